Background: an optimization exercise with open tools, aiming at small area, a short achievable clock period and few clock cycles. Do not read the settings as production practice. The RTL was checked by simulation tests, not by an equivalence proof against the original design. Runs are listed by start time; runs that overlapped did not see each other's results, and the first one shown may already differ from the original design. The series may have gaps, and a smaller design here may also do less where the tests do not look.

`flow/design.v`:
```
module pmhf_engine (
    input  wire        clk,
    input  wire        rst,
    input  wire        req_valid,
    input  wire        req_write,
    input  wire [11:0] req_addr,
    input  wire [63:0] req_wdata,
    output reg  [63:0] rdata,
    output wire        irq
);
  localparam integer W     = 16;
  localparam integer B     = 32;
  localparam integer N_MAX = 32;
  localparam integer L_MAX = 4;
  localparam [63:0] ID_VALUE = 64'h0000_0004_2010_0001;
  localparam [63:0] HA       = 64'd845897321;
  localparam [63:0] HB       = 64'd217728422;
  localparam [11:0] A_ID      = 12'h000;
  localparam [11:0] A_NMAX    = 12'h008;
  localparam [11:0] A_CMD     = 12'h010;
  localparam [11:0] A_STATUS  = 12'h018;
  localparam [11:0] A_INTEN   = 12'h020;
  localparam [11:0] A_OPA     = 12'h028;
  localparam [11:0] A_OPB     = 12'h030;
  localparam [11:0] A_SIZE    = 12'h038;
  localparam [11:0] A_SEED    = 12'h040;
  localparam [11:0] A_L       = 12'h048;
  localparam [11:0] A_ERRDET  = 12'h050;
  localparam [11:0] A_ACTN    = 12'h058;
  localparam [3:0] E_NONE     = 4'd0;
  localparam [3:0] E_INVALID  = 4'd1;
  localparam [3:0] E_NOTCFG   = 4'd2;
  localparam [3:0] E_ILLEGAL  = 4'd3;
  localparam [3:0] E_ORDER    = 4'd4;
  localparam [3:0] E_KEYW     = 4'd5;
  localparam [3:0] P_IDLE   = 4'd0;
  localparam [3:0] P_ERR    = 4'd1;
  localparam [3:0] P_CFG    = 4'd2;
  localparam [3:0] P_RQSTART = 4'd3;
  localparam [3:0] P_HASH   = 4'd4;
  localparam [3:0] P_GSUM   = 4'd5;
  localparam [3:0] P_DIV    = 4'd6;
  localparam [3:0] P_PROBE  = 4'd7;
  localparam [3:0] P_RUN    = 4'd8;    
  localparam [3:0] P_RQITEM = 4'd9;
  localparam [3:0] P_RQSEG  = 4'd10;
  localparam [3:0] P_RQSWAP = 4'd11;
  localparam [1:0] OP_ADD = 2'd0;
  localparam [1:0] OP_CON = 2'd1;
  localparam [1:0] OP_OVL = 2'd2;
  reg        st_busy, st_done, st_result, st_err, st_cfg_valid, st_ovr;
  reg [3:0]  st_errcode, st_lastop;
  reg        inten;
  reg [63:0] opa, opb, cfg_size, cfg_seed, cfg_l;
  reg [63:0] cfg_delta [0:L_MAX-1];
  reg [6:0]  errdetail;
  reg [5:0]  act_n;
  reg [63:0] act_seed, act_seed2;
  reg [2:0]  act_l;
  reg [4:0]  act_delta [0:L_MAX-1];
  reg [4:0]  act_shift [0:L_MAX-1];
  reg [B-1:0] cells [0:N_MAX-1];
  reg [3:0]  phase;
  reg [3:0]  cur_op;
  reg [1:0]  op_kind;
  reg [3:0]  err_code_lat;
  reg [6:0]  lat_det;
  reg [5:0]  lat_n;
  reg [63:0] lat_seed;
  reg [2:0]  lat_l;
  reg [4:0]  lat_delta [0:L_MAX-1];
  reg [W-1:0] key_lo, key_hi;
  reg [1:0]  lidx;           
  reg [W-1:0] pkey;          
  reg [W-1:0] ekey;          
  reg        p_cov;          
  reg [63:0] ha_r, hb_r;
  reg [63:0] gq;             
  reg [10:0] rem;
  reg [6:0]  dcnt;
  reg [4:0]  rcell, rcell_end;
  reg [4:0]  rhib;
  reg [W:0]   cursor;
  reg [W-1:0] seg_lo [0:1];
  reg [W-1:0] seg_hi [0:1];
  reg         seg_v  [0:1];
  reg [W-1:0] nseg_lo [0:1];
  reg [W-1:0] nseg_hi [0:1];
  reg         nseg_v  [0:1];
  reg [1:0]   ncount;
  reg         segidx;
  reg [W:0]   item_end;      
  integer j;
  function [63:0] hash64;
    input [W-1:0] x;
    input [63:0]  seed;
    reg   [63:0]  v;
    begin
      v = seed ^ {48'd0, x};
      v = v + 64'h9E37_79B9_7F4A_7C15;
      v = v ^ (v >> 29);
      v = v + (v << 23);
      v = v ^ (v >> 31);
      v = v + (v << 17);
      v = v ^ (v >> 33);
      hash64 = v;
    end
  endfunction
  reg [6:0]  v_det;
  reg [64:0] v_n;
  reg [66:0] v_sum;
  reg        v_dzero, v_wover;
  reg [2:0]  v_nl;
  reg [63:0] v_d;
  reg [15:0] v_bits;
  always @* begin
    v_n     = ({1'b0, cfg_size} + 65'd3) >> 2;
    v_nl    = (cfg_l > L_MAX) ? L_MAX[2:0] : cfg_l[2:0];
    v_sum   = 67'd0;
    v_dzero = 1'b0;
    v_wover = 1'b0;
    v_bits  = {v_n[10:0], 5'd0};
    for (j = 0; j < L_MAX; j = j + 1) begin
      if (j < v_nl) begin
        v_d   = cfg_delta[j];
        v_sum = v_sum + {3'd0, v_d};
        if (v_d == 64'd0) v_dzero = 1'b1;
        else if (v_d > 64'd12) v_wover = 1'b1;
        else if ((16'd1 << (v_d[3:0] - 4'd1)) > v_bits) v_wover = 1'b1;
      end
    end
    v_det[0] = (cfg_size == 64'd0);
    v_det[1] = (cfg_l == 64'd0);
    v_det[2] = (cfg_l > L_MAX);
    v_det[3] = v_dzero;
    v_det[4] = (v_sum > W);
    v_det[5] = (v_n > N_MAX);
    v_det[6] = (cfg_size != 64'd0) && (v_n <= N_MAX) && v_wover;
  end
  wire [4:0]  l_delta = act_delta[lidx];
  wire [4:0]  l_shift = act_shift[lidx];
  wire [3:0]  l_wbits = l_delta[3:0] - 4'd1;            
  wire [4:0]  l_pshift = l_shift + l_delta - 5'd1;       
  wire [10:0] l_nbits = {act_n[5:0], 5'd0};              
  wire [10:0] l_m     = l_nbits >> l_wbits;               
  wire [15:0] l_omask = (16'd1 << l_wbits) - 16'd1;
  wire [W-1:0] l_prefix = pkey >> l_pshift;
  wire [W-1:0] l_off_p  = (pkey >> l_shift) & l_omask;
  wire [W-1:0] l_off_e  = (ekey >> l_shift) & l_omask;
  wire [15:0] q1 = ({5'd0, rem} << l_wbits) + l_off_p;
  wire [15:0] q2 = ({5'd0, rem} << l_wbits) + l_off_e;
  wire [11:0] d_shift = {rem, gq[63]};
  wire [11:0] d_sub   = d_shift - {1'b0, l_m};
  wire        d_ge    = ~d_sub[11];
  wire [B-1:0] rd_cell = cells[q1[9:5]];
  wire [B-1:0] run_cell = cells[rcell];
  wire [B-1:0] run_mask = ((32'hFFFF_FFFF) << ((rcell == q1[9:5]) ? q1[4:0] : 5'd0)) &
                          ((32'hFFFF_FFFF) >> (5'd31 - ((rcell == rcell_end) ? rhib : 5'd31)));
  wire [4:0]  c_shift  = act_shift[lidx];
  wire [4:0]  c_pshift = act_shift[lidx] + act_delta[lidx] - 5'd1;
  wire [W:0]  c_bw     = 17'd1 << c_shift;
  wire [W:0]  c_xe     = cursor + c_bw - 17'd1;
  wire        c_cover  = (cursor < {1'b0, key_lo}) || (c_xe > {1'b0, key_hi});
  wire [W:0]  c_wend   = cursor | ((17'd1 << c_pshift) - 17'd1);
  wire [W:0]  c_hic    = (({1'b0, key_hi} + 17'd1) & ~((17'd1 << c_shift) - 17'd1)) - 17'd1;
  wire [W:0]  c_sh     = {1'b0, seg_hi[segidx]};
  wire [W:0]  c_e1     = (c_sh < c_wend) ? c_sh : c_wend;
  wire [W:0]  c_e      = (c_e1 < c_hic) ? c_e1 : c_hic;
  wire [4:0]  ch_w     = act_shift[lidx - 2'd1];
  wire [W-1:0] ch_amask = ~((16'd1 << ch_w) - 16'd1);
  wire [W-1:0] ch_lo0  = (pkey > key_lo) ? pkey : key_lo;
  wire [W-1:0] ch_hi0  = (item_end[W-1:0] < key_hi) ? item_end[W-1:0] : key_hi;
  wire [W-1:0] ch_lo   = ch_lo0 & ch_amask;
  wire [W-1:0] ch_hi   = (ch_hi0 & ch_amask) + ((16'd1 << ch_w) - 16'd1);
  wire [4:0]  t_w      = act_shift[act_l - 3'd1];
  wire [W-1:0] t_amask = ~((16'd1 << t_w) - 16'd1);
  wire        wr       = req_valid & req_write;
  wire        rd       = req_valid & ~req_write;
  wire        wr_cmd   = wr && (req_addr == A_CMD);
  wire        wr_stat  = wr && (req_addr == A_STATUS);
  wire [63:0] status_word = {48'd0, st_lastop, st_errcode, 2'b00, st_ovr,
                             st_cfg_valid, st_err, st_result, st_done, st_busy};
  reg [63:0] rd_value;
  always @* begin
    rd_value = 64'd0;
    case (req_addr)
      A_ID:     rd_value = ID_VALUE;
      A_NMAX:   rd_value = N_MAX;
      A_STATUS: rd_value = status_word;
      A_INTEN:  rd_value = {63'd0, inten};
      A_OPA:    rd_value = opa;
      A_OPB:    rd_value = opb;
      A_SIZE:   rd_value = cfg_size;
      A_SEED:   rd_value = cfg_seed;
      A_L:      rd_value = cfg_l;
      A_ERRDET: rd_value = {57'd0, errdetail};
      A_ACTN:   rd_value = st_cfg_valid ? {58'd0, act_n} : 64'd0;
      12'h100:  rd_value = cfg_delta[0];
      12'h108:  rd_value = cfg_delta[1];
      12'h110:  rd_value = cfg_delta[2];
      12'h118:  rd_value = cfg_delta[3];
      default:  rd_value = 64'd0;
    endcase
  end
  assign irq = st_done & inten & ~rst;
  wire        cmd_legal = (req_wdata >= 64'd1) && (req_wdata <= 64'd4);
  wire        key_bad   = (opa[63:W] != 0) ||
                          ((req_wdata == 64'd4) && (opb[63:W] != 0));
  reg  [3:0]  launch_err;
  always @* begin
    if (!cmd_legal)                                   launch_err = E_ILLEGAL;
    else if (req_wdata == 64'd1)                      launch_err = E_NONE;
    else if (!st_cfg_valid)                           launch_err = E_NOTCFG;
    else if (key_bad)                                 launch_err = E_KEYW;
    else if ((req_wdata == 64'd4) && (opa[W-1:0] > opb[W-1:0])) launch_err = E_ORDER;
    else                                              launch_err = E_NONE;
  end
  task complete_ok;
    input r;
    begin
      st_busy    <= 1'b0;
      st_done    <= 1'b1;
      st_result  <= r;
      st_err     <= 1'b0;
      st_errcode <= E_NONE;
      st_lastop  <= cur_op;
      phase      <= P_IDLE;
    end
  endtask
  always @(posedge clk) begin
    if (rst) begin
      rdata        <= 64'd0;
      st_busy      <= 1'b0;
      st_done      <= 1'b0;
      st_result    <= 1'b0;
      st_err       <= 1'b0;
      st_cfg_valid <= 1'b0;
      st_ovr       <= 1'b0;
      st_errcode   <= 4'd0;
      st_lastop    <= 4'd0;
      inten        <= 1'b0;
      opa          <= 64'd0;
      opb          <= 64'd0;
      cfg_size     <= 64'd0;
      cfg_seed     <= 64'd0;
      cfg_l        <= 64'd0;
      for (j = 0; j < L_MAX; j = j + 1) cfg_delta[j] <= 64'd0;
      errdetail    <= 7'd0;
      act_n        <= 6'd0;
      phase        <= P_IDLE;
    end else begin
      if (rd) rdata <= rd_value;
      if (wr) begin
        case (req_addr)
          A_INTEN: inten    <= req_wdata[0];
          A_OPA:   opa      <= req_wdata;
          A_OPB:   opb      <= req_wdata;
          A_SIZE:  cfg_size <= req_wdata;
          A_SEED:  cfg_seed <= req_wdata;
          A_L:     cfg_l    <= req_wdata;
          12'h100: cfg_delta[0] <= req_wdata;
          12'h108: cfg_delta[1] <= req_wdata;
          12'h110: cfg_delta[2] <= req_wdata;
          12'h118: cfg_delta[3] <= req_wdata;
          default: ;
        endcase
      end
      if (wr_stat) begin
        if (req_wdata[1] && !st_busy) st_done <= 1'b0;
        if (req_wdata[5]) st_ovr <= 1'b0;
      end
      if (wr_cmd && st_busy) st_ovr <= 1'b1;
      if (wr_cmd && !st_busy) begin
        st_busy      <= 1'b1;
        st_done      <= 1'b0;
        st_result    <= 1'b0;
        st_err       <= 1'b0;
        st_errcode   <= 4'd0;
        errdetail    <= 7'd0;
        cur_op       <= req_wdata[3:0];
        err_code_lat <= launch_err;
        lat_det      <= v_det;
        lat_n        <= v_n[5:0];
        lat_seed     <= cfg_seed;
        lat_l        <= cfg_l[2:0];
        for (j = 0; j < L_MAX; j = j + 1) lat_delta[j] <= cfg_delta[j][4:0];
        key_lo       <= opa[W-1:0];
        key_hi       <= opb[W-1:0];
        pkey         <= opa[W-1:0];
        lidx         <= 2'd0;
        op_kind      <= (req_wdata[2:0] == 3'd2) ? OP_ADD :
                        (req_wdata[2:0] == 3'd3) ? OP_CON : OP_OVL;
        if (launch_err != E_NONE)   phase <= P_ERR;
        else if (req_wdata == 64'd1) phase <= P_CFG;
        else if (req_wdata == 64'd4) phase <= P_RQSTART;
        else                         phase <= P_HASH;
      end
      case (phase)
        P_ERR: begin
          st_busy    <= 1'b0;
          st_done    <= 1'b1;
          st_result  <= 1'b0;
          st_err     <= 1'b1;
          st_errcode <= err_code_lat;
          st_lastop  <= cur_op;
          phase      <= P_IDLE;
        end
        P_CFG: begin
          if (lat_det != 7'd0) begin
            errdetail  <= lat_det;
            st_busy    <= 1'b0;
            st_done    <= 1'b1;
            st_result  <= 1'b0;
            st_err     <= 1'b1;
            st_errcode <= E_INVALID;
            st_lastop  <= cur_op;
            phase      <= P_IDLE;
          end else begin
            for (j = 0; j < N_MAX; j = j + 1) cells[j] <= {B{1'b0}};
            act_n     <= lat_n;
            act_seed  <= lat_seed;
            act_seed2 <= HA * lat_seed + HB;
            act_l     <= lat_l;
            for (j = 0; j < L_MAX; j = j + 1) act_delta[j] <= lat_delta[j];
            act_shift[0] <= 5'd0;
            act_shift[1] <= lat_delta[0];
            act_shift[2] <= lat_delta[0] + lat_delta[1];
            act_shift[3] <= lat_delta[0] + lat_delta[1] + lat_delta[2];
            st_cfg_valid <= 1'b1;
            complete_ok(1'b0);
          end
        end
        P_RQSTART: begin
          lidx      <= act_l[1:0] - 2'd1;
          seg_lo[0] <= key_lo & t_amask;
          seg_hi[0] <= (key_hi & t_amask) + ~t_amask;
          seg_v[0]  <= 1'b1;
          seg_v[1]  <= 1'b0;
          nseg_v[0] <= 1'b0;
          nseg_v[1] <= 1'b0;
          ncount    <= 2'd0;
          segidx    <= 1'b0;
          cursor    <= {1'b0, key_lo & t_amask};
          phase     <= P_RQITEM;
        end
        P_HASH: begin
          ha_r  <= hash64(l_prefix, act_seed);
          hb_r  <= hash64(l_prefix, act_seed2);
          phase <= P_GSUM;
        end
        P_GSUM: begin
          gq    <= ha_r + hb_r * lidx + lidx * lidx;
          rem   <= 11'd0;
          dcnt  <= 7'd0;
          phase <= P_DIV;
        end
        P_DIV: begin
          rem  <= d_ge ? d_sub[10:0] : d_shift[10:0];
          gq   <= {gq[62:0], 1'b0};
          dcnt <= dcnt + 7'd1;
          if (dcnt == 7'd63) begin
            phase <= P_PROBE;
          end
        end
        P_PROBE: begin
          case (op_kind)
            OP_ADD: begin
              cells[q1[9:5]] <= rd_cell | (32'd1 << q1[4:0]);
              if ({1'b0, lidx} == act_l - 3'd1) complete_ok(1'b0);
              else begin
                lidx  <= lidx + 2'd1;
                phase <= P_HASH;
              end
            end
            OP_CON: begin
              if (!rd_cell[q1[4:0]]) complete_ok(1'b0);
              else if ({1'b0, lidx} == act_l - 3'd1) complete_ok(1'b1);
              else begin
                lidx  <= lidx + 2'd1;
                phase <= P_HASH;
              end
            end
            default: begin
              if (p_cov) begin
                if (rd_cell[q1[4:0]]) begin
                  nseg_lo[ncount[0]] <= ch_lo;
                  nseg_hi[ncount[0]] <= ch_hi;
                  nseg_v[ncount[0]]  <= 1'b1;
                  ncount <= ncount + 2'd1;
                end
                cursor <= item_end + 17'd1;
                phase  <= P_RQITEM;
              end else begin
                rcell     <= q1[9:5];
                rcell_end <= q2[9:5];
                rhib      <= q2[4:0];
                phase     <= P_RUN;
              end
            end
          endcase
        end
        P_RUN: begin
          if ((run_cell & run_mask) != {B{1'b0}}) complete_ok(1'b1);
          else if (rcell == rcell_end) begin
            cursor <= item_end + 17'd1;
            phase  <= P_RQITEM;
          end else begin
            rcell <= rcell + 5'd1;
          end
        end
        P_RQITEM: begin
          if (cursor > c_sh) begin
            phase <= P_RQSEG;
          end else if (c_cover) begin
            p_cov    <= 1'b1;
            item_end <= c_xe;
            pkey     <= cursor[W-1:0];
            phase    <= P_HASH;
          end else begin
            p_cov    <= 1'b0;
            item_end <= c_e;
            pkey     <= cursor[W-1:0];
            ekey     <= c_e[W-1:0];
            phase    <= P_HASH;
          end
        end
        P_RQSEG: begin
          if (segidx == 1'b1 || !seg_v[1]) begin
            phase <= P_RQSWAP;
          end else begin
            segidx <= 1'b1;
            cursor <= {1'b0, seg_lo[1]};
            phase  <= P_RQITEM;
          end
        end
        P_RQSWAP: begin
          if (ncount == 2'd0 || lidx == 2'd0) begin
            complete_ok(1'b0);
          end else begin
            seg_lo[0] <= nseg_lo[0];
            seg_hi[0] <= nseg_hi[0];
            seg_v[0]  <= nseg_v[0];
            seg_lo[1] <= nseg_lo[1];
            seg_hi[1] <= nseg_hi[1];
            seg_v[1]  <= nseg_v[1];
            nseg_v[0] <= 1'b0;
            nseg_v[1] <= 1'b0;
            ncount    <= 2'd0;
            lidx      <= lidx - 2'd1;
            segidx    <= 1'b0;
            cursor    <= {1'b0, nseg_lo[0]};
            phase     <= P_RQITEM;
          end
        end
        default: ;
      endcase
    end
  end
endmodule
```
`flow/run.sh`:
```
#!/bin/bash
# synth_recipe.tcl (not shown) runs the flow's synth.tcl, then flattens the netlist and writes it again
# the make line also repeats each setting of config.mk as NAME=value (left out here)
make -C /OpenROAD-flow-scripts/flow DESIGN_CONFIG=/design/flow/config.mk WORK_HOME=/design/flow/orfs CLKGATE_MAP_FILE= SYNTH_SCRIPT=/design/flow/synth_recipe.tcl finish
```
`flow/config.mk`:
```
export PLATFORM = sky130hd
export DESIGN_NAME = pmhf_engine
export DESIGN_NICKNAME = pmhf_engine
export VERILOG_FILES = /design/flow/design.v
export SDC_FILE = /design/flow/constraint.sdc
export NUM_CORES = 4
export LEC_CHECK = 0
export CAP_MARGIN = 20
export CORE_MARGIN = 2
export CORE_UTILIZATION = 40
export PLACE_DENSITY = 0.6
export SLEW_MARGIN = 20
```
`flow/constraint.sdc`:
```
create_clock -name core_clock -period 15.0 [get_ports {clk}]
set_input_delay 3.0000 -clock core_clock [delete_from_list [all_inputs] [get_ports {clk}]]
set_output_delay 3.0000 -clock core_clock [all_outputs]
set_load 0.01 [all_outputs]
```
==> flow_summary.json, run 1 <==
{
  "avgViaCountPerCell": 6.047,
  "port_buffers": 144,
  "dpl.cell_count": 23620,
  "synth-edff-count": 1735,
  "drive_gt1_frac": 0.1082,
  "ios": 145,
  "clkTransAtPathRegs_ps": 60,
  "cts_root_buffer": "clkbuf_16",
  "critPathBufInv": 10,
  "status": "no timing/DRC/antenna violations",
  "hold_end": "seg_hi[1][0]",
  "cts_tree": "built",
  "crit_family": "compound AO/OA/AOI/OAI gates",
  "instances_no_fill": 24170,
  "async_flop_share": 0,
  "grt_overflow": 0,
  "yosys_warnings": 8,
  "numCtsBuffers": 283,
  "required_ps": 15690,
  "drt-pass1-iter-count": 10,
  "drt_iter0_markers": 19830,
  "clk_path_buf_depth": 4,
  "ys_seq_area_frac": 0.3644,
  "tightest_slew_ps": 1331,
  "antenna_found_initial": 63,
  "die_w_um": 675.2,
  "slowest_stage": "a2111oi_2",
  "r2r_slack_ps": 680,
  "drv_slew": 0,
  "setup_viol": 0,
  "ctsHoldBuffers": 0,
  "antenna_left": 0,
  "cp_data_arrival_time_ps": 15000,
  "hp-class": "reg -> reg",
  "fill_cells": 42490,
  "min_from": "nseg_hi[1][0]",
  "die_area_um2": 455900,
  "synth_area_um2": 180200,
  "syn_area_per_cell_um2": 10.02,
  "synth_ff_type": "edfxtp_1",
  "grt_max_degree": 130,
  "crit_path_frequent_cell": "xnor2_1",
  "fin_tns_setup_ps": 0,
  "grt_use_total": 0.3010,
  "hold_ws_ps": 376.9,
  "fin_crit_sh": 0.9545,
  "nNetsFinal": 20060,
  "htreeDepth": 5,
  "rsz0062_at_grt": "yes",
  "synth-seq-cells": 2413,
  "die_y_um": 675.2,
  "clkLatencyLatePin_ps": 1000,
  "reg2regPathDepth": 66,
  "fin_skew_ps": 104.0,
  "syn_to_final_growth_pct": 10.83,
  "crit_path_end_kind": "register",
  "layout_setup_ws_ps": 682.2,
  "start_util": 0.4016,
  "hold_depth": 0,
  "cts.sinks": 2413,
  "r2r_start": "lidx[0]",
  "place_ws_ps": 65.49,
  "synthDistinctLibCells": 112,
  "period_minus_slack_ps": 14320,
  "critPathKind": "reg -> reg",
  "drt-total-wl_um": 702900,
  "crit_fanout": 7,
  "maxCapViolCount": 0,
  "globalplace.congestion": 1.018,
  "slew_headroom": 0.1083,
  "grt_pass1_vias": 140100,
  "grt_pass1_wl_um": 1001000,
  "start_kind": "register",
  "wire_per_inst_um": 29.08,
  "syn-instance-count": 17980,
  "critPathMaxStageDelay_ps": 500,
  "core_area_um2": 448800,
  "hold_viol": 0,
  "row_count": 246,
  "r2r_end": "ha_r[30]",
  "fmax_mhz": 69.84,
  "hpwl_um": 511400,
  "drc_errors": 0,
  "via_count": 146100
}
stage by stage:
stage          cell area [µm²]  utilization
2_1_floorplan           180200            -
3_3_place_gp            190000       0.4234
3_5_place_dp            190100       0.4236
4_1_cts                 199400       0.4444
5_1_grt                 199700       0.4450
6_report                199700       0.4451
worst reg2reg max path: cells and delay by family (launching register included):
kind | cells | cell delay, ps
buf+inv | 10 | 1270
xor+xnor | 10 | 1600
compound gates | 29 | 6840
fa+ha+maj | 8 | 2310
simple gates | 8 | 1290
flops | 1 | 400
mux | 1 | 360
cell usage in the layout (no fill, tap or decap), types with 146 or more instances in the layout:
master / instances
fa_1: 768
a21oi_1: 1330
ha_1: 1247
clkbuf_16: 287
a21o_1: 374
nand3_1: 219
buf_4: 533
nor4_1: 163
edfxtp_1: 1735
nand4_1: 156
a31oi_1: 146
xor2_1: 362
nand2_1: 1913
inv_1: 1590
o21ai_0: 492
xnor2_1: 572
nor2_1: 1805
and2_1: 251
dfxtp_1: 673
nor3_1: 225
mux4_2: 601
mux2i_1: 358
sequential cells by signal, summed over array words and instances (netlist names), 63 cells and up, named ones only:
name       count
cfg_delta    256
cfg_l         64
cfg_size      64
ha_r          64
opa           64
cells       1024
act_seed      64
cfg_seed      64
gq            64
hb_r          64
lat_seed      64
rdata         64
opb           64
act_seed2     63
routing by layer:
metal  GRT usage  wire length (µm)  vias to the layer above
met3     0.07905             85270                     1490
met2      0.4380            293800                     8639
met1      0.4144            283100                    72140
met4      0.1475             40570                       18
met5           0                96                        -
li1            -                 -                    63870
cell type report:
type	instances	area [µm²]	share of cell area
multi-input cells	12970	105500	0.5283
repair buffers	686	5633	0.02820
inverters	1599	6007	0.03007
flip-flops and latches	2413	65690	0.3289
well taps	5952	7447	0.03728
diodes	36	90.09	0.0004510
clock buffers	369	7634	0.03822
clock inverters	140	1717	0.008595
Yosys cell counts (375+ instances only):
cell,n,area [µm²]
nand2_1,1977,7421
dfxtp_1,678,13570
mux4_2,601,13540
edfxtp_1,1735,52100
clkbuf_1,815,3059
fa_1,768,15370
xnor2_1,579,5071
o21ai_0,494,2472
ha_1,1251,15650
nor2_1,1821,6835
a21oi_1,1344,6726
inv_1,1592,5976
a21o_1,375,2815
cell families after synthesis:
kind of cell | after synthesis | share of synthesized area
other | 1 | 0.00002081
AND/OR/NAND/NOR | 5430 | 0.1339
flip-flops | 2413 | 0.3644
multiplexers | 1101 | 0.1038
AO/OA/AOI/OAI | 3457 | 0.1228
buffers and inverters | 2596 | 0.05500
adder cells (fa/ha/maj) | 2021 | 0.1723
XOR/XNOR | 962 | 0.04770
how the worst max path moves through the flow:
stage               endpoint  slack (ps)  depth (start not counted)  startpoint
floorplan           hb_r[25]         220                         67     lidx[0]
global placement    ha_r[30]         170                         61     lidx[0]
detailed placement  ha_r[30]          70                         62     lidx[1]
CTS                 ha_r[30]          40                         62     lidx[1]
global route        ha_r[30]         -70                         66     lidx[0]
finish              ha_r[30]         680                         66     lidx[0]
repair_timing:
item	CTS	global route
gates resized for setup	0	28
setup buffers	0	4
setup endpoints to repair	0	53
Testbench counts, summed over its fixed seeds: cycles 113,405.
Power of run 1 is not shown: the default activity estimate is doubtful for this run.
==> run 2: changes to the inputs <==
==> flow/design.v (replaced) <==
module pmhf_engine (
    input  wire        clk,
    input  wire        rst,
    input  wire        req_valid,
    input  wire        req_write,
    input  wire [11:0] req_addr,
    input  wire [63:0] req_wdata,
    output reg  [63:0] rdata,
    output wire        irq
);
  localparam integer W     = 16;
  localparam integer B     = 32;
  localparam integer N_MAX = 32;
  localparam integer L_MAX = 4;
  localparam [63:0] ID_VALUE = 64'h0000_0004_2010_0001;
  localparam [29:0] HA       = 30'd845897321;
  localparam [63:0] HB       = 64'd217728422;
  localparam [11:0] A_ID      = 12'h000;
  localparam [11:0] A_NMAX    = 12'h008;
  localparam [11:0] A_CMD     = 12'h010;
  localparam [11:0] A_STATUS  = 12'h018;
  localparam [11:0] A_INTEN   = 12'h020;
  localparam [11:0] A_OPA     = 12'h028;
  localparam [11:0] A_OPB     = 12'h030;
  localparam [11:0] A_SIZE    = 12'h038;
  localparam [11:0] A_SEED    = 12'h040;
  localparam [11:0] A_L       = 12'h048;
  localparam [11:0] A_ERRDET  = 12'h050;
  localparam [11:0] A_ACTN    = 12'h058;
  localparam [3:0] E_NONE     = 4'd0;
  localparam [3:0] E_INVALID  = 4'd1;
  localparam [3:0] E_NOTCFG   = 4'd2;
  localparam [3:0] E_ILLEGAL  = 4'd3;
  localparam [3:0] E_ORDER    = 4'd4;
  localparam [3:0] E_KEYW     = 4'd5;
  localparam [2:0] M_IDLE = 3'd0;
  localparam [2:0] M_ERR  = 3'd1;
  localparam [2:0] M_CFG  = 3'd2;
  localparam [2:0] M_ADD  = 3'd3;
  localparam [2:0] M_CON  = 3'd4;
  localparam [2:0] M_OVL  = 3'd5;
  localparam [2:0] T_PT   = 3'd0;    
  localparam [2:0] T_BLO  = 3'd1;    
  localparam [2:0] T_BHI  = 3'd2;    
  localparam [2:0] T_BLH  = 3'd3;    
  localparam [2:0] T_RLO  = 3'd4;    
  localparam [2:0] T_RHI  = 3'd5;    
  localparam [2:0] T_TOP  = 3'd6;    
  integer j, jv, jd, jc;
  function [319:0] wtab;
    input [3:0] idx;
    begin
      case (idx)
        4'd0: wtab = 320'h00000000000000000000000000000000000000000000000000000000000000000000000000000000;
        4'd1: wtab = 320'h10441104411044110441104411044110441104411044110441104411044110441104411044110441;
        4'd2: wtab = 320'h19041190411904119041190411904119041190411904119041190411904119041190411904119041;
        4'd3: wtab = 320'h09041208241048209041208241048209041208241048209041208241048209041208241048209041;
        4'd4: wtab = 320'h4104129d04104a74104129d04104a74104129d04104a74104129d04104a74104129d04104a741041;
        4'd5: wtab = 320'h4104130ce951504104c33a5454104130ce951504104c33a5454104130ce951504104c33a54541041;
        4'd6: wtab = 320'h410413a8a95b0c3410413a8a95b0c3410413a8a95b0c3410413a8a95b0c3410413a8a95b0c341041;
        4'd7: wtab = 320'h41041410414104141041410414104141041410414104141041410414104141041410414104141041;
        4'd8: wtab = 320'h4b5f0410414b5f0410414b5f0410414b5f0410414b5f0410414b5f0410414b5f0410414b5f041041;
        4'd9: wtab = 320'h925c76c104105456186b7c64971db041041515861adf1925c76c104105456186b7c64971db041041;
        4'd10: wtab = 320'h410415c10410570410415c10410570410415c10410570410415c10410570410415c1041057041041;
        4'd11: wtab = 320'h1b649820820b0c36c930410416186d926082082c30db24c104105861b649820820b0c36c93041041;
        4'd12: wtab = 320'h410416cecb92635be1861b8f0410416cecb92635be1861b8f0410416cecb92635be1861b8f041041;
        4'd13: wtab = 320'hd368a2c104105c78d973be74da28b04104171e365cef9d368a2c104105c78d973be74da28b041041;
        4'd14: wtab = 320'h61870410417d97451637d36b9df1c79267861870410417d97451637d36b9df1c7926786187041041;
        4'd15: wtab = 320'h41041820820c104106082083041041820820c104106082083041041820820c104106082083041041;
        default: wtab = 320'd0;
      endcase
    end
  endfunction
  function [10:0] rsum;
    input [63:0]  x;
    input [319:0] w;
    reg [963:0] n;
    reg [11:0] ra, rb;
    begin
      n[0] = x[0] & w[0];
      n[1] = x[0] & w[1];
      n[2] = x[0] & w[2];
      n[3] = x[0] & w[3];
      n[4] = x[0] & w[4];
      n[5] = x[1] & w[5];
      n[6] = x[1] & w[6];
      n[7] = x[1] & w[7];
      n[8] = x[1] & w[8];
      n[9] = x[1] & w[9];
      n[10] = x[2] & w[10];
      n[11] = x[2] & w[11];
      n[12] = x[2] & w[12];
      n[13] = x[2] & w[13];
      n[14] = x[2] & w[14];
      n[15] = x[3] & w[15];
      n[16] = x[3] & w[16];
      n[17] = x[3] & w[17];
      n[18] = x[3] & w[18];
      n[19] = x[3] & w[19];
      n[20] = x[4] & w[20];
      n[21] = x[4] & w[21];
      n[22] = x[4] & w[22];
      n[23] = x[4] & w[23];
      n[24] = x[4] & w[24];
      n[25] = x[5] & w[25];
      n[26] = x[5] & w[26];
      n[27] = x[5] & w[27];
      n[28] = x[5] & w[28];
      n[29] = x[5] & w[29];
      n[30] = x[6] & w[30];
      n[31] = x[6] & w[31];
      n[32] = x[6] & w[32];
      n[33] = x[6] & w[33];
      n[34] = x[6] & w[34];
      n[35] = x[7] & w[35];
      n[36] = x[7] & w[36];
      n[37] = x[7] & w[37];
      n[38] = x[7] & w[38];
      n[39] = x[7] & w[39];
      n[40] = x[8] & w[40];
      n[41] = x[8] & w[41];
      n[42] = x[8] & w[42];
      n[43] = x[8] & w[43];
      n[44] = x[8] & w[44];
      n[45] = x[9] & w[45];
      n[46] = x[9] & w[46];
      n[47] = x[9] & w[47];
      n[48] = x[9] & w[48];
      n[49] = x[9] & w[49];
      n[50] = x[10] & w[50];
      n[51] = x[10] & w[51];
      n[52] = x[10] & w[52];
      n[53] = x[10] & w[53];
      n[54] = x[10] & w[54];
      n[55] = x[11] & w[55];
      n[56] = x[11] & w[56];
      n[57] = x[11] & w[57];
      n[58] = x[11] & w[58];
      n[59] = x[11] & w[59];
      n[60] = x[12] & w[60];
      n[61] = x[12] & w[61];
      n[62] = x[12] & w[62];
      n[63] = x[12] & w[63];
      n[64] = x[12] & w[64];
      n[65] = x[13] & w[65];
      n[66] = x[13] & w[66];
      n[67] = x[13] & w[67];
      n[68] = x[13] & w[68];
      n[69] = x[13] & w[69];
      n[70] = x[14] & w[70];
      n[71] = x[14] & w[71];
      n[72] = x[14] & w[72];
      n[73] = x[14] & w[73];
      n[74] = x[14] & w[74];
      n[75] = x[15] & w[75];
      n[76] = x[15] & w[76];
      n[77] = x[15] & w[77];
      n[78] = x[15] & w[78];
      n[79] = x[15] & w[79];
      n[80] = x[16] & w[80];
      n[81] = x[16] & w[81];
      n[82] = x[16] & w[82];
      n[83] = x[16] & w[83];
      n[84] = x[16] & w[84];
      n[85] = x[17] & w[85];
      n[86] = x[17] & w[86];
      n[87] = x[17] & w[87];
      n[88] = x[17] & w[88];
      n[89] = x[17] & w[89];
      n[90] = x[18] & w[90];
      n[91] = x[18] & w[91];
      n[92] = x[18] & w[92];
      n[93] = x[18] & w[93];
      n[94] = x[18] & w[94];
      n[95] = x[19] & w[95];
      n[96] = x[19] & w[96];
      n[97] = x[19] & w[97];
      n[98] = x[19] & w[98];
      n[99] = x[19] & w[99];
      n[100] = x[20] & w[100];
      n[101] = x[20] & w[101];
      n[102] = x[20] & w[102];
      n[103] = x[20] & w[103];
      n[104] = x[20] & w[104];
      n[105] = x[21] & w[105];
      n[106] = x[21] & w[106];
      n[107] = x[21] & w[107];
      n[108] = x[21] & w[108];
      n[109] = x[21] & w[109];
      n[110] = x[22] & w[110];
      n[111] = x[22] & w[111];
      n[112] = x[22] & w[112];
      n[113] = x[22] & w[113];
      n[114] = x[22] & w[114];
      n[115] = x[23] & w[115];
      n[116] = x[23] & w[116];
      n[117] = x[23] & w[117];
      n[118] = x[23] & w[118];
      n[119] = x[23] & w[119];
      n[120] = x[24] & w[120];
      n[121] = x[24] & w[121];
      n[122] = x[24] & w[122];
      n[123] = x[24] & w[123];
      n[124] = x[24] & w[124];
      n[125] = x[25] & w[125];
      n[126] = x[25] & w[126];
      n[127] = x[25] & w[127];
      n[128] = x[25] & w[128];
      n[129] = x[25] & w[129];
      n[130] = x[26] & w[130];
      n[131] = x[26] & w[131];
      n[132] = x[26] & w[132];
      n[133] = x[26] & w[133];
      n[134] = x[26] & w[134];
      n[135] = x[27] & w[135];
      n[136] = x[27] & w[136];
      n[137] = x[27] & w[137];
      n[138] = x[27] & w[138];
      n[139] = x[27] & w[139];
      n[140] = x[28] & w[140];
      n[141] = x[28] & w[141];
      n[142] = x[28] & w[142];
      n[143] = x[28] & w[143];
      n[144] = x[28] & w[144];
      n[145] = x[29] & w[145];
      n[146] = x[29] & w[146];
      n[147] = x[29] & w[147];
      n[148] = x[29] & w[148];
      n[149] = x[29] & w[149];
      n[150] = x[30] & w[150];
      n[151] = x[30] & w[151];
      n[152] = x[30] & w[152];
      n[153] = x[30] & w[153];
      n[154] = x[30] & w[154];
      n[155] = x[31] & w[155];
      n[156] = x[31] & w[156];
      n[157] = x[31] & w[157];
      n[158] = x[31] & w[158];
      n[159] = x[31] & w[159];
      n[160] = x[32] & w[160];
      n[161] = x[32] & w[161];
      n[162] = x[32] & w[162];
      n[163] = x[32] & w[163];
      n[164] = x[32] & w[164];
      n[165] = x[33] & w[165];
      n[166] = x[33] & w[166];
      n[167] = x[33] & w[167];
      n[168] = x[33] & w[168];
      n[169] = x[33] & w[169];
      n[170] = x[34] & w[170];
      n[171] = x[34] & w[171];
      n[172] = x[34] & w[172];
      n[173] = x[34] & w[173];
      n[174] = x[34] & w[174];
      n[175] = x[35] & w[175];
      n[176] = x[35] & w[176];
      n[177] = x[35] & w[177];
      n[178] = x[35] & w[178];
      n[179] = x[35] & w[179];
      n[180] = x[36] & w[180];
      n[181] = x[36] & w[181];
      n[182] = x[36] & w[182];
      n[183] = x[36] & w[183];
      n[184] = x[36] & w[184];
      n[185] = x[37] & w[185];
      n[186] = x[37] & w[186];
      n[187] = x[37] & w[187];
      n[188] = x[37] & w[188];
      n[189] = x[37] & w[189];
      n[190] = x[38] & w[190];
      n[191] = x[38] & w[191];
      n[192] = x[38] & w[192];
      n[193] = x[38] & w[193];
      n[194] = x[38] & w[194];
      n[195] = x[39] & w[195];
      n[196] = x[39] & w[196];
      n[197] = x[39] & w[197];
      n[198] = x[39] & w[198];
      n[199] = x[39] & w[199];
      n[200] = x[40] & w[200];
      n[201] = x[40] & w[201];
      n[202] = x[40] & w[202];
      n[203] = x[40] & w[203];
      n[204] = x[40] & w[204];
      n[205] = x[41] & w[205];
      n[206] = x[41] & w[206];
      n[207] = x[41] & w[207];
      n[208] = x[41] & w[208];
      n[209] = x[41] & w[209];
      n[210] = x[42] & w[210];
      n[211] = x[42] & w[211];
      n[212] = x[42] & w[212];
      n[213] = x[42] & w[213];
      n[214] = x[42] & w[214];
      n[215] = x[43] & w[215];
      n[216] = x[43] & w[216];
      n[217] = x[43] & w[217];
      n[218] = x[43] & w[218];
      n[219] = x[43] & w[219];
      n[220] = x[44] & w[220];
      n[221] = x[44] & w[221];
      n[222] = x[44] & w[222];
      n[223] = x[44] & w[223];
      n[224] = x[44] & w[224];
      n[225] = x[45] & w[225];
      n[226] = x[45] & w[226];
      n[227] = x[45] & w[227];
      n[228] = x[45] & w[228];
      n[229] = x[45] & w[229];
      n[230] = x[46] & w[230];
      n[231] = x[46] & w[231];
      n[232] = x[46] & w[232];
      n[233] = x[46] & w[233];
      n[234] = x[46] & w[234];
      n[235] = x[47] & w[235];
      n[236] = x[47] & w[236];
      n[237] = x[47] & w[237];
      n[238] = x[47] & w[238];
      n[239] = x[47] & w[239];
      n[240] = x[48] & w[240];
      n[241] = x[48] & w[241];
      n[242] = x[48] & w[242];
      n[243] = x[48] & w[243];
      n[244] = x[48] & w[244];
      n[245] = x[49] & w[245];
      n[246] = x[49] & w[246];
      n[247] = x[49] & w[247];
      n[248] = x[49] & w[248];
      n[249] = x[49] & w[249];
      n[250] = x[50] & w[250];
      n[251] = x[50] & w[251];
      n[252] = x[50] & w[252];
      n[253] = x[50] & w[253];
      n[254] = x[50] & w[254];
      n[255] = x[51] & w[255];
      n[256] = x[51] & w[256];
      n[257] = x[51] & w[257];
      n[258] = x[51] & w[258];
      n[259] = x[51] & w[259];
      n[260] = x[52] & w[260];
      n[261] = x[52] & w[261];
      n[262] = x[52] & w[262];
      n[263] = x[52] & w[263];
      n[264] = x[52] & w[264];
      n[265] = x[53] & w[265];
      n[266] = x[53] & w[266];
      n[267] = x[53] & w[267];
      n[268] = x[53] & w[268];
      n[269] = x[53] & w[269];
      n[270] = x[54] & w[270];
      n[271] = x[54] & w[271];
      n[272] = x[54] & w[272];
      n[273] = x[54] & w[273];
      n[274] = x[54] & w[274];
      n[275] = x[55] & w[275];
      n[276] = x[55] & w[276];
      n[277] = x[55] & w[277];
      n[278] = x[55] & w[278];
      n[279] = x[55] & w[279];
      n[280] = x[56] & w[280];
      n[281] = x[56] & w[281];
      n[282] = x[56] & w[282];
      n[283] = x[56] & w[283];
      n[284] = x[56] & w[284];
      n[285] = x[57] & w[285];
      n[286] = x[57] & w[286];
      n[287] = x[57] & w[287];
      n[288] = x[57] & w[288];
      n[289] = x[57] & w[289];
      n[290] = x[58] & w[290];
      n[291] = x[58] & w[291];
      n[292] = x[58] & w[292];
      n[293] = x[58] & w[293];
      n[294] = x[58] & w[294];
      n[295] = x[59] & w[295];
      n[296] = x[59] & w[296];
      n[297] = x[59] & w[297];
      n[298] = x[59] & w[298];
      n[299] = x[59] & w[299];
      n[300] = x[60] & w[300];
      n[301] = x[60] & w[301];
      n[302] = x[60] & w[302];
      n[303] = x[60] & w[303];
      n[304] = x[60] & w[304];
      n[305] = x[61] & w[305];
      n[306] = x[61] & w[306];
      n[307] = x[61] & w[307];
      n[308] = x[61] & w[308];
      n[309] = x[61] & w[309];
      n[310] = x[62] & w[310];
      n[311] = x[62] & w[311];
      n[312] = x[62] & w[312];
      n[313] = x[62] & w[313];
      n[314] = x[62] & w[314];
      n[315] = x[63] & w[315];
      n[316] = x[63] & w[316];
      n[317] = x[63] & w[317];
      n[318] = x[63] & w[318];
      n[319] = x[63] & w[319];
      n[320] = n[0] ^ n[5] ^ n[10];
      n[321] = (n[0] & n[5]) | (n[0] & n[10]) | (n[5] & n[10]);
      n[322] = n[15] ^ n[20] ^ n[25];
      n[323] = (n[15] & n[20]) | (n[15] & n[25]) | (n[20] & n[25]);
      n[324] = n[30] ^ n[35] ^ n[40];
      n[325] = (n[30] & n[35]) | (n[30] & n[40]) | (n[35] & n[40]);
      n[326] = n[45] ^ n[50] ^ n[55];
      n[327] = (n[45] & n[50]) | (n[45] & n[55]) | (n[50] & n[55]);
      n[328] = n[60] ^ n[65] ^ n[70];
      n[329] = (n[60] & n[65]) | (n[60] & n[70]) | (n[65] & n[70]);
      n[330] = n[75] ^ n[80] ^ n[85];
      n[331] = (n[75] & n[80]) | (n[75] & n[85]) | (n[80] & n[85]);
      n[332] = n[90] ^ n[95] ^ n[100];
      n[333] = (n[90] & n[95]) | (n[90] & n[100]) | (n[95] & n[100]);
      n[334] = n[105] ^ n[110] ^ n[115];
      n[335] = (n[105] & n[110]) | (n[105] & n[115]) | (n[110] & n[115]);
      n[336] = n[120] ^ n[125] ^ n[130];
      n[337] = (n[120] & n[125]) | (n[120] & n[130]) | (n[125] & n[130]);
      n[338] = n[135] ^ n[140] ^ n[145];
      n[339] = (n[135] & n[140]) | (n[135] & n[145]) | (n[140] & n[145]);
      n[340] = n[150] ^ n[155] ^ n[160];
      n[341] = (n[150] & n[155]) | (n[150] & n[160]) | (n[155] & n[160]);
      n[342] = n[165] ^ n[170] ^ n[175];
      n[343] = (n[165] & n[170]) | (n[165] & n[175]) | (n[170] & n[175]);
      n[344] = n[180] ^ n[185] ^ n[190];
      n[345] = (n[180] & n[185]) | (n[180] & n[190]) | (n[185] & n[190]);
      n[346] = n[195] ^ n[200] ^ n[205];
      n[347] = (n[195] & n[200]) | (n[195] & n[205]) | (n[200] & n[205]);
      n[348] = n[210] ^ n[215] ^ n[220];
      n[349] = (n[210] & n[215]) | (n[210] & n[220]) | (n[215] & n[220]);
      n[350] = n[225] ^ n[230] ^ n[235];
      n[351] = (n[225] & n[230]) | (n[225] & n[235]) | (n[230] & n[235]);
      n[352] = n[240] ^ n[245] ^ n[250];
      n[353] = (n[240] & n[245]) | (n[240] & n[250]) | (n[245] & n[250]);
      n[354] = n[255] ^ n[260] ^ n[265];
      n[355] = (n[255] & n[260]) | (n[255] & n[265]) | (n[260] & n[265]);
      n[356] = n[270] ^ n[275] ^ n[280];
      n[357] = (n[270] & n[275]) | (n[270] & n[280]) | (n[275] & n[280]);
      n[358] = n[285] ^ n[290] ^ n[295];
      n[359] = (n[285] & n[290]) | (n[285] & n[295]) | (n[290] & n[295]);
      n[360] = n[300] ^ n[305] ^ n[310];
      n[361] = (n[300] & n[305]) | (n[300] & n[310]) | (n[305] & n[310]);
      n[362] = n[1] ^ n[6] ^ n[11];
      n[363] = (n[1] & n[6]) | (n[1] & n[11]) | (n[6] & n[11]);
      n[364] = n[16] ^ n[21] ^ n[26];
      n[365] = (n[16] & n[21]) | (n[16] & n[26]) | (n[21] & n[26]);
      n[366] = n[31] ^ n[36] ^ n[41];
      n[367] = (n[31] & n[36]) | (n[31] & n[41]) | (n[36] & n[41]);
      n[368] = n[46] ^ n[51] ^ n[56];
      n[369] = (n[46] & n[51]) | (n[46] & n[56]) | (n[51] & n[56]);
      n[370] = n[61] ^ n[66] ^ n[71];
      n[371] = (n[61] & n[66]) | (n[61] & n[71]) | (n[66] & n[71]);
      n[372] = n[76] ^ n[81] ^ n[86];
      n[373] = (n[76] & n[81]) | (n[76] & n[86]) | (n[81] & n[86]);
      n[374] = n[91] ^ n[96] ^ n[101];
      n[375] = (n[91] & n[96]) | (n[91] & n[101]) | (n[96] & n[101]);
      n[376] = n[106] ^ n[111] ^ n[116];
      n[377] = (n[106] & n[111]) | (n[106] & n[116]) | (n[111] & n[116]);
      n[378] = n[121] ^ n[126] ^ n[131];
      n[379] = (n[121] & n[126]) | (n[121] & n[131]) | (n[126] & n[131]);
      n[380] = n[136] ^ n[141] ^ n[146];
      n[381] = (n[136] & n[141]) | (n[136] & n[146]) | (n[141] & n[146]);
      n[382] = n[151] ^ n[156] ^ n[161];
      n[383] = (n[151] & n[156]) | (n[151] & n[161]) | (n[156] & n[161]);
      n[384] = n[166] ^ n[171] ^ n[176];
      n[385] = (n[166] & n[171]) | (n[166] & n[176]) | (n[171] & n[176]);
      n[386] = n[181] ^ n[186] ^ n[191];
      n[387] = (n[181] & n[186]) | (n[181] & n[191]) | (n[186] & n[191]);
      n[388] = n[196] ^ n[201] ^ n[206];
      n[389] = (n[196] & n[201]) | (n[196] & n[206]) | (n[201] & n[206]);
      n[390] = n[211] ^ n[216] ^ n[221];
      n[391] = (n[211] & n[216]) | (n[211] & n[221]) | (n[216] & n[221]);
      n[392] = n[226] ^ n[231] ^ n[236];
      n[393] = (n[226] & n[231]) | (n[226] & n[236]) | (n[231] & n[236]);
      n[394] = n[241] ^ n[246] ^ n[251];
      n[395] = (n[241] & n[246]) | (n[241] & n[251]) | (n[246] & n[251]);
      n[396] = n[256] ^ n[261] ^ n[266];
      n[397] = (n[256] & n[261]) | (n[256] & n[266]) | (n[261] & n[266]);
      n[398] = n[271] ^ n[276] ^ n[281];
      n[399] = (n[271] & n[276]) | (n[271] & n[281]) | (n[276] & n[281]);
      n[400] = n[286] ^ n[291] ^ n[296];
      n[401] = (n[286] & n[291]) | (n[286] & n[296]) | (n[291] & n[296]);
      n[402] = n[301] ^ n[306] ^ n[311];
      n[403] = (n[301] & n[306]) | (n[301] & n[311]) | (n[306] & n[311]);
      n[404] = n[2] ^ n[7] ^ n[12];
      n[405] = (n[2] & n[7]) | (n[2] & n[12]) | (n[7] & n[12]);
      n[406] = n[17] ^ n[22] ^ n[27];
      n[407] = (n[17] & n[22]) | (n[17] & n[27]) | (n[22] & n[27]);
      n[408] = n[32] ^ n[37] ^ n[42];
      n[409] = (n[32] & n[37]) | (n[32] & n[42]) | (n[37] & n[42]);
      n[410] = n[47] ^ n[52] ^ n[57];
      n[411] = (n[47] & n[52]) | (n[47] & n[57]) | (n[52] & n[57]);
      n[412] = n[62] ^ n[67] ^ n[72];
      n[413] = (n[62] & n[67]) | (n[62] & n[72]) | (n[67] & n[72]);
      n[414] = n[77] ^ n[82] ^ n[87];
      n[415] = (n[77] & n[82]) | (n[77] & n[87]) | (n[82] & n[87]);
      n[416] = n[92] ^ n[97] ^ n[102];
      n[417] = (n[92] & n[97]) | (n[92] & n[102]) | (n[97] & n[102]);
      n[418] = n[107] ^ n[112] ^ n[117];
      n[419] = (n[107] & n[112]) | (n[107] & n[117]) | (n[112] & n[117]);
      n[420] = n[122] ^ n[127] ^ n[132];
      n[421] = (n[122] & n[127]) | (n[122] & n[132]) | (n[127] & n[132]);
      n[422] = n[137] ^ n[142] ^ n[147];
      n[423] = (n[137] & n[142]) | (n[137] & n[147]) | (n[142] & n[147]);
      n[424] = n[152] ^ n[157] ^ n[162];
      n[425] = (n[152] & n[157]) | (n[152] & n[162]) | (n[157] & n[162]);
      n[426] = n[167] ^ n[172] ^ n[177];
      n[427] = (n[167] & n[172]) | (n[167] & n[177]) | (n[172] & n[177]);
      n[428] = n[182] ^ n[187] ^ n[192];
      n[429] = (n[182] & n[187]) | (n[182] & n[192]) | (n[187] & n[192]);
      n[430] = n[197] ^ n[202] ^ n[207];
      n[431] = (n[197] & n[202]) | (n[197] & n[207]) | (n[202] & n[207]);
      n[432] = n[212] ^ n[217] ^ n[222];
      n[433] = (n[212] & n[217]) | (n[212] & n[222]) | (n[217] & n[222]);
      n[434] = n[227] ^ n[232] ^ n[237];
      n[435] = (n[227] & n[232]) | (n[227] & n[237]) | (n[232] & n[237]);
      n[436] = n[242] ^ n[247] ^ n[252];
      n[437] = (n[242] & n[247]) | (n[242] & n[252]) | (n[247] & n[252]);
      n[438] = n[257] ^ n[262] ^ n[267];
      n[439] = (n[257] & n[262]) | (n[257] & n[267]) | (n[262] & n[267]);
      n[440] = n[272] ^ n[277] ^ n[282];
      n[441] = (n[272] & n[277]) | (n[272] & n[282]) | (n[277] & n[282]);
      n[442] = n[287] ^ n[292] ^ n[297];
      n[443] = (n[287] & n[292]) | (n[287] & n[297]) | (n[292] & n[297]);
      n[444] = n[302] ^ n[307] ^ n[312];
      n[445] = (n[302] & n[307]) | (n[302] & n[312]) | (n[307] & n[312]);
      n[446] = n[3] ^ n[8] ^ n[13];
      n[447] = (n[3] & n[8]) | (n[3] & n[13]) | (n[8] & n[13]);
      n[448] = n[18] ^ n[23] ^ n[28];
      n[449] = (n[18] & n[23]) | (n[18] & n[28]) | (n[23] & n[28]);
      n[450] = n[33] ^ n[38] ^ n[43];
      n[451] = (n[33] & n[38]) | (n[33] & n[43]) | (n[38] & n[43]);
      n[452] = n[48] ^ n[53] ^ n[58];
      n[453] = (n[48] & n[53]) | (n[48] & n[58]) | (n[53] & n[58]);
      n[454] = n[63] ^ n[68] ^ n[73];
      n[455] = (n[63] & n[68]) | (n[63] & n[73]) | (n[68] & n[73]);
      n[456] = n[78] ^ n[83] ^ n[88];
      n[457] = (n[78] & n[83]) | (n[78] & n[88]) | (n[83] & n[88]);
      n[458] = n[93] ^ n[98] ^ n[103];
      n[459] = (n[93] & n[98]) | (n[93] & n[103]) | (n[98] & n[103]);
      n[460] = n[108] ^ n[113] ^ n[118];
      n[461] = (n[108] & n[113]) | (n[108] & n[118]) | (n[113] & n[118]);
      n[462] = n[123] ^ n[128] ^ n[133];
      n[463] = (n[123] & n[128]) | (n[123] & n[133]) | (n[128] & n[133]);
      n[464] = n[138] ^ n[143] ^ n[148];
      n[465] = (n[138] & n[143]) | (n[138] & n[148]) | (n[143] & n[148]);
      n[466] = n[153] ^ n[158] ^ n[163];
      n[467] = (n[153] & n[158]) | (n[153] & n[163]) | (n[158] & n[163]);
      n[468] = n[168] ^ n[173] ^ n[178];
      n[469] = (n[168] & n[173]) | (n[168] & n[178]) | (n[173] & n[178]);
      n[470] = n[183] ^ n[188] ^ n[193];
      n[471] = (n[183] & n[188]) | (n[183] & n[193]) | (n[188] & n[193]);
      n[472] = n[198] ^ n[203] ^ n[208];
      n[473] = (n[198] & n[203]) | (n[198] & n[208]) | (n[203] & n[208]);
      n[474] = n[213] ^ n[218] ^ n[223];
      n[475] = (n[213] & n[218]) | (n[213] & n[223]) | (n[218] & n[223]);
      n[476] = n[228] ^ n[233] ^ n[238];
      n[477] = (n[228] & n[233]) | (n[228] & n[238]) | (n[233] & n[238]);
      n[478] = n[243] ^ n[248] ^ n[253];
      n[479] = (n[243] & n[248]) | (n[243] & n[253]) | (n[248] & n[253]);
      n[480] = n[258] ^ n[263] ^ n[268];
      n[481] = (n[258] & n[263]) | (n[258] & n[268]) | (n[263] & n[268]);
      n[482] = n[273] ^ n[278] ^ n[283];
      n[483] = (n[273] & n[278]) | (n[273] & n[283]) | (n[278] & n[283]);
      n[484] = n[288] ^ n[293] ^ n[298];
      n[485] = (n[288] & n[293]) | (n[288] & n[298]) | (n[293] & n[298]);
      n[486] = n[303] ^ n[308] ^ n[313];
      n[487] = (n[303] & n[308]) | (n[303] & n[313]) | (n[308] & n[313]);
      n[488] = n[4] ^ n[9] ^ n[14];
      n[489] = (n[4] & n[9]) | (n[4] & n[14]) | (n[9] & n[14]);
      n[490] = n[19] ^ n[24] ^ n[29];
      n[491] = (n[19] & n[24]) | (n[19] & n[29]) | (n[24] & n[29]);
      n[492] = n[34] ^ n[39] ^ n[44];
      n[493] = (n[34] & n[39]) | (n[34] & n[44]) | (n[39] & n[44]);
      n[494] = n[49] ^ n[54] ^ n[59];
      n[495] = (n[49] & n[54]) | (n[49] & n[59]) | (n[54] & n[59]);
      n[496] = n[64] ^ n[69] ^ n[74];
      n[497] = (n[64] & n[69]) | (n[64] & n[74]) | (n[69] & n[74]);
      n[498] = n[79] ^ n[84] ^ n[89];
      n[499] = (n[79] & n[84]) | (n[79] & n[89]) | (n[84] & n[89]);
      n[500] = n[94] ^ n[99] ^ n[104];
      n[501] = (n[94] & n[99]) | (n[94] & n[104]) | (n[99] & n[104]);
      n[502] = n[109] ^ n[114] ^ n[119];
      n[503] = (n[109] & n[114]) | (n[109] & n[119]) | (n[114] & n[119]);
      n[504] = n[124] ^ n[129] ^ n[134];
      n[505] = (n[124] & n[129]) | (n[124] & n[134]) | (n[129] & n[134]);
      n[506] = n[139] ^ n[144] ^ n[149];
      n[507] = (n[139] & n[144]) | (n[139] & n[149]) | (n[144] & n[149]);
      n[508] = n[154] ^ n[159] ^ n[164];
      n[509] = (n[154] & n[159]) | (n[154] & n[164]) | (n[159] & n[164]);
      n[510] = n[169] ^ n[174] ^ n[179];
      n[511] = (n[169] & n[174]) | (n[169] & n[179]) | (n[174] & n[179]);
      n[512] = n[184] ^ n[189] ^ n[194];
      n[513] = (n[184] & n[189]) | (n[184] & n[194]) | (n[189] & n[194]);
      n[514] = n[199] ^ n[204] ^ n[209];
      n[515] = (n[199] & n[204]) | (n[199] & n[209]) | (n[204] & n[209]);
      n[516] = n[214] ^ n[219] ^ n[224];
      n[517] = (n[214] & n[219]) | (n[214] & n[224]) | (n[219] & n[224]);
      n[518] = n[229] ^ n[234] ^ n[239];
      n[519] = (n[229] & n[234]) | (n[229] & n[239]) | (n[234] & n[239]);
      n[520] = n[244] ^ n[249] ^ n[254];
      n[521] = (n[244] & n[249]) | (n[244] & n[254]) | (n[249] & n[254]);
      n[522] = n[259] ^ n[264] ^ n[269];
      n[523] = (n[259] & n[264]) | (n[259] & n[269]) | (n[264] & n[269]);
      n[524] = n[274] ^ n[279] ^ n[284];
      n[525] = (n[274] & n[279]) | (n[274] & n[284]) | (n[279] & n[284]);
      n[526] = n[289] ^ n[294] ^ n[299];
      n[527] = (n[289] & n[294]) | (n[289] & n[299]) | (n[294] & n[299]);
      n[528] = n[304] ^ n[309] ^ n[314];
      n[529] = (n[304] & n[309]) | (n[304] & n[314]) | (n[309] & n[314]);
      n[530] = n[320] ^ n[322] ^ n[324];
      n[531] = (n[320] & n[322]) | (n[320] & n[324]) | (n[322] & n[324]);
      n[532] = n[326] ^ n[328] ^ n[330];
      n[533] = (n[326] & n[328]) | (n[326] & n[330]) | (n[328] & n[330]);
      n[534] = n[332] ^ n[334] ^ n[336];
      n[535] = (n[332] & n[334]) | (n[332] & n[336]) | (n[334] & n[336]);
      n[536] = n[338] ^ n[340] ^ n[342];
      n[537] = (n[338] & n[340]) | (n[338] & n[342]) | (n[340] & n[342]);
      n[538] = n[344] ^ n[346] ^ n[348];
      n[539] = (n[344] & n[346]) | (n[344] & n[348]) | (n[346] & n[348]);
      n[540] = n[350] ^ n[352] ^ n[354];
      n[541] = (n[350] & n[352]) | (n[350] & n[354]) | (n[352] & n[354]);
      n[542] = n[356] ^ n[358] ^ n[360];
      n[543] = (n[356] & n[358]) | (n[356] & n[360]) | (n[358] & n[360]);
      n[544] = n[321] ^ n[323] ^ n[325];
      n[545] = (n[321] & n[323]) | (n[321] & n[325]) | (n[323] & n[325]);
      n[546] = n[327] ^ n[329] ^ n[331];
      n[547] = (n[327] & n[329]) | (n[327] & n[331]) | (n[329] & n[331]);
      n[548] = n[333] ^ n[335] ^ n[337];
      n[549] = (n[333] & n[335]) | (n[333] & n[337]) | (n[335] & n[337]);
      n[550] = n[339] ^ n[341] ^ n[343];
      n[551] = (n[339] & n[341]) | (n[339] & n[343]) | (n[341] & n[343]);
      n[552] = n[345] ^ n[347] ^ n[349];
      n[553] = (n[345] & n[347]) | (n[345] & n[349]) | (n[347] & n[349]);
      n[554] = n[351] ^ n[353] ^ n[355];
      n[555] = (n[351] & n[353]) | (n[351] & n[355]) | (n[353] & n[355]);
      n[556] = n[357] ^ n[359] ^ n[361];
      n[557] = (n[357] & n[359]) | (n[357] & n[361]) | (n[359] & n[361]);
      n[558] = n[362] ^ n[364] ^ n[366];
      n[559] = (n[362] & n[364]) | (n[362] & n[366]) | (n[364] & n[366]);
      n[560] = n[368] ^ n[370] ^ n[372];
      n[561] = (n[368] & n[370]) | (n[368] & n[372]) | (n[370] & n[372]);
      n[562] = n[374] ^ n[376] ^ n[378];
      n[563] = (n[374] & n[376]) | (n[374] & n[378]) | (n[376] & n[378]);
      n[564] = n[380] ^ n[382] ^ n[384];
      n[565] = (n[380] & n[382]) | (n[380] & n[384]) | (n[382] & n[384]);
      n[566] = n[386] ^ n[388] ^ n[390];
      n[567] = (n[386] & n[388]) | (n[386] & n[390]) | (n[388] & n[390]);
      n[568] = n[392] ^ n[394] ^ n[396];
      n[569] = (n[392] & n[394]) | (n[392] & n[396]) | (n[394] & n[396]);
      n[570] = n[398] ^ n[400] ^ n[402];
      n[571] = (n[398] & n[400]) | (n[398] & n[402]) | (n[400] & n[402]);
      n[572] = n[363] ^ n[365] ^ n[367];
      n[573] = (n[363] & n[365]) | (n[363] & n[367]) | (n[365] & n[367]);
      n[574] = n[369] ^ n[371] ^ n[373];
      n[575] = (n[369] & n[371]) | (n[369] & n[373]) | (n[371] & n[373]);
      n[576] = n[375] ^ n[377] ^ n[379];
      n[577] = (n[375] & n[377]) | (n[375] & n[379]) | (n[377] & n[379]);
      n[578] = n[381] ^ n[383] ^ n[385];
      n[579] = (n[381] & n[383]) | (n[381] & n[385]) | (n[383] & n[385]);
      n[580] = n[387] ^ n[389] ^ n[391];
      n[581] = (n[387] & n[389]) | (n[387] & n[391]) | (n[389] & n[391]);
      n[582] = n[393] ^ n[395] ^ n[397];
      n[583] = (n[393] & n[395]) | (n[393] & n[397]) | (n[395] & n[397]);
      n[584] = n[399] ^ n[401] ^ n[403];
      n[585] = (n[399] & n[401]) | (n[399] & n[403]) | (n[401] & n[403]);
      n[586] = n[404] ^ n[406] ^ n[408];
      n[587] = (n[404] & n[406]) | (n[404] & n[408]) | (n[406] & n[408]);
      n[588] = n[410] ^ n[412] ^ n[414];
      n[589] = (n[410] & n[412]) | (n[410] & n[414]) | (n[412] & n[414]);
      n[590] = n[416] ^ n[418] ^ n[420];
      n[591] = (n[416] & n[418]) | (n[416] & n[420]) | (n[418] & n[420]);
      n[592] = n[422] ^ n[424] ^ n[426];
      n[593] = (n[422] & n[424]) | (n[422] & n[426]) | (n[424] & n[426]);
      n[594] = n[428] ^ n[430] ^ n[432];
      n[595] = (n[428] & n[430]) | (n[428] & n[432]) | (n[430] & n[432]);
      n[596] = n[434] ^ n[436] ^ n[438];
      n[597] = (n[434] & n[436]) | (n[434] & n[438]) | (n[436] & n[438]);
      n[598] = n[440] ^ n[442] ^ n[444];
      n[599] = (n[440] & n[442]) | (n[440] & n[444]) | (n[442] & n[444]);
      n[600] = n[405] ^ n[407] ^ n[409];
      n[601] = (n[405] & n[407]) | (n[405] & n[409]) | (n[407] & n[409]);
      n[602] = n[411] ^ n[413] ^ n[415];
      n[603] = (n[411] & n[413]) | (n[411] & n[415]) | (n[413] & n[415]);
      n[604] = n[417] ^ n[419] ^ n[421];
      n[605] = (n[417] & n[419]) | (n[417] & n[421]) | (n[419] & n[421]);
      n[606] = n[423] ^ n[425] ^ n[427];
      n[607] = (n[423] & n[425]) | (n[423] & n[427]) | (n[425] & n[427]);
      n[608] = n[429] ^ n[431] ^ n[433];
      n[609] = (n[429] & n[431]) | (n[429] & n[433]) | (n[431] & n[433]);
      n[610] = n[435] ^ n[437] ^ n[439];
      n[611] = (n[435] & n[437]) | (n[435] & n[439]) | (n[437] & n[439]);
      n[612] = n[441] ^ n[443] ^ n[445];
      n[613] = (n[441] & n[443]) | (n[441] & n[445]) | (n[443] & n[445]);
      n[614] = n[446] ^ n[448] ^ n[450];
      n[615] = (n[446] & n[448]) | (n[446] & n[450]) | (n[448] & n[450]);
      n[616] = n[452] ^ n[454] ^ n[456];
      n[617] = (n[452] & n[454]) | (n[452] & n[456]) | (n[454] & n[456]);
      n[618] = n[458] ^ n[460] ^ n[462];
      n[619] = (n[458] & n[460]) | (n[458] & n[462]) | (n[460] & n[462]);
      n[620] = n[464] ^ n[466] ^ n[468];
      n[621] = (n[464] & n[466]) | (n[464] & n[468]) | (n[466] & n[468]);
      n[622] = n[470] ^ n[472] ^ n[474];
      n[623] = (n[470] & n[472]) | (n[470] & n[474]) | (n[472] & n[474]);
      n[624] = n[476] ^ n[478] ^ n[480];
      n[625] = (n[476] & n[478]) | (n[476] & n[480]) | (n[478] & n[480]);
      n[626] = n[482] ^ n[484] ^ n[486];
      n[627] = (n[482] & n[484]) | (n[482] & n[486]) | (n[484] & n[486]);
      n[628] = n[447] ^ n[449] ^ n[451];
      n[629] = (n[447] & n[449]) | (n[447] & n[451]) | (n[449] & n[451]);
      n[630] = n[453] ^ n[455] ^ n[457];
      n[631] = (n[453] & n[455]) | (n[453] & n[457]) | (n[455] & n[457]);
      n[632] = n[459] ^ n[461] ^ n[463];
      n[633] = (n[459] & n[461]) | (n[459] & n[463]) | (n[461] & n[463]);
      n[634] = n[465] ^ n[467] ^ n[469];
      n[635] = (n[465] & n[467]) | (n[465] & n[469]) | (n[467] & n[469]);
      n[636] = n[471] ^ n[473] ^ n[475];
      n[637] = (n[471] & n[473]) | (n[471] & n[475]) | (n[473] & n[475]);
      n[638] = n[477] ^ n[479] ^ n[481];
      n[639] = (n[477] & n[479]) | (n[477] & n[481]) | (n[479] & n[481]);
      n[640] = n[483] ^ n[485] ^ n[487];
      n[641] = (n[483] & n[485]) | (n[483] & n[487]) | (n[485] & n[487]);
      n[642] = n[488] ^ n[490] ^ n[492];
      n[643] = (n[488] & n[490]) | (n[488] & n[492]) | (n[490] & n[492]);
      n[644] = n[494] ^ n[496] ^ n[498];
      n[645] = (n[494] & n[496]) | (n[494] & n[498]) | (n[496] & n[498]);
      n[646] = n[500] ^ n[502] ^ n[504];
      n[647] = (n[500] & n[502]) | (n[500] & n[504]) | (n[502] & n[504]);
      n[648] = n[506] ^ n[508] ^ n[510];
      n[649] = (n[506] & n[508]) | (n[506] & n[510]) | (n[508] & n[510]);
      n[650] = n[512] ^ n[514] ^ n[516];
      n[651] = (n[512] & n[514]) | (n[512] & n[516]) | (n[514] & n[516]);
      n[652] = n[518] ^ n[520] ^ n[522];
      n[653] = (n[518] & n[520]) | (n[518] & n[522]) | (n[520] & n[522]);
      n[654] = n[524] ^ n[526] ^ n[528];
      n[655] = (n[524] & n[526]) | (n[524] & n[528]) | (n[526] & n[528]);
      n[656] = n[489] ^ n[491] ^ n[493];
      n[657] = (n[489] & n[491]) | (n[489] & n[493]) | (n[491] & n[493]);
      n[658] = n[495] ^ n[497] ^ n[499];
      n[659] = (n[495] & n[497]) | (n[495] & n[499]) | (n[497] & n[499]);
      n[660] = n[501] ^ n[503] ^ n[505];
      n[661] = (n[501] & n[503]) | (n[501] & n[505]) | (n[503] & n[505]);
      n[662] = n[507] ^ n[509] ^ n[511];
      n[663] = (n[507] & n[509]) | (n[507] & n[511]) | (n[509] & n[511]);
      n[664] = n[513] ^ n[515] ^ n[517];
      n[665] = (n[513] & n[515]) | (n[513] & n[517]) | (n[515] & n[517]);
      n[666] = n[519] ^ n[521] ^ n[523];
      n[667] = (n[519] & n[521]) | (n[519] & n[523]) | (n[521] & n[523]);
      n[668] = n[525] ^ n[527] ^ n[529];
      n[669] = (n[525] & n[527]) | (n[525] & n[529]) | (n[527] & n[529]);
      n[670] = n[530] ^ n[532] ^ n[534];
      n[671] = (n[530] & n[532]) | (n[530] & n[534]) | (n[532] & n[534]);
      n[672] = n[536] ^ n[538] ^ n[540];
      n[673] = (n[536] & n[538]) | (n[536] & n[540]) | (n[538] & n[540]);
      n[674] = n[542] ^ n[315];
      n[675] = n[542] & n[315];
      n[676] = n[531] ^ n[533] ^ n[535];
      n[677] = (n[531] & n[533]) | (n[531] & n[535]) | (n[533] & n[535]);
      n[678] = n[537] ^ n[539] ^ n[541];
      n[679] = (n[537] & n[539]) | (n[537] & n[541]) | (n[539] & n[541]);
      n[680] = n[543] ^ n[544] ^ n[546];
      n[681] = (n[543] & n[544]) | (n[543] & n[546]) | (n[544] & n[546]);
      n[682] = n[548] ^ n[550] ^ n[552];
      n[683] = (n[548] & n[550]) | (n[548] & n[552]) | (n[550] & n[552]);
      n[684] = n[554] ^ n[556] ^ n[558];
      n[685] = (n[554] & n[556]) | (n[554] & n[558]) | (n[556] & n[558]);
      n[686] = n[560] ^ n[562] ^ n[564];
      n[687] = (n[560] & n[562]) | (n[560] & n[564]) | (n[562] & n[564]);
      n[688] = n[566] ^ n[568] ^ n[570];
      n[689] = (n[566] & n[568]) | (n[566] & n[570]) | (n[568] & n[570]);
      n[690] = n[545] ^ n[547] ^ n[549];
      n[691] = (n[545] & n[547]) | (n[545] & n[549]) | (n[547] & n[549]);
      n[692] = n[551] ^ n[553] ^ n[555];
      n[693] = (n[551] & n[553]) | (n[551] & n[555]) | (n[553] & n[555]);
      n[694] = n[557] ^ n[559] ^ n[561];
      n[695] = (n[557] & n[559]) | (n[557] & n[561]) | (n[559] & n[561]);
      n[696] = n[563] ^ n[565] ^ n[567];
      n[697] = (n[563] & n[565]) | (n[563] & n[567]) | (n[565] & n[567]);
      n[698] = n[569] ^ n[571] ^ n[572];
      n[699] = (n[569] & n[571]) | (n[569] & n[572]) | (n[571] & n[572]);
      n[700] = n[574] ^ n[576] ^ n[578];
      n[701] = (n[574] & n[576]) | (n[574] & n[578]) | (n[576] & n[578]);
      n[702] = n[580] ^ n[582] ^ n[584];
      n[703] = (n[580] & n[582]) | (n[580] & n[584]) | (n[582] & n[584]);
      n[704] = n[586] ^ n[588] ^ n[590];
      n[705] = (n[586] & n[588]) | (n[586] & n[590]) | (n[588] & n[590]);
      n[706] = n[592] ^ n[594] ^ n[596];
      n[707] = (n[592] & n[594]) | (n[592] & n[596]) | (n[594] & n[596]);
      n[708] = n[598] ^ n[317];
      n[709] = n[598] & n[317];
      n[710] = n[573] ^ n[575] ^ n[577];
      n[711] = (n[573] & n[575]) | (n[573] & n[577]) | (n[575] & n[577]);
      n[712] = n[579] ^ n[581] ^ n[583];
      n[713] = (n[579] & n[581]) | (n[579] & n[583]) | (n[581] & n[583]);
      n[714] = n[585] ^ n[587] ^ n[589];
      n[715] = (n[585] & n[587]) | (n[585] & n[589]) | (n[587] & n[589]);
      n[716] = n[591] ^ n[593] ^ n[595];
      n[717] = (n[591] & n[593]) | (n[591] & n[595]) | (n[593] & n[595]);
      n[718] = n[597] ^ n[599] ^ n[600];
      n[719] = (n[597] & n[599]) | (n[597] & n[600]) | (n[599] & n[600]);
      n[720] = n[602] ^ n[604] ^ n[606];
      n[721] = (n[602] & n[604]) | (n[602] & n[606]) | (n[604] & n[606]);
      n[722] = n[608] ^ n[610] ^ n[612];
      n[723] = (n[608] & n[610]) | (n[608] & n[612]) | (n[610] & n[612]);
      n[724] = n[614] ^ n[616] ^ n[618];
      n[725] = (n[614] & n[616]) | (n[614] & n[618]) | (n[616] & n[618]);
      n[726] = n[620] ^ n[622] ^ n[624];
      n[727] = (n[620] & n[622]) | (n[620] & n[624]) | (n[622] & n[624]);
      n[728] = n[626] ^ n[318];
      n[729] = n[626] & n[318];
      n[730] = n[601] ^ n[603] ^ n[605];
      n[731] = (n[601] & n[603]) | (n[601] & n[605]) | (n[603] & n[605]);
      n[732] = n[607] ^ n[609] ^ n[611];
      n[733] = (n[607] & n[609]) | (n[607] & n[611]) | (n[609] & n[611]);
      n[734] = n[613] ^ n[615] ^ n[617];
      n[735] = (n[613] & n[615]) | (n[613] & n[617]) | (n[615] & n[617]);
      n[736] = n[619] ^ n[621] ^ n[623];
      n[737] = (n[619] & n[621]) | (n[619] & n[623]) | (n[621] & n[623]);
      n[738] = n[625] ^ n[627] ^ n[628];
      n[739] = (n[625] & n[627]) | (n[625] & n[628]) | (n[627] & n[628]);
      n[740] = n[630] ^ n[632] ^ n[634];
      n[741] = (n[630] & n[632]) | (n[630] & n[634]) | (n[632] & n[634]);
      n[742] = n[636] ^ n[638] ^ n[640];
      n[743] = (n[636] & n[638]) | (n[636] & n[640]) | (n[638] & n[640]);
      n[744] = n[642] ^ n[644] ^ n[646];
      n[745] = (n[642] & n[644]) | (n[642] & n[646]) | (n[644] & n[646]);
      n[746] = n[648] ^ n[650] ^ n[652];
      n[747] = (n[648] & n[650]) | (n[648] & n[652]) | (n[650] & n[652]);
      n[748] = n[654] ^ n[319];
      n[749] = n[654] & n[319];
      n[750] = n[629] ^ n[631] ^ n[633];
      n[751] = (n[629] & n[631]) | (n[629] & n[633]) | (n[631] & n[633]);
      n[752] = n[635] ^ n[637] ^ n[639];
      n[753] = (n[635] & n[637]) | (n[635] & n[639]) | (n[637] & n[639]);
      n[754] = n[641] ^ n[643] ^ n[645];
      n[755] = (n[641] & n[643]) | (n[641] & n[645]) | (n[643] & n[645]);
      n[756] = n[647] ^ n[649] ^ n[651];
      n[757] = (n[647] & n[649]) | (n[647] & n[651]) | (n[649] & n[651]);
      n[758] = n[653] ^ n[655] ^ n[656];
      n[759] = (n[653] & n[655]) | (n[653] & n[656]) | (n[655] & n[656]);
      n[760] = n[658] ^ n[660] ^ n[662];
      n[761] = (n[658] & n[660]) | (n[658] & n[662]) | (n[660] & n[662]);
      n[762] = n[664] ^ n[666] ^ n[668];
      n[763] = (n[664] & n[666]) | (n[664] & n[668]) | (n[666] & n[668]);
      n[764] = n[657] ^ n[659] ^ n[661];
      n[765] = (n[657] & n[659]) | (n[657] & n[661]) | (n[659] & n[661]);
      n[766] = n[663] ^ n[665] ^ n[667];
      n[767] = (n[663] & n[665]) | (n[663] & n[667]) | (n[665] & n[667]);
      n[768] = n[670] ^ n[672] ^ n[674];
      n[769] = (n[670] & n[672]) | (n[670] & n[674]) | (n[672] & n[674]);
      n[770] = n[671] ^ n[673] ^ n[675];
      n[771] = (n[671] & n[673]) | (n[671] & n[675]) | (n[673] & n[675]);
      n[772] = n[676] ^ n[678] ^ n[680];
      n[773] = (n[676] & n[678]) | (n[676] & n[680]) | (n[678] & n[680]);
      n[774] = n[682] ^ n[684] ^ n[686];
      n[775] = (n[682] & n[684]) | (n[682] & n[686]) | (n[684] & n[686]);
      n[776] = n[688] ^ n[316];
      n[777] = n[688] & n[316];
      n[778] = n[677] ^ n[679] ^ n[681];
      n[779] = (n[677] & n[679]) | (n[677] & n[681]) | (n[679] & n[681]);
      n[780] = n[683] ^ n[685] ^ n[687];
      n[781] = (n[683] & n[685]) | (n[683] & n[687]) | (n[685] & n[687]);
      n[782] = n[689] ^ n[690] ^ n[692];
      n[783] = (n[689] & n[690]) | (n[689] & n[692]) | (n[690] & n[692]);
      n[784] = n[694] ^ n[696] ^ n[698];
      n[785] = (n[694] & n[696]) | (n[694] & n[698]) | (n[696] & n[698]);
      n[786] = n[700] ^ n[702] ^ n[704];
      n[787] = (n[700] & n[702]) | (n[700] & n[704]) | (n[702] & n[704]);
      n[788] = n[706] ^ n[708];
      n[789] = n[706] & n[708];
      n[790] = n[691] ^ n[693] ^ n[695];
      n[791] = (n[691] & n[693]) | (n[691] & n[695]) | (n[693] & n[695]);
      n[792] = n[697] ^ n[699] ^ n[701];
      n[793] = (n[697] & n[699]) | (n[697] & n[701]) | (n[699] & n[701]);
      n[794] = n[703] ^ n[705] ^ n[707];
      n[795] = (n[703] & n[705]) | (n[703] & n[707]) | (n[705] & n[707]);
      n[796] = n[709] ^ n[710] ^ n[712];
      n[797] = (n[709] & n[710]) | (n[709] & n[712]) | (n[710] & n[712]);
      n[798] = n[714] ^ n[716] ^ n[718];
      n[799] = (n[714] & n[716]) | (n[714] & n[718]) | (n[716] & n[718]);
      n[800] = n[720] ^ n[722] ^ n[724];
      n[801] = (n[720] & n[722]) | (n[720] & n[724]) | (n[722] & n[724]);
      n[802] = n[726] ^ n[728];
      n[803] = n[726] & n[728];
      n[804] = n[711] ^ n[713] ^ n[715];
      n[805] = (n[711] & n[713]) | (n[711] & n[715]) | (n[713] & n[715]);
      n[806] = n[717] ^ n[719] ^ n[721];
      n[807] = (n[717] & n[719]) | (n[717] & n[721]) | (n[719] & n[721]);
      n[808] = n[723] ^ n[725] ^ n[727];
      n[809] = (n[723] & n[725]) | (n[723] & n[727]) | (n[725] & n[727]);
      n[810] = n[729] ^ n[730] ^ n[732];
      n[811] = (n[729] & n[730]) | (n[729] & n[732]) | (n[730] & n[732]);
      n[812] = n[734] ^ n[736] ^ n[738];
      n[813] = (n[734] & n[736]) | (n[734] & n[738]) | (n[736] & n[738]);
      n[814] = n[740] ^ n[742] ^ n[744];
      n[815] = (n[740] & n[742]) | (n[740] & n[744]) | (n[742] & n[744]);
      n[816] = n[746] ^ n[748];
      n[817] = n[746] & n[748];
      n[818] = n[731] ^ n[733] ^ n[735];
      n[819] = (n[731] & n[733]) | (n[731] & n[735]) | (n[733] & n[735]);
      n[820] = n[737] ^ n[739] ^ n[741];
      n[821] = (n[737] & n[739]) | (n[737] & n[741]) | (n[739] & n[741]);
      n[822] = n[743] ^ n[745] ^ n[747];
      n[823] = (n[743] & n[745]) | (n[743] & n[747]) | (n[745] & n[747]);
      n[824] = n[749] ^ n[750] ^ n[752];
      n[825] = (n[749] & n[750]) | (n[749] & n[752]) | (n[750] & n[752]);
      n[826] = n[754] ^ n[756] ^ n[758];
      n[827] = (n[754] & n[756]) | (n[754] & n[758]) | (n[756] & n[758]);
      n[828] = n[760] ^ n[762];
      n[829] = n[760] & n[762];
      n[830] = n[751] ^ n[753] ^ n[755];
      n[831] = (n[751] & n[753]) | (n[751] & n[755]) | (n[753] & n[755]);
      n[832] = n[757] ^ n[759] ^ n[761];
      n[833] = (n[757] & n[759]) | (n[757] & n[761]) | (n[759] & n[761]);
      n[834] = n[763] ^ n[764] ^ n[766];
      n[835] = (n[763] & n[764]) | (n[763] & n[766]) | (n[764] & n[766]);
      n[836] = n[769] ^ n[770] ^ n[772];
      n[837] = (n[769] & n[770]) | (n[769] & n[772]) | (n[770] & n[772]);
      n[838] = n[774] ^ n[776];
      n[839] = n[774] & n[776];
      n[840] = n[771] ^ n[773] ^ n[775];
      n[841] = (n[771] & n[773]) | (n[771] & n[775]) | (n[773] & n[775]);
      n[842] = n[777] ^ n[778] ^ n[780];
      n[843] = (n[777] & n[778]) | (n[777] & n[780]) | (n[778] & n[780]);
      n[844] = n[782] ^ n[784] ^ n[786];
      n[845] = (n[782] & n[784]) | (n[782] & n[786]) | (n[784] & n[786]);
      n[846] = n[779] ^ n[781] ^ n[783];
      n[847] = (n[779] & n[781]) | (n[779] & n[783]) | (n[781] & n[783]);
      n[848] = n[785] ^ n[787] ^ n[789];
      n[849] = (n[785] & n[787]) | (n[785] & n[789]) | (n[787] & n[789]);
      n[850] = n[790] ^ n[792] ^ n[794];
      n[851] = (n[790] & n[792]) | (n[790] & n[794]) | (n[792] & n[794]);
      n[852] = n[796] ^ n[798] ^ n[800];
      n[853] = (n[796] & n[798]) | (n[796] & n[800]) | (n[798] & n[800]);
      n[854] = n[791] ^ n[793] ^ n[795];
      n[855] = (n[791] & n[793]) | (n[791] & n[795]) | (n[793] & n[795]);
      n[856] = n[797] ^ n[799] ^ n[801];
      n[857] = (n[797] & n[799]) | (n[797] & n[801]) | (n[799] & n[801]);
      n[858] = n[803] ^ n[804] ^ n[806];
      n[859] = (n[803] & n[804]) | (n[803] & n[806]) | (n[804] & n[806]);
      n[860] = n[808] ^ n[810] ^ n[812];
      n[861] = (n[808] & n[810]) | (n[808] & n[812]) | (n[810] & n[812]);
      n[862] = n[814] ^ n[816];
      n[863] = n[814] & n[816];
      n[864] = n[805] ^ n[807] ^ n[809];
      n[865] = (n[805] & n[807]) | (n[805] & n[809]) | (n[807] & n[809]);
      n[866] = n[811] ^ n[813] ^ n[815];
      n[867] = (n[811] & n[813]) | (n[811] & n[815]) | (n[813] & n[815]);
      n[868] = n[817] ^ n[818] ^ n[820];
      n[869] = (n[817] & n[818]) | (n[817] & n[820]) | (n[818] & n[820]);
      n[870] = n[822] ^ n[824] ^ n[826];
      n[871] = (n[822] & n[824]) | (n[822] & n[826]) | (n[824] & n[826]);
      n[872] = n[819] ^ n[821] ^ n[823];
      n[873] = (n[819] & n[821]) | (n[819] & n[823]) | (n[821] & n[823]);
      n[874] = n[825] ^ n[827] ^ n[829];
      n[875] = (n[825] & n[827]) | (n[825] & n[829]) | (n[827] & n[829]);
      n[876] = n[830] ^ n[832] ^ n[834];
      n[877] = (n[830] & n[832]) | (n[830] & n[834]) | (n[832] & n[834]);
      n[878] = n[831] ^ n[833] ^ n[835];
      n[879] = (n[831] & n[833]) | (n[831] & n[835]) | (n[833] & n[835]);
      n[880] = n[765] ^ n[767];
      n[881] = n[765] & n[767];
      n[882] = n[837] ^ n[839] ^ n[840];
      n[883] = (n[837] & n[839]) | (n[837] & n[840]) | (n[839] & n[840]);
      n[884] = n[842] ^ n[844] ^ n[788];
      n[885] = (n[842] & n[844]) | (n[842] & n[788]) | (n[844] & n[788]);
      n[886] = n[841] ^ n[843] ^ n[845];
      n[887] = (n[841] & n[843]) | (n[841] & n[845]) | (n[843] & n[845]);
      n[888] = n[846] ^ n[848] ^ n[850];
      n[889] = (n[846] & n[848]) | (n[846] & n[850]) | (n[848] & n[850]);
      n[890] = n[852] ^ n[802];
      n[891] = n[852] & n[802];
      n[892] = n[847] ^ n[849] ^ n[851];
      n[893] = (n[847] & n[849]) | (n[847] & n[851]) | (n[849] & n[851]);
      n[894] = n[853] ^ n[854] ^ n[856];
      n[895] = (n[853] & n[854]) | (n[853] & n[856]) | (n[854] & n[856]);
      n[896] = n[858] ^ n[860] ^ n[862];
      n[897] = (n[858] & n[860]) | (n[858] & n[862]) | (n[860] & n[862]);
      n[898] = n[855] ^ n[857] ^ n[859];
      n[899] = (n[855] & n[857]) | (n[855] & n[859]) | (n[857] & n[859]);
      n[900] = n[861] ^ n[863] ^ n[864];
      n[901] = (n[861] & n[863]) | (n[861] & n[864]) | (n[863] & n[864]);
      n[902] = n[866] ^ n[868] ^ n[870];
      n[903] = (n[866] & n[868]) | (n[866] & n[870]) | (n[868] & n[870]);
      n[904] = n[865] ^ n[867] ^ n[869];
      n[905] = (n[865] & n[867]) | (n[865] & n[869]) | (n[867] & n[869]);
      n[906] = n[871] ^ n[872] ^ n[874];
      n[907] = (n[871] & n[872]) | (n[871] & n[874]) | (n[872] & n[874]);
      n[908] = n[876] ^ n[669];
      n[909] = n[876] & n[669];
      n[910] = n[873] ^ n[875] ^ n[877];
      n[911] = (n[873] & n[875]) | (n[873] & n[877]) | (n[875] & n[877]);
      n[912] = n[878] ^ n[880];
      n[913] = n[878] & n[880];
      n[914] = n[883] ^ n[885] ^ n[886];
      n[915] = (n[883] & n[885]) | (n[883] & n[886]) | (n[885] & n[886]);
      n[916] = n[888] ^ n[890];
      n[917] = n[888] & n[890];
      n[918] = n[887] ^ n[889] ^ n[891];
      n[919] = (n[887] & n[889]) | (n[887] & n[891]) | (n[889] & n[891]);
      n[920] = n[892] ^ n[894] ^ n[896];
      n[921] = (n[892] & n[894]) | (n[892] & n[896]) | (n[894] & n[896]);
      n[922] = n[893] ^ n[895] ^ n[897];
      n[923] = (n[893] & n[895]) | (n[893] & n[897]) | (n[895] & n[897]);
      n[924] = n[898] ^ n[900] ^ n[902];
      n[925] = (n[898] & n[900]) | (n[898] & n[902]) | (n[900] & n[902]);
      n[926] = n[899] ^ n[901] ^ n[903];
      n[927] = (n[899] & n[901]) | (n[899] & n[903]) | (n[901] & n[903]);
      n[928] = n[904] ^ n[906] ^ n[908];
      n[929] = (n[904] & n[906]) | (n[904] & n[908]) | (n[906] & n[908]);
      n[930] = n[905] ^ n[907] ^ n[909];
      n[931] = (n[905] & n[907]) | (n[905] & n[909]) | (n[907] & n[909]);
      n[932] = n[910] ^ n[912];
      n[933] = n[910] & n[912];
      n[934] = n[911] ^ n[913] ^ n[879];
      n[935] = (n[911] & n[913]) | (n[911] & n[879]) | (n[913] & n[879]);
      n[936] = n[915] ^ n[917] ^ n[918];
      n[937] = (n[915] & n[917]) | (n[915] & n[918]) | (n[917] & n[918]);
      n[938] = n[919] ^ n[921] ^ n[922];
      n[939] = (n[919] & n[921]) | (n[919] & n[922]) | (n[921] & n[922]);
      n[940] = n[924] ^ n[828];
      n[941] = n[924] & n[828];
      n[942] = n[923] ^ n[925] ^ n[926];
      n[943] = (n[923] & n[925]) | (n[923] & n[926]) | (n[925] & n[926]);
      n[944] = n[927] ^ n[929] ^ n[930];
      n[945] = (n[927] & n[929]) | (n[927] & n[930]) | (n[929] & n[930]);
      n[946] = n[931] ^ n[933] ^ n[934];
      n[947] = (n[931] & n[933]) | (n[931] & n[934]) | (n[933] & n[934]);
      n[948] = n[937] ^ n[938] ^ n[940];
      n[949] = (n[937] & n[938]) | (n[937] & n[940]) | (n[938] & n[940]);
      n[950] = n[939] ^ n[941] ^ n[942];
      n[951] = (n[939] & n[941]) | (n[939] & n[942]) | (n[941] & n[942]);
      n[952] = n[943] ^ n[944] ^ n[932];
      n[953] = (n[943] & n[944]) | (n[943] & n[932]) | (n[944] & n[932]);
      n[954] = n[945] ^ n[946] ^ n[881];
      n[955] = (n[945] & n[946]) | (n[945] & n[881]) | (n[946] & n[881]);
      n[956] = n[949] ^ n[950] ^ n[928];
      n[957] = (n[949] & n[950]) | (n[949] & n[928]) | (n[950] & n[928]);
      n[958] = n[955] ^ n[947] ^ n[935];
      n[959] = (n[955] & n[947]) | (n[955] & n[935]) | (n[947] & n[935]);
      n[960] = n[957] ^ n[951] ^ n[952];
      n[961] = (n[957] & n[951]) | (n[957] & n[952]) | (n[951] & n[952]);
      n[962] = n[961] ^ n[953] ^ n[954];
      n[963] = (n[961] & n[953]) | (n[961] & n[954]) | (n[953] & n[954]);
      ra = {1'b0, n[959], n[963], n[962], n[960], n[956], n[948], n[936], n[914], n[882], n[836], n[768]};
      rb = {1'b0, 1'b0, n[958], 1'b0, 1'b0, 1'b0, 1'b0, n[920], n[916], n[884], n[838], 1'b0};
      rsum = ra + rb;
    end
  endfunction
  function [63:0] hash64;
    input [W-1:0] x;
    input [63:0]  seed;
    reg   [63:0]  v;
    begin
      v = seed ^ {48'd0, x};
      v = v + 64'h9E37_79B9_7F4A_7C15;
      v = v ^ (v >> 29);
      v = v + (v << 23);
      v = v ^ (v >> 31);
      v = v + (v << 17);
      v = v ^ (v >> 33);
      hash64 = v;
    end
  endfunction
  reg        st_busy, st_done, st_result, st_err, st_cfg_valid, st_ovr;
  reg [3:0]  st_errcode, st_lastop;
  reg        inten;
  reg [63:0] opa, opb, cfg_size, cfg_seed, cfg_l;
  reg [63:0] cfg_delta [0:L_MAX-1];
  reg [6:0]  errdetail;
  reg [5:0]  act_n;
  reg [63:0] act_seed, act_seed2;
  reg [2:0]  act_l;
  reg [3:0]  lay_w  [0:L_MAX-1];    
  reg [4:0]  lay_s  [0:L_MAX-1];    
  reg [3:0]  lay_d  [0:L_MAX-1];    
  reg [3:0]  lay_e  [0:L_MAX-1];    
  reg [3:0]  lay_mi [0:L_MAX-1];    
  reg [B-1:0] cells [0:N_MAX-1];
  reg [2:0]  mode;
  reg [3:0]  cur_op;
  reg [3:0]  err_code_lat;
  reg [6:0]  lat_det;
  reg [5:0]  lat_n;
  reg [4:0]  mcnt;
  reg [W-1:0] key_lo, key_hi;
  reg [6:0]  v_det;
  reg [64:0] v_n;
  reg [66:0] v_sum;
  reg        v_dzero, v_wover;
  reg [2:0]  v_nl;
  reg [63:0] v_d;
  reg [15:0] v_bits;
  always @* begin
    v_n     = ({1'b0, cfg_size} + 65'd3) >> 2;
    v_nl    = (cfg_l > L_MAX) ? L_MAX[2:0] : cfg_l[2:0];
    v_sum   = 67'd0;
    v_dzero = 1'b0;
    v_wover = 1'b0;
    v_bits  = {v_n[10:0], 5'd0};
    for (jv = 0; jv < L_MAX; jv = jv + 1) begin
      if (jv < v_nl) begin
        v_d   = cfg_delta[jv];
        v_sum = v_sum + {3'd0, v_d};
        if (v_d == 64'd0) v_dzero = 1'b1;
        else if (v_d > 64'd12) v_wover = 1'b1;
        else if ((16'd1 << (v_d[3:0] - 4'd1)) > v_bits) v_wover = 1'b1;
      end
    end
    v_det[0] = (cfg_size == 64'd0);
    v_det[1] = (cfg_l == 64'd0);
    v_det[2] = (cfg_l > L_MAX);
    v_det[3] = v_dzero;
    v_det[4] = (v_sum > W);
    v_det[5] = (v_n > N_MAX);
    v_det[6] = (cfg_size != 64'd0) && (v_n <= N_MAX) && v_wover;
  end
  wire        wr       = req_valid & req_write;
  wire        rd       = req_valid & ~req_write;
  wire        wr_cmd   = wr && (req_addr == A_CMD);
  wire        wr_stat  = wr && (req_addr == A_STATUS);
  wire [63:0] status_word = {48'd0, st_lastop, st_errcode, 2'b00, st_ovr,
                             st_cfg_valid, st_err, st_result, st_done, st_busy};
  reg [63:0] rd_value;
  always @* begin
    rd_value = 64'd0;
    case (req_addr)
      A_ID:     rd_value = ID_VALUE;
      A_NMAX:   rd_value = N_MAX;
      A_STATUS: rd_value = status_word;
      A_INTEN:  rd_value = {63'd0, inten};
      A_OPA:    rd_value = opa;
      A_OPB:    rd_value = opb;
      A_SIZE:   rd_value = cfg_size;
      A_SEED:   rd_value = cfg_seed;
      A_L:      rd_value = cfg_l;
      A_ERRDET: rd_value = {57'd0, errdetail};
      A_ACTN:   rd_value = st_cfg_valid ? {58'd0, act_n} : 64'd0;
      12'h100:  rd_value = cfg_delta[0];
      12'h108:  rd_value = cfg_delta[1];
      12'h110:  rd_value = cfg_delta[2];
      12'h118:  rd_value = cfg_delta[3];
      default:  rd_value = 64'd0;
    endcase
  end
  assign irq = st_done & inten & ~rst;
  wire        cmd_hi0   = (req_wdata[63:3] == 61'd0);
  wire        cmd_legal = cmd_hi0 && (req_wdata[2:0] != 3'd0) &&
                          (req_wdata[2:0] <= 3'd4);
  wire        is_cfg    = cmd_hi0 && (req_wdata[2:0] == 3'd1);
  wire        is_add    = cmd_hi0 && (req_wdata[2:0] == 3'd2);
  wire        is_con    = cmd_hi0 && (req_wdata[2:0] == 3'd3);
  wire        is_ovl    = cmd_hi0 && (req_wdata[2:0] == 3'd4);
  wire        key_bad   = (opa[63:W] != 0) || (is_ovl && (opb[63:W] != 0));
  reg  [3:0]  launch_err;
  always @* begin
    if (!cmd_legal)                                 launch_err = E_ILLEGAL;
    else if (is_cfg)                                launch_err = E_NONE;
    else if (!st_cfg_valid)                         launch_err = E_NOTCFG;
    else if (key_bad)                               launch_err = E_KEYW;
    else if (is_ovl && (opa[W-1:0] > opb[W-1:0]))   launch_err = E_ORDER;
    else                                            launch_err = E_NONE;
  end
  wire launch    = wr_cmd && !st_busy;
  wire launch_pt = launch && (launch_err == E_NONE) && (is_add || is_con);
  wire launch_ov = launch && (launch_err == E_NONE) && is_ovl;
  wire cfg_ok    = (v_det == 7'd0);
  reg [1:0]  sq_j;
  reg [1:0]  sq_ph;
  reg        sq_first;
  reg [16:0] sq_cur;
  reg        sq_run;       
  wire        idle_now = !st_busy;
  wire [W-1:0] lo  = idle_now ? opa[W-1:0] : key_lo;
  wire [W-1:0] hi  = idle_now ? opb[W-1:0] : key_hi;
  wire [1:0]  top_j = act_l[1:0] - 2'd1;
  wire [1:0]  cj   = idle_now ? top_j : sq_j;
  wire [1:0]  cph  = idle_now ? 2'd0 : sq_ph;
  wire        cfst = idle_now ? 1'b1 : sq_first;
  wire [4:0]  q_s    = lay_s[cj];
  wire [3:0]  q_d    = lay_d[cj];
  wire [3:0]  q_w    = lay_w[cj];
  wire [4:0]  q_sup  = q_s + {1'b0, q_d};
  wire [15:0] q_wm   = (16'd1 << q_w) - 16'd1;
  wire [15:0] q_cm   = (q_w >= 4'd5) ? 16'd31 : q_wm;
  wire [15:0] q_sm   = (16'd1 << q_s) - 16'd1;
  wire [15:0] q_um   = (17'd1 << q_sup) - 17'd1;
  wire        q_top  = (cj == top_j);
  wire [1:0]  pj     = idle_now ? 2'd0 : sq_j;
  wire [4:0]  p_s    = lay_s[pj];
  wire [3:0]  p_w    = lay_w[pj];
  wire [15:0] p_wm   = (16'd1 << p_w) - 16'd1;
  wire [W-1:0] pt_blk = lo >> p_s;
  wire [W-1:0] pt_pre = pt_blk >> p_w;
  wire [9:0]  pt_off = pt_blk[9:0] & p_wm[9:0];
  wire [15:0] b_lo   = lo >> q_s;
  wire [15:0] b_hi   = hi >> q_s;
  wire        lo_al  = (lo & q_sm) == 16'd0;
  wire        hi_al  = (~hi & q_sm) == 16'd0;
  wire        same   = (b_lo == b_hi);
  wire        part_lo = !(lo_al && (!same || hi_al));
  wire        part_hi = !(hi_al && (!same || lo_al));
  wire [16:0] cbl    = {1'b0, b_lo} + {16'd0, !lo_al};
  wire [16:0] cbx    = {1'b0, b_hi} + {16'd0, hi_al};
  wire [15:0] p_lo   = lo >> q_sup;
  wire [15:0] p_hi   = hi >> q_sup;
  wire        ulo_al = (lo & q_um) == 16'd0;
  wire        uhi_al = (~hi & q_um) == 16'd0;
  wire        usame  = (p_lo == p_hi);
  wire        upart_lo = !(ulo_al && (!usame || uhi_al));
  wire        upart_hi = !(uhi_al && (!usame || ulo_al));
  wire [16:0] plo_end = ({1'b0, p_lo} + 17'd1) << q_d;
  wire [16:0] phi_beg = {1'b0, p_hi} << q_d;
  wire [16:0] rlo_s  = cbl;
  wire [16:0] rlo_e  = (q_top || cbx < plo_end) ? cbx : plo_end;
  wire [16:0] rhi_s  = (cbl > phi_beg) ? cbl : phi_beg;
  wire [16:0] rhi_e  = cbx;
  wire        need_blo = part_lo;
  wire        need_bhi = part_hi && !same;
  wire        need_rlo = (q_top || upart_lo) && (rlo_s < rlo_e);
  wire        need_rhi = !q_top && upart_hi && !usame && (rhi_s < rhi_e);
  wire        av0 = (cph == 2'd0) && need_blo;
  wire        av1 = (cph <= 2'd1) && need_bhi;
  wire        av2 = (cph <= 2'd2) && need_rlo;
  wire        av3 = need_rhi;
  wire        use_hi_rng = !av2;
  wire [16:0] r_s  = use_hi_rng ? rhi_s : rlo_s;
  wire [16:0] r_e  = use_hi_rng ? rhi_e : rlo_e;
  wire [16:0] r_c  = ((cph == (use_hi_rng ? 2'd3 : 2'd2)) && !cfst) ? sq_cur : r_s;
  wire [16:0] r_ce0 = r_c | {1'b0, q_cm};
  wire [16:0] r_ce = (r_ce0 < r_e) ? r_ce0 : (r_e - 17'd1);
  wire        r_last = (r_ce == r_e - 17'd1);
  reg         ov_v;
  reg  [15:0] ov_blk;      
  reg  [15:0] ov_blke;     
  reg  [2:0]  ov_tag;
  reg         ov_more;     
  reg  [1:0]  ov_nph;
  reg         ov_nfirst;
  always @* begin
    ov_v = 1'b1; ov_blk = b_lo; ov_blke = b_lo; ov_tag = T_BLO;
    ov_more = 1'b0; ov_nph = 2'd0; ov_nfirst = 1'b1;
    if (av0) begin
      ov_tag = same ? T_BLH : T_BLO;
      ov_more = need_bhi || need_rlo || need_rhi;
      ov_nph = 2'd1;
    end else if (av1) begin
      ov_blk = b_hi; ov_blke = b_hi; ov_tag = T_BHI;
      ov_more = need_rlo || need_rhi;
      ov_nph = 2'd2;
    end else if (av2 || av3) begin
      ov_blk  = r_c[15:0];
      ov_blke = r_ce[15:0];
      ov_tag  = av2 ? (q_top ? T_TOP : T_RLO) : T_RHI;
      ov_more = !r_last || (av2 && need_rhi);
      ov_nph  = r_last ? (av2 ? 2'd3 : 2'd0) : (av2 ? 2'd2 : 2'd3);
      ov_nfirst = r_last;
    end else begin
      ov_v = 1'b0;
    end
  end
  wire        pt_mode = idle_now ? (is_add || is_con) :
                        (mode == M_ADD || mode == M_CON);
  wire [W-1:0] ov_pre = ov_blk >> q_w;
  wire [9:0]  ov_oa  = ov_blk[9:0] & q_wm[9:0];
  wire [9:0]  ov_ob  = ov_blke[9:0] & q_wm[9:0];
  wire [1:0]  i_j    = pt_mode ? pj : cj;
  wire [W-1:0] i_pre = pt_mode ? pt_pre : ov_pre;
  wire [9:0]  i_oa   = pt_mode ? pt_off : ov_oa;
  wire [9:0]  i_ob   = pt_mode ? pt_off : ov_ob;
  wire [2:0]  i_tag  = pt_mode ? T_PT : ov_tag;
  wire        i_v    = idle_now ? (launch_pt || (launch_ov && ov_v)) :
                       (sq_run && (pt_mode || ov_v));
  reg         a_v;  reg [1:0] a_j;  reg [W-1:0] a_pre;
  reg [9:0]   a_oa, a_ob;  reg [2:0] a_tag;
  reg         b_v;  reg [1:0] b_j;  reg [63:0] b_ha, b_hb;
  reg [9:0]   b_oa, b_ob;  reg [2:0] b_tag;
  reg         c_v;  reg [1:0] c_j;  reg [63:0] c_x;  reg [9:0] c_gl;
  reg [9:0]   c_oa, c_ob;  reg [2:0] c_tag;
  reg         d_v;  reg [1:0] d_j;  reg [10:0] d_s;  reg [9:0] d_gl;
  reg [9:0]   d_oa, d_ob;  reg [2:0] d_tag;
  reg         e_v;  reg [1:0] e_j;  reg [9:0] e_qa;  reg [4:0] e_qb;
  reg [2:0]   e_tag;
  wire [63:0] ha_n = hash64(a_pre, act_seed);
  wire [63:0] hb_n = hash64(a_pre, act_seed2);
  wire [63:0] gb1  = b_j[0] ? b_hb : 64'd0;
  wire [63:0] gb2  = b_j[1] ? {b_hb[62:0], 1'b0} : 64'd0;
  wire [63:0] gsq  = {60'd0, b_j[1] & b_j[0], b_j[1] & ~b_j[0], 1'b0, b_j[0]};
  wire [63:0] cs1_s = b_ha ^ gb1 ^ gb2;
  wire [63:0] cs1_c = {(b_ha[62:0] & gb1[62:0]) | (b_ha[62:0] & gb2[62:0]) |
                       (gb1[62:0] & gb2[62:0]), 1'b0};
  wire [63:0] cs2_s = cs1_s ^ cs1_c ^ gsq;
  wire [63:0] cs2_c = {(cs1_s[62:0] & cs1_c[62:0]) | (cs1_s[62:0] & gsq[62:0]) |
                       (cs1_c[62:0] & gsq[62:0]), 1'b0};
  wire [63:0] g_n  = cs2_s + cs2_c;
  wire [3:0]  b_e  = lay_e[b_j];
  wire [63:0] x_n  = g_n >> b_e;
  wire [9:0]  gl_n = g_n[9:0] & ((10'd1 << b_e) - 10'd1);
  wire [10:0] s_n  = rsum(c_x, wtab(lay_mi[c_j]));
  wire [4:0]  d_m  = {lay_mi[d_j], 1'b1};
  reg  [10:0] d_r;
  always @* begin
    d_r = d_s;
    for (jd = 6; jd >= 0; jd = jd - 1)
      if (d_r >= ({6'd0, d_m} << jd)) d_r = d_r - ({6'd0, d_m} << jd);
  end
  wire [3:0]  d_e  = lay_e[d_j];
  wire [3:0]  d_w  = lay_w[d_j];
  wire [9:0]  d_p  = ({5'd0, d_r[4:0]} << d_e) | d_gl;
  wire [9:0]  d_qb = (d_p << d_w);
  wire [9:0]  qa_n = d_qb | d_oa;
  wire [9:0]  qb_n = d_qb | d_ob;
  wire [B-1:0] e_cell = cells[e_qa[9:5]];
  wire [B-1:0] e_mask = (32'hFFFF_FFFF << e_qa[4:0]) &
                        (32'hFFFF_FFFF >> (5'd31 - e_qb[4:0]));
  wire         e_hit  = |(e_cell & e_mask);
  reg         cb_con, cb_top;
  reg [3:0]   cb_mlo, cb_mhi, cb_blo, cb_bhi;
  reg         nx_con, nx_top;
  reg [3:0]   nx_mlo, nx_mhi, nx_blo, nx_bhi;
  reg         ov_res;
  always @* begin
    nx_con = cb_con; nx_top = cb_top;
    nx_mlo = cb_mlo; nx_mhi = cb_mhi; nx_blo = cb_blo; nx_bhi = cb_bhi;
    if (e_v) begin
      case (e_tag)
        T_PT:  nx_con = cb_con & e_hit;
        T_BLO: nx_blo[e_j] = e_hit;
        T_BHI: nx_bhi[e_j] = e_hit;
        T_BLH: begin nx_blo[e_j] = e_hit; nx_bhi[e_j] = e_hit; end
        T_RLO: nx_mlo[e_j] = cb_mlo[e_j] | e_hit;
        T_RHI: nx_mhi[e_j] = cb_mhi[e_j] | e_hit;
        T_TOP: nx_top = cb_top | e_hit;
        default: ;
      endcase
    end
    ov_res = nx_top |
             (nx_mlo[0] & nx_blo[1] & nx_blo[2] & nx_blo[3]) |
             (nx_mlo[1] & nx_blo[2] & nx_blo[3]) |
             (nx_mlo[2] & nx_blo[3]) |
             (nx_mhi[0] & nx_bhi[1] & nx_bhi[2] & nx_bhi[3]) |
             (nx_mhi[1] & nx_bhi[2] & nx_bhi[3]) |
             (nx_mhi[2] & nx_bhi[3]);
  end
  wire probes_done = !sq_run && !a_v && !b_v && !c_v && !d_v;
  reg [10:0] cf_m  [0:L_MAX-1];
  reg [3:0]  cf_e  [0:L_MAX-1];
  reg [10:0] cf_mo [0:L_MAX-1];
  integer t;
  always @* begin
    for (jc = 0; jc < L_MAX; jc = jc + 1) begin
      cf_m[jc] = {lat_n, 5'd0} >> lay_w[jc];
      cf_e[jc] = 4'd0;
      for (t = 10; t >= 0; t = t - 1)
        if (cf_m[jc][t]) cf_e[jc] = t;
      cf_mo[jc] = cf_m[jc] >> cf_e[jc];
    end
  end
  task complete_ok;
    input r;
    begin
      st_busy    <= 1'b0;
      st_done    <= 1'b1;
      st_result  <= r;
      st_err     <= 1'b0;
      st_errcode <= E_NONE;
      st_lastop  <= cur_op;
      mode       <= M_IDLE;
    end
  endtask
  always @(posedge clk) begin
    a_j <= i_j; a_pre <= i_pre; a_oa <= i_oa; a_ob <= i_ob; a_tag <= i_tag;
    b_j <= a_j; b_ha <= ha_n; b_hb <= hb_n; b_oa <= a_oa; b_ob <= a_ob; b_tag <= a_tag;
    c_j <= b_j; c_x <= x_n; c_gl <= gl_n; c_oa <= b_oa; c_ob <= b_ob; c_tag <= b_tag;
    d_j <= c_j; d_s <= s_n; d_gl <= c_gl; d_oa <= c_oa; d_ob <= c_ob; d_tag <= c_tag;
    e_j <= d_j; e_qa <= qa_n; e_qb <= qb_n[4:0]; e_tag <= d_tag;
    if (rst) begin
      a_v <= 1'b0; b_v <= 1'b0; c_v <= 1'b0; d_v <= 1'b0; e_v <= 1'b0;
    end else begin
      a_v <= i_v; b_v <= a_v; c_v <= b_v; d_v <= c_v; e_v <= d_v;
    end
  end
  always @(posedge clk) begin
    if (!rst) begin
      if (launch && is_cfg && cfg_ok) begin
        for (j = 0; j < N_MAX; j = j + 1) cells[j] <= {B{1'b0}};
      end else if (e_v && mode == M_ADD) begin
        cells[e_qa[9:5]][e_qa[4:0]] <= 1'b1;
      end
    end
  end
  always @(posedge clk) begin
    if (rst) begin
      rdata        <= 64'd0;
      st_busy      <= 1'b0;
      st_done      <= 1'b0;
      st_result    <= 1'b0;
      st_err       <= 1'b0;
      st_cfg_valid <= 1'b0;
      st_ovr       <= 1'b0;
      st_errcode   <= 4'd0;
      st_lastop    <= 4'd0;
      inten        <= 1'b0;
      opa          <= 64'd0;
      opb          <= 64'd0;
      cfg_size     <= 64'd0;
      cfg_seed     <= 64'd0;
      cfg_l        <= 64'd0;
      for (j = 0; j < L_MAX; j = j + 1) cfg_delta[j] <= 64'd0;
      errdetail    <= 7'd0;
      act_n        <= 6'd0;
      mode         <= M_IDLE;
      sq_run       <= 1'b0;
    end else begin
      if (rd) rdata <= rd_value;
      if (wr) begin
        case (req_addr)
          A_INTEN: inten    <= req_wdata[0];
          A_OPA:   opa      <= req_wdata;
          A_OPB:   opb      <= req_wdata;
          A_SIZE:  cfg_size <= req_wdata;
          A_SEED:  cfg_seed <= req_wdata;
          A_L:     cfg_l    <= req_wdata;
          12'h100: cfg_delta[0] <= req_wdata;
          12'h108: cfg_delta[1] <= req_wdata;
          12'h110: cfg_delta[2] <= req_wdata;
          12'h118: cfg_delta[3] <= req_wdata;
          default: ;
        endcase
      end
      if (wr_stat) begin
        if (req_wdata[1] && !st_busy) st_done <= 1'b0;
        if (req_wdata[5]) st_ovr <= 1'b0;
      end
      if (wr_cmd && st_busy) st_ovr <= 1'b1;
      if (launch) begin
        st_busy      <= 1'b1;
        st_done      <= 1'b0;
        st_result    <= 1'b0;
        st_err       <= 1'b0;
        st_errcode   <= 4'd0;
        errdetail    <= 7'd0;
        cur_op       <= req_wdata[3:0];
        err_code_lat <= launch_err;
        lat_det      <= v_det;
        lat_n        <= v_n[5:0];
        key_lo       <= opa[W-1:0];
        key_hi       <= opb[W-1:0];
        cb_con <= 1'b1; cb_top <= 1'b0;
        cb_mlo <= 4'd0; cb_mhi <= 4'd0; cb_blo <= 4'hF; cb_bhi <= 4'hF;
        if (launch_err != E_NONE) begin
          mode <= M_ERR;
        end else if (is_cfg) begin
          mode <= M_CFG;
          mcnt <= 5'd28;
          if (cfg_ok) begin
            act_seed  <= cfg_seed;
            act_seed2 <= cfg_seed;        
            act_l     <= cfg_l[2:0];
            for (j = 0; j < L_MAX; j = j + 1) begin
              lay_d[j] <= cfg_delta[j][3:0];
              lay_w[j] <= cfg_delta[j][3:0] - 4'd1;
            end
            lay_s[0] <= 5'd0;
            lay_s[1] <= {1'b0, cfg_delta[0][3:0]};
            lay_s[2] <= {1'b0, cfg_delta[0][3:0]} + {1'b0, cfg_delta[1][3:0]};
            lay_s[3] <= {1'b0, cfg_delta[0][3:0]} + {1'b0, cfg_delta[1][3:0]} +
                        {1'b0, cfg_delta[2][3:0]};
          end
        end else begin
          mode <= is_add ? M_ADD : (is_con ? M_CON : M_OVL);
        end
        sq_run <= 1'b0;
        if (launch_pt) begin
          sq_j   <= 2'd1;
          sq_run <= (act_l != 3'd1);
        end else if (launch_ov) begin
          if (ov_v && !ov_more) begin
            sq_run   <= (top_j != 2'd0);
            sq_j     <= top_j - 2'd1;
            sq_ph    <= 2'd0;
            sq_first <= 1'b1;
          end else begin
            sq_run   <= 1'b1;
            sq_j     <= top_j;
            sq_ph    <= ov_nph;
            sq_first <= ov_nfirst;
            sq_cur   <= r_ce + 17'd1;
          end
        end
      end
      if (st_busy && sq_run) begin
        if (pt_mode) begin
          sq_j <= sq_j + 2'd1;
          if ({1'b0, sq_j} == act_l - 3'd1) sq_run <= 1'b0;
        end else begin
          if (!ov_v || !ov_more) begin
            if (sq_j == 2'd0) sq_run <= 1'b0;
            sq_j     <= sq_j - 2'd1;
            sq_ph    <= 2'd0;
            sq_first <= 1'b1;
          end else begin
            sq_ph    <= ov_nph;
            sq_first <= ov_nfirst;
            sq_cur   <= r_ce + 17'd1;
          end
        end
      end
      if (st_busy && (mode == M_CON || mode == M_OVL)) begin
        cb_con <= nx_con; cb_top <= nx_top;
        cb_mlo <= nx_mlo; cb_mhi <= nx_mhi; cb_blo <= nx_blo; cb_bhi <= nx_bhi;
      end
      case (mode)
        M_ERR: begin
          st_busy    <= 1'b0;
          st_done    <= 1'b1;
          st_result  <= 1'b0;
          st_err     <= 1'b1;
          st_errcode <= err_code_lat;
          st_lastop  <= cur_op;
          mode       <= M_IDLE;
        end
        M_CFG: begin
          if (lat_det != 7'd0) begin
            errdetail  <= lat_det;
            st_busy    <= 1'b0;
            st_done    <= 1'b1;
            st_result  <= 1'b0;
            st_err     <= 1'b1;
            st_errcode <= E_INVALID;
            st_lastop  <= cur_op;
            mode       <= M_IDLE;
          end else if (mcnt != 5'd31) begin
            act_seed2 <= {act_seed2[62:0], 1'b0} + (HA[mcnt] ? act_seed : 64'd0);
            mcnt      <= mcnt - 5'd1;
          end else begin
            act_seed2 <= act_seed2 + HB;
            for (j = 0; j < L_MAX; j = j + 1) begin
              lay_e[j]  <= cf_e[j];
              lay_mi[j] <= cf_mo[j][4:1];
            end
            act_n        <= lat_n;
            st_cfg_valid <= 1'b1;
            complete_ok(1'b0);
          end
        end
        M_ADD: if (probes_done) complete_ok(1'b0);
        M_CON: if (probes_done) complete_ok(nx_con);
        M_OVL: if (probes_done) complete_ok(ov_res);
        default: ;
      endcase
    end
  end
endmodule
==> run 2 against run 1 <==
The flow now stops in 1_2_yosys.
==> flow_summary.json, run 2 <==
{
  "status": "stopped before the end",
  "lastStage": "1_2_yosys",
  "tool.error": "ERROR: TCL interpreter returned an error: Source files actually used in the design:",
  "yosys_warnings": 10
}
Testbench counts for the RTL of run 2, summed over its fixed seeds: cycles 10,074.
==> run 3: changes to the inputs <==
--- a/flow/design.v
+++ b/flow/design.v
@@ -50,25 +50,23 @@
   function [319:0] wtab;
     input [3:0] idx;
     begin
-      case (idx)
-        4'd0: wtab = 320'h00000000000000000000000000000000000000000000000000000000000000000000000000000000;
-        4'd1: wtab = 320'h10441104411044110441104411044110441104411044110441104411044110441104411044110441;
-        4'd2: wtab = 320'h19041190411904119041190411904119041190411904119041190411904119041190411904119041;
-        4'd3: wtab = 320'h09041208241048209041208241048209041208241048209041208241048209041208241048209041;
-        4'd4: wtab = 320'h4104129d04104a74104129d04104a74104129d04104a74104129d04104a74104129d04104a741041;
-        4'd5: wtab = 320'h4104130ce951504104c33a5454104130ce951504104c33a5454104130ce951504104c33a54541041;
-        4'd6: wtab = 320'h410413a8a95b0c3410413a8a95b0c3410413a8a95b0c3410413a8a95b0c3410413a8a95b0c341041;
-        4'd7: wtab = 320'h41041410414104141041410414104141041410414104141041410414104141041410414104141041;
-        4'd8: wtab = 320'h4b5f0410414b5f0410414b5f0410414b5f0410414b5f0410414b5f0410414b5f0410414b5f041041;
-        4'd9: wtab = 320'h925c76c104105456186b7c64971db041041515861adf1925c76c104105456186b7c64971db041041;
-        4'd10: wtab = 320'h410415c10410570410415c10410570410415c10410570410415c10410570410415c1041057041041;
-        4'd11: wtab = 320'h1b649820820b0c36c930410416186d926082082c30db24c104105861b649820820b0c36c93041041;
-        4'd12: wtab = 320'h410416cecb92635be1861b8f0410416cecb92635be1861b8f0410416cecb92635be1861b8f041041;
-        4'd13: wtab = 320'hd368a2c104105c78d973be74da28b04104171e365cef9d368a2c104105c78d973be74da28b041041;
-        4'd14: wtab = 320'h61870410417d97451637d36b9df1c79267861870410417d97451637d36b9df1c7926786187041041;
-        4'd15: wtab = 320'h41041820820c104106082083041041820820c104106082083041041820820c104106082083041041;
-        default: wtab = 320'd0;
-      endcase
+      wtab = 320'd0;
+      wtab = wtab | ({320{idx == 4'd0}} & 320'h00000000000000000000000000000000000000000000000000000000000000000000000000000000);
+      wtab = wtab | ({320{idx == 4'd1}} & 320'h10441104411044110441104411044110441104411044110441104411044110441104411044110441);
+      wtab = wtab | ({320{idx == 4'd2}} & 320'h19041190411904119041190411904119041190411904119041190411904119041190411904119041);
+      wtab = wtab | ({320{idx == 4'd3}} & 320'h09041208241048209041208241048209041208241048209041208241048209041208241048209041);
+      wtab = wtab | ({320{idx == 4'd4}} & 320'h4104129d04104a74104129d04104a74104129d04104a74104129d04104a74104129d04104a741041);
+      wtab = wtab | ({320{idx == 4'd5}} & 320'h4104130ce951504104c33a5454104130ce951504104c33a5454104130ce951504104c33a54541041);
+      wtab = wtab | ({320{idx == 4'd6}} & 320'h410413a8a95b0c3410413a8a95b0c3410413a8a95b0c3410413a8a95b0c3410413a8a95b0c341041);
+      wtab = wtab | ({320{idx == 4'd7}} & 320'h41041410414104141041410414104141041410414104141041410414104141041410414104141041);
+      wtab = wtab | ({320{idx == 4'd8}} & 320'h4b5f0410414b5f0410414b5f0410414b5f0410414b5f0410414b5f0410414b5f0410414b5f041041);
+      wtab = wtab | ({320{idx == 4'd9}} & 320'h925c76c104105456186b7c64971db041041515861adf1925c76c104105456186b7c64971db041041);
+      wtab = wtab | ({320{idx == 4'd10}} & 320'h410415c10410570410415c10410570410415c10410570410415c10410570410415c1041057041041);
+      wtab = wtab | ({320{idx == 4'd11}} & 320'h1b649820820b0c36c930410416186d926082082c30db24c104105861b649820820b0c36c93041041);
+      wtab = wtab | ({320{idx == 4'd12}} & 320'h410416cecb92635be1861b8f0410416cecb92635be1861b8f0410416cecb92635be1861b8f041041);
+      wtab = wtab | ({320{idx == 4'd13}} & 320'hd368a2c104105c78d973be74da28b04104171e365cef9d368a2c104105c78d973be74da28b041041);
+      wtab = wtab | ({320{idx == 4'd14}} & 320'h61870410417d97451637d36b9df1c79267861870410417d97451637d36b9df1c7926786187041041);
+      wtab = wtab | ({320{idx == 4'd15}} & 320'h41041820820c104106082083041041820820c104106082083041041820820c104106082083041041);
     end
   endfunction
   function [10:0] rsum;
==> run 3 against run 2 <==
Now clean on timing, DRC and antenna.
==> flow_summary.json, run 3 <==
{
  "yosysTopAreaCellShare": 0.2346,
  "critPathKind": "reg -> reg",
  "syn_to_final_growth_pct": 13.08,
  "syn-instance-count": 19450,
  "avgViaCountPerCell": 6.043,
  "start_kind": "register",
  "globalplace.congestion": 1.026,
  "ctsHoldBuffers": 0,
  "critPathMaxStageDelay_ps": 530,
  "die_y_um": 654.9,
  "grt_use_total": 0.2963,
  "crit_path_frequent_cell": "buf_4",
  "hpwl_um": 490300,
  "clk_path_buf_depth": 4,
  "crit_family": "compound AO/OA/AOI/OAI gates",
  "drt-pass1-iter-count": 10,
  "drt-total-wl_um": 663700,
  "hold_viol": 0,
  "dpl.cell_count": 24800,
  "syn_area_per_cell_um2": 8.713,
  "status": "no timing/DRC/antenna violations",
  "fill_cells": 41110,
  "layout_common_cells": "nand2_1 (2,420), nor2_1 (2,137), o21ai_0 (1,728)",
  "cts.sinks": 2340,
  "core_area_um2": 422800,
  "antenna_left": 0,
  "synth_ff_type": "edfxtp_1",
  "die_area_um2": 428900,
  "start_util": 0.4008,
  "grt_pass1_wl_um": 960800,
  "drive_gt1_frac": 0.1123,
  "grt_pass1_vias": 143200,
  "ys_seq_area_frac": 0.3546,
  "period_minus_slack_ps": 14450,
  "layout_setup_ws_ps": 549.8,
  "slowest_stage": "or4_1",
  "clkLatencyLatePin_ps": 960,
  "port_buffers": 144,
  "grt_overflow": 0,
  "nNetsFinal": 20730,
  "drt_iter0_markers": 19120,
  "drc_errors": 0,
  "regMostFlops": "cells",
  "instances_no_fill": 25360,
  "clkTransAtPathRegs_ps": 60,
  "synth-seq-cells": 2340,
  "slew_headroom": 0.1220,
  "via_count": 153300,
  "yosysMostFrequentCell": "nand2_1",
  "ios": 145,
  "fin_skew_ps": 71.57,
  "row_count": 239,
  "final_common_cell": "nand2_1",
  "grt_max_degree": 208,
  "largestRegisters": "cells (1024), cfg_delta (256)",
  "hold_ws_ps": 308.8,
  "cts_tree": "built",
  "synth_area_um2": 169500,
  "fmax_mhz": 69.20,
  "cts_root_buffer": "clkbuf_16",
  "crit_path_end_kind": "register",
  "yosys_warnings": 10,
  "maxCapViolCount": 0,
  "wire_per_inst_um": 26.17,
  "die_w_um": 654.9,
  "numCtsBuffers": 274,
  "crit_fanout": 39,
  "fin_util": 0.4532,
  "fin_crit_sh": 0.9633,
  "synth_common_cells": "nand2_1 (2,450), nor2_1 (2,167), o21ai_0 (1,753)",
  "async_flop_share": 0,
  "critPathBufInv": 16,
  "yosysTopAreaCell": "edfxtp_1",
  "cp_data_arrival_time_ps": 15080,
  "place_ws_ps": -274.2,
  "setup_viol": 0,
  "tightest_slew_ps": 1280,
  "largest_reg_flops": 1024,
  "rsz0062_at_grt": "yes",
  "antenna_found_initial": 33,
  "drv_slew": 0,
  "synth-edff-count": 1324,
  "synthDistinctLibCells": 128,
  "htreeDepth": 5,
  "synthTopCellsByArea": "edfxtp_1 (23%), dfxtp_1 (12%), ha_1 (6.0%)",
  "hp-class": "reg -> reg",
  "required_ps": 15630
}
run 3: cells by family (layout without fill, tap and decap cells):
kind of cell               count (synthesis)  after routing  share of synthesized area
other                                      0             12                          0
and+or+nand+nor                         6742           6742                     0.1788
muxes                                    837            837                    0.07398
adders and majority gates               1183           1183                     0.1035
xor gates and xnor gates                 984            984                    0.05131
buffers and inverters                   2058           2294                    0.04657
DFF                                     2340           2340                     0.3546
AOI/OAI and AO/OA                       5307           5307                     0.1913
run 3: what timing repair did:
action | in CTS | in global routing
setup buffers | 3 | 29
resized for setup | 10 | 156
gates cloned | 0 | 19
pin swaps | 2 | 38
endpoints found under the setup margin | 1779 | 2328
run 3: per-stage QoR:
stage | instance area (µm²) | setup TNS (ps)
floorplan | 169500 | -25.04
global placement | 181100 | -163880
detailed placement | 181100 | -130680
CTS | 190200 | 0
global route | 191600 | -278.7
finish | 191600 | 0
run 3: worst reg2reg max path: cells and delay by family (launching register included):
kind / cells / cell delay, ps
AOI/OAI and AO/OA: 27 / 5080
buffers and inverters: 16 / 3050
adders and majority gates: 3 / 900
xor gates and xnor gates: 2 / 280
and+or+nand+nor: 24 / 4460
DFF: 1 / 340
run 3: final timing paths:
| check | start | slack [ps] | end | cells after the start |
|---|---|---|---|---|
| worst max register to register | cfg_l[17] | 550 | cells[13][5] | 72 |
| worst min register to register | c_gl[8] | 310 | d_gl[8] | 0 |
| worst max-delay path | cfg_l[17] | 550 | cells[13][5] | 72 |
| worst min-delay path | c_gl[8] | 310 | d_gl[8] | 0 |
run 3: layer usage:
layer	track usage	part of all wire	vias to the layer above
li1	-	-	69780
met1	0.4100	0.42	74490
met2	0.4485	0.43	7613
met3	0.05448	0.096	1361
met4	0.1348	0.053	10
met5	0	0.000095	-
run 3: area by class of cell:
type | instances | area, µm² | area share
antenna | 12 | 30.03 | 0.0001567
inverter | 693 | 2608 | 0.01361
timing repair buffer | 1107 | 10040 | 0.05240
multi-input combinational | 15050 | 102700 | 0.5360
clock inverter | 136 | 1409 | 0.007352
sequential | 2340 | 60110 | 0.3137
clock buffer | 358 | 7641 | 0.03987
tap | 5663 | 7086 | 0.03697
Testbench counts for the RTL of run 3, summed over its fixed seeds: cycles 10,074.
Power of run 3 is not shown: the default activity estimate is doubtful for this run.
==> run 4: changes to the inputs <==
--- a/flow/design.v
+++ b/flow/design.v
@@ -14,7 +14,8 @@
   localparam integer L_MAX = 4;
   localparam [63:0] ID_VALUE = 64'h0000_0004_2010_0001;
   localparam [29:0] HA       = 30'd845897321;
-  localparam [63:0] HB       = 64'd217728422;
+  localparam [63:0] HC       = 64'h9E37_79B9_7F4A_7C15;
+  localparam [63:0] HBC      = 64'h9e37_79b9_8c44_45a6;
   localparam [11:0] A_ID      = 12'h000;
   localparam [11:0] A_NMAX    = 12'h008;
   localparam [11:0] A_CMD     = 12'h010;
@@ -46,7 +47,8 @@
   localparam [2:0] T_RLO  = 3'd4;    
   localparam [2:0] T_RHI  = 3'd5;    
   localparam [2:0] T_TOP  = 3'd6;    
-  integer j, jv, jd, jc;
+  localparam [2:0] T_ADD  = 3'd7;    
+  integer j, jd, jv, je;
   function [319:0] wtab;
     input [3:0] idx;
     begin
@@ -69,8 +71,8 @@
       wtab = wtab | ({320{idx == 4'd15}} & 320'h41041820820c104106082083041041820820c104106082083041041820820c104106082083041041);
     end
   endfunction
-  function [10:0] rsum;
-    input [63:0]  x;
+  function [10:0] rsum1;
+    input [63:0] x;
     input [319:0] w;
     reg [963:0] n;
     reg [11:0] ra, rb;
@@ -1041,22 +1043,177 @@
       n[963] = (n[961] & n[953]) | (n[961] & n[954]) | (n[953] & n[954]);
       ra = {1'b0, n[959], n[963], n[962], n[960], n[956], n[948], n[936], n[914], n[882], n[836], n[768]};
       rb = {1'b0, 1'b0, n[958], 1'b0, 1'b0, 1'b0, 1'b0, n[920], n[916], n[884], n[838], 1'b0};
-      rsum = ra + rb;
+      rsum1 = ra + rb;
     end
   endfunction
-  function [63:0] hash64;
-    input [W-1:0] x;
-    input [63:0]  seed;
-    reg   [63:0]  v;
+  function [8:0] rsum2;
+    input [10:0] x;
+    input [54:0] w;
+    reg [158:0] n;
+    reg [9:0] ra, rb;
     begin
-      v = seed ^ {48'd0, x};
-      v = v + 64'h9E37_79B9_7F4A_7C15;
-      v = v ^ (v >> 29);
-      v = v + (v << 23);
-      v = v ^ (v >> 31);
-      v = v + (v << 17);
-      v = v ^ (v >> 33);
-      hash64 = v;
+      n[0] = x[0] & w[0];
+      n[1] = x[0] & w[1];
+      n[2] = x[0] & w[2];
+      n[3] = x[0] & w[3];
+      n[4] = x[0] & w[4];
+      n[5] = x[1] & w[5];
+      n[6] = x[1] & w[6];
+      n[7] = x[1] & w[7];
+      n[8] = x[1] & w[8];
+      n[9] = x[1] & w[9];
+      n[10] = x[2] & w[10];
+      n[11] = x[2] & w[11];
+      n[12] = x[2] & w[12];
+      n[13] = x[2] & w[13];
+      n[14] = x[2] & w[14];
+      n[15] = x[3] & w[15];
+      n[16] = x[3] & w[16];
+      n[17] = x[3] & w[17];
+      n[18] = x[3] & w[18];
+      n[19] = x[3] & w[19];
+      n[20] = x[4] & w[20];
+      n[21] = x[4] & w[21];
+      n[22] = x[4] & w[22];
+      n[23] = x[4] & w[23];
+      n[24] = x[4] & w[24];
+      n[25] = x[5] & w[25];
+      n[26] = x[5] & w[26];
+      n[27] = x[5] & w[27];
+      n[28] = x[5] & w[28];
+      n[29] = x[5] & w[29];
+      n[30] = x[6] & w[30];
+      n[31] = x[6] & w[31];
+      n[32] = x[6] & w[32];
+      n[33] = x[6] & w[33];
+      n[34] = x[6] & w[34];
+      n[35] = x[7] & w[35];
+      n[36] = x[7] & w[36];
+      n[37] = x[7] & w[37];
+      n[38] = x[7] & w[38];
+      n[39] = x[7] & w[39];
+      n[40] = x[8] & w[40];
+      n[41] = x[8] & w[41];
+      n[42] = x[8] & w[42];
+      n[43] = x[8] & w[43];
+      n[44] = x[8] & w[44];
+      n[45] = x[9] & w[45];
+      n[46] = x[9] & w[46];
+      n[47] = x[9] & w[47];
+      n[48] = x[9] & w[48];
+      n[49] = x[9] & w[49];
+      n[50] = x[10] & w[50];
+      n[51] = x[10] & w[51];
+      n[52] = x[10] & w[52];
+      n[53] = x[10] & w[53];
+      n[54] = x[10] & w[54];
+      n[55] = n[0] ^ n[5] ^ n[10];
+      n[56] = (n[0] & n[5]) | (n[0] & n[10]) | (n[5] & n[10]);
+      n[57] = n[15] ^ n[20] ^ n[25];
+      n[58] = (n[15] & n[20]) | (n[15] & n[25]) | (n[20] & n[25]);
+      n[59] = n[30] ^ n[35] ^ n[40];
+      n[60] = (n[30] & n[35]) | (n[30] & n[40]) | (n[35] & n[40]);
+      n[61] = n[45] ^ n[50];
+      n[62] = n[45] & n[50];
+      n[63] = n[1] ^ n[6] ^ n[11];
+      n[64] = (n[1] & n[6]) | (n[1] & n[11]) | (n[6] & n[11]);
+      n[65] = n[16] ^ n[21] ^ n[26];
+      n[66] = (n[16] & n[21]) | (n[16] & n[26]) | (n[21] & n[26]);
+      n[67] = n[31] ^ n[36] ^ n[41];
+      n[68] = (n[31] & n[36]) | (n[31] & n[41]) | (n[36] & n[41]);
+      n[69] = n[46] ^ n[51];
+      n[70] = n[46] & n[51];
+      n[71] = n[2] ^ n[7] ^ n[12];
+      n[72] = (n[2] & n[7]) | (n[2] & n[12]) | (n[7] & n[12]);
+      n[73] = n[17] ^ n[22] ^ n[27];
+      n[74] = (n[17] & n[22]) | (n[17] & n[27]) | (n[22] & n[27]);
+      n[75] = n[32] ^ n[37] ^ n[42];
+      n[76] = (n[32] & n[37]) | (n[32] & n[42]) | (n[37] & n[42]);
+      n[77] = n[47] ^ n[52];
+      n[78] = n[47] & n[52];
+      n[79] = n[3] ^ n[8] ^ n[13];
+      n[80] = (n[3] & n[8]) | (n[3] & n[13]) | (n[8] & n[13]);
+      n[81] = n[18] ^ n[23] ^ n[28];
+      n[82] = (n[18] & n[23]) | (n[18] & n[28]) | (n[23] & n[28]);
+      n[83] = n[33] ^ n[38] ^ n[43];
+      n[84] = (n[33] & n[38]) | (n[33] & n[43]) | (n[38] & n[43]);
+      n[85] = n[48] ^ n[53];
+      n[86] = n[48] & n[53];
+      n[87] = n[4] ^ n[9] ^ n[14];
+      n[88] = (n[4] & n[9]) | (n[4] & n[14]) | (n[9] & n[14]);
+      n[89] = n[19] ^ n[24] ^ n[29];
+      n[90] = (n[19] & n[24]) | (n[19] & n[29]) | (n[24] & n[29]);
+      n[91] = n[34] ^ n[39] ^ n[44];
+      n[92] = (n[34] & n[39]) | (n[34] & n[44]) | (n[39] & n[44]);
+      n[93] = n[49] ^ n[54];
+      n[94] = n[49] & n[54];
+      n[95] = n[55] ^ n[57] ^ n[59];
+      n[96] = (n[55] & n[57]) | (n[55] & n[59]) | (n[57] & n[59]);
+      n[97] = n[56] ^ n[58] ^ n[60];
+      n[98] = (n[56] & n[58]) | (n[56] & n[60]) | (n[58] & n[60]);
+      n[99] = n[62] ^ n[63] ^ n[65];
+      n[100] = (n[62] & n[63]) | (n[62] & n[65]) | (n[63] & n[65]);
+      n[101] = n[67] ^ n[69];
+      n[102] = n[67] & n[69];
+      n[103] = n[64] ^ n[66] ^ n[68];
+      n[104] = (n[64] & n[66]) | (n[64] & n[68]) | (n[66] & n[68]);
+      n[105] = n[70] ^ n[71] ^ n[73];
+      n[106] = (n[70] & n[71]) | (n[70] & n[73]) | (n[71] & n[73]);
+      n[107] = n[75] ^ n[77];
+      n[108] = n[75] & n[77];
+      n[109] = n[72] ^ n[74] ^ n[76];
+      n[110] = (n[72] & n[74]) | (n[72] & n[76]) | (n[74] & n[76]);
+      n[111] = n[78] ^ n[79] ^ n[81];
+      n[112] = (n[78] & n[79]) | (n[78] & n[81]) | (n[79] & n[81]);
+      n[113] = n[83] ^ n[85];
+      n[114] = n[83] & n[85];
+      n[115] = n[80] ^ n[82] ^ n[84];
+      n[116] = (n[80] & n[82]) | (n[80] & n[84]) | (n[82] & n[84]);
+      n[117] = n[86] ^ n[87] ^ n[89];
+      n[118] = (n[86] & n[87]) | (n[86] & n[89]) | (n[87] & n[89]);
+      n[119] = n[91] ^ n[93];
+      n[120] = n[91] & n[93];
+      n[121] = n[88] ^ n[90] ^ n[92];
+      n[122] = (n[88] & n[90]) | (n[88] & n[92]) | (n[90] & n[92]);
+      n[123] = n[96] ^ n[97] ^ n[99];
+      n[124] = (n[96] & n[97]) | (n[96] & n[99]) | (n[97] & n[99]);
+      n[125] = n[98] ^ n[100] ^ n[102];
+      n[126] = (n[98] & n[100]) | (n[98] & n[102]) | (n[100] & n[102]);
+      n[127] = n[103] ^ n[105] ^ n[107];
+      n[128] = (n[103] & n[105]) | (n[103] & n[107]) | (n[105] & n[107]);
+      n[129] = n[104] ^ n[106] ^ n[108];
+      n[130] = (n[104] & n[106]) | (n[104] & n[108]) | (n[106] & n[108]);
+      n[131] = n[109] ^ n[111] ^ n[113];
+      n[132] = (n[109] & n[111]) | (n[109] & n[113]) | (n[111] & n[113]);
+      n[133] = n[110] ^ n[112] ^ n[114];
+      n[134] = (n[110] & n[112]) | (n[110] & n[114]) | (n[112] & n[114]);
+      n[135] = n[115] ^ n[117] ^ n[119];
+      n[136] = (n[115] & n[117]) | (n[115] & n[119]) | (n[117] & n[119]);
+      n[137] = n[116] ^ n[118] ^ n[120];
+      n[138] = (n[116] & n[118]) | (n[116] & n[120]) | (n[118] & n[120]);
+      n[139] = n[121] ^ n[94];
+      n[140] = n[121] & n[94];
+      n[141] = n[124] ^ n[125] ^ n[127];
+      n[142] = (n[124] & n[125]) | (n[124] & n[127]) | (n[125] & n[127]);
+      n[143] = n[126] ^ n[128] ^ n[129];
+      n[144] = (n[126] & n[128]) | (n[126] & n[129]) | (n[128] & n[129]);
+      n[145] = n[130] ^ n[132] ^ n[133];
+      n[146] = (n[130] & n[132]) | (n[130] & n[133]) | (n[132] & n[133]);
+      n[147] = n[134] ^ n[136] ^ n[137];
+      n[148] = (n[134] & n[136]) | (n[134] & n[137]) | (n[136] & n[137]);
+      n[149] = n[138] ^ n[140] ^ n[122];
+      n[150] = (n[138] & n[140]) | (n[138] & n[122]) | (n[140] & n[122]);
+      n[151] = n[142] ^ n[143] ^ n[131];
+      n[152] = (n[142] & n[143]) | (n[142] & n[131]) | (n[143] & n[131]);
+      n[153] = n[144] ^ n[145] ^ n[135];
+      n[154] = (n[144] & n[145]) | (n[144] & n[135]) | (n[145] & n[135]);
+      n[155] = n[146] ^ n[147] ^ n[139];
+      n[156] = (n[146] & n[147]) | (n[146] & n[139]) | (n[147] & n[139]);
+      n[157] = n[156] ^ n[148] ^ n[149];
+      n[158] = (n[156] & n[148]) | (n[156] & n[149]) | (n[148] & n[149]);
+      ra = {1'b0, 1'b0, n[158], n[157], n[154], n[152], n[151], n[141], n[123], n[95]};
+      rb = {1'b0, 1'b0, n[150], 1'b0, n[155], n[153], 1'b0, 1'b0, n[101], n[61]};
+      rsum2 = ra + rb;
     end
   endfunction
   reg        st_busy, st_done, st_result, st_err, st_cfg_valid, st_ovr;
@@ -1066,56 +1223,57 @@
   reg [63:0] cfg_delta [0:L_MAX-1];
   reg [6:0]  errdetail;
   reg [5:0]  act_n;
-  reg [63:0] act_seed, act_seed2;
+  reg [63:0] act_sd1, act_sd2;
   reg [2:0]  act_l;
   reg [3:0]  lay_w  [0:L_MAX-1];    
   reg [4:0]  lay_s  [0:L_MAX-1];    
   reg [3:0]  lay_d  [0:L_MAX-1];    
+  reg [3:0]  lay_ps [0:L_MAX-1];    
   reg [3:0]  lay_e  [0:L_MAX-1];    
+  reg [3:0]  lay_ew [0:L_MAX-1];    
   reg [3:0]  lay_mi [0:L_MAX-1];    
   reg [B-1:0] cells [0:N_MAX-1];
   reg [2:0]  mode;
   reg [3:0]  cur_op;
   reg [3:0]  err_code_lat;
-  reg [6:0]  lat_det;
+  reg        cfg_chk;
   reg [5:0]  lat_n;
   reg [4:0]  mcnt;
   reg [W-1:0] key_lo, key_hi;
-  reg [6:0]  v_det;
-  reg [64:0] v_n;
-  reg [66:0] v_sum;
-  reg        v_dzero, v_wover;
-  reg [2:0]  v_nl;
-  reg [63:0] v_d;
-  reg [15:0] v_bits;
+  wire [2:0] v_nl    = (cfg_l > 64'd4) ? 3'd4 : cfg_l[2:0];
+  wire       v_nbig  = (cfg_size > 64'd128);
+  wire [5:0] v_nn    = ({1'b0, cfg_size[7:0]} + 9'd3) >> 2;
+  reg  [6:0] v_det;
+  reg  [7:0] v_sum;
+  reg        v_dz, v_big, v_wov;
+  reg        v_act;
   always @* begin
-    v_n     = ({1'b0, cfg_size} + 65'd3) >> 2;
-    v_nl    = (cfg_l > L_MAX) ? L_MAX[2:0] : cfg_l[2:0];
-    v_sum   = 67'd0;
-    v_dzero = 1'b0;
-    v_wover = 1'b0;
-    v_bits  = {v_n[10:0], 5'd0};
+    v_sum = 8'd0; v_dz = 1'b0; v_big = 1'b0; v_wov = 1'b0;
     for (jv = 0; jv < L_MAX; jv = jv + 1) begin
-      if (jv < v_nl) begin
-        v_d   = cfg_delta[jv];
-        v_sum = v_sum + {3'd0, v_d};
-        if (v_d == 64'd0) v_dzero = 1'b1;
-        else if (v_d > 64'd12) v_wover = 1'b1;
-        else if ((16'd1 << (v_d[3:0] - 4'd1)) > v_bits) v_wover = 1'b1;
+      v_act = (jv < v_nl);
+      if (v_act) begin
+        v_sum = v_sum + {3'd0, cfg_delta[jv][4:0]};
+        if (cfg_delta[jv] == 64'd0) v_dz = 1'b1;
+        if (cfg_delta[jv][63:5] != 59'd0) v_big = 1'b1;
+        if (cfg_delta[jv] != 64'd0) begin
+          if (cfg_delta[jv] > 64'd12) v_wov = 1'b1;
+          else if ((16'd1 << (cfg_delta[jv][3:0] - 4'd1)) > {5'd0, v_nn, 5'd0}) v_wov = 1'b1;
+        end
       end
     end
     v_det[0] = (cfg_size == 64'd0);
     v_det[1] = (cfg_l == 64'd0);
-    v_det[2] = (cfg_l > L_MAX);
-    v_det[3] = v_dzero;
-    v_det[4] = (v_sum > W);
-    v_det[5] = (v_n > N_MAX);
-    v_det[6] = (cfg_size != 64'd0) && (v_n <= N_MAX) && v_wover;
+    v_det[2] = (cfg_l > 64'd4);
+    v_det[3] = v_dz;
+    v_det[4] = v_big || (v_sum > 8'd16);
+    v_det[5] = v_nbig;
+    v_det[6] = (cfg_size != 64'd0) && !v_nbig && v_wov;
   end
   wire        wr       = req_valid & req_write;
   wire        rd       = req_valid & ~req_write;
   wire        wr_cmd   = wr && (req_addr == A_CMD);
   wire        wr_stat  = wr && (req_addr == A_STATUS);
+  wire        wr_opa   = wr && (req_addr == A_OPA);
   wire [63:0] status_word = {48'd0, st_lastop, st_errcode, 2'b00, st_ovr,
                              st_cfg_valid, st_err, st_result, st_done, st_busy};
   reg [63:0] rd_value;
@@ -1148,138 +1306,177 @@
   wire        is_add    = cmd_hi0 && (req_wdata[2:0] == 3'd2);
   wire        is_con    = cmd_hi0 && (req_wdata[2:0] == 3'd3);
   wire        is_ovl    = cmd_hi0 && (req_wdata[2:0] == 3'd4);
-  wire        key_bad   = (opa[63:W] != 0) || (is_ovl && (opb[63:W] != 0));
+  wire        opa_bad   = (opa[63:W] != 0);
+  wire        opb_bad   = (opb[63:W] != 0);
+  wire        ord_bad   = (opa[W-1:0] > opb[W-1:0]);
   reg  [3:0]  launch_err;
   always @* begin
-    if (!cmd_legal)                                 launch_err = E_ILLEGAL;
-    else if (is_cfg)                                launch_err = E_NONE;
-    else if (!st_cfg_valid)                         launch_err = E_NOTCFG;
-    else if (key_bad)                               launch_err = E_KEYW;
-    else if (is_ovl && (opa[W-1:0] > opb[W-1:0]))   launch_err = E_ORDER;
-    else                                            launch_err = E_NONE;
+    if (!cmd_legal)                           launch_err = E_ILLEGAL;
+    else if (is_cfg)                          launch_err = E_NONE;
+    else if (!st_cfg_valid)                   launch_err = E_NOTCFG;
+    else if (opa_bad || (is_ovl && opb_bad))  launch_err = E_KEYW;
+    else if (is_ovl && ord_bad)               launch_err = E_ORDER;
+    else                                      launch_err = E_NONE;
   end
   wire launch    = wr_cmd && !st_busy;
   wire launch_pt = launch && (launch_err == E_NONE) && (is_add || is_con);
   wire launch_ov = launch && (launch_err == E_NONE) && is_ovl;
-  wire cfg_ok    = (v_det == 7'd0);
+  reg         r_v;   reg [1:0] r_j;   reg [W-1:0] r_pre;
+  reg [9:0]   r_oa, r_ob;   reg [2:0] r_tag;
+  reg         a2_v;  reg [1:0] a2_j;  reg [63:0] a2_va, a2_vb;
+  reg [9:0]   a2_oa, a2_ob; reg [2:0] a2_tag;
+  reg         b_v;   reg [1:0] b_j;   reg [63:0] b_ha, b_hb;
+  reg [9:0]   b_oa, b_ob;   reg [2:0] b_tag;
+  reg         c_v;   reg [1:0] c_j;   reg [63:0] c_x;  reg [9:0] c_gl;
+  reg [9:0]   c_oa, c_ob;   reg [2:0] c_tag;
+  reg         d_v;   reg [1:0] d_j;   reg [10:0] d_s;
+  reg [9:0]   d_qla, d_qlb; reg [2:0] d_tag;
+  reg         e_v;   reg [1:0] e_j;   reg [9:0] e_qa;  reg [9:0] e_qb;
+  reg [2:0]   e_tag;
   reg [1:0]  sq_j;
   reg [1:0]  sq_ph;
   reg        sq_first;
-  reg [16:0] sq_cur;
-  reg        sq_run;       
+  reg [15:0] sq_cw;         
+  reg [9:0]  sq_co;         
+  reg        sq_run;        
+  reg        ly_nblo, ly_nbhi, ly_nrl, ly_nrh, ly_same, ly_plo, ly_phi;
+  reg [15:0] ly_wlo, ly_whi;
+  reg [9:0]  ly_olo, ly_ohi;
+  reg [15:0] ly_rlws, ly_rlwe, ly_rhws, ly_rhwe;
+  reg [9:0]  ly_rlos, ly_rloe, ly_rhos, ly_rhoe;
   wire        idle_now = !st_busy;
-  wire [W-1:0] lo  = idle_now ? opa[W-1:0] : key_lo;
-  wire [W-1:0] hi  = idle_now ? opb[W-1:0] : key_hi;
-  wire [1:0]  top_j = act_l[1:0] - 2'd1;
-  wire [1:0]  cj   = idle_now ? top_j : sq_j;
-  wire [1:0]  cph  = idle_now ? 2'd0 : sq_ph;
-  wire        cfst = idle_now ? 1'b1 : sq_first;
-  wire [4:0]  q_s    = lay_s[cj];
-  wire [3:0]  q_d    = lay_d[cj];
-  wire [3:0]  q_w    = lay_w[cj];
-  wire [4:0]  q_sup  = q_s + {1'b0, q_d};
-  wire [15:0] q_wm   = (16'd1 << q_w) - 16'd1;
-  wire [15:0] q_cm   = (q_w >= 4'd5) ? 16'd31 : q_wm;
-  wire [15:0] q_sm   = (16'd1 << q_s) - 16'd1;
-  wire [15:0] q_um   = (17'd1 << q_sup) - 17'd1;
-  wire        q_top  = (cj == top_j);
-  wire [1:0]  pj     = idle_now ? 2'd0 : sq_j;
-  wire [4:0]  p_s    = lay_s[pj];
-  wire [3:0]  p_w    = lay_w[pj];
-  wire [15:0] p_wm   = (16'd1 << p_w) - 16'd1;
-  wire [W-1:0] pt_blk = lo >> p_s;
-  wire [W-1:0] pt_pre = pt_blk >> p_w;
-  wire [9:0]  pt_off = pt_blk[9:0] & p_wm[9:0];
-  wire [15:0] b_lo   = lo >> q_s;
-  wire [15:0] b_hi   = hi >> q_s;
-  wire        lo_al  = (lo & q_sm) == 16'd0;
-  wire        hi_al  = (~hi & q_sm) == 16'd0;
-  wire        same   = (b_lo == b_hi);
-  wire        part_lo = !(lo_al && (!same || hi_al));
-  wire        part_hi = !(hi_al && (!same || lo_al));
-  wire [16:0] cbl    = {1'b0, b_lo} + {16'd0, !lo_al};
-  wire [16:0] cbx    = {1'b0, b_hi} + {16'd0, hi_al};
-  wire [15:0] p_lo   = lo >> q_sup;
-  wire [15:0] p_hi   = hi >> q_sup;
-  wire        ulo_al = (lo & q_um) == 16'd0;
-  wire        uhi_al = (~hi & q_um) == 16'd0;
-  wire        usame  = (p_lo == p_hi);
-  wire        upart_lo = !(ulo_al && (!usame || uhi_al));
-  wire        upart_hi = !(uhi_al && (!usame || ulo_al));
-  wire [16:0] plo_end = ({1'b0, p_lo} + 17'd1) << q_d;
-  wire [16:0] phi_beg = {1'b0, p_hi} << q_d;
-  wire [16:0] rlo_s  = cbl;
-  wire [16:0] rlo_e  = (q_top || cbx < plo_end) ? cbx : plo_end;
-  wire [16:0] rhi_s  = (cbl > phi_beg) ? cbl : phi_beg;
-  wire [16:0] rhi_e  = cbx;
-  wire        need_blo = part_lo;
-  wire        need_bhi = part_hi && !same;
-  wire        need_rlo = (q_top || upart_lo) && (rlo_s < rlo_e);
-  wire        need_rhi = !q_top && upart_hi && !usame && (rhi_s < rhi_e);
-  wire        av0 = (cph == 2'd0) && need_blo;
-  wire        av1 = (cph <= 2'd1) && need_bhi;
-  wire        av2 = (cph <= 2'd2) && need_rlo;
-  wire        av3 = need_rhi;
-  wire        use_hi_rng = !av2;
-  wire [16:0] r_s  = use_hi_rng ? rhi_s : rlo_s;
-  wire [16:0] r_e  = use_hi_rng ? rhi_e : rlo_e;
-  wire [16:0] r_c  = ((cph == (use_hi_rng ? 2'd3 : 2'd2)) && !cfst) ? sq_cur : r_s;
-  wire [16:0] r_ce0 = r_c | {1'b0, q_cm};
-  wire [16:0] r_ce = (r_ce0 < r_e) ? r_ce0 : (r_e - 17'd1);
-  wire        r_last = (r_ce == r_e - 17'd1);
+  wire [1:0]  top_j    = act_l[1:0] - 2'd1;
+  wire [W-1:0] k_lo    = idle_now ? opa[W-1:0] : key_lo;
+  wire [W-1:0] k_hi    = idle_now ? opb[W-1:0] : key_hi;
+  wire [1:0]  su_j   = idle_now ? top_j : (sq_j - 2'd1);
+  wire        su_top = idle_now;
+  wire [4:0]  su_s   = lay_s[su_j];
+  wire [3:0]  su_ps  = lay_ps[su_j];
+  wire [3:0]  su_w   = lay_w[su_j];
+  wire [15:0] su_sm  = (16'd1 << su_s) - 16'd1;
+  wire [9:0]  su_wm  = (10'd1 << su_w) - 10'd1;
+  wire [15:0] su_blo = k_lo >> su_s;
+  wire [15:0] su_bhi = k_hi >> su_s;
+  wire [16:0] su_wl  = {1'b0, k_lo >> su_ps};
+  wire [16:0] su_wh  = {1'b0, k_hi >> su_ps};
+  wire [9:0]  su_ol  = su_blo[9:0] & su_wm;
+  wire [9:0]  su_oh  = su_bhi[9:0] & su_wm;
+  wire        su_loal = (k_lo & su_sm) == 16'd0;
+  wire        su_hial = (~k_hi & su_sm) == 16'd0;
+  wire        su_same = (su_blo == su_bhi);
+  wire        su_plo  = !(su_loal && (!su_same || su_hial));
+  wire        su_phi  = !(su_hial && (!su_same || su_loal));
+  wire        su_olm  = (su_ol == su_wm);
+  wire        su_oh0  = (su_oh == 10'd0);
+  wire [16:0] su_cwl  = (!su_loal && su_olm) ? su_wl + 17'd1 : su_wl;
+  wire [9:0]  su_col  = su_loal ? su_ol : (su_olm ? 10'd0 : su_ol + 10'd1);
+  wire [16:0] su_cwh  = (!su_hial && su_oh0) ? su_wh - 17'd1 : su_wh;
+  wire [9:0]  su_coh  = su_hial ? su_oh : (su_oh0 ? su_wm : su_oh - 10'd1);
+  wire        su_neg  = !su_hial && (su_bhi == 16'd0);
+  wire [16:0] su_pwl  = su_wl | 17'd1;
+  wire [16:0] su_pwh  = su_wh & ~17'd1;
+  wire        su_lcut = !su_top && ({su_cwh, su_coh} > {su_pwl, su_wm});
+  wire [16:0] su_rlwe = su_lcut ? su_pwl : su_cwh;
+  wire [9:0]  su_rloe = su_lcut ? su_wm : su_coh;
+  wire        su_hcut = {su_cwl, su_col} < {su_pwh, 10'd0};
+  wire [16:0] su_rhws = su_hcut ? su_pwh : su_cwl;
+  wire [9:0]  su_rhos = su_hcut ? 10'd0 : su_col;
+  wire        su_nrl  = (su_top || ly_plo) && !su_neg &&
+                        ({su_cwl, su_col} <= {su_rlwe, su_rloe});
+  wire        su_nrh  = !su_top && ly_phi && !ly_same && !su_neg &&
+                        ({su_rhws, su_rhos} <= {su_cwh, su_coh});
+  wire [3:0]  q_w   = lay_w[sq_j];
+  wire [9:0]  q_wm  = (10'd1 << q_w) - 10'd1;
+  wire        av0 = (sq_ph == 2'd0) && ly_nblo;
+  wire        av1 = (sq_ph <= 2'd1) && ly_nbhi;
+  wire        av2 = (sq_ph <= 2'd2) && ly_nrl;
+  wire        av3 = ly_nrh;
+  wire        r_hi = !av2;
+  wire [15:0] r_ws = r_hi ? ly_rhws : ly_rlws;
+  wire [9:0]  r_os = r_hi ? ly_rhos : ly_rlos;
+  wire [15:0] r_we = r_hi ? ly_rhwe : ly_rlwe;
+  wire [9:0]  r_oe = r_hi ? ly_rhoe : ly_rloe;
+  wire        r_cur = (sq_ph == (r_hi ? 2'd3 : 2'd2)) && !sq_first;
+  wire [15:0] r_cw = r_cur ? sq_cw : r_ws;
+  wire [9:0]  r_co = r_cur ? sq_co : r_os;
+  wire        r_lastw = (r_cw == r_we);
+  wire [9:0]  r_lim = r_lastw ? r_oe : q_wm;
+  wire        r_one = (q_w < 4'd5) || (r_co[9:5] == r_lim[9:5]) ||
+                      (r_lim[4:0] == 5'd31);
+  wire [9:0]  r_ce  = r_one ? r_lim : ({r_lim[9:5], 5'd0} - 10'd1);
+  wire        r_last = r_lastw && r_one;
+  wire        r_wend = r_one && !r_lastw;
   reg         ov_v;
-  reg  [15:0] ov_blk;      
-  reg  [15:0] ov_blke;     
+  reg  [15:0] ov_pre;
+  reg  [9:0]  ov_oa, ov_ob;
   reg  [2:0]  ov_tag;
   reg         ov_more;     
   reg  [1:0]  ov_nph;
   reg         ov_nfirst;
   always @* begin
-    ov_v = 1'b1; ov_blk = b_lo; ov_blke = b_lo; ov_tag = T_BLO;
+    ov_v = 1'b1; ov_pre = av0 ? ly_wlo : ly_whi; ov_oa = av0 ? ly_olo : ly_ohi;
+    ov_ob = ov_oa; ov_tag = T_BLO;
     ov_more = 1'b0; ov_nph = 2'd0; ov_nfirst = 1'b1;
     if (av0) begin
-      ov_tag = same ? T_BLH : T_BLO;
-      ov_more = need_bhi || need_rlo || need_rhi;
+      ov_tag = ly_same ? T_BLH : T_BLO;
+      ov_more = ly_nbhi || ly_nrl || ly_nrh;
       ov_nph = 2'd1;
     end else if (av1) begin
-      ov_blk = b_hi; ov_blke = b_hi; ov_tag = T_BHI;
-      ov_more = need_rlo || need_rhi;
+      ov_tag = T_BHI;
+      ov_more = ly_nrl || ly_nrh;
       ov_nph = 2'd2;
     end else if (av2 || av3) begin
-      ov_blk  = r_c[15:0];
-      ov_blke = r_ce[15:0];
-      ov_tag  = av2 ? (q_top ? T_TOP : T_RLO) : T_RHI;
-      ov_more = !r_last || (av2 && need_rhi);
+      ov_pre = r_cw;
+      ov_oa  = r_co;
+      ov_ob  = r_ce;
+      ov_tag = av2 ? ((sq_j == top_j) ? T_TOP : T_RLO) : T_RHI;
+      ov_more = !r_last || (av2 && ly_nrh);
       ov_nph  = r_last ? (av2 ? 2'd3 : 2'd0) : (av2 ? 2'd2 : 2'd3);
       ov_nfirst = r_last;
     end else begin
       ov_v = 1'b0;
     end
   end
-  wire        pt_mode = idle_now ? (is_add || is_con) :
-                        (mode == M_ADD || mode == M_CON);
-  wire [W-1:0] ov_pre = ov_blk >> q_w;
-  wire [9:0]  ov_oa  = ov_blk[9:0] & q_wm[9:0];
-  wire [9:0]  ov_ob  = ov_blke[9:0] & q_wm[9:0];
-  wire [1:0]  i_j    = pt_mode ? pj : cj;
-  wire [W-1:0] i_pre = pt_mode ? pt_pre : ov_pre;
-  wire [9:0]  i_oa   = pt_mode ? pt_off : ov_oa;
-  wire [9:0]  i_ob   = pt_mode ? pt_off : ov_ob;
-  wire [2:0]  i_tag  = pt_mode ? T_PT : ov_tag;
-  wire        i_v    = idle_now ? (launch_pt || (launch_ov && ov_v)) :
-                       (sq_run && (pt_mode || ov_v));
-  reg         a_v;  reg [1:0] a_j;  reg [W-1:0] a_pre;
-  reg [9:0]   a_oa, a_ob;  reg [2:0] a_tag;
-  reg         b_v;  reg [1:0] b_j;  reg [63:0] b_ha, b_hb;
-  reg [9:0]   b_oa, b_ob;  reg [2:0] b_tag;
-  reg         c_v;  reg [1:0] c_j;  reg [63:0] c_x;  reg [9:0] c_gl;
-  reg [9:0]   c_oa, c_ob;  reg [2:0] c_tag;
-  reg         d_v;  reg [1:0] d_j;  reg [10:0] d_s;  reg [9:0] d_gl;
-  reg [9:0]   d_oa, d_ob;  reg [2:0] d_tag;
-  reg         e_v;  reg [1:0] e_j;  reg [9:0] e_qa;  reg [4:0] e_qb;
-  reg [2:0]   e_tag;
-  wire [63:0] ha_n = hash64(a_pre, act_seed);
-  wire [63:0] hb_n = hash64(a_pre, act_seed2);
+  wire        spec   = !r_v;
+  wire        spec_go = launch_pt && spec;
+  wire [1:0]  pj     = idle_now ? 2'd1 : sq_j;
+  wire [3:0]  p_w    = lay_w[pj];
+  wire [9:0]  p_wm   = (10'd1 << p_w) - 10'd1;
+  wire [W-1:0] pt_pre = k_lo >> lay_ps[pj];
+  wire [W-1:0] pt_blk = k_lo >> lay_s[pj];
+  wire [9:0]  pt_off = pt_blk[9:0] & p_wm;
+  wire [W-1:0] sp_src = wr_opa ? req_wdata[W-1:0] : opa[W-1:0];
+  wire [9:0]  sp_wm  = (10'd1 << lay_w[0]) - 10'd1;
+  wire [W-1:0] sp_pre = sp_src >> lay_w[0];
+  wire [9:0]  sp_off = sp_src[9:0] & sp_wm;
+  wire        pt_busy = (mode == M_ADD || mode == M_CON);
+  wire        i_v    = idle_now ? (launch_pt && (!spec || act_l != 3'd1)) :
+                       (sq_run && (pt_busy || ov_v));
+  function [63:0] hash_a1;
+    input [W-1:0] x;
+    input [63:0]  sp;
+    reg   [16:0]  lo;
+    reg   [63:0]  v;
+    begin
+      lo = {1'b0, sp[15:0] ^ x} + {1'b0, HC[15:0]};
+      v  = {sp[63:16] + {47'd0, lo[16]}, lo[15:0]};
+      v  = v ^ (v >> 29);
+      hash_a1 = v + (v << 23);
+    end
+  endfunction
+  function [63:0] hash_a2;
+    input [63:0] v3;
+    reg   [63:0] v;
+    begin
+      v = v3 ^ (v3 >> 31);
+      v = v + (v << 17);
+      hash_a2 = v ^ (v >> 33);
+    end
+  endfunction
+  wire [63:0] a1_va = hash_a1(r_pre, act_sd1);
+  wire [63:0] a1_vb = hash_a1(r_pre, act_sd2);
+  wire [63:0] a2_ha = hash_a2(a2_va);
+  wire [63:0] a2_hb = hash_a2(a2_vb);
   wire [63:0] gb1  = b_j[0] ? b_hb : 64'd0;
   wire [63:0] gb2  = b_j[1] ? {b_hb[62:0], 1'b0} : 64'd0;
   wire [63:0] gsq  = {60'd0, b_j[1] & b_j[0], b_j[1] & ~b_j[0], 1'b0, b_j[0]};
@@ -1293,24 +1490,40 @@
   wire [3:0]  b_e  = lay_e[b_j];
   wire [63:0] x_n  = g_n >> b_e;
   wire [9:0]  gl_n = g_n[9:0] & ((10'd1 << b_e) - 10'd1);
-  wire [10:0] s_n  = rsum(c_x, wtab(lay_mi[c_j]));
-  wire [4:0]  d_m  = {lay_mi[d_j], 1'b1};
-  reg  [10:0] d_r;
+  wire [319:0] c_wt = wtab(lay_mi[c_j]);
+  wire [10:0] s_n  = rsum1(c_x, c_wt);
+  wire [3:0]  c_w  = lay_w[c_j];
+  wire [9:0]  qla_n = (c_gl << c_w) | c_oa;
+  wire [9:0]  qlb_n = (c_gl << c_w) | c_ob;
+  wire [319:0] d_wt = wtab(lay_mi[d_j]);
+  wire [8:0]  d_s2 = rsum2(d_s, d_wt[54:0]);
+  wire [8:0]  d_m  = {4'd0, lay_mi[d_j], 1'b1};
+  reg  [8:0]  d_mul [1:10];
+  reg  [11:1] d_ge;
+  reg  [4:0]  d_u;
   always @* begin
-    d_r = d_s;
-    for (jd = 6; jd >= 0; jd = jd - 1)
-      if (d_r >= ({6'd0, d_m} << jd)) d_r = d_r - ({6'd0, d_m} << jd);
+    for (jd = 1; jd <= 10; jd = jd + 1) begin
+      d_mul[jd] = d_m * jd;
+      d_ge[jd]  = (d_s2 >= d_mul[jd]);
+    end
+    d_ge[11] = 1'b0;
+    d_u = d_ge[1] ? 5'd0 : d_s2[4:0];
+    for (jd = 1; jd <= 10; jd = jd + 1)
+      if (d_ge[jd] && !d_ge[jd + 1])
+        d_u = d_u | (d_s2[4:0] - d_mul[jd][4:0]);
   end
-  wire [3:0]  d_e  = lay_e[d_j];
-  wire [3:0]  d_w  = lay_w[d_j];
-  wire [9:0]  d_p  = ({5'd0, d_r[4:0]} << d_e) | d_gl;
-  wire [9:0]  d_qb = (d_p << d_w);
-  wire [9:0]  qa_n = d_qb | d_oa;
-  wire [9:0]  qb_n = d_qb | d_ob;
+  wire [9:0]  d_uq = {5'd0, d_u} << lay_ew[d_j];
+  wire [9:0]  qa_n = d_uq | d_qla;
+  wire [9:0]  qb_n = d_uq | d_qlb;
+  wire         e_one  = (e_qa[9:5] == e_qb[9:5]);
   wire [B-1:0] e_cell = cells[e_qa[9:5]];
   wire [B-1:0] e_mask = (32'hFFFF_FFFF << e_qa[4:0]) &
-                        (32'hFFFF_FFFF >> (5'd31 - e_qb[4:0]));
-  wire         e_hit  = |(e_cell & e_mask);
+                        (32'hFFFF_FFFF >> (e_one ? (5'd31 - e_qb[4:0]) : 5'd0));
+  reg  [N_MAX-1:0] e_any;
+  always @* for (je = 0; je < N_MAX; je = je + 1) e_any[je] = |cells[je];
+  wire [N_MAX-1:0] e_mid = (32'hFFFF_FFFE << e_qa[9:5]) &
+                           (32'hFFFF_FFFF >> (5'd31 - e_qb[9:5]));
+  wire         e_hit  = |(e_cell & e_mask) | |(e_any & e_mid);
   reg         cb_con, cb_top;
   reg [3:0]   cb_mlo, cb_mhi, cb_blo, cb_bhi;
   reg         nx_con, nx_top;
@@ -1339,11 +1552,15 @@
              (nx_mhi[1] & nx_bhi[2] & nx_bhi[3]) |
              (nx_mhi[2] & nx_bhi[3]);
   end
-  wire probes_done = !sq_run && !a_v && !b_v && !c_v && !d_v;
+  wire probes_done = !sq_run && !r_v && !a2_v && !b_v && !c_v && !d_v;
+  wire con_done = probes_done || (e_v && e_tag == T_PT && !e_hit);
+  wire ovl_done = probes_done || ov_res;
+  wire q_done   = st_busy && ((mode == M_CON && con_done) ||
+                              (mode == M_OVL && ovl_done));
   reg [10:0] cf_m  [0:L_MAX-1];
   reg [3:0]  cf_e  [0:L_MAX-1];
   reg [10:0] cf_mo [0:L_MAX-1];
-  integer t;
+  integer jc, t;
   always @* begin
     for (jc = 0; jc < L_MAX; jc = jc + 1) begin
       cf_m[jc] = {lat_n, 5'd0} >> lay_w[jc];
@@ -1353,6 +1570,43 @@
       cf_mo[jc] = cf_m[jc] >> cf_e[jc];
     end
   end
+  wire cfg_install = (mode == M_CFG) && cfg_chk && (v_det == 7'd0);
+  always @(posedge clk) begin
+    if (idle_now) begin
+      if (spec_go) begin
+        r_j <= 2'd1; r_pre <= pt_pre; r_oa <= pt_off; r_ob <= pt_off;
+      end else begin
+        r_j <= 2'd0; r_pre <= sp_pre; r_oa <= sp_off; r_ob <= sp_off;
+      end
+      r_tag <= is_add ? T_ADD : T_PT;
+    end else if (pt_busy) begin
+      r_j <= sq_j; r_pre <= pt_pre; r_oa <= pt_off; r_ob <= pt_off;
+      r_tag <= (mode == M_ADD) ? T_ADD : T_PT;
+    end else begin
+      r_j <= sq_j; r_pre <= ov_pre; r_oa <= ov_oa; r_ob <= ov_ob;
+      r_tag <= ov_tag;
+    end
+    a2_j <= r_j; a2_va <= a1_va; a2_vb <= a1_vb; a2_oa <= r_oa; a2_ob <= r_ob;
+    a2_tag <= spec_go ? (is_add ? T_ADD : T_PT) : r_tag;
+    b_j <= a2_j; b_ha <= a2_ha; b_hb <= a2_hb; b_oa <= a2_oa; b_ob <= a2_ob; b_tag <= a2_tag;
+    c_j <= b_j; c_x <= x_n; c_gl <= gl_n; c_oa <= b_oa; c_ob <= b_ob; c_tag <= b_tag;
+    d_j <= c_j; d_s <= s_n; d_qla <= qla_n; d_qlb <= qlb_n; d_tag <= c_tag;
+    e_j <= d_j; e_qa <= qa_n; e_qb <= qb_n; e_tag <= d_tag;
+    if (rst || cfg_install || q_done) begin
+      r_v <= 1'b0; a2_v <= 1'b0; b_v <= 1'b0; c_v <= 1'b0; d_v <= 1'b0; e_v <= 1'b0;
+    end else begin
+      r_v <= i_v; a2_v <= r_v | spec_go; b_v <= a2_v; c_v <= b_v; d_v <= c_v; e_v <= d_v;
+    end
+  end
+  always @(posedge clk) begin
+    if (!rst) begin
+      if (cfg_install) begin
+        for (j = 0; j < N_MAX; j = j + 1) cells[j] <= {B{1'b0}};
+      end else if (e_v && e_tag == T_ADD) begin
+        cells[e_qa[9:5]][e_qa[4:0]] <= 1'b1;
+      end
+    end
+  end
   task complete_ok;
     input r;
     begin
@@ -1365,27 +1619,29 @@
       mode       <= M_IDLE;
     end
   endtask
-  always @(posedge clk) begin
-    a_j <= i_j; a_pre <= i_pre; a_oa <= i_oa; a_ob <= i_ob; a_tag <= i_tag;
-    b_j <= a_j; b_ha <= ha_n; b_hb <= hb_n; b_oa <= a_oa; b_ob <= a_ob; b_tag <= a_tag;
-    c_j <= b_j; c_x <= x_n; c_gl <= gl_n; c_oa <= b_oa; c_ob <= b_ob; c_tag <= b_tag;
-    d_j <= c_j; d_s <= s_n; d_gl <= c_gl; d_oa <= c_oa; d_ob <= c_ob; d_tag <= c_tag;
-    e_j <= d_j; e_qa <= qa_n; e_qb <= qb_n[4:0]; e_tag <= d_tag;
-    if (rst) begin
-      a_v <= 1'b0; b_v <= 1'b0; c_v <= 1'b0; d_v <= 1'b0; e_v <= 1'b0;
-    end else begin
-      a_v <= i_v; b_v <= a_v; c_v <= b_v; d_v <= c_v; e_v <= d_v;
-    end
-  end
-  always @(posedge clk) begin
-    if (!rst) begin
-      if (launch && is_cfg && cfg_ok) begin
-        for (j = 0; j < N_MAX; j = j + 1) cells[j] <= {B{1'b0}};
-      end else if (e_v && mode == M_ADD) begin
-        cells[e_qa[9:5]][e_qa[4:0]] <= 1'b1;
-      end
+  task load_layer;
+    begin
+      ly_nblo <= su_plo;
+      ly_nbhi <= su_phi && !su_same;
+      ly_same <= su_same;
+      ly_plo  <= su_plo;
+      ly_phi  <= su_phi;
+      ly_nrl  <= su_nrl;
+      ly_nrh  <= su_nrh;
+      ly_wlo  <= su_wl[15:0];
+      ly_olo  <= su_ol;
+      ly_whi  <= su_wh[15:0];
+      ly_ohi  <= su_oh;
+      ly_rlws <= su_cwl[15:0];
+      ly_rlos <= su_col;
+      ly_rlwe <= su_rlwe[15:0];
+      ly_rloe <= su_rloe;
+      ly_rhws <= su_rhws[15:0];
+      ly_rhos <= su_rhos;
+      ly_rhwe <= su_cwh[15:0];
+      ly_rhoe <= su_coh;
     end
-  end
+  endtask
   always @(posedge clk) begin
     if (rst) begin
       rdata        <= 64'd0;
@@ -1439,55 +1695,31 @@
         errdetail    <= 7'd0;
         cur_op       <= req_wdata[3:0];
         err_code_lat <= launch_err;
-        lat_det      <= v_det;
-        lat_n        <= v_n[5:0];
+        cfg_chk      <= 1'b1;
         key_lo       <= opa[W-1:0];
         key_hi       <= opb[W-1:0];
         cb_con <= 1'b1; cb_top <= 1'b0;
         cb_mlo <= 4'd0; cb_mhi <= 4'd0; cb_blo <= 4'hF; cb_bhi <= 4'hF;
-        if (launch_err != E_NONE) begin
-          mode <= M_ERR;
-        end else if (is_cfg) begin
-          mode <= M_CFG;
-          mcnt <= 5'd28;
-          if (cfg_ok) begin
-            act_seed  <= cfg_seed;
-            act_seed2 <= cfg_seed;        
-            act_l     <= cfg_l[2:0];
-            for (j = 0; j < L_MAX; j = j + 1) begin
-              lay_d[j] <= cfg_delta[j][3:0];
-              lay_w[j] <= cfg_delta[j][3:0] - 4'd1;
-            end
-            lay_s[0] <= 5'd0;
-            lay_s[1] <= {1'b0, cfg_delta[0][3:0]};
-            lay_s[2] <= {1'b0, cfg_delta[0][3:0]} + {1'b0, cfg_delta[1][3:0]};
-            lay_s[3] <= {1'b0, cfg_delta[0][3:0]} + {1'b0, cfg_delta[1][3:0]} +
-                        {1'b0, cfg_delta[2][3:0]};
-          end
-        end else begin
-          mode <= is_add ? M_ADD : (is_con ? M_CON : M_OVL);
-        end
+        if (launch_err != E_NONE)  mode <= M_ERR;
+        else if (is_cfg)           mode <= M_CFG;
+        else if (is_add)           mode <= M_ADD;
+        else if (is_con)           mode <= M_CON;
+        else                       mode <= M_OVL;
         sq_run <= 1'b0;
         if (launch_pt) begin
-          sq_j   <= 2'd1;
-          sq_run <= (act_l != 3'd1);
+          sq_run <= spec ? (act_l > 3'd2) : (act_l != 3'd1);
         end else if (launch_ov) begin
-          if (ov_v && !ov_more) begin
-            sq_run   <= (top_j != 2'd0);
-            sq_j     <= top_j - 2'd1;
-            sq_ph    <= 2'd0;
-            sq_first <= 1'b1;
-          end else begin
-            sq_run   <= 1'b1;
-            sq_j     <= top_j;
-            sq_ph    <= ov_nph;
-            sq_first <= ov_nfirst;
-            sq_cur   <= r_ce + 17'd1;
-          end
+          sq_run   <= 1'b1;
         end
       end
+      if (idle_now) begin
+        sq_j     <= launch_pt ? (spec ? 2'd2 : 2'd1) : top_j;
+        sq_ph    <= 2'd0;
+        sq_first <= 1'b1;
+        load_layer;
+      end
       if (st_busy && sq_run) begin
-        if (pt_mode) begin
+        if (pt_busy) begin
           sq_j <= sq_j + 2'd1;
           if ({1'b0, sq_j} == act_l - 3'd1) sq_run <= 1'b0;
         end else begin
@@ -1496,10 +1728,12 @@
             sq_j     <= sq_j - 2'd1;
             sq_ph    <= 2'd0;
             sq_first <= 1'b1;
+            load_layer;
           end else begin
             sq_ph    <= ov_nph;
             sq_first <= ov_nfirst;
-            sq_cur   <= r_ce + 17'd1;
+            sq_cw    <= r_wend ? r_cw + 16'd1 : r_cw;
+            sq_co    <= r_wend ? 10'd0 : r_ce + 10'd1;
           end
         end
       end
@@ -1518,22 +1752,48 @@
           mode       <= M_IDLE;
         end
         M_CFG: begin
-          if (lat_det != 7'd0) begin
-            errdetail  <= lat_det;
-            st_busy    <= 1'b0;
-            st_done    <= 1'b1;
-            st_result  <= 1'b0;
-            st_err     <= 1'b1;
-            st_errcode <= E_INVALID;
-            st_lastop  <= cur_op;
-            mode       <= M_IDLE;
+          if (cfg_chk) begin
+            cfg_chk <= 1'b0;
+            if (v_det != 7'd0) begin
+              errdetail  <= v_det;
+              st_busy    <= 1'b0;
+              st_done    <= 1'b1;
+              st_result  <= 1'b0;
+              st_err     <= 1'b1;
+              st_errcode <= E_INVALID;
+              st_lastop  <= cur_op;
+              mode       <= M_IDLE;
+            end else begin
+              act_sd1 <= cfg_seed;
+              act_sd2 <= cfg_seed;         
+              mcnt    <= 5'd28;
+              lat_n   <= v_nn;
+              act_l   <= cfg_l[2:0];
+              for (j = 0; j < L_MAX; j = j + 1) begin
+                lay_d[j]  <= cfg_delta[j][3:0];
+                lay_w[j]  <= cfg_delta[j][3:0] - 4'd1;
+              end
+              lay_s[0]  <= 5'd0;
+              lay_s[1]  <= {1'b0, cfg_delta[0][3:0]};
+              lay_s[2]  <= {1'b0, cfg_delta[0][3:0]} + {1'b0, cfg_delta[1][3:0]};
+              lay_s[3]  <= {1'b0, cfg_delta[0][3:0]} + {1'b0, cfg_delta[1][3:0]} +
+                           {1'b0, cfg_delta[2][3:0]};
+              lay_ps[0] <= cfg_delta[0][3:0] - 4'd1;
+              lay_ps[1] <= cfg_delta[0][3:0] + cfg_delta[1][3:0] - 4'd1;
+              lay_ps[2] <= cfg_delta[0][3:0] + cfg_delta[1][3:0] +
+                           cfg_delta[2][3:0] - 4'd1;
+              lay_ps[3] <= cfg_delta[0][3:0] + cfg_delta[1][3:0] +
+                           cfg_delta[2][3:0] + cfg_delta[3][3:0] - 4'd1;
+            end
           end else if (mcnt != 5'd31) begin
-            act_seed2 <= {act_seed2[62:0], 1'b0} + (HA[mcnt] ? act_seed : 64'd0);
-            mcnt      <= mcnt - 5'd1;
+            act_sd2 <= {act_sd2[62:0], 1'b0} + (HA[mcnt] ? act_sd1 : 64'd0);
+            mcnt    <= mcnt - 5'd1;
           end else begin
-            act_seed2 <= act_seed2 + HB;
+            act_sd2 <= act_sd2 + HBC;
+            act_sd1[63:16] <= act_sd1[63:16] + HC[63:16];
             for (j = 0; j < L_MAX; j = j + 1) begin
               lay_e[j]  <= cf_e[j];
+              lay_ew[j] <= cf_e[j] + lay_w[j];
               lay_mi[j] <= cf_mo[j][4:1];
             end
             act_n        <= lat_n;
@@ -1541,9 +1801,9 @@
             complete_ok(1'b0);
           end
         end
-        M_ADD: if (probes_done) complete_ok(1'b0);
-        M_CON: if (probes_done) complete_ok(nx_con);
-        M_OVL: if (probes_done) complete_ok(ov_res);
+        M_ADD: if (!sq_run || ({1'b0, sq_j} == act_l - 3'd1)) complete_ok(1'b0);
+        M_CON: if (con_done) begin complete_ok(nx_con); sq_run <= 1'b0; end
+        M_OVL: if (ovl_done) begin complete_ok(ov_res); sq_run <= 1'b0; end
         default: ;
       endcase
     end
==> run 4 against run 3 <==
Still clean. Sequential share of layout area rose by 4.5 points. Core utilization fell by 1.4 points. Die area rose by 3.5%. Hold slack improved by 8.7 ps. Synthesized area rose by 3.5%. Via count fell by 0.20%. Global-route usage rose by 0.36 points. Flip-flop and latch count rose by 351. Clock skew rose by 17 ps. Synthesized cell count rose by 0.53%. Count of clock-buffer cells in the layout rose by 72. Critical path type unchanged.
==> flow_summary.json, run 4 <==
{
  "status": "no timing/DRC/antenna violations",
  "r2r_slack_ps": 1820,
  "synth-edff-count": 1506,
  "hold_viol": 0,
  "synthMuxAreaShare": 0.06709,
  "globalplace.congestion": 1.038,
  "crit_family": "simple AND/OR/NAND/NOR gates",
  "reg2regPathDepth": 45,
  "slew_headroom": 0.1352,
  "grt_pass1_wl_um": 997500,
  "ios": 145,
  "r2r_end": "ly_nrl",
  "synth_common_cells": "nand2_1 (2,244), nor2_1 (2,043), o21ai_0 (1,657)",
  "cts_tree": "built",
  "final_common_cell": "nand2_1",
  "r2r_start": "sq_j[1]",
  "drc_errors": 0,
  "drt-total-wl_um": 691100,
  "rsz0062_at_grt": "no",
  "critPathMaxStageDelay_ps": 800,
  "yosys_warnings": 13,
  "min_from": "r_oa[4]",
  "clkLatencyLatePin_ps": 990,
  "synthSimpleGateAreaFrac": 0.1705,
  "slowest_stage": "edfxtp_1",
  "die_w_um": 666.2,
  "cp.depth": 45,
  "ys_seq_area_frac": 0.3930,
  "yosysTopAreaCellShare": 0.2578,
  "largestRegisters": "cells (1024), cfg_delta (256)",
  "ctsHoldBuffers": 0,
  "grt_use_met2": 0.4537,
  "synth-seq-cells": 2691,
  "hold_depth": 0,
  "syn_to_final_growth_pct": 9.539,
  "fmax_mhz": 75.90,
  "synth_comb_area_leader": "compound AO/OA/AOI/OAI gates",
  "hold_end": "a2_oa[4]",
  "grt_max_degree": 182,
  "fin_skew_ps": 88.68,
  "cp_data_arrival_time_ps": 13990,
  "instances_no_fill": 24950,
  "synth-compound-area-share": 0.1770,
  "fin_crit_sh": 0.8784,
  "port_buffers": 144,
  "drt_iter0_markers": 19600,
  "drt-pass1-iter-count": 9,
  "clkTransAtPathRegs_ps": 60,
  "hpwl_um": 512400,
  "synth_fa_ha_area_frac": 0.09795,
  "drv_slew": 0,
  "yosysTopAreaCell": "edfxtp_1",
  "critPathKind": "reg -> reg",
  "die_area_um2": 443900,
  "synth_area_um2": 175400,
  "async_flop_share": 0,
  "cts.sinks": 2691,
  "start_kind": "register",
  "layout_common_cells": "nand2_1 (2,221), nor2_1 (2,030), o21ai_0 (1,651)",
  "crit_path_frequent_cell": "o21a_1",
  "antenna_found_initial": 19,
  "hp-class": "reg -> reg",
  "numCtsBuffers": 314,
  "hold_ws_ps": 317.5,
  "die_y_um": 666.2,
  "critPathBufInv": 5,
  "largest_reg_flops": 1024,
  "yosysMostFrequentCell": "nand2_1",
  "antenna_left": 0,
  "wire_per_inst_um": 27.70,
  "synthDistinctLibCells": 124,
  "grt-busiest-layer": "met2",
  "required_ps": 15810,
  "drive_gt1_frac": 0.07227,
  "period_minus_slack_ps": 13180,
  "syn-instance-count": 19550,
  "grtUsageMet3": 0.05710,
  "synth_ff_type": "edfxtp_1",
  "row_count": 243,
  "setup_viol": 0,
  "grt_pass1_vias": 143100,
  "cts_root_buffer": "clkbuf_16",
  "crit_path_end_kind": "register",
  "synthTopCellsByArea": "edfxtp_1 (26%), dfxtp_1 (14%), ha_1 (5.2%)",
  "avgViaCountPerCell": 6.130,
  "htreeDepth": 5,
  "grt_use_total": 0.2998,
  "grt_overflow": 0,
  "post_cts_buffers": 0,
  "crit_fanout": 35,
  "regMostFlops": "cells",
  "syn_area_per_cell_um2": 8.971,
  "maxCapViolCount": 0,
  "start_util": 0.4012,
  "dpl.cell_count": 24370,
  "grtUsageMet1": 0.4097,
  "nNetsFinal": 20150,
  "synthXorXnorAreaFrac": 0.04585,
  "via_count": 152900,
  "clk_path_buf_depth": 4,
  "cts_resized": 0,
  "core_area_um2": 437200,
  "fin_tns_setup_ps": 0,
  "tightest_slew_ps": 1285
}
run 4: cell count changes after synthesis, sizes merged, moves of 90 or more:
| cell | change |
|---|---|
| nand2 | -203 |
| nor2 | -126 |
| dfxtp | +169 |
| a22oi | -97 |
| mux4 | -178 |
| o22ai | +155 |
| nor4 | +287 |
| a21oi | -90 |
| edfxtp | +182 |
| mux2i | +316 |
run 4: per-stage QoR:
| stage | utilization | worst slack [ps] | instance area (µm²) |
|---|---|---|---|
| finish | 0.4395 | 1824 | 192200 |
| CTS | 0.4391 | 2023 | 192000 |
| global placement | 0.4154 | 2127 | 181600 |
| floorplan | - | 4918 | 175400 |
| detailed placement | 0.4155 | 2037 | 181700 |
| global route | 0.4394 | 1087 | 192100 |
run 4: layer usage:
layer  share of wire  wire length [µm]  vias up
met3           0.096             66510     1520
met2            0.43            297000     8044
li1                -                 -    69000
met1            0.41            286400    74370
met5        0.000072                50        -
met4           0.060             41190        8
run 4: kinds of logic (layout without fill, tap and decap cells):
kind of cell,after synthesis,in the layout
buf+inv,2181,1805
simple gates,6555,6555
mux,984,984
compound gates,5097,5097
xor+xnor,915,915
flops,2691,2691
fa+ha+maj,1131,1131
other cells,0,16
run 4: area by class of cell:
class | instances | area, µm²
Sequential cell | 2691 | 68960
Inverter | 741 | 2791
Fill cell | 42360 | 245100
Timing Repair Buffer | 506 | 4264
Tap cell | 5757 | 7203
Antenna cell | 16 | 40.04
Clock buffer | 430 | 8964
Clock inverter | 128 | 1348
Multi-Input combinational cell | 14680 | 98580
run 4: worst max-delay path by stage:
stage            start     end  slack [ps]
3_5_place_dp   sq_j[1]  ly_nrl        2040
6_report       sq_j[1]  ly_nrl        1820
2_1_floorplan  sq_j[0]  ly_nrl        4920
3_3_place_gp   sq_j[1]  ly_nrl        2130
5_1_grt        sq_j[1]  ly_nrl        1090
4_1_cts        sq_j[1]  ly_nrl        2020
Testbench counts for the RTL of run 4, summed over its fixed seeds: cycles 6,994.
Power of run 4 is not shown: the default activity estimate is doubtful for this run.
==> run 5: changes to the inputs <==
--- a/flow/config.mk
+++ b/flow/config.mk
@@ -5,8 +5,10 @@
 export SDC_FILE = /design/flow/constraint.sdc
 export NUM_CORES = 4
 export LEC_CHECK = 0
+export ABC_CLOCK_PERIOD_IN_PS = 7000
 export CAP_MARGIN = 20
 export CORE_MARGIN = 2
 export CORE_UTILIZATION = 40
 export PLACE_DENSITY = 0.6
+export SETUP_SLACK_MARGIN = 5
 export SLEW_MARGIN = 20
==> run 5 against run 4 <==
Still clean. Synthesized area unchanged. Routed wire length down 0.28%. Critical path depth down 17. Die area unchanged. Via count up 0.23%. Global-route usage down 0.18 points. Core utilization up 0.28 points.
==> flow_summary.json, run 5 <==
{
  "cts_tree": "built",
  "fin_skew_ps": 108.0,
  "fmax_mhz": 102.3,
  "drt_iter0_markers": 19560,
  "place_area_um2": 181800,
  "slowest_stage": "a21boi_0",
  "start_util": 0.4012,
  "synth-seq-cells": 2691,
  "fin_tns_setup_ps": 0,
  "antenna_found_initial": 25,
  "critPathKind": "reg -> reg",
  "ctsHoldBuffers": 0,
  "final_common_cell": "nand2_1",
  "crit_start": "c_j[1]",
  "rsz0062_at_grt": "yes",
  "ios": 145,
  "r2r_slack_ps": 5220,
  "drv_slew": 0,
  "endpoint": "d_s[10]",
  "antenna_left": 0,
  "layout_common_cells": "nand2_1 (2,212), nor2_1 (2,018), o21ai_0 (1,643)",
  "postLayoutCellArea_um2": 193400,
  "maxCapViolCount": 0,
  "hold_viol": 0,
  "via_count": 153300,
  "synthTopCellsByArea": "edfxtp_1 (26%), dfxtp_1 (14%), ha_1 (5.2%)",
  "r2r_start": "c_j[1]",
  "tightest_slew_ps": 1266,
  "regMostFlops": "cells",
  "drc_errors": 0,
  "yosysTopAreaCellShare": 0.2578,
  "wire_per_inst_um": 27.54,
  "cp_data_arrival_time_ps": 10600,
  "syn_to_final_growth_pct": 10.23,
  "async_flop_share": 0,
  "largestRegisters": "cells (1024), cfg_delta (256)",
  "grt_pass1_vias": 143000,
  "clkTransAtPathRegs_ps": 60,
  "synth_common_cells": "nand2_1 (2,244), nor2_1 (2,043), o21ai_0 (1,657)",
  "synthDistinctLibCells": 124,
  "yosys_warnings": 13,
  "syn_area_per_cell_um2": 8.971,
  "avgViaCountPerCell": 6.126,
  "hold_ws_ps": 314.1,
  "crit_path_end_kind": "register",
  "fin_util": 0.4423,
  "clk_path_buf_depth": 4,
  "fin_crit_sh": 0.6517,
  "ys_seq_area_frac": 0.3930,
  "largest_reg_flops": 1024,
  "crit_fanout": 28,
  "slew_headroom": 0.1562,
  "die_area_um2": 443900,
  "drive_gt1_frac": 0.08169,
  "grt_pass1_wl_um": 992800,
  "grt_overflow": 0,
  "reg2regPathDepth": 28,
  "synth_ff_type": "edfxtp_1",
  "grt_max_degree": 221,
  "crit_path_frequent_cell": "fa_1",
  "fill_cells": 42610,
  "syn-instance-count": 19550,
  "globalplace.congestion": 1.040,
  "die_y_um": 666.2,
  "clkLatencyLatePin_ps": 1000,
  "start_kind": "register",
  "htreeDepth": 5,
  "die_w_um": 666.2,
  "port_buffers": 144,
  "nNetsFinal": 20220,
  "yosysMostFrequentCell": "nand2_1",
  "cts.sinks": 2691,
  "hold_depth": 0,
  "r2r_end": "d_s[10]",
  "period_minus_slack_ps": 9776,
  "numCtsBuffers": 314,
  "row_count": 243,
  "grt_use_total": 0.2980,
  "yosysTopAreaCell": "edfxtp_1",
  "drt-pass1-iter-count": 13,
  "setup_viol": 0,
  "required_ps": 15830,
  "hpwl_um": 507700,
  "cts_root_buffer": "clkbuf_16",
  "status": "no timing/DRC/antenna violations",
  "synth-edff-count": 1506,
  "core_area_um2": 437200,
  "synth_area_um2": 175400,
  "critPathMaxStageDelay_ps": 660,
  "drt-total-wl_um": 689200,
  "hp-class": "reg -> reg"
}
## run 5: cell counts after synthesis
Identical to the previous run, type by type.
## run 5: routing by layer
metal	part of all wire	global-route usage
met5	0.00018	0.0001085
met2	0.43	0.4512
met1	0.41	0.4078
met4	0.058	0.1468
met3	0.095	0.05613
## run 5: critical path, delay by kind of cell (launching register included)
| kind | cells | cell delay [ps] |
|---|---|---|
| muxes | 1 | 410 |
| AOI/OAI and AO/OA | 2 | 980 |
| buffers and inverters | 6 | 1090 |
| adders and majority gates | 12 | 5520 |
| and+or+nand+nor | 6 | 920 |
| DFF | 1 | 590 |
| xor gates and xnor gates | 1 | 120 |
## run 5: stage by stage
stage          std cells  setup WS, ps
2_1_floorplan      19550          5008
3_3_place_gp       24390          2242
3_5_place_dp       24390          2260
4_1_cts            24970          4896
5_1_grt            25020          4836
6_report           25030          5224
## run 5: area by class of cell
class,instances,area [µm²],area share
clock buffers,426,8801,0.04552
diodes,12,30.03,0.0001553
clock inverters,135,1215,0.006283
well taps,5757,7203,0.03725
multi-input cells,14690,99410,0.5141
flip-flops and latches,2691,68960,0.3567
inverters,741,2819,0.01458
repair buffers,577,4918,0.02544
## run 5: how the worst min path moves through the flow
stage          startpoint  endpoint
2_1_floorplan      r_j[0]   a2_j[0]
3_3_place_gp     d_tag[2]  e_tag[2]
3_5_place_dp      r_oa[3]  a2_oa[3]
4_1_cts          a2_oa[6]   b_oa[6]
5_1_grt          a2_oa[6]   b_oa[6]
6_report         a2_ob[0]   b_ob[0]
## run 5: kinds of logic after synthesis
| family | count (synthesis) | synth area share |
|---|---|---|
| AO/OA/AOI/OAI | 5097 | 0.1770 |
| adder cells (fa/ha/maj) | 1131 | 0.09795 |
| XOR/XNOR | 915 | 0.04585 |
| multiplexers | 984 | 0.06709 |
| flip-flops | 2691 | 0.3930 |
| buffers and inverters | 2181 | 0.04863 |
| AND/OR/NAND/NOR | 6555 | 0.1705 |
## run 5: repair_timing
item,4_1_cts,5_1_grt
setup endpoints to repair,785,239
pin swaps,9,16
resized for setup,72,114
cloned,3,2
setup buffers,22,34
Power of run 5 is not shown: the default activity estimate is doubtful for this run.
==> run 6: changes to the inputs <==
--- a/flow/design.v
+++ b/flow/design.v
@@ -13,7 +13,7 @@
   localparam integer N_MAX = 32;
   localparam integer L_MAX = 4;
   localparam [63:0] ID_VALUE = 64'h0000_0004_2010_0001;
-  localparam [29:0] HA       = 30'd845897321;
+  localparam [31:0] HA       = 32'd845897321;
   localparam [63:0] HC       = 64'h9E37_79B9_7F4A_7C15;
   localparam [63:0] HBC      = 64'h9e37_79b9_8c44_45a6;
   localparam [11:0] A_ID      = 12'h000;
@@ -1216,6 +1216,206 @@
       rsum2 = ra + rb;
     end
   endfunction
+  function [63:0] add64;
+    input [63:0] x, y;
+    reg   [63:0] g, p, p0;
+    begin
+      g = x & y; p0 = x ^ y; p = p0;
+      g[1] = g[1] | (p[1] & g[0]); p[1] = p[1] & p[0];
+      g[3] = g[3] | (p[3] & g[2]); p[3] = p[3] & p[2];
+      g[5] = g[5] | (p[5] & g[4]); p[5] = p[5] & p[4];
+      g[7] = g[7] | (p[7] & g[6]); p[7] = p[7] & p[6];
+      g[9] = g[9] | (p[9] & g[8]); p[9] = p[9] & p[8];
+      g[11] = g[11] | (p[11] & g[10]); p[11] = p[11] & p[10];
+      g[13] = g[13] | (p[13] & g[12]); p[13] = p[13] & p[12];
+      g[15] = g[15] | (p[15] & g[14]); p[15] = p[15] & p[14];
+      g[17] = g[17] | (p[17] & g[16]); p[17] = p[17] & p[16];
+      g[19] = g[19] | (p[19] & g[18]); p[19] = p[19] & p[18];
+      g[21] = g[21] | (p[21] & g[20]); p[21] = p[21] & p[20];
+      g[23] = g[23] | (p[23] & g[22]); p[23] = p[23] & p[22];
+      g[25] = g[25] | (p[25] & g[24]); p[25] = p[25] & p[24];
+      g[27] = g[27] | (p[27] & g[26]); p[27] = p[27] & p[26];
+      g[29] = g[29] | (p[29] & g[28]); p[29] = p[29] & p[28];
+      g[31] = g[31] | (p[31] & g[30]); p[31] = p[31] & p[30];
+      g[33] = g[33] | (p[33] & g[32]); p[33] = p[33] & p[32];
+      g[35] = g[35] | (p[35] & g[34]); p[35] = p[35] & p[34];
+      g[37] = g[37] | (p[37] & g[36]); p[37] = p[37] & p[36];
+      g[39] = g[39] | (p[39] & g[38]); p[39] = p[39] & p[38];
+      g[41] = g[41] | (p[41] & g[40]); p[41] = p[41] & p[40];
+      g[43] = g[43] | (p[43] & g[42]); p[43] = p[43] & p[42];
+      g[45] = g[45] | (p[45] & g[44]); p[45] = p[45] & p[44];
+      g[47] = g[47] | (p[47] & g[46]); p[47] = p[47] & p[46];
+      g[49] = g[49] | (p[49] & g[48]); p[49] = p[49] & p[48];
+      g[51] = g[51] | (p[51] & g[50]); p[51] = p[51] & p[50];
+      g[53] = g[53] | (p[53] & g[52]); p[53] = p[53] & p[52];
+      g[55] = g[55] | (p[55] & g[54]); p[55] = p[55] & p[54];
+      g[57] = g[57] | (p[57] & g[56]); p[57] = p[57] & p[56];
+      g[59] = g[59] | (p[59] & g[58]); p[59] = p[59] & p[58];
+      g[61] = g[61] | (p[61] & g[60]); p[61] = p[61] & p[60];
+      g[63] = g[63] | (p[63] & g[62]); p[63] = p[63] & p[62];
+      g[2] = g[2] | (p[2] & g[1]); p[2] = p[2] & p[1];
+      g[3] = g[3] | (p[3] & g[1]); p[3] = p[3] & p[1];
+      g[6] = g[6] | (p[6] & g[5]); p[6] = p[6] & p[5];
+      g[7] = g[7] | (p[7] & g[5]); p[7] = p[7] & p[5];
+      g[10] = g[10] | (p[10] & g[9]); p[10] = p[10] & p[9];
+      g[11] = g[11] | (p[11] & g[9]); p[11] = p[11] & p[9];
+      g[14] = g[14] | (p[14] & g[13]); p[14] = p[14] & p[13];
+      g[15] = g[15] | (p[15] & g[13]); p[15] = p[15] & p[13];
+      g[18] = g[18] | (p[18] & g[17]); p[18] = p[18] & p[17];
+      g[19] = g[19] | (p[19] & g[17]); p[19] = p[19] & p[17];
+      g[22] = g[22] | (p[22] & g[21]); p[22] = p[22] & p[21];
+      g[23] = g[23] | (p[23] & g[21]); p[23] = p[23] & p[21];
+      g[26] = g[26] | (p[26] & g[25]); p[26] = p[26] & p[25];
+      g[27] = g[27] | (p[27] & g[25]); p[27] = p[27] & p[25];
+      g[30] = g[30] | (p[30] & g[29]); p[30] = p[30] & p[29];
+      g[31] = g[31] | (p[31] & g[29]); p[31] = p[31] & p[29];
+      g[34] = g[34] | (p[34] & g[33]); p[34] = p[34] & p[33];
+      g[35] = g[35] | (p[35] & g[33]); p[35] = p[35] & p[33];
+      g[38] = g[38] | (p[38] & g[37]); p[38] = p[38] & p[37];
+      g[39] = g[39] | (p[39] & g[37]); p[39] = p[39] & p[37];
+      g[42] = g[42] | (p[42] & g[41]); p[42] = p[42] & p[41];
+      g[43] = g[43] | (p[43] & g[41]); p[43] = p[43] & p[41];
+      g[46] = g[46] | (p[46] & g[45]); p[46] = p[46] & p[45];
+      g[47] = g[47] | (p[47] & g[45]); p[47] = p[47] & p[45];
+      g[50] = g[50] | (p[50] & g[49]); p[50] = p[50] & p[49];
+      g[51] = g[51] | (p[51] & g[49]); p[51] = p[51] & p[49];
+      g[54] = g[54] | (p[54] & g[53]); p[54] = p[54] & p[53];
+      g[55] = g[55] | (p[55] & g[53]); p[55] = p[55] & p[53];
+      g[58] = g[58] | (p[58] & g[57]); p[58] = p[58] & p[57];
+      g[59] = g[59] | (p[59] & g[57]); p[59] = p[59] & p[57];
+      g[62] = g[62] | (p[62] & g[61]); p[62] = p[62] & p[61];
+      g[63] = g[63] | (p[63] & g[61]); p[63] = p[63] & p[61];
+      g[4] = g[4] | (p[4] & g[3]); p[4] = p[4] & p[3];
+      g[5] = g[5] | (p[5] & g[3]); p[5] = p[5] & p[3];
+      g[6] = g[6] | (p[6] & g[3]); p[6] = p[6] & p[3];
+      g[7] = g[7] | (p[7] & g[3]); p[7] = p[7] & p[3];
+      g[12] = g[12] | (p[12] & g[11]); p[12] = p[12] & p[11];
+      g[13] = g[13] | (p[13] & g[11]); p[13] = p[13] & p[11];
+      g[14] = g[14] | (p[14] & g[11]); p[14] = p[14] & p[11];
+      g[15] = g[15] | (p[15] & g[11]); p[15] = p[15] & p[11];
+      g[20] = g[20] | (p[20] & g[19]); p[20] = p[20] & p[19];
+      g[21] = g[21] | (p[21] & g[19]); p[21] = p[21] & p[19];
+      g[22] = g[22] | (p[22] & g[19]); p[22] = p[22] & p[19];
+      g[23] = g[23] | (p[23] & g[19]); p[23] = p[23] & p[19];
+      g[28] = g[28] | (p[28] & g[27]); p[28] = p[28] & p[27];
+      g[29] = g[29] | (p[29] & g[27]); p[29] = p[29] & p[27];
+      g[30] = g[30] | (p[30] & g[27]); p[30] = p[30] & p[27];
+      g[31] = g[31] | (p[31] & g[27]); p[31] = p[31] & p[27];
+      g[36] = g[36] | (p[36] & g[35]); p[36] = p[36] & p[35];
+      g[37] = g[37] | (p[37] & g[35]); p[37] = p[37] & p[35];
+      g[38] = g[38] | (p[38] & g[35]); p[38] = p[38] & p[35];
+      g[39] = g[39] | (p[39] & g[35]); p[39] = p[39] & p[35];
+      g[44] = g[44] | (p[44] & g[43]); p[44] = p[44] & p[43];
+      g[45] = g[45] | (p[45] & g[43]); p[45] = p[45] & p[43];
+      g[46] = g[46] | (p[46] & g[43]); p[46] = p[46] & p[43];
+      g[47] = g[47] | (p[47] & g[43]); p[47] = p[47] & p[43];
+      g[52] = g[52] | (p[52] & g[51]); p[52] = p[52] & p[51];
+      g[53] = g[53] | (p[53] & g[51]); p[53] = p[53] & p[51];
+      g[54] = g[54] | (p[54] & g[51]); p[54] = p[54] & p[51];
+      g[55] = g[55] | (p[55] & g[51]); p[55] = p[55] & p[51];
+      g[60] = g[60] | (p[60] & g[59]); p[60] = p[60] & p[59];
+      g[61] = g[61] | (p[61] & g[59]); p[61] = p[61] & p[59];
+      g[62] = g[62] | (p[62] & g[59]); p[62] = p[62] & p[59];
+      g[63] = g[63] | (p[63] & g[59]); p[63] = p[63] & p[59];
+      g[8] = g[8] | (p[8] & g[7]); p[8] = p[8] & p[7];
+      g[9] = g[9] | (p[9] & g[7]); p[9] = p[9] & p[7];
+      g[10] = g[10] | (p[10] & g[7]); p[10] = p[10] & p[7];
+      g[11] = g[11] | (p[11] & g[7]); p[11] = p[11] & p[7];
+      g[12] = g[12] | (p[12] & g[7]); p[12] = p[12] & p[7];
+      g[13] = g[13] | (p[13] & g[7]); p[13] = p[13] & p[7];
+      g[14] = g[14] | (p[14] & g[7]); p[14] = p[14] & p[7];
+      g[15] = g[15] | (p[15] & g[7]); p[15] = p[15] & p[7];
+      g[24] = g[24] | (p[24] & g[23]); p[24] = p[24] & p[23];
+      g[25] = g[25] | (p[25] & g[23]); p[25] = p[25] & p[23];
+      g[26] = g[26] | (p[26] & g[23]); p[26] = p[26] & p[23];
+      g[27] = g[27] | (p[27] & g[23]); p[27] = p[27] & p[23];
+      g[28] = g[28] | (p[28] & g[23]); p[28] = p[28] & p[23];
+      g[29] = g[29] | (p[29] & g[23]); p[29] = p[29] & p[23];
+      g[30] = g[30] | (p[30] & g[23]); p[30] = p[30] & p[23];
+      g[31] = g[31] | (p[31] & g[23]); p[31] = p[31] & p[23];
+      g[40] = g[40] | (p[40] & g[39]); p[40] = p[40] & p[39];
+      g[41] = g[41] | (p[41] & g[39]); p[41] = p[41] & p[39];
+      g[42] = g[42] | (p[42] & g[39]); p[42] = p[42] & p[39];
+      g[43] = g[43] | (p[43] & g[39]); p[43] = p[43] & p[39];
+      g[44] = g[44] | (p[44] & g[39]); p[44] = p[44] & p[39];
+      g[45] = g[45] | (p[45] & g[39]); p[45] = p[45] & p[39];
+      g[46] = g[46] | (p[46] & g[39]); p[46] = p[46] & p[39];
+      g[47] = g[47] | (p[47] & g[39]); p[47] = p[47] & p[39];
+      g[56] = g[56] | (p[56] & g[55]); p[56] = p[56] & p[55];
+      g[57] = g[57] | (p[57] & g[55]); p[57] = p[57] & p[55];
+      g[58] = g[58] | (p[58] & g[55]); p[58] = p[58] & p[55];
+      g[59] = g[59] | (p[59] & g[55]); p[59] = p[59] & p[55];
+      g[60] = g[60] | (p[60] & g[55]); p[60] = p[60] & p[55];
+      g[61] = g[61] | (p[61] & g[55]); p[61] = p[61] & p[55];
+      g[62] = g[62] | (p[62] & g[55]); p[62] = p[62] & p[55];
+      g[63] = g[63] | (p[63] & g[55]); p[63] = p[63] & p[55];
+      g[16] = g[16] | (p[16] & g[15]); p[16] = p[16] & p[15];
+      g[17] = g[17] | (p[17] & g[15]); p[17] = p[17] & p[15];
+      g[18] = g[18] | (p[18] & g[15]); p[18] = p[18] & p[15];
+      g[19] = g[19] | (p[19] & g[15]); p[19] = p[19] & p[15];
+      g[20] = g[20] | (p[20] & g[15]); p[20] = p[20] & p[15];
+      g[21] = g[21] | (p[21] & g[15]); p[21] = p[21] & p[15];
+      g[22] = g[22] | (p[22] & g[15]); p[22] = p[22] & p[15];
+      g[23] = g[23] | (p[23] & g[15]); p[23] = p[23] & p[15];
+      g[24] = g[24] | (p[24] & g[15]); p[24] = p[24] & p[15];
+      g[25] = g[25] | (p[25] & g[15]); p[25] = p[25] & p[15];
+      g[26] = g[26] | (p[26] & g[15]); p[26] = p[26] & p[15];
+      g[27] = g[27] | (p[27] & g[15]); p[27] = p[27] & p[15];
+      g[28] = g[28] | (p[28] & g[15]); p[28] = p[28] & p[15];
+      g[29] = g[29] | (p[29] & g[15]); p[29] = p[29] & p[15];
+      g[30] = g[30] | (p[30] & g[15]); p[30] = p[30] & p[15];
+      g[31] = g[31] | (p[31] & g[15]); p[31] = p[31] & p[15];
+      g[48] = g[48] | (p[48] & g[47]); p[48] = p[48] & p[47];
+      g[49] = g[49] | (p[49] & g[47]); p[49] = p[49] & p[47];
+      g[50] = g[50] | (p[50] & g[47]); p[50] = p[50] & p[47];
+      g[51] = g[51] | (p[51] & g[47]); p[51] = p[51] & p[47];
+      g[52] = g[52] | (p[52] & g[47]); p[52] = p[52] & p[47];
+      g[53] = g[53] | (p[53] & g[47]); p[53] = p[53] & p[47];
+      g[54] = g[54] | (p[54] & g[47]); p[54] = p[54] & p[47];
+      g[55] = g[55] | (p[55] & g[47]); p[55] = p[55] & p[47];
+      g[56] = g[56] | (p[56] & g[47]); p[56] = p[56] & p[47];
+      g[57] = g[57] | (p[57] & g[47]); p[57] = p[57] & p[47];
+      g[58] = g[58] | (p[58] & g[47]); p[58] = p[58] & p[47];
+      g[59] = g[59] | (p[59] & g[47]); p[59] = p[59] & p[47];
+      g[60] = g[60] | (p[60] & g[47]); p[60] = p[60] & p[47];
+      g[61] = g[61] | (p[61] & g[47]); p[61] = p[61] & p[47];
+      g[62] = g[62] | (p[62] & g[47]); p[62] = p[62] & p[47];
+      g[63] = g[63] | (p[63] & g[47]); p[63] = p[63] & p[47];
+      g[32] = g[32] | (p[32] & g[31]); p[32] = p[32] & p[31];
+      g[33] = g[33] | (p[33] & g[31]); p[33] = p[33] & p[31];
+      g[34] = g[34] | (p[34] & g[31]); p[34] = p[34] & p[31];
+      g[35] = g[35] | (p[35] & g[31]); p[35] = p[35] & p[31];
+      g[36] = g[36] | (p[36] & g[31]); p[36] = p[36] & p[31];
+      g[37] = g[37] | (p[37] & g[31]); p[37] = p[37] & p[31];
+      g[38] = g[38] | (p[38] & g[31]); p[38] = p[38] & p[31];
+      g[39] = g[39] | (p[39] & g[31]); p[39] = p[39] & p[31];
+      g[40] = g[40] | (p[40] & g[31]); p[40] = p[40] & p[31];
+      g[41] = g[41] | (p[41] & g[31]); p[41] = p[41] & p[31];
+      g[42] = g[42] | (p[42] & g[31]); p[42] = p[42] & p[31];
+      g[43] = g[43] | (p[43] & g[31]); p[43] = p[43] & p[31];
+      g[44] = g[44] | (p[44] & g[31]); p[44] = p[44] & p[31];
+      g[45] = g[45] | (p[45] & g[31]); p[45] = p[45] & p[31];
+      g[46] = g[46] | (p[46] & g[31]); p[46] = p[46] & p[31];
+      g[47] = g[47] | (p[47] & g[31]); p[47] = p[47] & p[31];
+      g[48] = g[48] | (p[48] & g[31]); p[48] = p[48] & p[31];
+      g[49] = g[49] | (p[49] & g[31]); p[49] = p[49] & p[31];
+      g[50] = g[50] | (p[50] & g[31]); p[50] = p[50] & p[31];
+      g[51] = g[51] | (p[51] & g[31]); p[51] = p[51] & p[31];
+      g[52] = g[52] | (p[52] & g[31]); p[52] = p[52] & p[31];
+      g[53] = g[53] | (p[53] & g[31]); p[53] = p[53] & p[31];
+      g[54] = g[54] | (p[54] & g[31]); p[54] = p[54] & p[31];
+      g[55] = g[55] | (p[55] & g[31]); p[55] = p[55] & p[31];
+      g[56] = g[56] | (p[56] & g[31]); p[56] = p[56] & p[31];
+      g[57] = g[57] | (p[57] & g[31]); p[57] = p[57] & p[31];
+      g[58] = g[58] | (p[58] & g[31]); p[58] = p[58] & p[31];
+      g[59] = g[59] | (p[59] & g[31]); p[59] = p[59] & p[31];
+      g[60] = g[60] | (p[60] & g[31]); p[60] = p[60] & p[31];
+      g[61] = g[61] | (p[61] & g[31]); p[61] = p[61] & p[31];
+      g[62] = g[62] | (p[62] & g[31]); p[62] = p[62] & p[31];
+      g[63] = g[63] | (p[63] & g[31]); p[63] = p[63] & p[31];
+      add64 = p0 ^ {g[62:0], 1'b0};
+    end
+  endfunction
   reg        st_busy, st_done, st_result, st_err, st_cfg_valid, st_ovr;
   reg [3:0]  st_errcode, st_lastop;
   reg        inten;
@@ -1324,10 +1524,9 @@
   reg         r_v;   reg [1:0] r_j;   reg [W-1:0] r_pre;
   reg [9:0]   r_oa, r_ob;   reg [2:0] r_tag;
   reg         a2_v;  reg [1:0] a2_j;  reg [63:0] a2_va, a2_vb;
-  reg [9:0]   a2_oa, a2_ob; reg [2:0] a2_tag;
-  reg         b_v;   reg [1:0] b_j;   reg [63:0] b_ha, b_hb;
-  reg [9:0]   b_oa, b_ob;   reg [2:0] b_tag;
+  reg [9:0]   a2_oa, a2_ob; reg [2:0] a2_tag; reg [3:0] a2_e;
   reg         c_v;   reg [1:0] c_j;   reg [63:0] c_x;  reg [9:0] c_gl;
+  reg [3:0]   c_mi, c_w, d_mi, d_ew;
   reg [9:0]   c_oa, c_ob;   reg [2:0] c_tag;
   reg         d_v;   reg [1:0] d_j;   reg [10:0] d_s;
   reg [9:0]   d_qla, d_qlb; reg [2:0] d_tag;
@@ -1439,7 +1638,7 @@
   end
   wire        spec   = !r_v;
   wire        spec_go = launch_pt && spec;
-  wire [1:0]  pj     = idle_now ? 2'd1 : sq_j;
+  wire [1:0]  pj     = idle_now ? (is_ovl ? top_j : 2'd1) : sq_j;
   wire [3:0]  p_w    = lay_w[pj];
   wire [9:0]  p_wm   = (10'd1 << p_w) - 10'd1;
   wire [W-1:0] pt_pre = k_lo >> lay_ps[pj];
@@ -1450,7 +1649,7 @@
   wire [W-1:0] sp_pre = sp_src >> lay_w[0];
   wire [9:0]  sp_off = sp_src[9:0] & sp_wm;
   wire        pt_busy = (mode == M_ADD || mode == M_CON);
-  wire        i_v    = idle_now ? (launch_pt && (!spec || act_l != 3'd1)) :
+  wire        i_v    = idle_now ? ((launch_pt && (!spec || act_l != 3'd1)) || launch_ov) :
                        (sq_run && (pt_busy || ov_v));
   function [63:0] hash_a1;
     input [W-1:0] x;
@@ -1461,7 +1660,7 @@
       lo = {1'b0, sp[15:0] ^ x} + {1'b0, HC[15:0]};
       v  = {sp[63:16] + {47'd0, lo[16]}, lo[15:0]};
       v  = v ^ (v >> 29);
-      hash_a1 = v + (v << 23);
+      hash_a1 = add64(v, v << 23);
     end
   endfunction
   function [63:0] hash_a2;
@@ -1469,7 +1668,7 @@
     reg   [63:0] v;
     begin
       v = v3 ^ (v3 >> 31);
-      v = v + (v << 17);
+      v = add64(v, v << 17);
       hash_a2 = v ^ (v >> 33);
     end
   endfunction
@@ -1477,27 +1676,36 @@
   wire [63:0] a1_vb = hash_a1(r_pre, act_sd2);
   wire [63:0] a2_ha = hash_a2(a2_va);
   wire [63:0] a2_hb = hash_a2(a2_vb);
-  wire [63:0] gb1  = b_j[0] ? b_hb : 64'd0;
-  wire [63:0] gb2  = b_j[1] ? {b_hb[62:0], 1'b0} : 64'd0;
-  wire [63:0] gsq  = {60'd0, b_j[1] & b_j[0], b_j[1] & ~b_j[0], 1'b0, b_j[0]};
-  wire [63:0] cs1_s = b_ha ^ gb1 ^ gb2;
-  wire [63:0] cs1_c = {(b_ha[62:0] & gb1[62:0]) | (b_ha[62:0] & gb2[62:0]) |
+  wire        cf_run = (mode == M_CFG) && !cfg_chk;
+  wire [63:0] cf_a   = (mcnt == 5'd31) ? act_sd2 :
+                       (mcnt == 5'd30) ? act_sd1 : {act_sd2[62:0], 1'b0};
+  wire [63:0] cf_b   = (mcnt == 5'd31) ? HBC :
+                       (mcnt == 5'd30) ? {HC[63:16], 16'd0} :
+                       (HA[mcnt] ? act_sd1 : 64'd0);
+  wire [63:0] g_a  = cf_run ? cf_a : a2_ha;
+  wire [63:0] g_b  = cf_run ? cf_b : a2_hb;
+  wire [1:0]  g_j  = cf_run ? 2'd1 : a2_j;
+  wire [63:0] gb1  = g_j[0] ? g_b : 64'd0;
+  wire [63:0] gb2  = g_j[1] ? {g_b[62:0], 1'b0} : 64'd0;
+  wire [63:0] gsq  = cf_run ? 64'd0 :
+                     {60'd0, a2_j[1] & a2_j[0], a2_j[1] & ~a2_j[0], 1'b0, a2_j[0]};
+  wire [63:0] cs1_s = g_a ^ gb1 ^ gb2;
+  wire [63:0] cs1_c = {(g_a[62:0] & gb1[62:0]) | (g_a[62:0] & gb2[62:0]) |
                        (gb1[62:0] & gb2[62:0]), 1'b0};
   wire [63:0] cs2_s = cs1_s ^ cs1_c ^ gsq;
   wire [63:0] cs2_c = {(cs1_s[62:0] & cs1_c[62:0]) | (cs1_s[62:0] & gsq[62:0]) |
                        (cs1_c[62:0] & gsq[62:0]), 1'b0};
-  wire [63:0] g_n  = cs2_s + cs2_c;
-  wire [3:0]  b_e  = lay_e[b_j];
+  wire [63:0] g_n  = add64(cs2_s, cs2_c);
+  wire [3:0]  b_e  = a2_e;
   wire [63:0] x_n  = g_n >> b_e;
   wire [9:0]  gl_n = g_n[9:0] & ((10'd1 << b_e) - 10'd1);
-  wire [319:0] c_wt = wtab(lay_mi[c_j]);
+  wire [319:0] c_wt = wtab(c_mi);
   wire [10:0] s_n  = rsum1(c_x, c_wt);
-  wire [3:0]  c_w  = lay_w[c_j];
   wire [9:0]  qla_n = (c_gl << c_w) | c_oa;
   wire [9:0]  qlb_n = (c_gl << c_w) | c_ob;
-  wire [319:0] d_wt = wtab(lay_mi[d_j]);
+  wire [319:0] d_wt = wtab(d_mi);
   wire [8:0]  d_s2 = rsum2(d_s, d_wt[54:0]);
-  wire [8:0]  d_m  = {4'd0, lay_mi[d_j], 1'b1};
+  wire [8:0]  d_m  = {4'd0, d_mi, 1'b1};
   reg  [8:0]  d_mul [1:10];
   reg  [11:1] d_ge;
   reg  [4:0]  d_u;
@@ -1512,7 +1720,7 @@
       if (d_ge[jd] && !d_ge[jd + 1])
         d_u = d_u | (d_s2[4:0] - d_mul[jd][4:0]);
   end
-  wire [9:0]  d_uq = {5'd0, d_u} << lay_ew[d_j];
+  wire [9:0]  d_uq = {5'd0, d_u} << d_ew;
   wire [9:0]  qa_n = d_uq | d_qla;
   wire [9:0]  qb_n = d_uq | d_qlb;
   wire         e_one  = (e_qa[9:5] == e_qb[9:5]);
@@ -1525,6 +1733,8 @@
                            (32'hFFFF_FFFF >> (5'd31 - e_qb[9:5]));
   wire         e_hit  = |(e_cell & e_mask) | |(e_any & e_mid);
   reg         cb_con, cb_top;
+  reg         top_same;     
+  reg [3:0]   bhi_e;
   reg [3:0]   cb_mlo, cb_mhi, cb_blo, cb_bhi;
   reg         nx_con, nx_top;
   reg [3:0]   nx_mlo, nx_mhi, nx_blo, nx_bhi;
@@ -1544,15 +1754,17 @@
         default: ;
       endcase
     end
+    bhi_e = nx_bhi;
+    if (top_same) bhi_e[top_j] = nx_blo[top_j];
     ov_res = nx_top |
              (nx_mlo[0] & nx_blo[1] & nx_blo[2] & nx_blo[3]) |
              (nx_mlo[1] & nx_blo[2] & nx_blo[3]) |
              (nx_mlo[2] & nx_blo[3]) |
-             (nx_mhi[0] & nx_bhi[1] & nx_bhi[2] & nx_bhi[3]) |
-             (nx_mhi[1] & nx_bhi[2] & nx_bhi[3]) |
-             (nx_mhi[2] & nx_bhi[3]);
+             (nx_mhi[0] & bhi_e[1] & bhi_e[2] & bhi_e[3]) |
+             (nx_mhi[1] & bhi_e[2] & bhi_e[3]) |
+             (nx_mhi[2] & bhi_e[3]);
   end
-  wire probes_done = !sq_run && !r_v && !a2_v && !b_v && !c_v && !d_v;
+  wire probes_done = !sq_run && !r_v && !a2_v && !c_v && !d_v;
   wire con_done = probes_done || (e_v && e_tag == T_PT && !e_hit);
   wire ovl_done = probes_done || ov_res;
   wire q_done   = st_busy && ((mode == M_CON && con_done) ||
@@ -1573,12 +1785,12 @@
   wire cfg_install = (mode == M_CFG) && cfg_chk && (v_det == 7'd0);
   always @(posedge clk) begin
     if (idle_now) begin
-      if (spec_go) begin
-        r_j <= 2'd1; r_pre <= pt_pre; r_oa <= pt_off; r_ob <= pt_off;
+      if (spec_go || launch_ov) begin
+        r_j <= pj; r_pre <= pt_pre; r_oa <= pt_off; r_ob <= pt_off;
       end else begin
         r_j <= 2'd0; r_pre <= sp_pre; r_oa <= sp_off; r_ob <= sp_off;
       end
-      r_tag <= is_add ? T_ADD : T_PT;
+      r_tag <= is_ovl ? T_BLO : (is_add ? T_ADD : T_PT);
     end else if (pt_busy) begin
       r_j <= sq_j; r_pre <= pt_pre; r_oa <= pt_off; r_ob <= pt_off;
       r_tag <= (mode == M_ADD) ? T_ADD : T_PT;
@@ -1588,24 +1800,25 @@
     end
     a2_j <= r_j; a2_va <= a1_va; a2_vb <= a1_vb; a2_oa <= r_oa; a2_ob <= r_ob;
     a2_tag <= spec_go ? (is_add ? T_ADD : T_PT) : r_tag;
-    b_j <= a2_j; b_ha <= a2_ha; b_hb <= a2_hb; b_oa <= a2_oa; b_ob <= a2_ob; b_tag <= a2_tag;
-    c_j <= b_j; c_x <= x_n; c_gl <= gl_n; c_oa <= b_oa; c_ob <= b_ob; c_tag <= b_tag;
+    a2_e <= lay_e[r_j];
+    c_mi <= lay_mi[a2_j]; c_w <= lay_w[a2_j]; d_mi <= c_mi; d_ew <= lay_ew[c_j];
+    c_j <= a2_j; c_x <= x_n; c_gl <= gl_n; c_oa <= a2_oa; c_ob <= a2_ob; c_tag <= a2_tag;
     d_j <= c_j; d_s <= s_n; d_qla <= qla_n; d_qlb <= qlb_n; d_tag <= c_tag;
     e_j <= d_j; e_qa <= qa_n; e_qb <= qb_n; e_tag <= d_tag;
     if (rst || cfg_install || q_done) begin
-      r_v <= 1'b0; a2_v <= 1'b0; b_v <= 1'b0; c_v <= 1'b0; d_v <= 1'b0; e_v <= 1'b0;
+      r_v <= 1'b0; a2_v <= 1'b0; c_v <= 1'b0; d_v <= 1'b0; e_v <= 1'b0;
     end else begin
-      r_v <= i_v; a2_v <= r_v | spec_go; b_v <= a2_v; c_v <= b_v; d_v <= c_v; e_v <= d_v;
+      r_v <= i_v; a2_v <= r_v | spec_go; c_v <= a2_v; d_v <= c_v; e_v <= d_v;
     end
   end
+  wire             cl_keep = !(cfg_install && !rst);
+  wire             add_set = e_v && (e_tag == T_ADD) && !rst;
+  wire [N_MAX-1:0] set_row = add_set ? ({{(N_MAX-1){1'b0}}, 1'b1} << e_qa[9:5]) :
+                                        {N_MAX{1'b0}};
+  wire [B-1:0]     set_col = {{(B-1){1'b0}}, 1'b1} << e_qa[4:0];
   always @(posedge clk) begin
-    if (!rst) begin
-      if (cfg_install) begin
-        for (j = 0; j < N_MAX; j = j + 1) cells[j] <= {B{1'b0}};
-      end else if (e_v && e_tag == T_ADD) begin
-        cells[e_qa[9:5]][e_qa[4:0]] <= 1'b1;
-      end
-    end
+    for (j = 0; j < N_MAX; j = j + 1)
+      cells[j] <= (cells[j] & {B{cl_keep}}) | ({B{set_row[j]}} & set_col);
   end
   task complete_ok;
     input r;
@@ -1665,7 +1878,7 @@
       mode         <= M_IDLE;
       sq_run       <= 1'b0;
     end else begin
-      if (rd) rdata <= rd_value;
+      rdata <= rd_value;    
       if (wr) begin
         case (req_addr)
           A_INTEN: inten    <= req_wdata[0];
@@ -1714,7 +1927,8 @@
       end
       if (idle_now) begin
         sq_j     <= launch_pt ? (spec ? 2'd2 : 2'd1) : top_j;
-        sq_ph    <= 2'd0;
+        sq_ph    <= launch_ov ? 2'd1 : 2'd0;
+        top_same <= su_same;
         sq_first <= 1'b1;
         load_layer;
       end
@@ -1785,12 +1999,11 @@
               lay_ps[3] <= cfg_delta[0][3:0] + cfg_delta[1][3:0] +
                            cfg_delta[2][3:0] + cfg_delta[3][3:0] - 4'd1;
             end
-          end else if (mcnt != 5'd31) begin
-            act_sd2 <= {act_sd2[62:0], 1'b0} + (HA[mcnt] ? act_sd1 : 64'd0);
+          end else if (mcnt != 5'd30) begin
+            act_sd2 <= g_n;              
             mcnt    <= mcnt - 5'd1;
           end else begin
-            act_sd2 <= act_sd2 + HBC;
-            act_sd1[63:16] <= act_sd1[63:16] + HC[63:16];
+            act_sd1 <= g_n;              
             for (j = 0; j < L_MAX; j = j + 1) begin
               lay_e[j]  <= cf_e[j];
               lay_ew[j] <= cf_e[j] + lay_w[j];
==> run 6 against run 5 <==
Still clean on timing, DRC and antenna. Via count decreased by 3.3%. Non-clock buffer count rose by 101. Register-to-register slack got worse by 150 ps. Critical path type unchanged. Highest routed layer unchanged.
==> flow_summary.json, run 6 <==
{
  "crit_family": "simple AND/OR/NAND/NOR gates",
  "critPathKind": "reg -> reg",
  "grt_max_degree": 193,
  "grt_use_total": 0.3660,
  "fin_tns_setup_ps": 0,
  "cp_data_arrival_time_ps": 10770,
  "fin_crit_sh": 0.6620,
  "drt_iter0_markers": 21780,
  "regMostFlops": "cells",
  "ys_seq_area_frac": 0.3594,
  "hpwl_um": 560500,
  "syn_to_final_growth_pct": 12.51,
  "crit_start": "cfg_l[55]",
  "htreeDepth": 5,
  "die_w_um": 628.4,
  "synth-edff-count": 483,
  "start_kind": "register",
  "hold_viol": 0,
  "synth_area_um2": 155900,
  "slowest_stage": "nor4_1",
  "drv_slew": 0,
  "grt_pass1_vias": 136300,
  "die_area_um2": 394900,
  "nNetsFinal": 18530,
  "critPathMaxStageDelay_ps": 560,
  "globalplace.congestion": 1.063,
  "status": "no timing/DRC/antenna violations",
  "required_ps": 15840,
  "reg2regPathDepth": 36,
  "grt_overflow": 0,
  "maxCapViolCount": 0,
  "synthDistinctLibCells": 120,
  "ios": 145,
  "layout_common_cells": "nand2_1 (2,313), dfxtp_1 (2,058), a21oi_1 (1,322)",
  "antenna_found_initial": 60,
  "yosysTopAreaCell": "dfxtp_1",
  "clk_path_buf_depth": 4,
  "synth_common_cells": "nand2_1 (2,322), dfxtp_1 (2,075), a21oi_1 (1,333)",
  "fin_skew_ps": 117.4,
  "wire_per_inst_um": 33.31,
  "largestRegisters": "cells (1024), cfg_delta (256)",
  "crit_path_end_kind": "register",
  "syn-instance-count": 17680,
  "clkLatencyLatePin_ps": 980,
  "tightest_slew_ps": 1401,
  "drc_errors": 0,
  "crit_fanout": 199,
  "row_count": 229,
  "numCtsBuffers": 301,
  "yosysTopAreaCellShare": 0.2664,
  "antenna_left": 0,
  "period_minus_slack_ps": 9930,
  "rsz0062_at_grt": "yes",
  "synth-seq-cells": 2558,
  "largest_reg_flops": 1024,
  "min_from": "r_ob[5]",
  "port_buffers": 144,
  "avgViaCountPerCell": 6.488,
  "synthTopCellsByArea": "dfxtp_1 (27%), edfxtp_1 (9.3%), a22o_1 (6.0%)",
  "die_y_um": 628.4,
  "synth_ff_type": "dfxtp_1",
  "async_flop_share": 0,
  "cp.depth": 36,
  "via_count": 148200,
  "yosysMostFrequentCell": "nand2_1",
  "drive_gt1_frac": 0.09990,
  "final_common_cell": "nand2_1",
  "core_area_um2": 388500,
  "r2r_start": "cfg_l[55]",
  "setup_viol": 0,
  "cts_root_buffer": "clkbuf_16",
  "grt_pass1_wl_um": 1054000,
  "drt-total-wl_um": 760700,
  "yosys_warnings": 14,
  "syn_area_per_cell_um2": 8.818,
  "clkTransAtPathRegs_ps": 60,
  "fmax_mhz": 100.7,
  "cts.sinks": 2558,
  "critPathBufInv": 5,
  "start_util": 0.4014,
  "hold_depth": 0,
  "slew_headroom": 0.05924,
  "hp-class": "reg -> reg",
  "cts_tree": "built",
  "drt-pass1-iter-count": 10
}
==> run 6: cell types whose count changed in the layout (fill, tap and decap cells not counted), sizes merged, moves of 131 or more <==
cell    delta
a21oi    -147
and2     -180
xnor2    -131
o21ai   -1021
mux2i    -205
a22oi    +178
a22o    +1017
nor2    -1084
dfxtp    +890
edfxtp  -1023
==> run 6: what timing repair did <==
item,4_1_cts,5_1_grt
setup buffers,18,44
endpoints found under the setup margin,1214,1016
pin swaps,5,24
hold buffers,0,0
hold endpoints to repair,0,0
cloned,1,7
resized for setup,68,160
==> run 6: path summary, 6_finish.rpt <==
check / endpoint / slack [ps]
max: cells[22][2] / 5070
min: a2_ob[5] / 290
max reg2reg: cells[22][2] / 5070
min reg2reg: a2_ob[5] / 290
==> run 6: per-layer routing <==
layer	track usage	up-vias	wire length [µm]	part of all wire
met1	0.4883	72300	301400	0.40
li1	-	63890	-	-
met4	0.2130	32	53350	0.070
met5	0	-	222	0.00029
met3	0.09786	2218	90900	0.12
met2	0.5301	9753	314800	0.41
==> run 6: cell families (layout without fill, tap and decap cells) <==
kind of cell | count (synthesis) | in the layout | share of synthesized area
buf+inv | 2034 | 1958 | 0.05068
mux | 723 | 723 | 0.05217
other cells | 0 | 34 | 0
fa+ha+maj | 1088 | 1088 | 0.1072
simple gates | 5658 | 5659 | 0.1718
compound gates | 4899 | 4899 | 0.2177
xor+xnor | 723 | 723 | 0.04098
flops | 2558 | 2558 | 0.3594
==> run 6: worst reg2reg max path, delay by kind of cell (launching register included) <==
| family | cells | cell delay [ps] |
|---|---|---|
| DFF | 1 | 320 |
| xor gates and xnor gates | 2 | 370 |
| buffers and inverters | 5 | 2070 |
| muxes | 2 | 240 |
| adders and majority gates | 4 | 1340 |
| AOI/OAI and AO/OA | 8 | 2000 |
| and+or+nand+nor | 15 | 3440 |
==> run 6: cell type report <==
cell class / instances / area [µm²]
Fill cell: 37970 / 213100
Multi-Input combinational cell: 13090 / 93930
Sequential cell: 2558 / 56080
Clock buffer: 419 / 8675
Tap cell: 5197 / 6502
Timing Repair Buffer: 678 / 5767
Inverter: 736 / 2778
Clock inverter: 125 / 1627
Antenna cell: 34 / 85.08
==> run 6: per-stage QoR <==
step	instance area, µm²	utilization	hold slack (ps)	instances	worst slack [ps]
after floorplan	155900	-	309.6	17680	5049
after global placement	163200	0.4200	310.5	22190	2921
after detailed placement	163200	0.4201	312.1	22190	2976
after CTS	174000	0.4479	297.7	22750	4848
after global routing	175400	0.4513	302.9	22810	4824
final	175400	0.4516	287.7	22840	5070
Testbench counts for the RTL of run 6, summed over its fixed seeds: cycles 6,476.
Power of run 6 is not shown: the default activity estimate is doubtful for this run.
==> run 7: changes to the inputs <==
--- a/flow/design.v
+++ b/flow/design.v
@@ -1549,9 +1549,11 @@
   wire [W-1:0] k_hi    = idle_now ? opb[W-1:0] : key_hi;
   wire [1:0]  su_j   = idle_now ? top_j : (sq_j - 2'd1);
   wire        su_top = idle_now;
-  wire [4:0]  su_s   = lay_s[su_j];
-  wire [3:0]  su_ps  = lay_ps[su_j];
-  wire [3:0]  su_w   = lay_w[su_j];
+  reg  [4:0]  tp_s, dn_s;
+  reg  [3:0]  tp_ps, dn_ps, tp_w, dn_w;
+  wire [4:0]  su_s   = idle_now ? tp_s : dn_s;
+  wire [3:0]  su_ps  = idle_now ? tp_ps : dn_ps;
+  wire [3:0]  su_w   = idle_now ? tp_w : dn_w;
   wire [15:0] su_sm  = (16'd1 << su_s) - 16'd1;
   wire [9:0]  su_wm  = (10'd1 << su_w) - 10'd1;
   wire [15:0] su_blo = k_lo >> su_s;
@@ -1677,14 +1679,14 @@
   wire [63:0] a2_ha = hash_a2(a2_va);
   wire [63:0] a2_hb = hash_a2(a2_vb);
   wire        cf_run = (mode == M_CFG) && !cfg_chk;
-  wire [63:0] cf_a   = (mcnt == 5'd31) ? act_sd2 :
-                       (mcnt == 5'd30) ? act_sd1 : {act_sd2[62:0], 1'b0};
-  wire [63:0] cf_b   = (mcnt == 5'd31) ? HBC :
-                       (mcnt == 5'd30) ? {HC[63:16], 16'd0} :
-                       (HA[mcnt] ? act_sd1 : 64'd0);
+  wire        cf_hb  = (mcnt == 5'd31);
+  wire        cf_hc  = (mcnt == 5'd30);
+  wire [63:0] cf_a   = cf_hb ? act_sd2 : cf_hc ? act_sd1 : {act_sd2[61:0], 2'b00};
+  wire [63:0] cf_b   = cf_hb ? HBC : cf_hc ? {HC[63:16], 16'd0} : act_sd1;
+  wire [1:0]  cf_dig = (cf_hb || cf_hc) ? 2'd1 : HA[{mcnt[3:0], 1'b0} +: 2];
   wire [63:0] g_a  = cf_run ? cf_a : a2_ha;
   wire [63:0] g_b  = cf_run ? cf_b : a2_hb;
-  wire [1:0]  g_j  = cf_run ? 2'd1 : a2_j;
+  wire [1:0]  g_j  = cf_run ? cf_dig : a2_j;
   wire [63:0] gb1  = g_j[0] ? g_b : 64'd0;
   wire [63:0] gb2  = g_j[1] ? {g_b[62:0], 1'b0} : 64'd0;
   wire [63:0] gsq  = cf_run ? 64'd0 :
@@ -1766,7 +1768,11 @@
   end
   wire probes_done = !sq_run && !r_v && !a2_v && !c_v && !d_v;
   wire con_done = probes_done || (e_v && e_tag == T_PT && !e_hit);
-  wire ovl_done = probes_done || ov_res;
+  wire [3:0] up_m  = (e_j == 2'd0) ? 4'b1110 : (e_j == 2'd1) ? 4'b1100 :
+                     (e_j == 2'd2) ? 4'b1000 : 4'b0000;
+  wire ov_dead = e_v && (e_tag != T_ADD) && (e_tag != T_PT) && (e_j != top_j) &&
+                 |(~nx_blo & up_m) && |(~bhi_e & up_m);
+  wire ovl_done = probes_done || ov_res || ov_dead;
   wire q_done   = st_busy && ((mode == M_CON && con_done) ||
                               (mode == M_OVL && ovl_done));
   reg [10:0] cf_m  [0:L_MAX-1];
@@ -1782,7 +1788,8 @@
       cf_mo[jc] = cf_m[jc] >> cf_e[jc];
     end
   end
-  wire cfg_install = (mode == M_CFG) && cfg_chk && (v_det == 7'd0);
+  reg  cfg_clr;
+  wire cfg_install = cfg_clr;
   always @(posedge clk) begin
     if (idle_now) begin
       if (spec_go || launch_ov) begin
@@ -1834,6 +1841,9 @@
   endtask
   task load_layer;
     begin
+      dn_s    <= lay_s[su_j - 2'd1];
+      dn_ps   <= lay_ps[su_j - 2'd1];
+      dn_w    <= lay_w[su_j - 2'd1];
       ly_nblo <= su_plo;
       ly_nbhi <= su_phi && !su_same;
       ly_same <= su_same;
@@ -1856,6 +1866,8 @@
     end
   endtask
   always @(posedge clk) begin
+    tp_s <= lay_s[top_j]; tp_ps <= lay_ps[top_j]; tp_w <= lay_w[top_j];
+    cfg_clr <= !rst && (mode == M_CFG) && cfg_chk && (v_det == 7'd0);
     if (rst) begin
       rdata        <= 64'd0;
       st_busy      <= 1'b0;
@@ -1979,8 +1991,8 @@
               mode       <= M_IDLE;
             end else begin
               act_sd1 <= cfg_seed;
-              act_sd2 <= cfg_seed;         
-              mcnt    <= 5'd28;
+              act_sd2 <= 64'd0;            
+              mcnt    <= 5'd14;
               lat_n   <= v_nn;
               act_l   <= cfg_l[2:0];
               for (j = 0; j < L_MAX; j = j + 1) begin
==> flow/flow/run.sh (new file) <==
#!/bin/bash
set -euo pipefail
bash standard.sh finish SETUP_SLACK_MARGIN=7 > flow_make.log 2>&1
==> flow/standard.sh (new file) <==
#!/bin/bash
# synth_recipe.tcl (not shown) runs the flow's synth.tcl, then flattens the netlist and writes it again
# the make line also repeats each setting of config.mk as NAME=value (left out here)
make -C /OpenROAD-flow-scripts/flow DESIGN_CONFIG=/design/flow/config.mk WORK_HOME=/design/flow/orfs CLKGATE_MAP_FILE= SYNTH_SCRIPT=/design/flow/synth_recipe.tcl "${@:-finish}"
--- a/flow/config.mk
+++ b/flow/config.mk
@@ -6,9 +6,9 @@
 export NUM_CORES = 4
 export LEC_CHECK = 0
 export ABC_CLOCK_PERIOD_IN_PS = 7000
-export CAP_MARGIN = 20
+export CAP_MARGIN = 30
 export CORE_MARGIN = 2
 export CORE_UTILIZATION = 40
 export PLACE_DENSITY = 0.6
 export SETUP_SLACK_MARGIN = 5
-export SLEW_MARGIN = 20
+export SLEW_MARGIN = 30
removed: flow/run.sh
==> run 7 against run 6 <==
Synthesized area decreased by 0.37%. Synthesized cell count is 0.96% lower. Clock skew decreased by 32 ps. Via count up 0.41%. Core utilization is 2.7 points higher. Critical endpoint is now c_x[49]. Highest routed layer unchanged.
==> flow_summary.json, run 7 <==
{
  "status": "no timing/DRC/antenna violations",
  "required_ps": 15830,
  "avgViaCountPerCell": 6.462,
  "synth_area_um2": 155400,
  "multi_input_area_um2": 98620,
  "largest_reg_flops": 1024,
  "yosysMostFrequentCell": "nand2_1",
  "die_y_um": 627.2,
  "fill_cells": 36740,
  "row_count": 228,
  "cts.sinks": 2586,
  "largestRegisters": "cells (1024), cfg_delta (256)",
  "cts_root_buffer": "clkbuf_16",
  "antenna_left": 0,
  "drive_gt1_frac": 0.1632,
  "critPathMaxStageDelay_ps": 710,
  "layout_common_cells": "nand2_1 (2,157), dfxtp_1 (2,026), a21oi_1 (1,224)",
  "crit_family": "compound AO/OA/AOI/OAI gates",
  "rsz0062_at_grt": "yes",
  "postLayoutCellArea_um2": 184700,
  "syn-instance-count": 17510,
  "nNetsFinal": 18750,
  "via_count": 148800,
  "syn_to_final_growth_pct": 18.88,
  "start_util": 0.4022,
  "yosysTopAreaCellShare": 0.2692,
  "final_common_cell": "nand2_1",
  "die_w_um": 627.2,
  "clk_path_buf_depth": 4,
  "globalplace.congestion": 1.055,
  "grt_pass1_wl_um": 1049000,
  "synthTopCellsByArea": "dfxtp_1 (27%), edfxtp_1 (9.6%), a22o_1 (6.5%)",
  "yosys_warnings": 14,
  "die_area_um2": 393400,
  "drc_errors": 0,
  "cts_tree": "built",
  "clkTransAtPathRegs_ps": 60,
  "fin_tns_setup_ps": 0,
  "hp-class": "reg -> reg",
  "slew_headroom": 0.1807,
  "crit_fanout": 4,
  "drt-pass1-iter-count": 10,
  "synthDistinctLibCells": 108,
  "clkLatencyLatePin_ps": 1000,
  "async_flop_share": 0,
  "ctsHoldBuffers": 0,
  "synth_common_cells": "nand2_1 (2,209), dfxtp_1 (2,089), a21oi_1 (1,304)",
  "ys_seq_area_frac": 0.3652,
  "hpwl_um": 543700,
  "synth_ff_type": "dfxtp_1",
  "port_buffers": 144,
  "critPathBufInv": 3,
  "r2r_start": "a2_va[48]",
  "setup_viol": 0,
  "core_area_um2": 386300,
  "antenna_found_initial": 67,
  "ios": 145,
  "drt_iter0_markers": 21940,
  "grt_pass1_vias": 138000,
  "critPathKind": "reg -> reg",
  "drv_slew": 0,
  "grt_overflow": 0,
  "seqCellArea_um2": 56870,
  "start_kind": "register",
  "period_minus_slack_ps": 9077,
  "synth-edff-count": 497,
  "yosysTopAreaCell": "dfxtp_1",
  "fmax_mhz": 110.2,
  "syn_area_per_cell_um2": 8.871,
  "crit_path_end_kind": "register",
  "fin_crit_sh": 0.6051,
  "min_from": "r_oa[0]",
  "regMostFlops": "cells",
  "cp_data_arrival_time_ps": 9900,
  "slowest_stage": "xnor2_1",
  "tightest_slew_ps": 1218,
  "synth-seq-cells": 2586,
  "place_area_um2": 163100,
  "maxCapViolCount": 0,
  "drt-total-wl_um": 752800,
  "crit_start": "a2_va[48]",
  "grt_use_total": 0.3664,
  "fin_skew_ps": 85.32,
  "htreeDepth": 5,
  "numCtsBuffers": 302,
  "wire_per_inst_um": 32.69,
  "grt_max_degree": 202,
  "hold_viol": 0,
  "crit_path_frequent_cell": "o21a_1"
}
## run 7: routing by layer
layer	global-route usage	vias to the layer above	part of all wire
met5	0	-	0.00046
met4	0.2002	50	0.069
met3	0.09166	2311	0.12
met2	0.5336	9913	0.41
met1	0.4952	72670	0.40
li1	-	63860	-
## run 7: final cells by class
class | count | area share
Timing Repair Buffer | 1040 | 0.05222
Clock inverter | 128 | 0.008583
Tap cell | 5175 | 0.03506
Sequential cell | 2586 | 0.3079
Clock buffer | 414 | 0.04679
Inverter | 734 | 0.01507
Multi-Input combinational cell | 12920 | 0.5340
Antenna cell | 28 | 0.0003794
## run 7: per-stage QoR
| step | hold slack (ps) | utilization | cells | setup slack, ps |
|---|---|---|---|---|
| global route | 326.7 | 0.4780 | 23000 | 5694 |
| floorplan | 309.6 | - | 17510 | 6874 |
| CTS | 325.4 | 0.4667 | 22810 | 6246 |
| finish | 323.2 | 0.4781 | 23030 | 5923 |
| global placement | 310.3 | 0.4215 | 21960 | 4017 |
| detailed placement | 312.1 | 0.4221 | 21970 | 4069 |
## run 7: worst register-to-register path, delay by kind of cell (launching register included)
family          cells  cell delay, ps
compound gates     20            4430
buf+inv             3             320
fa+ha+maj           4            1580
flops               1             400
mux                 1             440
simple gates        3             360
xor+xnor            4            1510
## run 7: logic make-up after synthesis
kind of cell	share of synthesized area
AO/OA/AOI/OAI	0.2205
XOR/XNOR	0.04179
adder cells (fa/ha/maj)	0.1080
buffers and inverters	0.04992
flip-flops	0.3652
multiplexers	0.04812
AND/OR/NAND/NOR	0.1664
## run 7: worst paths after layout
path | slack [ps] | endpoint | depth (start not counted)
setup reg to reg | 5920 | c_x[49] | 35
hold / removal | 320 | a2_oa[0] | 0
setup / recovery | 5920 | c_x[49] | 35
hold reg to reg | 320 | a2_oa[0] | 0
## run 7: repair_timing
item / CTS / global route
cloned: 18 / 9
setup endpoints to repair: 575 / 476
gates resized for setup: 891 / 575
setup buffers: 281 / 170
pin swaps: 216 / 255
Testbench counts for the RTL of run 7, summed over its fixed seeds: cycles 6,232.
Power of run 7 is not shown: the default activity estimate is doubtful for this run.
==> run 8: changes to the inputs <==
==> flow/flow/run.sh (replaced) <==
#!/bin/bash
set -euo pipefail
bash standard.sh finish SETUP_SLACK_MARGIN=8 > flow_make.log 2>&1
==> run 8 against run 7 <==
Still clean on timing, DRC and antenna. Sequential share of layout area decreased by 0.98 points. Worst setup slack improved by 170 ps. Clock skew increased by 43 ps. Maximum frequency increased by 1.9%. First-iteration DRC count increased by 3.4%. Via count increased by 1.4%.
==> flow_summary.json, run 8 <==
{
  "synth_area_um2": 155400,
  "required_ps": 15800,
  "yosysMostFrequentCell": "nand2_1",
  "critPathMaxStageDelay_ps": 590,
  "drive_gt1_frac": 0.1937,
  "drv_slew": 0,
  "port_buffers": 144,
  "async_flop_share": 0,
  "nNetsFinal": 19030,
  "tightest_slew_ps": 1248,
  "layout_common_cells": "nand2_1 (2,139), dfxtp_1 (2,032), a21oi_1 (1,183)",
  "largest_reg_flops": 1024,
  "grt_max_degree": 199,
  "cts_root_buffer": "clkbuf_16",
  "hp-class": "reg -> reg",
  "slew_headroom": 0.1681,
  "clkTransAtPathRegs_ps": 60,
  "yosysTopAreaCell": "dfxtp_1",
  "row_count": 228,
  "instances_no_fill": 23320,
  "hold_ws_ps": 324.3,
  "maxCapViolCount": 0,
  "drt-total-wl_um": 757500,
  "avgViaCountPerCell": 6.473,
  "globalplace.congestion": 1.056,
  "status": "no timing/DRC/antenna violations",
  "synthTopCellsByArea": "dfxtp_1 (27%), edfxtp_1 (9.6%), a22o_1 (6.5%)",
  "critPathKind": "reg -> reg",
  "grt_pass1_vias": 138300,
  "crit_path_end_kind": "register",
  "clkLatencyLatePin_ps": 1020,
  "hpwl_um": 531900,
  "dpl.cell_count": 21950,
  "start_util": 0.4022,
  "ios": 145,
  "ys_seq_area_frac": 0.3652,
  "period_minus_slack_ps": 8909,
  "clk_path_buf_depth": 4,
  "die_area_um2": 393400,
  "drc_errors": 0,
  "syn_area_per_cell_um2": 8.871,
  "yosys_warnings": 14,
  "ctsHoldBuffers": 0,
  "cts_tree": "built",
  "numCtsBuffers": 303,
  "synth-seq-cells": 2586,
  "final_common_cell": "nand2_1",
  "hold_viol": 0,
  "drt_iter0_markers": 22690,
  "syn_to_final_growth_pct": 22.76,
  "synth_common_cells": "nand2_1 (2,209), dfxtp_1 (2,089), a21oi_1 (1,304)",
  "cts.sinks": 2586,
  "die_y_um": 627.2,
  "grt_use_total": 0.3671,
  "dr_wl_met2_um": 308100,
  "htreeDepth": 5,
  "wire_per_inst_um": 32.49,
  "synth-edff-count": 497,
  "antenna_left": 0,
  "highest_layer": "met5",
  "min_from": "a2_oa[3]",
  "syn-instance-count": 17510,
  "via_count": 150900,
  "synthDistinctLibCells": 108,
  "crit_start": "a2_va[42]",
  "fin_tns_setup_ps": 0,
  "core_area_um2": 386300,
  "synth_ff_type": "dfxtp_1",
  "drt-pass1-iter-count": 10,
  "yosysTopAreaCellShare": 0.2692,
  "fin_skew_ps": 128.0,
  "r2r_start": "a2_va[42]",
  "rsz0062_at_grt": "yes",
  "largestRegisters": "cells (1024), cfg_delta (256)",
  "die_w_um": 627.2,
  "grt_overflow": 0,
  "antenna_found_initial": 66,
  "cp_data_arrival_time_ps": 9700,
  "grt_pass1_wl_um": 1052000,
  "fmax_mhz": 112.3,
  "wl_met3_um": 93260,
  "slowest_stage": "fa_1",
  "start_kind": "register",
  "setup_viol": 0,
  "wl_met1_um": 302900,
  "fin_crit_sh": 0.5939,
  "regMostFlops": "cells",
  "crit_fanout": 3
}
## run 8: path summary, 6_finish.rpt
path	endpoint	slack [ps]	cells past startpoint
max	c_x[32]	6090	39
min	c_oa[3]	320	0
min reg2reg	c_oa[3]	320	0
max reg2reg	c_x[32]	6090	39
## run 8: logic make-up after synthesis
kind of cell               synth area share
xor gates and xnor gates            0.04179
and+or+nand+nor                      0.1664
buffers and inverters               0.04992
DFF                                  0.3652
adders and majority gates            0.1080
muxes                               0.04812
AOI/OAI and AO/OA                    0.2205
## run 8: metrics by stage
stage	util	setup WS, ps	area, µm²
after global placement	0.4236	4646	163600
after detailed placement	0.4244	4577	163900
after floorplan	-	6875	157300
after global routing	0.4936	5842	190700
final	0.4938	6091	190700
after CTS	0.4793	6310	185100
## run 8: worst max-delay path: cells and delay by family, from the launching register on
family	cells	cell delay (ps)
compound gates	17	3390
xor+xnor	4	1050
fa+ha+maj	4	1400
buf+inv	6	760
flops	1	510
mux	3	810
simple gates	5	800
## run 8: layout make-up
class | count | area (µm²)
clock inverter | 130 | 1637
antenna | 31 | 77.57
tap | 5175 | 6475
multi-input combinational | 12930 | 101000
timing repair buffer | 1313 | 13210
fill | 36090 | 195500
sequential | 2586 | 56870
inverter | 734 | 2816
clock buffer | 423 | 8653
## run 8: repair_timing
| item | CTS | global route |
|---|---|---|
| setup buffers | 472 | 245 |
| gates cloned | 55 | 11 |
| endpoints found under the setup margin | 748 | 586 |
| pin swaps | 401 | 324 |
| gates resized for setup | 1260 | 665 |
## run 8: metal layers
layer,GRT usage,up-vias
li1,-,64450
met1,0.4962,73850
met2,0.5199,10320
met3,0.1069,2273
met4,0.2070,50
met5,0,-
Power of run 8 is not shown: the default activity estimate is doubtful for this run.
==> run 9: changes to the inputs <==
==> flow/flow/run.sh (replaced) <==
#!/bin/bash
set -euo pipefail
bash standard.sh finish SETUP_SLACK_MARGIN=7 > flow_make.log 2>&1
--- a/flow/config.mk
+++ b/flow/config.mk
@@ -8,7 +8,7 @@
 export ABC_CLOCK_PERIOD_IN_PS = 7000
 export CAP_MARGIN = 30
 export CORE_MARGIN = 2
-export CORE_UTILIZATION = 40
-export PLACE_DENSITY = 0.6
+export CORE_UTILIZATION = 50
+export PLACE_DENSITY = 0.65
 export SETUP_SLACK_MARGIN = 5
 export SLEW_MARGIN = 30
==> run 9 against run 8 <==
Die area is 20% lower. Worst setup slack better by 27 ps. Routed wire length is 4.4% lower. First-iteration DRC count is 12% higher. Synthesized cell count stayed put. Count of clock-buffer cells in the layout is 26 lower. Sequential share of layout area is 1.5 points higher. Register-to-register slack better by 30 ps. Cell area is 5.0% lower. Maximum frequency is 0.30% higher.
==> flow_summary.json, run 9 <==
{
  "clkTransAtPathRegs_ps": 60,
  "syn_area_per_cell_um2": 8.871,
  "r2r_start": "a2_vb[36]",
  "synthMuxAreaShare": 0.04812,
  "wl_met1_um": 277800,
  "drt-total-wl_um": 723900,
  "grt_use_total": 0.4391,
  "layout_common_cells": "nand2_1 (2,171), dfxtp_1 (2,047), a21oi_1 (1,234)",
  "drt-pass1-iter-count": 10,
  "yosysTopAreaCell": "dfxtp_1",
  "htreeDepth": 5,
  "cts.sinks": 2586,
  "cts_root_buffer": "clkbuf_16",
  "regMostFlops": "cells",
  "largest_reg_flops": 1024,
  "clkLatencyLatePin_ps": 1030,
  "yosysTopAreaCellShare": 0.2692,
  "synth_common_cells": "nand2_1 (2,209), dfxtp_1 (2,089), a21oi_1 (1,304)",
  "maxCapViolCount": 0,
  "numCtsBuffers": 290,
  "clk_path_buf_depth": 4,
  "async_flop_share": 0,
  "drc_errors": 0,
  "crit_fanout": 7,
  "via_count": 150000,
  "drive_gt1_frac": 0.1521,
  "slowest_stage": "fa_1",
  "globalplace.congestion": 1.119,
  "critPathMaxStageDelay_ps": 590,
  "synthTopCellsByArea": "dfxtp_1 (27%), edfxtp_1 (9.6%), a22o_1 (6.5%)",
  "synth_area_um2": 155400,
  "ctsHoldBuffers": 0,
  "synth-seq-cells": 2586,
  "drt_iter0_markers": 25320,
  "start_util": 0.5026,
  "grt_overflow": 0,
  "start_kind": "register",
  "synthDistinctLibCells": 108,
  "grt_pass1_vias": 136900,
  "die_y_um": 561.4,
  "hold_ws_ps": 236.8,
  "core_area_um2": 309100,
  "crit_start": "a2_vb[36]",
  "antenna_left": 0,
  "fin_crit_sh": 0.5921,
  "syn-instance-count": 17510,
  "critPathKind": "reg -> reg",
  "wl_met3_um": 102300,
  "die_w_um": 561.4,
  "rsz0062_at_grt": "yes",
  "avgViaCountPerCell": 6.853,
  "period_minus_slack_ps": 8882,
  "setup_viol": 0,
  "wire_per_inst_um": 33.07,
  "synthSimpleGateAreaFrac": 0.1664,
  "multi_input_area_um2": 97610,
  "synth_ff_type": "dfxtp_1",
  "status": "no timing/DRC/antenna violations",
  "synth-edff-count": 497,
  "instances_no_fill": 21890,
  "fmax_mhz": 112.6,
  "fin_skew_ps": 137.3,
  "dr_wl_met2_um": 290600,
  "tightest_slew_ps": 1271,
  "required_ps": 15790,
  "yosys_warnings": 14,
  "die_area_um2": 315200,
  "nNetsFinal": 18680,
  "slew_headroom": 0.1450,
  "hold_viol": 0,
  "syn_to_final_growth_pct": 16.68,
  "yosysMostFrequentCell": "nand2_1",
  "min_from": "a2_tag[2]",
  "ys_seq_area_frac": 0.3652,
  "crit_path_frequent_cell": "a21o_1",
  "synth_comb_area_leader": "compound AO/OA/AOI/OAI gates",
  "grt_max_degree": 228,
  "highest_layer": "met5",
  "grt_pass1_wl_um": 1015000,
  "cts_tree": "built",
  "fill_cells": 27280,
  "cp_data_arrival_time_ps": 9670,
  "largestRegisters": "cells (1024), cfg_delta (256)",
  "seqCellArea_um2": 56830,
  "synthXorXnorAreaFrac": 0.04179,
  "drv_slew": 0,
  "port_buffers": 144,
  "antenna_found_initial": 58,
  "synth_fa_ha_area_frac": 0.1080,
  "fin_tns_setup_ps": 0,
  "hpwl_um": 515700,
  "final_common_cell": "nand2_1",
  "hp-class": "reg -> reg",
  "ios": 145,
  "crit_path_end_kind": "register",
  "row_count": 204,
  "synth-compound-area-share": 0.2205,
  "dpl.cell_count": 20900
}
run 9: final cells by class:
cell class                      instances  area share
Sequential cell                      2586      0.3135
Clock inverter                        121    0.007413
Tap cell                             4120     0.02844
Antenna cell                           38   0.0005246
Inverter                              734     0.01537
Timing Repair Buffer                  981     0.05005
Clock buffer                          397     0.04621
Multi-Input combinational cell      12920      0.5385
run 9: path summary, 6_finish.rpt:
path | cells after the start | slack, ps | end
max reg2reg | 37 | 6120 | c_x[49]
min | 0 | 240 | c_tag[2]
max | 37 | 6120 | c_x[49]
min reg2reg | 0 | 240 | c_tag[2]
run 9: cells by family after synthesis:
family | Yosys count
XOR/XNOR | 738
multiplexers | 638
adder cells (fa/ha/maj) | 1093
flip-flops | 2586
AO/OA/AOI/OAI | 4930
AND/OR/NAND/NOR | 5515
buffers and inverters | 2014
run 9: critical path: cells and delay by family, from the launching register on:
kind | cells | cell delay [ps]
compound gates | 19 | 4090
xor+xnor | 3 | 460
fa+ha+maj | 4 | 1290
buf+inv | 5 | 730
flops | 1 | 360
mux | 2 | 1010
simple gates | 4 | 720
run 9: layer usage:
| metal | track usage | vias to the layer above |
|---|---|---|
| li1 | - | 63720 |
| met1 | 0.5875 | 72160 |
| met2 | 0.6141 | 11410 |
| met3 | 0.1490 | 2696 |
| met4 | 0.2498 | 60 |
| met5 | 0 | - |
run 9: what timing repair did:
action,CTS,global route
gates resized for setup,713,494
setup buffers,229,174
setup endpoints to repair,516,450
cloned,18,10
pin swaps,183,224
run 9: per-stage QoR:
stage	cell area [µm²]	utilization	setup WS, ps
final	181300	0.5864	6118
after global routing	181200	0.5862	5874
after CTS	177000	0.5725	6291
after detailed placement	161700	0.5231	4781
after global placement	161400	0.5222	4617
after floorplan	155900	-	6874
Power of run 9 is not shown: the default activity estimate is doubtful for this run.

==> re-timing with driven ports <==
How much do the figures lean on ideal ports? The routed layouts below were timed once more, with nothing changed but the port constraints. Step 1 (the two cells are an assumption about what drives the block):
set clk [get_ports {clk}]
set_driving_cell -lib_cell sky130_fd_sc_hd__clkbuf_16 $clk
set_driving_cell -lib_cell sky130_fd_sc_hd__buf_2 [delete_from_list [all_inputs] $clk]
Step 2 adds t to the input delays and takes it off the output delays; t is the mean of the earliest and latest rising clock arrival at the registers after step 1. Input paths then give back, and output paths get back, about the clock's delay inside the block. a / b / c = ideal / step 1 / step 2; a / b = the first two.
| run | t, ns | setup slack, ns | worst setup path after step 2 | latest minus earliest clock arrival (ns) |
|---|---|---|---|---|
| run 1 | 1.050 | 0.682 / 0.682 / 0.682 | register to register | 0.123 / 0.123 |
| run 3 | 1.044 | 0.550 / 0.550 / 0.550 | register to register | 0.081 / 0.080 |
| run 4 | 1.062 | 1.824 / 1.824 / 1.824 | register to register | 0.102 / 0.103 |
| run 5 | 1.050 | 5.224 / 5.224 / 5.224 | register to register | 0.127 / 0.128 |
| run 6 | 1.034 | 5.070 / 5.070 / 5.070 | register to register | 0.117 / 0.117 |
| run 7 | 1.063 | 5.923 / 5.923 / 5.923 | register to register | 0.098 / 0.098 |
| run 8 | 1.069 | 6.091 / 6.091 / 6.091 | register to register | 0.150 / 0.149 |
| run 9 | 1.071 | 6.118 / 6.118 / 6.118 | register to register | 0.139 / 0.139 |
After both steps setup and hold are still met in every run listed.
